This is an optimization exercise on Yosys and OpenROAD, whose aim is small area, a short achievable clock period and few clock cycles, not a production implementation.
The RTL was checked by simulation tests, not by an equivalence proof against the original design.
Runs are listed by start time; runs that overlapped did not see each other's results, and the first one shown may already differ from the original design.
The series may have gaps, and a smaller design here may also do less where the tests do not look.
Power is estimated from default activity; no workload was simulated.

--- design/flow/design.v ---
module bprs_core (
    input  wire        clk,
    input  wire        rst,
    input  wire        h_valid,
    input  wire        h_write,
    input  wire [7:0]  h_addr,
    input  wire [63:0] h_wdata,
    output wire        h_ready,
    output reg  [63:0] h_rdata,
    output reg         m_valid,
    output reg         m_write,
    output reg  [12:0] m_addr,
    output reg  [63:0] m_wdata,
    output reg  [7:0]  m_wstrb,
    input  wire        m_ready,
    input  wire [63:0] m_rdata
);
    localparam [3:0] ST_OK          = 4'd0;
    localparam [3:0] ST_CONFIG      = 4'd1;
    localparam [3:0] ST_SIZE        = 4'd2;
    localparam [3:0] ST_SHORT       = 4'd3;
    localparam [3:0] ST_ALIGN       = 4'd4;
    localparam [3:0] ST_UNSUPPORTED = 4'd5;
    localparam [3:0] ST_ILLEGAL     = 4'd6;
    localparam [3:0] ST_OVERLAP     = 4'd7;
    localparam [3:0] ST_BUS         = 4'd8;
    localparam [3:0] OP_ROTL   = 4'h1;
    localparam [3:0] OP_ROTR   = 4'h2;
    localparam [3:0] OP_SFOLD  = 4'h3;
    localparam [3:0] OP_VROTL  = 4'h4;
    localparam [3:0] OP_VROTR  = 4'h5;
    localparam [3:0] OP_VSFOLD = 4'h6;
    localparam [3:0] OP_VSHL   = 4'h7;
    localparam [3:0] OP_VGMSB  = 4'h8;
    localparam [3:0] OP_BPRSE  = 4'h9;
    localparam [3:0] OP_BPRSD  = 4'hA;
    localparam [3:0] OP_BPRVE  = 4'hB;
    localparam [3:0] OP_BPRVD  = 4'hC;
    localparam [71:0] MEM_BYTES = 72'h10000;
    localparam [2:0] S_IDLE   = 3'd0;
    localparam [2:0] S_EXEC   = 3'd1;
    localparam [2:0] S_RD     = 3'd2;
    localparam [2:0] S_WR     = 3'd3;
    localparam [2:0] S_DONE   = 3'd4;
    reg [63:0]  xr [0:7];
    reg [127:0] qr [0:3];
    reg [3:0]   status;
    reg [2:0]   state;
    reg [31:0]  cmd;
    wire h_is_cmd = h_write && (h_addr == 8'h80);
    assign h_ready = (state == S_IDLE) ? !(h_valid && h_is_cmd) : (state == S_DONE);
    always @(*) begin
        h_rdata = 64'd0;
        if (h_addr < 8'h40)
            h_rdata = xr[h_addr[5:3]];
        else if (h_addr < 8'h80)
            h_rdata = h_addr[3] ? qr[h_addr[5:4]][127:64] : qr[h_addr[5:4]][63:0];
        else if (h_addr == 8'h88)
            h_rdata = {60'd0, status};
        else if (h_addr == 8'h90)
            h_rdata = 64'd1;             
    end
    wire [3:0] op   = cmd[31:28];
    wire [1:0] wsel = cmd[27:26];
    wire       sgn  = cmd[25];
    wire [6:0] pw   = cmd[24:18];
    wire [2:0] rd   = cmd[17:15];
    wire [2:0] rs1  = cmd[14:12];
    wire [2:0] rs2  = cmd[11:9];
    wire [5:0] amt  = cmd[8:3];
    wire [6:0]  wbits  = 7'd8 << wsel;           
    wire [1:0]  lbytes = wsel;                   
    wire [63:0] wmask  = (wsel == 2'd3) ? {64{1'b1}} : ((64'd1 << wbits) - 64'd1);
    reg [31:0] fmt_mask;
    reg        op_valid;
    always @(*) begin
        op_valid = 1'b1;
        fmt_mask = 32'hFFFFFFFF;
        case (op)
            OP_ROTL, OP_ROTR:              fmt_mask = 32'hF3FC0E07;
            OP_SFOLD:                      fmt_mask = 32'hF1FC0FFF;
            OP_VROTL, OP_VROTR, OP_VSHL:   fmt_mask = 32'hF3FE4E07;
            OP_VSFOLD:                     fmt_mask = 32'hF1FE4FFF;
            OP_VGMSB:                      fmt_mask = 32'hF3FC4FFF;
            OP_BPRSE, OP_BPRSD,
            OP_BPRVE, OP_BPRVD:            fmt_mask = 32'hF00001FF;
            default:                       op_valid = 1'b0;
        endcase
    end
    wire illegal = !op_valid || ((cmd & fmt_mask) != {op, 28'd0});
    wire is_vec_class = (op >= OP_VROTL && op <= OP_VGMSB) || op == OP_BPRVE || op == OP_BPRVD;
    wire is_transform = (op >= OP_BPRSE && op <= OP_BPRVD);
    wire is_vtransform = (op == OP_BPRVE || op == OP_BPRVD);
    wire uses_amt = (op == OP_ROTL || op == OP_ROTR || op == OP_VROTL || op == OP_VROTR || op == OP_VSHL);
    wire p_pow2  = (pw != 7'd0) && ((pw & (pw - 7'd1)) == 7'd0);
    wire p_legal = p_pow2 && (pw <= wbits);
    reg [2:0] lp;
    always @(*) begin
        case (pw)
            7'd1:  lp = 3'd0;
            7'd2:  lp = 3'd1;
            7'd4:  lp = 3'd2;
            7'd8:  lp = 3'd3;
            7'd16: lp = 3'd4;
            7'd32: lp = 3'd5;
            default: lp = 3'd6;
        endcase
    end
    wire [2:0] lw = {1'b0, wsel} + 3'd3;
    wire [2:0] lk = lw - lp;
    wire [6:0] kplanes = 7'd1 << lk;
    wire [63:0] t_dst = xr[rd];
    wire [63:0] t_src = xr[rs1];
    wire [63:0] t_n   = xr[rs2];
    wire [71:0] t_b   = {8'd0, t_n} << lbytes;           
    wire [71:0] src72 = {8'd0, t_src};
    wire [71:0] dst72 = {8'd0, t_dst};
    wire [63:0] kmask = {57'd0, kplanes} - 64'd1;
    wire [63:0] lmask = ({57'd0, 7'd16} >> lbytes) - 64'd1;   
    wire [63:0] bmask = {61'd0, 3'd7} >> (2'd3 - lbytes);      
    wire size_bad     = (t_n & kmask) != 64'd0;
    wire vsize_bad    = size_bad || ((t_n & lmask) != 64'd0);
    wire align_bad    = ((t_src & bmask) != 64'd0) || ((t_dst & bmask) != 64'd0);
    wire valign_bad   = (t_src[3:0] != 4'd0) || (t_dst[3:0] != 4'd0);
    wire b_nonzero    = (t_b != 72'd0);
    wire overlap      = b_nonzero && (src72 < dst72 + t_b) && (dst72 < src72 + t_b);
    wire bus_bad      = b_nonzero && ((src72 + t_b > MEM_BYTES) || (dst72 + t_b > MEM_BYTES));
    wire short_bad    = (t_b < 72'd16);
    reg [3:0] chk_status;
    always @(*) begin
        chk_status = ST_OK;
        if (illegal)
            chk_status = ST_ILLEGAL;
        else if (is_vec_class && wsel == 2'd3)
            chk_status = ST_UNSUPPORTED;
        else if (uses_amt && ({1'b0, amt} >= wbits))
            chk_status = ST_CONFIG;
        else if (is_transform && !p_legal)
            chk_status = ST_CONFIG;
        else if (is_vtransform && short_bad)
            chk_status = ST_SHORT;
        else if (is_transform && (is_vtransform ? vsize_bad : size_bad))
            chk_status = ST_SIZE;
        else if (is_transform && (is_vtransform ? valign_bad : align_bad))
            chk_status = ST_ALIGN;
        else if (is_transform && overlap)
            chk_status = ST_OVERLAP;
        else if (is_transform && bus_bad)
            chk_status = ST_BUS;
    end
    wire [63:0] s_in  = xr[rs1] & wmask;
    wire [63:0] s_rotl = ((s_in << amt) | (s_in >> (wbits - {1'b0, amt}))) & wmask;
    wire [63:0] s_rotr = ((s_in >> amt) | (s_in << (wbits - {1'b0, amt}))) & wmask;
    wire        s_sign = |(s_in & (64'd1 << (wbits - 7'd1)));
    wire [63:0] s_fold = (sgn && s_sign) ? (s_in ^ (wmask >> 1)) : s_in;
    wire [127:0] v_in = qr[rs1[1:0]];
    reg  [127:0] v_rotl8,  v_rotr8,  v_shl8,  v_fold8;
    reg  [127:0] v_rotl16, v_rotr16, v_shl16, v_fold16;
    reg  [127:0] v_rotl32, v_rotr32, v_shl32, v_fold32;
    reg  [15:0]  v_msb8;
    reg  [7:0]   v_msb16;
    reg  [3:0]   v_msb32;
    reg  [7:0]   l8;
    reg  [15:0]  l16;
    reg  [31:0]  l32;
    integer j;
    always @(*) begin
        for (j = 0; j < 16; j = j + 1) begin
            l8 = v_in[j*8 +: 8];
            v_rotl8[j*8 +: 8] = (l8 << amt) | (l8 >> (6'd8 - amt));
            v_rotr8[j*8 +: 8] = (l8 >> amt) | (l8 << (6'd8 - amt));
            v_shl8[j*8 +: 8]  = l8 << amt;
            v_fold8[j*8 +: 8] = (sgn && l8[7]) ? (l8 ^ 8'h7F) : l8;
            v_msb8[j] = l8[7];
        end
        for (j = 0; j < 8; j = j + 1) begin
            l16 = v_in[j*16 +: 16];
            v_rotl16[j*16 +: 16] = (l16 << amt) | (l16 >> (6'd16 - amt));
            v_rotr16[j*16 +: 16] = (l16 >> amt) | (l16 << (6'd16 - amt));
            v_shl16[j*16 +: 16]  = l16 << amt;
            v_fold16[j*16 +: 16] = (sgn && l16[15]) ? (l16 ^ 16'h7FFF) : l16;
            v_msb16[j] = l16[15];
        end
        for (j = 0; j < 4; j = j + 1) begin
            l32 = v_in[j*32 +: 32];
            v_rotl32[j*32 +: 32] = (l32 << amt) | (l32 >> (6'd32 - amt));
            v_rotr32[j*32 +: 32] = (l32 >> amt) | (l32 << (6'd32 - amt));
            v_shl32[j*32 +: 32]  = l32 << amt;
            v_fold32[j*32 +: 32] = (sgn && l32[31]) ? (l32 ^ 32'h7FFFFFFF) : l32;
            v_msb32[j] = l32[31];
        end
    end
    reg [127:0] v_res;
    always @(*) begin
        case (op)
            OP_VROTL:  v_res = (wsel == 2'd0) ? v_rotl8 : (wsel == 2'd1) ? v_rotl16 : v_rotl32;
            OP_VROTR:  v_res = (wsel == 2'd0) ? v_rotr8 : (wsel == 2'd1) ? v_rotr16 : v_rotr32;
            OP_VSFOLD: v_res = (wsel == 2'd0) ? v_fold8 : (wsel == 2'd1) ? v_fold16 : v_fold32;
            default:   v_res = (wsel == 2'd0) ? v_shl8  : (wsel == 2'd1) ? v_shl16  : v_shl32;
        endcase
    end
    wire [63:0] v_gmsb = (wsel == 2'd0) ? {48'd0, v_msb8} :
                         (wsel == 2'd1) ? {56'd0, v_msb16} : {60'd0, v_msb32};
    reg         t_enc;
    reg         t_sgn;
    reg  [1:0]  t_wsel;
    reg  [2:0]  t_lp;
    reg  [2:0]  t_lk;
    reg  [15:0] t_srcb;      
    reg  [15:0] t_dstb;      
    reg  [16:0] t_nn;        
    reg  [16:0] t_sg;        
    reg  [16:0] t_o;         
    reg  [16:0] t_e;         
    reg  [6:0]  t_s;         
    reg  [6:0]  t_j;         
    reg  [16:0] t_jsg;       
    reg  [63:0] t_acc;
    wire [6:0]  tw     = 7'd8 << t_wsel;
    wire [6:0]  tp     = 7'd1 << t_lp;
    wire [6:0]  tk     = 7'd1 << t_lk;
    wire [63:0] twmask = (t_wsel == 2'd3) ? {64{1'b1}} : ((64'd1 << tw) - 64'd1);
    wire [63:0] tpmask = (t_lp == 3'd6) ? {64{1'b1}} : ((64'd1 << tp) - 64'd1);
    wire [15:0] rd_idx  = t_enc ? (t_e[15:0] << t_lk) + {9'd0, t_j} : t_jsg[15:0] + t_e[15:0];
    wire [15:0] rd_byte = t_srcb + (rd_idx << t_wsel);
    wire [15:0] wr_byte = t_dstb + (t_o[15:0] << t_wsel);
    wire [63:0] rd_elem = (m_rdata >> {rd_byte[2:0], 3'd0}) & twmask;
    wire        re_sign = |(rd_elem & (64'd1 << (tw - 7'd1)));
    wire [63:0] re_fold = (t_sgn && re_sign) ? (rd_elem ^ (twmask >> 1)) : rd_elem;
    wire [63:0] re_pre  = ((re_fold << 1) | (re_fold >> (tw - 7'd1))) & twmask;
    wire [63:0] fld_src = t_enc ? re_pre : rd_elem;
    wire [6:0]  fld_sh  = tw - tp - (t_s << t_lp);
    wire [6:0]  put_sh  = tw - tp - (t_j << t_lp);
    wire [63:0] field   = (fld_src >> fld_sh) & tpmask;
    wire [63:0] acc_nxt = t_acc | (field << put_sh);
    wire [63:0] wo_rotr = ((t_acc >> 1) | (t_acc << (tw - 7'd1))) & twmask;
    wire        wo_sign = |(wo_rotr & (64'd1 << (tw - 7'd1)));
    wire [63:0] wo_post = (t_sgn && wo_sign) ? (wo_rotr ^ (twmask >> 1)) : wo_rotr;
    wire [63:0] wr_elem = t_enc ? t_acc : wo_post;
    wire [7:0]  wr_strb0 = (t_wsel == 2'd0) ? 8'h01 : (t_wsel == 2'd1) ? 8'h03 :
                           (t_wsel == 2'd2) ? 8'h0F : 8'hFF;
    always @(*) begin
        m_valid = 1'b0;
        m_write = 1'b0;
        m_addr  = rd_byte[15:3];
        m_wdata = 64'd0;
        m_wstrb = 8'd0;
        if (state == S_RD) begin
            m_valid = 1'b1;
        end else if (state == S_WR) begin
            m_valid = 1'b1;
            m_write = 1'b1;
            m_addr  = wr_byte[15:3];
            m_wdata = wr_elem << {wr_byte[2:0], 3'd0};
            m_wstrb = wr_strb0 << wr_byte[2:0];
        end
    end
    integer i;
    always @(posedge clk) begin
        if (rst) begin
            state  <= S_IDLE;
            status <= ST_OK;
            cmd    <= 32'd0;
            for (i = 0; i < 8; i = i + 1) xr[i] <= 64'd0;
            for (i = 0; i < 4; i = i + 1) qr[i] <= 128'd0;
            t_enc  <= 1'b0;
            t_sgn  <= 1'b0;
            t_wsel <= 2'd0;
            t_lp   <= 3'd0;
            t_lk   <= 3'd0;
            t_srcb <= 16'd0;
            t_dstb <= 16'd0;
            t_nn   <= 17'd0;
            t_sg   <= 17'd0;
            t_o    <= 17'd0;
            t_e    <= 17'd0;
            t_s    <= 7'd0;
            t_j    <= 7'd0;
            t_jsg  <= 17'd0;
            t_acc  <= 64'd0;
        end else begin
            case (state)
                S_IDLE: begin
                    if (h_valid && h_write) begin
                        if (h_addr < 8'h40)
                            xr[h_addr[5:3]] <= h_wdata;
                        else if (h_addr < 8'h80) begin
                            if (h_addr[3])
                                qr[h_addr[5:4]][127:64] <= h_wdata;
                            else
                                qr[h_addr[5:4]][63:0] <= h_wdata;
                        end else if (h_addr == 8'h80) begin
                            cmd   <= h_wdata[31:0];
                            state <= S_EXEC;
                        end
                    end
                end
                S_EXEC: begin
                    status <= chk_status;
                    state  <= S_DONE;
                    if (chk_status == ST_OK) begin
                        case (op)
                            OP_ROTL:  xr[rd] <= s_rotl;
                            OP_ROTR:  xr[rd] <= s_rotr;
                            OP_SFOLD: xr[rd] <= s_fold;
                            OP_VROTL, OP_VROTR, OP_VSFOLD, OP_VSHL:
                                      qr[rd[1:0]] <= v_res;
                            OP_VGMSB: xr[rd] <= v_gmsb;
                            default: begin
                                t_enc  <= (op == OP_BPRSE || op == OP_BPRVE);
                                t_sgn  <= sgn;
                                t_wsel <= wsel;
                                t_lp   <= lp;
                                t_lk   <= lk;
                                t_srcb <= t_src[15:0];
                                t_dstb <= t_dst[15:0];
                                t_nn   <= t_n[16:0];
                                t_sg   <= t_n[16:0] >> lk;
                                t_o    <= 17'd0;
                                t_e    <= 17'd0;
                                t_s    <= 7'd0;
                                t_j    <= 7'd0;
                                t_jsg  <= 17'd0;
                                t_acc  <= 64'd0;
                                if (t_n != 64'd0)
                                    state <= S_RD;
                            end
                        endcase
                    end
                end
                S_RD: begin
                    if (m_ready) begin
                        t_acc <= acc_nxt;
                        if (t_j == tk - 7'd1) begin
                            t_j   <= 7'd0;
                            t_jsg <= 17'd0;
                            state <= S_WR;
                        end else begin
                            t_j   <= t_j + 7'd1;
                            t_jsg <= t_jsg + t_sg;
                        end
                    end
                end
                S_WR: begin
                    if (m_ready) begin
                        t_acc <= 64'd0;
                        t_o   <= t_o + 17'd1;
                        if (t_enc) begin
                            if (t_e == t_sg - 17'd1) begin
                                t_e <= 17'd0;
                                t_s <= t_s + 7'd1;
                            end else
                                t_e <= t_e + 17'd1;
                        end else begin
                            if (t_s == tk - 7'd1) begin
                                t_s <= 7'd0;
                                t_e <= t_e + 17'd1;
                            end else
                                t_s <= t_s + 7'd1;
                        end
                        if (t_o == t_nn - 17'd1)
                            state <= S_DONE;
                        else
                            state <= S_RD;
                    end
                end
                S_DONE: begin
                    state <= S_IDLE;
                end
                default: state <= S_IDLE;
            endcase
        end
    end
endmodule
--- design/flow/run.sh ---
#!/bin/bash
# synth_recipe.tcl (not shown) runs the flow's synth.tcl, then flattens the netlist and writes it again
# the make line also repeats each setting of config.mk as NAME=value (left out here)
make -C /OpenROAD-flow-scripts/flow DESIGN_CONFIG=/design/flow/config.mk WORK_HOME=/design/flow/orfs CLKGATE_MAP_FILE= SYNTH_SCRIPT=/design/flow/synth_recipe.tcl finish
--- design/flow/config.mk ---
export PLATFORM = sky130hd
export DESIGN_NAME = bprs_core
export DESIGN_NICKNAME = bprs_core
export VERILOG_FILES = /design/flow/design.v
export SDC_FILE = /design/flow/constraint.sdc
export NUM_CORES = 8
export LEC_CHECK = 0
export CAP_MARGIN = 20
export CORE_MARGIN = 2
export CORE_UTILIZATION = 25
export PLACE_DENSITY = 0.35
export SLEW_MARGIN = 20
--- design/flow/constraint.sdc ---
create_clock -name core_clock -period 14.0 [get_ports {clk}]
set_input_delay 2.8000 -clock core_clock [delete_from_list [all_inputs] [get_ports {clk}]]
set_output_delay 2.8000 -clock core_clock [all_outputs]
set_load 0.01 [all_outputs]
==> summary.txt, run 1 <==
* Root Driver: clkbuf_16
* Cells after DPL at about 30000
* Pre-antenna DRT Iters at 8
* WS Path Type: reg -> reg
* Avg Cell Area, Syn at 7.71 um^2
* Share of layout cells above drive strength 1 at 0.137
* Most frequent cells after synthesis: nor2_1 (2998), nand2_1 (2706), a21oi_1 (1841)
* Routed Antenna Nets at 0
* Cell Pwr Density at 65.4 nW/um^2
* Cell with the most instances after synthesis: nor2_1
* Chip Width at around 800 um
* Wire per inst at between 40 and 50 um
* Hold Crit Start: t_acc[62]
* First-pass GRT wire length at 1730000 um
* Clock-pin slew on the worst setup and hold paths at 0.06 ns
* Fmax at 0.0765 GHz
* Initial antenna violation count at 150
* Vias per inst at 6.62
* Detailed-route via count at 200069
* Required time worst endpoint at around 15 ns
* Setup TNS at 0 ns
* Postcts setup bufs at 0
* Register-to-register setup slack at 0.93 ns
* Status: no timing/DRC/antenna violations
* Hold crit path type: reg -> reg
* Depth of the worst register-to-register path at 33
* DRT met1 WL at 514000 um
* Worst path top cell family by delay: compound AO/OA/AOI/OAI gates
* Yosys reg bits at 1283
* CTS tree: done
* Final layout net count at 21539
* # DRC at 0
* DR iter-0 viols at 32195
* Period utilisation layout at 0.934
* Cell repeated most along the worst path: a21oi_1
* Leakage power at 63.6 nW
* Peak supply drop at 0.220 mV
* Sequential cell area fraction in the yosys report at 0.215
* Max clock buf depth at 4
* RePlAce Congestion at between 1 and 1.5
* Number of synthesized flops with an enable pin at 1024
* CP peak stage delay at between 1 and 1.5 ns
* Port bufs at 292
* Sequential Area at 36000 um^2
* Uppermost layer routed: met5
* Most used DFF post-synth: edfxtp_1
* Ys async rst share at 0
* Cell taking the most area after synthesis: edfxtp_1
* Initial Util at 0.251
* # H-tree levels at 4
* Buffers & Inverters on Critical Path at 5
* DRT Wirelength at 1310000 um
* Startpoint Class: flop
* Worst hold stages at 2
* Syn-to-layout area delta at 12.8%
* Post-CTS sizing at 0
* Fillers at 73376
* Row cnt at 300
* DR WL met2 at 540000 um
* Synthesized cell area at 167000 um^2
* Max-cap viol count at 0
* FF-to-FF End: qr[2][38]
* Crit-path max FO at 32
* Yosys top cell area share at 0.184
* Post-DP HPWL at 959000 um
* Tot GR Track Use at 0.366
* Final Critical Period at 13.07 ns
* Unrepaired setup endpoints after global routing: false
* Yosys warns at 1
* Post-CTS Hold Buffers at 0
* WL met3 at approximately 150000 um
* Max Slew Vio Count at 0
* Hold path endpoint: t_acc[62]
* Clock Latency Late Sink at 1.02 ns
* CORE AREA at 667000 um^2
* Grt total ovfl at 0
* Cts bufs inserted at 176
* Die H at 823 um
* DIE AREA at 677000 um^2
* Post-route insts no fill at 30234
* Ports at 293
* Post-Syn Nets at 22241
* Final Hold Viols at 0
* Count of final setup violators at 0
* Worst slew pin tran at 1.35 ns
* Largest net degree at the start of global routing at about 130
* Critical-path top delay cell: o41ai_1
* Cell count after synthesis at 21721
* Worst Skew at 0.137 ns
* Worst Setup End Kind: flop
* Synth top area cells: edfxtp_1 (18%), mux4_2 (12%), nor2_1 (6.7%)
* Number of global-route vias before repair at 182379
* CTS Sinks at 1283
* Slew margin rel. at 0.0893
* Multi-input logic area at 124000 um^2
* Data arrival, critical path at 13.68 ns
* Synth cell types at 130
-- area by class of cell --
type,instances,area share
inverters,376,0.00784
clock inverters,98,0.00552
well taps,8909,0.0590
flip-flops and latches,1283,0.191
clock buffers,215,0.0245
diodes,171,0.00227
multi-input cells,18015,0.656
repair buffers,1167,0.0539
-- tightest hold or removal path, stage by stage (launching register included) --
cell     delay [ns]
dfxtp_1        0.32
nand2_1        0.06
nand2_1        0.04
-- state kept, by name (all words and copies together), names as in the netlist, 4 cells and up, named ones only --
signal,count
t_o,17
status,4
t_nn,17
cmd,32
t_e,17
xr,512
qr,512
fmt_mask,6
t_j,7
t_acc,64
t_dstb,16
t_srcb,16
t_s,7
t_sg,17
t_jsg,16
-- how the worst max path moves through the flow --
stage	from	to	depth (start not counted)
CTS	flop	xr[3][42]	34
floorplan	cmd[26]	xr[4][0]	36
global route	flop	xr[3][37]	34
finish	flop	qr[2][38]	33
global placement	flop	xr[3][42]	36
detailed placement	flop	xr[3][42]	34
-- cell families after synthesis --
logic type	Yosys count	synth area share
AO/OA/AOI/OAI	7110	0.273
XOR/XNOR	554	0.0291
adder cells (fa/ha/maj)	381	0.0289
buffers and inverters	2423	0.0566
flip-flops	1283	0.215
multiplexers	2092	0.193
AND/OR/NAND/NOR	7878	0.205
-- cells in the final DEF, fill, tap and decap left out, types with 376 or more instances in the layout --
cell	netlist	routed
a211oi_1	423	376
a21oi_1	1841	1838
buf_4	12	808
edfxtp_1	1024	1024
mux2_2	380	379
mux2i_1	840	833
mux4_2	868	868
nand2_1	2706	2678
nand3_1	409	408
nor2_1	2998	2944
nor3_1	521	509
o21ai_0	1811	1803
-- report_power, final --
group / total, mW / internal, mW / switching, mW
Combinational: 3.21 / 0.981 / 2.23
Sequential: 4.44 / 4.28 / 0.164
Clock: 4.69 / 2.64 / 2.05
-- per-layer routing --
| metal | vias to the layer above | GRT usage |
|---|---|---|
| met5 | - | 0 |
| met4 | 74 | 0.237 |
| met3 | 3409 | 0.126 |
| met2 | 14598 | 0.531 |
| met1 | 101039 | 0.461 |
| li1 | 80949 | - |
-- metrics by stage --
stage | setup WS [ns] | hold WS (ns) | instance area [um^2] | power [mW] | utilization
3_5_place_dp | 1.47 | 0.454 | 183000 | 7.58 | 0.274
5_1_grt | 0.727 | 0.490 | 189000 | 12.6 | 0.282
2_1_floorplan | 2.16 | 0.432 | 167000 | 6.04 | -
4_1_cts | 1.36 | 0.462 | 188000 | 12.3 | 0.282
3_3_place_gp | 1.27 | 0.447 | 182000 | 7.61 | 0.273
6_report | 0.931 | 0.464 | 189000 | 12.3 | 0.283
Testbench counts, summed over its fixed seeds: cycles 261,880.
==> run 2, diff against run 1 <==
==> design/flow/design.v (replaced) <==
module bprs_core (
    input  wire        clk,
    input  wire        rst,
    input  wire        h_valid,
    input  wire        h_write,
    input  wire [7:0]  h_addr,
    input  wire [63:0] h_wdata,
    output wire        h_ready,
    output reg  [63:0] h_rdata,
    output reg         m_valid,
    output reg         m_write,
    output reg  [12:0] m_addr,
    output reg  [63:0] m_wdata,
    output reg  [7:0]  m_wstrb,
    input  wire        m_ready,
    input  wire [63:0] m_rdata
);
    localparam [3:0] ST_OK          = 4'd0;
    localparam [3:0] ST_CONFIG      = 4'd1;
    localparam [3:0] ST_SIZE        = 4'd2;
    localparam [3:0] ST_SHORT       = 4'd3;
    localparam [3:0] ST_ALIGN       = 4'd4;
    localparam [3:0] ST_UNSUPPORTED = 4'd5;
    localparam [3:0] ST_ILLEGAL     = 4'd6;
    localparam [3:0] ST_OVERLAP     = 4'd7;
    localparam [3:0] ST_BUS         = 4'd8;
    localparam [3:0] OP_ROTL   = 4'h1;
    localparam [3:0] OP_ROTR   = 4'h2;
    localparam [3:0] OP_SFOLD  = 4'h3;
    localparam [3:0] OP_VROTL  = 4'h4;
    localparam [3:0] OP_VROTR  = 4'h5;
    localparam [3:0] OP_VSFOLD = 4'h6;
    localparam [3:0] OP_VSHL   = 4'h7;
    localparam [3:0] OP_VGMSB  = 4'h8;
    localparam [3:0] OP_BPRSE  = 4'h9;
    localparam [3:0] OP_BPRSD  = 4'hA;
    localparam [3:0] OP_BPRVE  = 4'hB;
    localparam [3:0] OP_BPRVD  = 4'hC;
    localparam [2:0] S_IDLE = 3'd0;    
    localparam [2:0] S_EXEC = 3'd1;    
    localparam [2:0] S_VHI  = 3'd2;    
    localparam [2:0] S_C1   = 3'd3;    
    localparam [2:0] S_C2   = 3'd4;    
    localparam [2:0] S_C3   = 3'd5;    
    localparam [2:0] S_RUN  = 3'd6;    
    reg [63:0]  xr [0:7];
    reg [127:0] qr [0:3];
    reg [3:0]   status;
    reg [2:0]   state;
    reg [31:0]  cmd;
    reg         hrdy;
    assign h_ready = hrdy;
    wire [3:0] op   = cmd[31:28];
    wire [1:0] wsel = cmd[27:26];
    wire       sgn  = cmd[25];
    wire [6:0] pw   = cmd[24:18];
    wire [2:0] rd   = cmd[17:15];
    wire [2:0] rs1  = cmd[14:12];
    wire [2:0] rs2  = cmd[11:9];
    wire [5:0] amt  = cmd[8:3];
    wire [6:0] wbits = 7'd8 << wsel;
    reg [31:0] fmt_mask;
    reg        op_valid;
    always @(*) begin
        op_valid = 1'b1;
        fmt_mask = 32'hFFFFFFFF;
        case (op)
            OP_ROTL, OP_ROTR:              fmt_mask = 32'hF3FC0E07;
            OP_SFOLD:                      fmt_mask = 32'hF1FC0FFF;
            OP_VROTL, OP_VROTR, OP_VSHL:   fmt_mask = 32'hF3FE4E07;
            OP_VSFOLD:                     fmt_mask = 32'hF1FE4FFF;
            OP_VGMSB:                      fmt_mask = 32'hF3FC4FFF;
            OP_BPRSE, OP_BPRSD,
            OP_BPRVE, OP_BPRVD:            fmt_mask = 32'hF00001FF;
            default:                       op_valid = 1'b0;
        endcase
    end
    wire illegal = !op_valid || ((cmd & fmt_mask) != {op, 28'd0});
    wire is_vec_class  = (op >= OP_VROTL && op <= OP_VGMSB) || op == OP_BPRVE || op == OP_BPRVD;
    wire is_transform  = (op >= OP_BPRSE && op <= OP_BPRVD);
    wire is_vtransform = (op == OP_BPRVE || op == OP_BPRVD);
    wire is_vprim      = (op >= OP_VROTL && op <= OP_VGMSB);
    wire uses_amt      = (op == OP_ROTL || op == OP_ROTR || op == OP_VROTL || op == OP_VROTR || op == OP_VSHL);
    wire p_pow2  = (pw != 7'd0) && ((pw & (pw - 7'd1)) == 7'd0);
    wire p_legal = p_pow2 && (pw <= wbits);
    reg [2:0] lp;
    always @(*) begin
        case (pw)
            7'd1:  lp = 3'd0;
            7'd2:  lp = 3'd1;
            7'd4:  lp = 3'd2;
            7'd8:  lp = 3'd3;
            7'd16: lp = 3'd4;
            7'd32: lp = 3'd5;
            default: lp = 3'd6;
        endcase
    end
    wire [2:0] lw = {1'b0, wsel} + 3'd3;
    wire [2:0] lk = lw - lp;
    reg [3:0] st_simple;
    always @(*) begin
        st_simple = ST_OK;
        if (illegal)
            st_simple = ST_ILLEGAL;
        else if (is_vec_class && wsel == 2'd3)
            st_simple = ST_UNSUPPORTED;
        else if (uses_amt && ({1'b0, amt} >= wbits))
            st_simple = ST_CONFIG;
        else if (is_transform && !p_legal)
            st_simple = ST_CONFIG;
    end
    reg [2:0] xsel;
    always @(*) begin
        case (state)
            S_IDLE:  xsel = h_addr[5:3];
            S_EXEC:  xsel = is_transform ? rs2 : rs1;
            S_C1:    xsel = rs1;
            default: xsel = rd;
        endcase
    end
    wire [63:0] xval = xr[xsel];
    wire [2:0] qsel = (state == S_IDLE) ? h_addr[5:3] : {rs1[1:0], state == S_VHI};
    wire [127:0] qfull = qr[qsel[2:1]];
    wire [63:0]  qval  = qsel[0] ? qfull[127:64] : qfull[63:0];
    reg [63:0] hval;
    always @(*) begin
        hval = 64'd0;
        if (h_addr < 8'h40)
            hval = xval;
        else if (h_addr < 8'h80)
            hval = qval;
        else if (h_addr == 8'h88)
            hval = {60'd0, status};
        else if (h_addr == 8'h90)
            hval = 64'd1;
    end
    wire [63:0] wmask = (wsel == 2'd3) ? {64{1'b1}} : ((64'd1 << wbits) - 64'd1);
    wire [63:0] p_src = is_vprim ? qval : (xval & wmask);
    wire [5:0]  wm1   = wbits[5:0] - 6'd1;
    wire [5:0]  ramt  = (op == OP_ROTR || op == OP_VROTR) ? ((6'd0 - amt) & wm1) : amt;
    reg [63:0] rs_st [0:6];
    integer ri, rk;
    always @(*) begin
        rs_st[0] = p_src;
        for (rk = 0; rk < 6; rk = rk + 1) begin
            for (ri = 0; ri < 64; ri = ri + 1) begin
                if (!ramt[rk])
                    rs_st[rk+1][ri] = rs_st[rk][ri];
                else begin
                    case (wsel)
                        2'd0:    rs_st[rk+1][ri] = rs_st[rk][(ri & ~7)  | ((ri - (1 << rk)) & 7)];
                        2'd1:    rs_st[rk+1][ri] = rs_st[rk][(ri & ~15) | ((ri - (1 << rk)) & 15)];
                        2'd2:    rs_st[rk+1][ri] = rs_st[rk][(ri & ~31) | ((ri - (1 << rk)) & 31)];
                        default: rs_st[rk+1][ri] = rs_st[rk][(ri - (1 << rk)) & 63];
                    endcase
                end
            end
        end
    end
    wire [63:0] p_rot = rs_st[6];
    reg [63:0] p_shm, p_fold;
    reg [7:0]  p_gm;
    integer fi;
    always @(*) begin
        for (fi = 0; fi < 64; fi = fi + 1) begin
            case (wsel)
                2'd0: begin
                    p_shm[fi]  = (fi[2:0] >= amt);
                    p_fold[fi] = p_src[fi] ^ (sgn && p_src[fi | 7] && (fi[2:0] != 3'd7));
                end
                2'd1: begin
                    p_shm[fi]  = (fi[3:0] >= amt);
                    p_fold[fi] = p_src[fi] ^ (sgn && p_src[fi | 15] && (fi[3:0] != 4'd15));
                end
                2'd2: begin
                    p_shm[fi]  = (fi[4:0] >= amt);
                    p_fold[fi] = p_src[fi] ^ (sgn && p_src[fi | 31] && (fi[4:0] != 5'd31));
                end
                default: begin
                    p_shm[fi]  = 1'b1;
                    p_fold[fi] = p_src[fi] ^ (sgn && p_src[63] && (fi != 63));
                end
            endcase
        end
        for (fi = 0; fi < 8; fi = fi + 1) begin
            case (wsel)
                2'd0:    p_gm[fi] = p_src[fi*8 + 7];
                2'd1:    p_gm[fi] = (fi < 4) ? p_src[fi*16 + 15] : 1'b0;
                default: p_gm[fi] = (fi < 2) ? p_src[fi*32 + 31] : 1'b0;
            endcase
        end
    end
    reg [63:0] p_res;
    always @(*) begin
        case (op)
            OP_SFOLD, OP_VSFOLD: p_res = p_fold;
            OP_VSHL:             p_res = p_rot & p_shm;
            default:             p_res = p_rot;
        endcase
    end
    reg [7:0] gm_lo;
    wire [63:0] gm_res = (wsel == 2'd0) ? {48'd0, p_gm, gm_lo} :
                         (wsel == 2'd1) ? {56'd0, p_gm[3:0], gm_lo[3:0]} :
                                          {60'd0, p_gm[1:0], gm_lo[1:0]};
    wire [1:0]  lbytes = wsel;
    wire [66:0] n_b    = {3'd0, xval} << lbytes;           
    wire [6:0]  kmask  = (7'd1 << lk) - 7'd1;
    wire [4:0]  lmask  = (5'd16 >> lbytes) - 5'd1;
    reg  [63:0] c_b;         
    reg         c_bbig;      
    reg         c_bnz;       
    reg         c_short, c_size, c_alsrc, c_aldst, c_bus;
    reg  [63:0] c_src;
    reg  [64:0] c_diff;      
    reg  [15:0] c_dst;
    wire [63:0] bmask = {61'd0, 3'd7} >> (2'd3 - lbytes);
    wire        al_bad = is_vtransform ? (xval[3:0] != 4'd0) : ((xval & bmask) != 64'd0);
    wire [17:0] bus_sum = {1'b0, xval[16:0]} + {1'b0, c_b[16:0]};
    wire        bus_bad = c_bnz && (c_bbig || (c_b[63:17] != 47'd0) || (xval[63:17] != 47'd0) ||
                                    (bus_sum > 18'd65536));
    wire        d_neg = c_diff[64];
    wire [65:0] ov_a  = {c_diff[64], c_diff};
    wire [65:0] ov_b  = {2'b00, c_b};
    wire [65:0] ov_t  = d_neg ? (ov_a + ov_b) : (ov_a - ov_b);
    wire        ov_cmp = d_neg ? (!ov_t[65] && (ov_t != 66'd0)) : ov_t[65];
    wire        overlap = c_bnz && (c_bbig || ov_cmp);
    reg [3:0] st_final;
    always @(*) begin
        st_final = ST_OK;
        if (c_short)
            st_final = ST_SHORT;
        else if (c_size)
            st_final = ST_SIZE;
        else if (c_alsrc || c_aldst)
            st_final = ST_ALIGN;
        else if (overlap)
            st_final = ST_OVERLAP;
        else if (c_bus)
            st_final = ST_BUS;
    end
    reg         e_enc, e_sgn;
    reg  [1:0]  e_ws;         
    reg  [2:0]  e_lp, e_lk;   
    reg  [15:0] e_src, e_dst;
    reg  [16:0] e_b;          
    reg  [16:0] e_sgb;        
    reg  [13:0] e_c;          
    reg  [13:0] e_nwo;        
    reg  [2:0]  e_gb;         
    reg  [3:0]  e_endb;       
    wire        e_big = e_lk[2];
    wire [6:0]  e_d   = 7'd64 >> e_lk;           
    wire [3:0]  e_nl  = e_big ? 4'd8 : (4'd1 << e_lk);
    wire [2:0]  e_as  = e_src[2:0];
    wire [2:0]  e_ad  = e_dst[2:0];
    reg [511:0] lb;           
    reg [63:0]  raw;   reg raw_v;
    reg [5:0]   raw_s; reg raw_part; reg [2:0] raw_o;
    reg [63:0]  carry;
    reg [63:0]  rr;    reg rr_v;
    reg [63:0]  tt;    reg tt_v;
    reg [63:0]  uu;    reg uu_v;
    reg [63:0]  xd;    reg xd_v;
    reg [12:0]  xd_addr;
    reg [7:0]   xd_strb;
    reg [5:0]   pt_s; reg pt_part; reg [2:0] pt_o;
    reg [12:0]  l_ptr   [0:7];
    reg [2:0]   l_fs    [0:7];
    reg         l_first [0:7];
    reg [6:0]   l_aux   [0:7];    
    reg         l_infl  [0:7];
    reg [3:0]   su_cnt;           
    reg [16:0]  su_addr;
    reg [12:0]  s_ptr;
    reg [13:0]  s_left;
    reg         s_havec;
    reg [13:0]  s_made;
    reg [13:0]  cd;               
    reg [7:0]   pend;             
    reg [1:0]   fl_state;         
    reg         e_lastc;
    reg [19:0]  dx;               
    reg         rs_act;           
    reg         rs_cap;           
    reg [5:0]   rs_s;
    reg         rs_part;
    reg [16:0]  rs_pa;
    reg [16:0]  rs_off;
    reg [3:0]   rs_cnt;           
    reg         rs_wait;          
    reg [13:0]  ow;               
    reg [511:0] lb_sh;
    integer bi;
    always @(*) begin
        for (bi = 0; bi < 512; bi = bi + 1) begin
            case (e_lk)
                3'd0: lb_sh[bi] = ((bi % 512) >= 448) ? tt[(bi / 512) * 64 + (bi % 512) - 448] : lb[(bi + 64) % 512];
                3'd1: lb_sh[bi] = ((bi % 256) >= 224) ? tt[(bi / 256) * 32 + (bi % 256) - 224] : lb[(bi + 32) % 512];
                3'd2: lb_sh[bi] = ((bi % 128) >= 112) ? tt[(bi / 128) * 16 + (bi % 128) - 112] : lb[(bi + 16) % 512];
                3'd3: lb_sh[bi] = ((bi % 64) >= 56)   ? tt[(bi / 64) * 8 + (bi % 64) - 56]     : lb[(bi + 8) % 512];
                3'd4: lb_sh[bi] = ((bi % 32) >= 28)   ? tt[(bi / 32) * 4 + (bi % 32) - 28]     : lb[(bi + 4) % 512];
                3'd5: lb_sh[bi] = ((bi % 16) >= 14)   ? tt[(bi / 16) * 2 + (bi % 16) - 14]     : lb[(bi + 2) % 512];
                default: lb_sh[bi] = ((bi % 8) >= 7)  ? tt[(bi / 8)] : lb[(bi + 1) % 512];
            endcase
        end
    end
    reg [63:0] ug;
    integer ui;
    always @(*) begin
        for (ui = 0; ui < 64; ui = ui + 1) begin
            case (e_lk)
                3'd0: ug[ui] = lb[(ui / 64) * 512 + (ui % 64)];
                3'd1: ug[ui] = lb[(ui / 32) * 256 + (ui % 32)];
                3'd2: ug[ui] = lb[(ui / 16) * 128 + (ui % 16)];
                3'd3: ug[ui] = lb[(ui / 8) * 64 + (ui % 8)];
                3'd4: ug[ui] = lb[(ui / 4) * 32 + (ui % 4)];
                3'd5: ug[ui] = lb[(ui / 2) * 16 + (ui % 2)];
                default: ug[ui] = lb[ui * 8];
            endcase
        end
    end
    wire [2:0]  tr_w  = e_enc ? {1'b0, e_ws} + 3'd3 : 3'd6 - e_lk;
    wire [63:0] tr_in = e_enc ? rr : uu;
    reg  [63:0] tr_out;
    integer ti, tw_i, tp_i;
    always @(*) begin
        tr_out = tr_in;
        for (tw_i = 1; tw_i < 6; tw_i = tw_i + 1) begin
            for (tp_i = 0; tp_i < tw_i; tp_i = tp_i + 1) begin
                if (tr_w == tw_i && e_lp == tp_i) begin
                    for (ti = 0; ti < 64; ti = ti + 1)
                        tr_out[(((ti >> tp_i) & ((1 << (tw_i - tp_i)) - 1)) << (6 - tw_i + tp_i)) |
                               ((ti >> tw_i) << tp_i) | (ti & ((1 << tp_i) - 1))] = tr_in[ti];
                end
            end
        end
    end
    wire [63:0] rv_in = e_enc ? xd : raw;
    reg  [63:0] rv_out;
    integer vi;
    always @(*) begin
        for (vi = 0; vi < 64; vi = vi + 1) begin
            case (e_ws)
                2'd0: rv_out[vi] = rv_in[(vi & ~7)  | (7  - (vi & 7))];
                2'd1: rv_out[vi] = rv_in[(vi & ~15) | (15 - (vi & 15))];
                2'd2: rv_out[vi] = rv_in[(vi & ~31) | (31 - (vi & 31))];
                default: rv_out[vi] = rv_in[63 - vi];
            endcase
        end
    end
    reg [7:0] sb_rev;
    integer sbi;
    always @(*) begin
        for (sbi = 0; sbi < 8; sbi = sbi + 1) begin
            case (e_ws)
                2'd0: sb_rev[sbi] = xd_strb[sbi];
                2'd1: sb_rev[sbi] = xd_strb[sbi ^ 1];
                2'd2: sb_rev[sbi] = xd_strb[sbi ^ 3];
                default: sb_rev[sbi] = xd_strb[sbi ^ 7];
            endcase
        end
    end
    wire [63:0]  fn_hi = e_enc ? raw : rr;
    wire [2:0]   fn_a  = e_enc ? e_as : e_ad;
    wire [63:0]  fn_lo = (fn_a == 3'd0) ? fn_hi : carry;
    wire [2:0]   fn_sh = e_enc ? e_as : (3'd0 - e_ad);
    wire [127:0] fn_w  = {fn_hi, fn_lo} >> {fn_sh, 3'b000};
    wire [63:0]  fn_out = fn_w[63:0];
    wire [63:0] f_in = e_enc ? fn_out : tt;
    reg  [63:0] f_out;
    integer gi;
    always @(*) begin
        for (gi = 0; gi < 64; gi = gi + 1) begin
            case (e_ws)
                2'd0: f_out[gi] = ((gi & 7) == 7)   ? f_in[gi] : (f_in[(gi & ~7)  | (6  - (gi & 7))]  ^ (e_sgn & f_in[gi | 7]));
                2'd1: f_out[gi] = ((gi & 15) == 15) ? f_in[gi] : (f_in[(gi & ~15) | (14 - (gi & 15))] ^ (e_sgn & f_in[gi | 15]));
                2'd2: f_out[gi] = ((gi & 31) == 31) ? f_in[gi] : (f_in[(gi & ~31) | (30 - (gi & 31))] ^ (e_sgn & f_in[gi | 31]));
                default: f_out[gi] = (gi == 63)     ? f_in[gi] : (f_in[62 - gi] ^ (e_sgn & f_in[63]));
            endcase
        end
    end
    reg  [2:0]   x_p;
    reg  [3:0]   x_off;
    wire [63:0]  x_hi = lb[{x_p, 6'd0} +: 64];
    wire [63:0]  x_lo = lb[{x_p - 3'd1, 6'd0} +: 64];
    wire [127:0] x_w  = {x_hi, x_lo} >> {x_off, 3'b000};
    wire [63:0]  x_out = x_w[63:0];
    reg  [4:0]   ld_sh;        
    reg  [15:0]  ld_mask;
    reg  [2:0]   ld_q;
    reg  [127:0] ld_bus;
    integer lj, lbb;
    always @(*) begin
        for (lj = 0; lj < 16; lj = lj + 1) begin
            ld_bus[lj*8 +: 8] = 8'd0;
            for (lbb = 0; lbb < 8; lbb = lbb + 1)
                if (lj - lbb + 8 == ld_sh)
                    ld_bus[lj*8 +: 8] = rv_out[lbb*8 +: 8];
        end
    end
    function [7:0] bmask_f;
        input [3:0] lo;
        input [3:0] hi;
        integer k;
        begin
            for (k = 0; k < 8; k = k + 1)
                bmask_f[k] = (k >= lo) && (k < hi);
        end
    endfunction
    wire run      = (state == S_RUN);
    wire port_free = !m_valid || m_ready;
    wire rd_out   = m_valid && !m_write;           
    reg  [7:0] l_need, l_ready, l_cross;
    reg  [7:0] l_flush;
    integer li;
    always @(*) begin
        for (li = 0; li < 8; li = li + 1) begin
            l_need[li]  = (li < e_nl) && (su_cnt > li) && !l_infl[li] &&
                          (l_aux[li] < e_d) && ({13'd0, l_aux[li]} < dx);
            l_ready[li] = (li >= e_nl) || ((su_cnt > li) && !l_infl[li] &&
                          ((l_aux[li] >= e_d) || ({13'd0, l_aux[li]} >= dx)));
            l_cross[li] = (li < e_nl) && ({1'b0, l_aux[li][5:0]} + e_d >= 7'd64);
            l_flush[li] = (li < e_nl) && (l_aux[li][5:3] > e_gb);
        end
    end
    function [2:0] ffs8;
        input [7:0] v;
        begin
            ffs8 = v[0] ? 3'd0 : v[1] ? 3'd1 : v[2] ? 3'd2 : v[3] ? 3'd3 :
                   v[4] ? 3'd4 : v[5] ? 3'd5 : v[6] ? 3'd6 : 3'd7;
        end
    endfunction
    wire [2:0] need_s = ffs8(l_need);
    wire [2:0] pend_s = ffs8(pend);
    wire [2:0]  pc_o   = rs_pa[2:0];
    wire [6:0]  pc_b7  = {rs_cnt, 3'b000} >> e_lk;
    wire [4:0]  pc_b   = pc_b7[4:0];                                   
    wire [2:0]  pc_ts  = (e_lk == 3'd4) ? {rs_s[0], 2'b00} :
                         (e_lk == 3'd5) ? {rs_s[1:0], 1'b0} : rs_s[2:0];   
    wire [2:0]  pc_p   = (e_lk == 3'd4) ? rs_s[3:1] : (e_lk == 3'd5) ? rs_s[4:2] : rs_s[5:3];
    wire [4:0]  pc_end = {2'b00, pc_o} + pc_b;                        
    wire        pc_two = (pc_end > 5'd8);
    wire [5:0]  e_k    = (e_lk == 3'd4) ? 6'd15 : (e_lk == 3'd5) ? 6'd31 : 6'd63;    
    reg        want_rd;
    reg [12:0] rd_addr;
    reg [5:0]  rd_s; reg rd_part; reg [2:0] rd_o;
    wire [2:0] e_cnt3 = {2'b00, raw_v} + {2'b00, rr_v} + {2'b00, tt_v} + {2'b00, rd_out};
    always @(*) begin
        want_rd = 1'b0;
        rd_addr = s_ptr;
        rd_s = 6'd0; rd_part = 1'b0; rd_o = 3'd0;
        if (run) begin
            if (e_enc) begin
                want_rd = (s_left != 14'd0) && (e_cnt3 < 3'd3);
                rd_addr = s_ptr;
            end else if (!e_big) begin
                want_rd = (l_need != 8'd0);
                rd_addr = l_ptr[need_s];
                rd_s    = {3'd0, need_s};
            end else begin
                want_rd = rs_act && !rs_wait;
                rd_addr = rs_pa[15:3] + {12'd0, rs_part};
                rd_s    = rs_s;
                rd_part = rs_part;
                rd_o    = pc_o;
            end
        end
    end
    wire wr_sel   = run && xd_v && (e_enc || !want_rd);
    wire rd_sel   = want_rd && !wr_sel;
    wire xd_take  = port_free && wr_sel;
    wire rd_issue = port_free && rd_sel;
    wire xd_free  = !xd_v || xd_take;
    wire dep_ok   = e_big ? !rs_act : ((su_cnt == e_nl) && (pend == 8'd0) && (fl_state == 2'd0));
    wire dep_go   = run && e_enc && tt_v && dep_ok;
    wire e_tt_free = !tt_v || dep_go;
    wire e_tr_go  = run && e_enc && rr_v && e_tt_free;
    wire e_rr_free = !rr_v || e_tr_go;
    wire e_raw_c  = run && e_enc && raw_v && (e_as != 3'd0) && !s_havec;        
    wire e_chunk  = run && e_enc && raw_v && ((e_as == 3'd0) || s_havec) && e_rr_free;
    wire e_flush  = run && e_enc && !raw_v && (s_left == 14'd0) && !rd_out && (e_as != 3'd0) &&
                    (s_made != e_c) && e_rr_free;
    wire d_last   = (ow == e_nwo - 14'd1);
    wire d_xd_go  = run && !e_enc && rr_v && xd_free;
    wire d_flush  = run && !e_enc && !rr_v && (ow == e_c) && (ow != e_nwo) && xd_free;
    wire d_rr_free = !rr_v || d_xd_go;
    wire d_f_go   = run && !e_enc && tt_v && d_rr_free;
    wire d_tt_free = !tt_v || d_f_go;
    wire d_tr_go  = run && !e_enc && uu_v && d_tt_free;
    wire d_uu_free = !uu_v || d_tr_go;
    wire d_cap    = run && !e_enc && d_uu_free && (cd != e_c) &&
                    (e_big ? (rs_cap && (rs_cnt != 4'd0)) : ((su_cnt == e_nl) && (l_ready == 8'hFF)));
    wire [2:0] pd_fsb = l_fs[pend_s];
    wire [2:0] pd_mpb = l_aux[pend_s][5:3];
    wire       sc_go  = run && e_enc && !e_big && (pend != 8'd0) && xd_free;
    wire [3:0] sc_lo  = l_first[pend_s] ? {1'b0, pd_fsb} : 4'd0;
    wire [3:0] sc_hi  = (fl_state == 2'd1) ? ({1'b0, pd_mpb} - {1'b0, e_gb}) :
                        (e_lastc && (pd_mpb < e_gb)) ? (4'd8 - ({1'b0, e_gb} - {1'b0, pd_mpb})) : 4'd8;
    wire       pc_go  = run && e_enc && e_big && rs_act && xd_free;
    reg  [3:0] pc_skip;
    always @(*) begin
        case (e_lk)
            3'd4:    pc_skip = (rs_cnt == 4'd8) ? 4'd0 : 4'd2;    
            3'd5:    pc_skip = (rs_cnt == 4'd8) ? 4'd0 : 4'd1;
            default: pc_skip = 4'd0;
        endcase
    end
    wire [3:0] pc_start = 4'd8 + {1'b0, pc_ts} + pc_skip;
    always @(*) begin
        x_p   = 3'd0;
        x_off = 4'd0;
        if (!e_big) begin
            x_p   = (({3'd0, pend_s} + 6'd1) << (3'd3 - e_lk)) - 6'd1;
            x_off = (fl_state == 2'd1) ? (4'd0 - {1'b0, pd_mpb}) : (4'd8 - {1'b0, pd_mpb});
        end else begin
            x_p   = pc_p;
            x_off = rs_part ? (pc_start + 4'd8 - {1'b0, pc_o}) : (pc_start - {1'b0, pc_o});
        end
    end
    wire       ld_go = run && !e_enc && raw_v;
    wire [2:0] ld_ls = raw_s[2:0];
    wire       ld_first = l_first[ld_ls];
    wire [2:0] ld_fs = l_fs[ld_ls];
    wire [3:0] ld_vb = l_aux[ld_ls][6:3];
    wire [4:0] r_pb  = pc_b;
    wire [2:0] r_ts  = (e_lk == 3'd4) ? {raw_s[0], 2'b00} :
                       (e_lk == 3'd5) ? {raw_s[1:0], 1'b0} : raw_s[2:0];
    always @(*) begin
        ld_sh   = 5'd8;
        ld_mask = 16'd0;
        ld_q    = 3'd0;
        if (!e_big) begin
            ld_q = ld_ls << (3'd3 - e_lk);
            if (ld_first) begin
                ld_sh   = 5'd8 - {2'b00, ld_fs};
                ld_mask = {8'd0, bmask_f(4'd0, 4'd8 - {1'b0, ld_fs})};
            end else begin
                ld_sh   = 5'd8 + {1'b0, ld_vb};
                ld_mask = {8'd0, 8'hFF} << ld_vb;
            end
        end else begin
            ld_q = (e_lk == 3'd4) ? raw_s[3:1] : (e_lk == 3'd5) ? raw_s[4:2] : raw_s[5:3];
            if (!raw_part) begin
                ld_sh   = 5'd8 + {2'b00, r_ts} - {2'b00, raw_o};
                ld_mask = {8'd0, bmask_f({1'b0, r_ts}, ({1'b0, r_ts} + ((r_pb > (5'd8 - {2'b00, raw_o})) ?
                                          (4'd8 - {1'b0, raw_o}) : r_pb[3:0])))};
            end else begin
                ld_sh   = 5'd16 + {2'b00, r_ts} - {2'b00, raw_o};
                ld_mask = {8'd0, bmask_f({1'b0, r_ts} + 4'd8 - {1'b0, raw_o}, {1'b0, r_ts} + r_pb[3:0])};
            end
        end
    end
    integer i, s;
    always @(posedge clk) begin
        if (rst) begin
            state  <= S_IDLE;
            hrdy   <= 1'b0;
            status <= ST_OK;
            cmd    <= 32'd0;
            for (i = 0; i < 8; i = i + 1) xr[i] <= 64'd0;
            for (i = 0; i < 4; i = i + 1) qr[i] <= 128'd0;
            m_valid <= 1'b0;
            m_write <= 1'b0;
            raw_v  <= 1'b0;
            rr_v   <= 1'b0;
            tt_v   <= 1'b0;
            uu_v   <= 1'b0;
            xd_v   <= 1'b0;
        end else begin
            case (state)
                S_IDLE: begin
                    if (hrdy) begin
                        hrdy <= 1'b0;
                    end else if (h_valid) begin
                        if (!h_write) begin
                            h_rdata <= hval;
                            hrdy    <= 1'b1;
                        end else if (h_addr == 8'h80) begin
                            cmd   <= h_wdata[31:0];
                            state <= S_EXEC;
                        end else begin
                            if (h_addr < 8'h40)
                                xr[h_addr[5:3]] <= h_wdata;
                            else if (h_addr < 8'h80) begin
                                if (h_addr[3])
                                    qr[h_addr[5:4]][127:64] <= h_wdata;
                                else
                                    qr[h_addr[5:4]][63:0] <= h_wdata;
                            end
                            hrdy <= 1'b1;
                        end
                    end
                end
                S_EXEC: begin
                    if (st_simple != ST_OK) begin
                        status <= st_simple;
                        hrdy   <= 1'b1;
                        state  <= S_IDLE;
                    end else if (is_transform) begin
                        c_b     <= n_b[63:0];
                        c_bbig  <= (n_b[66:64] != 3'd0);
                        c_bnz   <= (n_b != 67'd0);
                        c_short <= is_vtransform && (n_b < 67'd16);
                        c_size  <= ((xval[6:0] & kmask) != 7'd0) ||
                                   (is_vtransform && ((xval[4:0] & lmask) != 5'd0));
                        state   <= S_C1;
                    end else if (is_vprim) begin
                        if (op == OP_VGMSB)
                            gm_lo <= p_gm;
                        else
                            qr[rd[1:0]][63:0] <= p_res;
                        state <= S_VHI;
                    end else begin
                        xr[rd] <= p_res;
                        status <= ST_OK;
                        hrdy   <= 1'b1;
                        state  <= S_IDLE;
                    end
                end
                S_VHI: begin
                    if (op == OP_VGMSB)
                        xr[rd] <= gm_res;
                    else
                        qr[rd[1:0]][127:64] <= p_res;
                    status <= ST_OK;
                    hrdy   <= 1'b1;
                    state  <= S_IDLE;
                end
                S_C1: begin
                    c_src   <= xval;
                    c_alsrc <= al_bad;
                    c_bus   <= bus_bad;
                    state   <= S_C2;
                end
                S_C2: begin
                    c_dst   <= xval[15:0];
                    c_diff  <= {1'b0, c_src} - {1'b0, xval};
                    c_aldst <= al_bad;
                    c_bus   <= c_bus || bus_bad;
                    state   <= S_C3;
                end
                S_C3: begin
                    status <= st_final;
                    if (st_final != ST_OK || !c_bnz) begin
                        hrdy  <= 1'b1;
                        state <= S_IDLE;
                    end else begin
                        state <= S_RUN;
                    end
                end
                default: ;
            endcase
            if (state == S_C3) begin
                e_enc   <= (op == OP_BPRSE || op == OP_BPRVE);
                e_sgn   <= sgn;
                e_ws    <= wsel;
                e_lp    <= lp;
                e_lk    <= lk;
                e_src   <= c_src[15:0];
                e_dst   <= c_dst;
                e_b     <= c_b[16:0];
                e_sgb   <= c_b[16:0] >> lk;
                e_c     <= (c_b[16:0] + 17'd7) >> 3;
                e_nwo   <= ({14'd0, c_dst[2:0]} + c_b[16:0] + 17'd7) >> 3;
                e_endb  <= (((c_dst[2:0] + c_b[2:0]) & 3'd7) == 3'd0) ? 4'd8 : {1'b0, (c_dst[2:0] + c_b[2:0]) & 3'd7};
                e_gb    <= ((3'd0 - c_b[2:0]) & 3'd7) >> lk;     
                s_ptr   <= c_src[15:3];
                s_left  <= ({14'd0, c_src[2:0]} + c_b[16:0] + 17'd7) >> 3;
                s_havec <= 1'b0;
                s_made  <= 14'd0;
                cd      <= 14'd0;
                pend    <= 8'd0;
                fl_state <= 2'd0;
                e_lastc <= 1'b0;
                dx      <= {c_b[16:0], 3'b000} >> lk;
                su_cnt  <= 4'd0;
                su_addr <= (op == OP_BPRSE || op == OP_BPRVE) ? {1'b0, c_dst} : c_src[16:0];
                rs_act  <= (op == OP_BPRSD || op == OP_BPRVD) && lk[2];
                rs_cap  <= 1'b0;
                rs_s    <= 6'd0;
                rs_part <= 1'b0;
                rs_pa   <= c_src[16:0];
                rs_off  <= 17'd0;
                rs_cnt  <= ((op == OP_BPRSE || op == OP_BPRVE) || (((c_b[16:0] + 17'd7) >> 3) >= 17'd8)) ? 4'd8 :
                           ((c_b[16:0] + 17'd7) >> 3);
                rs_wait <= 1'b0;
                ow      <= 14'd0;
                for (i = 0; i < 8; i = i + 1) l_infl[i] <= 1'b0;
            end
            if (run) begin
                if (!e_big && su_cnt != e_nl) begin
                    for (i = 0; i < 8; i = i + 1)
                        if (su_cnt == i) begin
                            l_ptr[i]   <= su_addr[15:3];
                            l_fs[i]    <= su_addr[2:0];
                            l_first[i] <= 1'b1;
                            l_aux[i]   <= e_enc ? {1'b0, su_addr[2:0], 3'b000} : 7'd0;
                        end
                    su_addr <= su_addr + e_sgb;
                    su_cnt  <= su_cnt + 4'd1;
                end
            end
            if (port_free) begin
                if (xd_take) begin
                    m_valid <= 1'b1;
                    m_write <= 1'b1;
                    m_addr  <= xd_addr;
                    m_wdata <= e_enc ? rv_out : xd;
                    m_wstrb <= e_enc ? sb_rev : xd_strb;
                end else if (rd_issue) begin
                    m_valid <= 1'b1;
                    m_write <= 1'b0;
                    m_addr  <= rd_addr;
                    pt_s    <= rd_s;
                    pt_part <= rd_part;
                    pt_o    <= rd_o;
                end else begin
                    m_valid <= 1'b0;
                end
            end
            if (m_valid && m_ready && !m_write) begin
                raw      <= m_rdata;
                raw_s    <= pt_s;
                raw_part <= pt_part;
                raw_o    <= pt_o;
            end
            if (rd_issue && e_enc) begin
                s_ptr  <= s_ptr + 13'd1;
                s_left <= s_left - 14'd1;
            end
            if (e_raw_c) begin
                carry   <= raw;
                s_havec <= 1'b1;
            end
            if (e_chunk || e_flush) begin
                carry  <= raw;
                rr     <= f_out;
                s_made <= s_made + 14'd1;
            end
            if (e_tr_go)
                tt <= tr_out;
            if (dep_go) begin
                lb <= lb_sh;
                cd <= cd + 14'd1;
                if (!e_big) begin
                    for (i = 0; i < 8; i = i + 1)
                        l_aux[i] <= {1'b0, l_aux[i][5:0] + e_d[5:0]};
                    pend <= l_cross;
                    if (cd + 14'd1 == e_c)
                        e_lastc <= 1'b1;
                end else begin
                    if (rs_cnt == 4'd1 || cd + 14'd1 == e_c) begin
                        rs_act  <= 1'b1;
                        rs_s    <= 6'd0;
                        rs_part <= 1'b0;
                        rs_pa   <= {1'b0, e_dst} + rs_off;
                        rs_cnt  <= 4'd8 - rs_cnt + 4'd1;    
                    end else
                        rs_cnt <= rs_cnt - 4'd1;
                end
            end
            if (sc_go) begin
                pend[pend_s] <= 1'b0;
                for (i = 0; i < 8; i = i + 1)
                    if (pend_s == i) begin
                        l_ptr[i]   <= l_ptr[i] + 13'd1;
                        l_first[i] <= 1'b0;
                    end
            end
            if (run && e_enc && !e_big && e_lastc && pend == 8'd0 && fl_state == 2'd0 && !sc_go) begin
                fl_state <= 2'd1;
                pend     <= l_flush;
            end else if (run && e_enc && !e_big && fl_state == 2'd1 && pend == 8'd0) begin
                fl_state <= 2'd2;
            end
            if (pc_go) begin
                if (!rs_part && pc_two)
                    rs_part <= 1'b1;
                else begin
                    rs_part <= 1'b0;
                    rs_s    <= rs_s + 6'd1;
                    rs_pa   <= rs_pa + e_sgb;
                    if (rs_s == e_k) begin
                        rs_act <= 1'b0;
                        rs_off <= rs_off + {10'd0, e_d};      
                        rs_cnt <= 4'd8;
                    end
                end
            end
            if (rd_issue && !e_enc) begin
                if (!e_big) begin
                    for (i = 0; i < 8; i = i + 1)
                        if (need_s == i) begin
                            l_infl[i] <= 1'b1;
                            l_ptr[i]  <= l_ptr[i] + 13'd1;
                        end
                end else begin
                    if (!rs_part && pc_two)
                        rs_part <= 1'b1;
                    else begin
                        rs_part <= 1'b0;
                        rs_s    <= rs_s + 6'd1;
                        rs_pa   <= rs_pa + e_sgb;
                        if (rs_s == e_k)
                            rs_wait <= 1'b1;
                    end
                end
            end
            if (ld_go) begin
                for (i = 0; i < 8; i = i + 1) begin
                    for (s = 0; s < 8; s = s + 1) begin
                        if (ld_q == i && ld_mask[s])
                            lb[i*64 + s*8 +: 8] <= ld_bus[s*8 +: 8];
                        if (!e_big && ld_q + 3'd1 == i && ld_mask[8 + s])
                            lb[i*64 + s*8 +: 8] <= ld_bus[64 + s*8 +: 8];
                    end
                end
                if (!e_big) begin
                    for (i = 0; i < 8; i = i + 1)
                        if (ld_ls == i) begin
                            l_infl[i]  <= 1'b0;
                            l_first[i] <= 1'b0;
                            l_aux[i]   <= l_aux[i] + (l_first[i] ? (7'd64 - {1'b0, l_fs[i], 3'b000}) : 7'd64);
                        end
                end
            end
            if (run && !e_enc && e_big && rs_wait && !rd_out && !raw_v) begin
                rs_wait <= 1'b0;
                rs_act  <= 1'b0;
                rs_cap  <= 1'b1;
            end
            if (d_cap) begin
                uu <= ug;
                lb <= lb_sh;
                cd <= cd + 14'd1;
                if (!e_big) begin
                    for (i = 0; i < 8; i = i + 1)
                        l_aux[i] <= (l_aux[i] >= e_d) ? (l_aux[i] - e_d) : 7'd0;
                    dx <= (dx > {13'd0, e_d}) ? (dx - {13'd0, e_d}) : 20'd0;
                end else begin
                    rs_cnt <= rs_cnt - 4'd1;
                    if (rs_cnt == 4'd1) begin
                        rs_cap  <= 1'b0;
                        rs_off  <= rs_off + {10'd0, e_d};
                        if (cd + 14'd1 != e_c) begin
                            rs_act  <= 1'b1;
                            rs_s    <= 6'd0;
                            rs_part <= 1'b0;
                            rs_pa   <= {1'b0, e_src} + rs_off + {10'd0, e_d};
                            rs_cnt  <= ((e_c - cd - 14'd1) >= 14'd8) ? 4'd8 : (e_c[3:0] - cd[3:0] - 4'd1);
                        end
                    end
                end
            end
            if (d_tr_go)
                tt <= tr_out;
            if (d_f_go)
                rr <= f_out;
            if (d_xd_go || d_flush) begin
                if (d_xd_go)
                    carry <= rr;
                ow <= ow + 14'd1;
            end
            if (sc_go) begin
                xd      <= x_out;
                xd_addr <= l_ptr[pend_s];
                xd_strb <= bmask_f(sc_lo, sc_hi);
            end else if (pc_go) begin
                xd      <= x_out;
                xd_addr <= rs_pa[15:3] + {12'd0, rs_part};
                xd_strb <= rs_part ? bmask_f(4'd0, pc_end[3:0] - 4'd8) :
                                     bmask_f({1'b0, pc_o}, pc_two ? 4'd8 : pc_end[3:0]);
            end else if (d_xd_go || d_flush) begin
                xd      <= fn_out;
                xd_addr <= e_dst[15:3] + ow[12:0];
                xd_strb <= bmask_f((ow == 14'd0) ? {1'b0, e_ad} : 4'd0, d_last ? e_endb : 4'd8);
            end
            raw_v <= (m_valid && m_ready && !m_write) ||
                     (raw_v && !(e_raw_c || e_chunk || ld_go));
            rr_v  <= (e_chunk || e_flush || d_f_go) || (rr_v && !(e_tr_go || d_xd_go));
            tt_v  <= (e_tr_go || d_tr_go) || (tt_v && !(dep_go || d_f_go));
            uu_v  <= d_cap || (uu_v && !d_tr_go);
            xd_v  <= (sc_go || pc_go || d_xd_go || d_flush) || (xd_v && !xd_take);
            if (run) begin
                if ((e_enc ? (e_big ? (cd == e_c && !rs_act) : (fl_state == 2'd2))
                           : (ow == e_nwo)) &&
                    !xd_v && !want_rd && (!m_valid || m_ready)) begin
                    hrdy  <= 1'b1;
                    state <= S_IDLE;
                    m_valid <= 1'b0;
                end
            end
        end
    end
endmodule
==> run 2 against run 1 <==
Effect of this change:
- clock skew increased by 0.0062 ns
- design area is 46% higher
- critical path type is now in -> reg
- critical endpoint is now qr[2][36]
- highest routed layer unchanged
- clock power is 130% higher
- synthesized cell count rose by 28%
- core utilization rose by 0.79 points
- the layout now fails its checks (antenna violations)
==> summary.txt, run 2 <==
* Peak supply drop at 0.104 mV
* Cts bufs inserted at 409
* Worst slew pin tran at approximately 1.5 ns
* Yosys reg bits at about 2800
* CORE AREA at 950000 um^2
* Detailed-route via count at 271603
* Max clock buf depth at 5
* Routed Antenna Nets at 4
* Initial antenna violation count at 411
* DIE AREA at 960000 um^2
* Most frequent cells after synthesis: nand2_1 (3317), edfxtp_1 (2794), nor2_1 (2623)
* Final Critical Period at 10.34 ns
* Die H at 980 um
* Cells after DPL at 39521
* Chip Width at 980 um
* DRT Wirelength at about 2000000 um
* Data arrival, critical path at 11.33 ns
* CTS Sinks at 2848
* Pre-antenna DRT Iters at 13
* CTS tree: done
* Ys async rst share at 0
* Clock Latency Late Sink at 1.12 ns
* WS Path Type: in -> reg
* Unrepaired setup endpoints after global routing: false
* Most used DFF post-synth: edfxtp_1
* Cell Pwr Density at 90.3 nW/um^2
* Number of global-route vias before repair at 238376
* Slew margin rel. at 0.0137
* Hold crit path type: reg -> reg
* # DRC at 0
* Avg Cell Area, Syn at 8.57 um^2
* Fillers at 101208
* Count of final setup violators at 0
* Post-CTS Hold Buffers at 0
* Status: complete, but fails checks
* Post-CTS sizing at 0
* Yosys top cell area share at 0.353
* Tot GR Track Use at 0.405
* Setup TNS at 0 ns
* Postcts setup bufs at 0
* Most frequent cells in the layout: nand2_1 (3272), edfxtp_1 (2794), nor2_1 (2544)
* Port bufs at around 300
* Startpoint Class: input port
* Final Total Pwr at 24.9 mW
* Period utilisation layout at 0.739
* Largest net degree at the start of global routing at around 150
* Post-route insts no fill at 40716
* Grt total ovfl at 0
* Post-DP HPWL at 1490000 um
* Row cnt at 358
* Yosys warns at 7
* DR iter-0 viols at 49396
* Max Slew Vio Count at 0
* Critical-path top delay cell: a21oi_1
* Crit-path cells: clkdlybuf4s50_1, or4b_4, nand2_2, buf_4, a211oi_1, a311o_1, a21oi_1, buf_4, a31oi_4, buf_4, a32oi_1, o211ai_1, o31ai_1, a22oi_1, a31oi_1, nor4_1, o32ai_1, a22o_1, nor2b_1
* Post-Syn Nets at 28562
* Ports at 293
* Fmax at 0.0967 GHz
* Leakage power at 98.3 nW
* Largest registers: lb (512), qr (512), xr (512)
* Max-cap viol count at 0
* Violated checks: antenna violations
* Clock-pin slew on the worst setup and hold paths at 0.06 ns
* Required time worst endpoint at 14.99 ns
* Cell count after synthesis at around 28000
* Wire per inst at ~50 um
* Synthesized cell area at 238000 um^2
* Worst Skew at approximately 0.14 ns
* Worst Setup End Kind: flop
* Initial Util at 0.251
* Sequential cell area fraction in the yosys report at 0.357
* First-pass GRT wire length at ~2600000 um
* Final layout net count at 28135
* RePlAce Congestion at 1.10
* Final Hold Viols at 0
* Synth cell types at 120
* Root Driver: clkbuf_16
* Cell with the most instances after synthesis: nand2_1
* # H-tree levels at 5
* Cell repeated most along the worst path: buf_4
* Number of synthesized flops with an enable pin at roughly 2800
* Crit-path max FO at 41
* Synth top area cells: edfxtp_1 (35%), nand2_1 (5.2%), mux2i_1 (5.1%)
* Share of layout cells above drive strength 1 at 0.130
* Commonest non-fill, non-tap cell in the layout: nand2_1
* Syn-to-layout area delta at 16.1%
* CP peak stage delay at 0.98 ns
* Buffers & Inverters on Critical Path at 4
* Vias per inst at 6.67
* Cell taking the most area after synthesis: edfxtp_1
* Worst path top cell family by delay: compound AO/OA/AOI/OAI gates
==> run 2: cell type report <==
cell class | count | area [um^2] | share of cell area
diodes | 462 | 1160 | 0.00418
clock buffers | 497 | 10700 | 0.0388
clock inverters | 223 | 2230 | 0.00807
inverters | 697 | 2670 | 0.00966
multi-input cells | 21420 | 142000 | 0.516
flip-flops and latches | 2848 | 85000 | 0.308
well taps | 12600 | 15800 | 0.0571
repair buffers | 1969 | 16300 | 0.0590
==> run 2: metal layers <==
| layer | GRT usage | routed length (um) | vias up |
|---|---|---|---|
| met4 | 0.323 | 194000 | 106 |
| met1 | 0.505 | 799000 | 138104 |
| met2 | 0.545 | 793000 | 22357 |
| met5 | 0.00873 | 1480 | - |
| met3 | 0.166 | 248000 | 5729 |
| li1 | - | - | 105307 |
==> run 2: worst paths after layout <==
check | startpoint | end | slack, ns | cells past startpoint
setup / recovery | h_addr[4] | qr[2][36] | 3.66 | 19
hold / removal | pt_part | raw_part | 0.38 | 0
setup reg to reg | e_lk[0] | lb[347] | 4.54 | 19
hold reg to reg | pt_part | raw_part | 0.38 | 0
==> run 2: where the power goes <==
group / leakage (nW) / switching, mW / internal, mW
clock network: 6.34 / 4.59 / 6.16
logic: 64.4 / 3.21 / 1.07
registers: 27.6 / 0.263 / 9.64
total: 98.3 / 8.07 / 16.9
==> run 2: per-stage QoR <==
stage	utilization	instance area [um^2]	hold slack (ns)	setup slack, ns
after floorplan	-	238000	0.400	0.142
after global placement	0.275	261000	0.401	2.10
after detailed placement	0.276	262000	0.406	2.58
after CTS	0.289	275000	0.382	3.68
after global routing	0.290	275000	0.417	3.39
final	0.291	276000	0.380	3.66
==> run 2: logic make-up after synthesis <==
group,after synthesis,synth area share
simple gates,8515,0.157
fa+ha+maj,649,0.0359
mux,1898,0.0912
flops,2848,0.357
xor+xnor,783,0.0288
compound gates,9575,0.273
buf+inv,3504,0.0567
==> run 2: worst register-to-register path, delay by kind of cell, from the launching register on <==
kind                       cells  cell delay [ns]
and+or+nand+nor                6             3.38
AOI/OAI and AO/OA              6             2.71
buffers and inverters          6             2.27
adders and majority gates      1             0.56
DFF                            1             0.35
Testbench counts for the RTL of run 2, summed over its fixed seeds: cycles 30,499.
==> run 3, diff against run 2 <==
==> design/flow/design.v (replaced) <==
module bprs_core (
    input  wire        clk,
    input  wire        rst,
    input  wire        h_valid,
    input  wire        h_write,
    input  wire [7:0]  h_addr,
    input  wire [63:0] h_wdata,
    output wire        h_ready,
    output reg  [63:0] h_rdata,
    output reg         m_valid,
    output reg         m_write,
    output reg  [12:0] m_addr,
    output reg  [63:0] m_wdata,
    output reg  [7:0]  m_wstrb,
    input  wire        m_ready,
    input  wire [63:0] m_rdata
);
    localparam [3:0] ST_OK          = 4'd0;
    localparam [3:0] ST_CONFIG      = 4'd1;
    localparam [3:0] ST_SIZE        = 4'd2;
    localparam [3:0] ST_SHORT       = 4'd3;
    localparam [3:0] ST_ALIGN       = 4'd4;
    localparam [3:0] ST_UNSUPPORTED = 4'd5;
    localparam [3:0] ST_ILLEGAL     = 4'd6;
    localparam [3:0] ST_OVERLAP     = 4'd7;
    localparam [3:0] ST_BUS         = 4'd8;
    localparam [3:0] OP_ROTL   = 4'h1;
    localparam [3:0] OP_ROTR   = 4'h2;
    localparam [3:0] OP_SFOLD  = 4'h3;
    localparam [3:0] OP_VROTL  = 4'h4;
    localparam [3:0] OP_VROTR  = 4'h5;
    localparam [3:0] OP_VSFOLD = 4'h6;
    localparam [3:0] OP_VSHL   = 4'h7;
    localparam [3:0] OP_VGMSB  = 4'h8;
    localparam [3:0] OP_BPRSE  = 4'h9;
    localparam [3:0] OP_BPRSD  = 4'hA;
    localparam [3:0] OP_BPRVE  = 4'hB;
    localparam [3:0] OP_BPRVD  = 4'hC;
    localparam [3:0] S_IDLE = 4'd0;    
    localparam [3:0] S_F    = 4'd1;    
    localparam [3:0] S_P    = 4'd2;    
    localparam [3:0] S_PH   = 4'd3;    
    localparam [3:0] S_T1   = 4'd4;    
    localparam [3:0] S_T2   = 4'd5;    
    localparam [3:0] S_T3   = 4'd6;    
    localparam [3:0] S_SL   = 4'd7;    
    localparam [3:0] S_RUN  = 4'd8;    
    localparam [3:0] S_RD   = 4'd9;    
    reg [63:0]  xr [0:7];
    reg [63:0]  qr [0:7];       
    reg [7:0]   xz;
    reg [7:0]   qz;
    reg [3:0]   status;
    reg [3:0]   state;
    reg [31:0]  cmd;
    reg [3:0]   aq;             
    reg         hrdy;
    assign h_ready = hrdy;
    wire [3:0] op   = cmd[31:28];
    wire [1:0] wsel = cmd[27:26];
    wire       sgn  = cmd[25];
    wire [6:0] pw   = cmd[24:18];
    wire [2:0] rd   = cmd[17:15];
    wire [2:0] rs1  = cmd[14:12];
    wire [2:0] rs2  = cmd[11:9];
    wire [5:0] amt  = cmd[8:3];
    wire [6:0] wbits = 7'd8 << wsel;
    reg [31:0] fmt_mask;
    reg        op_valid;
    always @(*) begin
        op_valid = 1'b1;
        fmt_mask = 32'hFFFFFFFF;
        case (op)
            OP_ROTL, OP_ROTR:              fmt_mask = 32'hF3FC0E07;
            OP_SFOLD:                      fmt_mask = 32'hF1FC0FFF;
            OP_VROTL, OP_VROTR, OP_VSHL:   fmt_mask = 32'hF3FE4E07;
            OP_VSFOLD:                     fmt_mask = 32'hF1FE4FFF;
            OP_VGMSB:                      fmt_mask = 32'hF3FC4FFF;
            OP_BPRSE, OP_BPRSD,
            OP_BPRVE, OP_BPRVD:            fmt_mask = 32'hF00001FF;
            default:                       op_valid = 1'b0;
        endcase
    end
    wire illegal = !op_valid || ((cmd & fmt_mask) != {op, 28'd0});
    wire is_vec_class  = (op >= OP_VROTL && op <= OP_VGMSB) || op == OP_BPRVE || op == OP_BPRVD;
    wire is_transform  = (op >= OP_BPRSE && op <= OP_BPRVD);
    wire is_vtransform = (op == OP_BPRVE || op == OP_BPRVD);
    wire is_enc        = (op == OP_BPRSE || op == OP_BPRVE);
    wire is_vprim      = (op >= OP_VROTL && op <= OP_VGMSB);
    wire uses_amt      = (op == OP_ROTL || op == OP_ROTR || op == OP_VROTL || op == OP_VROTR || op == OP_VSHL);
    wire p_pow2  = (pw != 7'd0) && ((pw & (pw - 7'd1)) == 7'd0);
    wire p_legal = p_pow2 && (pw <= wbits);
    reg [2:0] lp;
    always @(*) begin
        case (pw)
            7'd1:  lp = 3'd0;
            7'd2:  lp = 3'd1;
            7'd4:  lp = 3'd2;
            7'd8:  lp = 3'd3;
            7'd16: lp = 3'd4;
            7'd32: lp = 3'd5;
            default: lp = 3'd6;
        endcase
    end
    wire [2:0] lw = {1'b0, wsel} + 3'd3;
    wire [2:0] lk = lw - lp;
    reg [3:0] st_simple;
    always @(*) begin
        st_simple = ST_OK;
        if (illegal)
            st_simple = ST_ILLEGAL;
        else if (is_vec_class && wsel == 2'd3)
            st_simple = ST_UNSUPPORTED;
        else if (uses_amt && ({1'b0, amt} >= wbits))
            st_simple = ST_CONFIG;
        else if (is_transform && !p_legal)
            st_simple = ST_CONFIG;
    end
    reg [3:0]  sl_cnt;          
    reg [1:0]  sl_pass;         
    reg  [7:0]  xs1h;           
    reg  [7:0]  qs1h;           
    reg         hsel_q;         
    reg  [63:0] xval, qval;
    integer rx;
    always @(*) begin
        xval = 64'd0;
        qval = 64'd0;
        for (rx = 0; rx < 8; rx = rx + 1) begin
            xval = xval | (xr[rx] & {64{xs1h[rx] && !xz[rx]}});
            qval = qval | (qr[rx] & {64{qs1h[rx] && !qz[rx]}});
        end
    end
    wire [63:0] hval = hsel_q ? qval : xval;
    wire [3:0]  hw_op = h_wdata[31:28];
    wire        hw_tr = (hw_op >= OP_BPRSE) && (hw_op <= OP_BPRVD);
    wire        hw_vp = (hw_op >= OP_VROTL) && (hw_op <= OP_VGMSB);
    wire [63:0] hval_c = (h_addr == 8'h88) ? {60'd0, status} : (h_addr == 8'h90) ? 64'd1 : 64'd0;
    wire [5:0]  wm1   = wbits[5:0] - 6'd1;
    wire [5:0]  ramt  = (op == OP_ROTR || op == OP_VROTR) ? ((6'd0 - amt) & wm1) : amt;
    reg  [5:0]  pr_amt;       
    reg  [3:0]  pr_w;         
    reg         pr_vec;       
    wire [63:0] wmask = pr_w[3] ? {64{1'b1}} : pr_w[2] ? 64'h00000000FFFFFFFF :
                        pr_w[1] ? 64'h000000000000FFFF : 64'h00000000000000FF;
    wire [63:0] p_src = pr_vec ? h_rdata : (h_rdata & wmask);
    reg [63:0] rs_st [0:6];
    integer ri, rk;
    always @(*) begin
        rs_st[0] = p_src;
        for (rk = 0; rk < 6; rk = rk + 1) begin
            for (ri = 0; ri < 64; ri = ri + 1) begin
                if (!pr_amt[rk])
                    rs_st[rk+1][ri] = rs_st[rk][ri];
                else
                    rs_st[rk+1][ri] = (pr_w[0] & rs_st[rk][(ri & ~7)  | ((ri - (1 << rk)) & 7)]) |
                                      (pr_w[1] & rs_st[rk][(ri & ~15) | ((ri - (1 << rk)) & 15)]) |
                                      (pr_w[2] & rs_st[rk][(ri & ~31) | ((ri - (1 << rk)) & 31)]) |
                                      (pr_w[3] & rs_st[rk][(ri - (1 << rk)) & 63]);
            end
        end
    end
    wire [63:0] p_rot = rs_st[6];
    reg [63:0] p_shm, p_fold;
    reg [7:0]  p_gm;
    integer fi;
    always @(*) begin
        for (fi = 0; fi < 64; fi = fi + 1) begin
            case (1'b1)
                pr_w[0]: begin
                    p_shm[fi]  = (fi[2:0] >= amt);
                    p_fold[fi] = p_src[fi] ^ (sgn && p_src[fi | 7] && (fi[2:0] != 3'd7));
                end
                pr_w[1]: begin
                    p_shm[fi]  = (fi[3:0] >= amt);
                    p_fold[fi] = p_src[fi] ^ (sgn && p_src[fi | 15] && (fi[3:0] != 4'd15));
                end
                pr_w[2]: begin
                    p_shm[fi]  = (fi[4:0] >= amt);
                    p_fold[fi] = p_src[fi] ^ (sgn && p_src[fi | 31] && (fi[4:0] != 5'd31));
                end
                default: begin
                    p_shm[fi]  = 1'b1;
                    p_fold[fi] = p_src[fi] ^ (sgn && p_src[63] && (fi != 63));
                end
            endcase
        end
        for (fi = 0; fi < 8; fi = fi + 1) begin
            if (pr_w[0])
                p_gm[fi] = p_src[fi*8 + 7];
            else if (pr_w[1])
                p_gm[fi] = (fi < 4) ? p_src[fi*16 + 15] : 1'b0;
            else
                p_gm[fi] = (fi < 2) ? p_src[fi*32 + 31] : 1'b0;
        end
    end
    reg [7:0] gm_lo;
    reg [63:0] p_res;
    always @(*) begin
        case (op)
            OP_SFOLD, OP_VSFOLD: p_res = p_fold;
            OP_VSHL:             p_res = p_rot & p_shm;
            OP_VGMSB:            p_res = (wsel == 2'd0) ? {48'd0, p_gm, gm_lo} :
                                         (wsel == 2'd1) ? {56'd0, p_gm[3:0], gm_lo[3:0]} :
                                                          {60'd0, p_gm[1:0], gm_lo[1:0]};
            default:             p_res = p_rot;
        endcase
    end
    wire [1:0]  lbytes = wsel;
    wire [6:0]  kmask  = (7'd1 << lk) - 7'd1;
    wire [4:0]  lmask  = (5'd16 >> lbytes) - 5'd1;
    wire [66:0] n_b    = {3'd0, h_rdata} << lbytes;       
    reg  [16:0] c_b;          
    reg         c_bbig;       
    reg         c_bnz;        
    reg         c_short, c_size, c_alsrc, c_sbig;
    reg  [16:0] c_src;
    reg  [17:0] c_sb;         
    reg  [17:0] c_smb;        
    reg         c_bus;
    wire [63:0] bmask  = {61'd0, 3'd7} >> (2'd3 - lbytes);
    wire        al_bad = is_vtransform ? (h_rdata[3:0] != 4'd0) : ((h_rdata & bmask) != 64'd0);
    wire        v_big  = (h_rdata[63:17] != 47'd0);
    wire [17:0] d_sb   = {1'b0, h_rdata[16:0]} + {1'b0, c_b};
    wire        d_over = d_sb[17] || (d_sb[16] && d_sb[15:0] != 16'd0);    
    wire [18:0] d_lo   = {2'b00, h_rdata[16:0]} - {c_smb[17], c_smb};         
    wire        ov_fast = (h_rdata[16:0] < c_sb[16:0] || c_sb[17]) && !d_lo[18] && (d_lo != 19'd0);
    reg [3:0] st_t3;
    reg       t3_slow;
    always @(*) begin
        st_t3   = ST_OK;
        t3_slow = 1'b0;
        if (c_short)
            st_t3 = ST_SHORT;
        else if (c_size)
            st_t3 = ST_SIZE;
        else if (c_alsrc || al_bad)
            st_t3 = ST_ALIGN;
        else if (c_bnz && (c_bbig || c_sbig || v_big))
            t3_slow = 1'b1;
        else if (c_bnz && ov_fast)
            st_t3 = ST_OVERLAP;
        else if (c_bus || (c_bnz && d_over))
            st_t3 = ST_BUS;
    end
    reg         sl_c;         
    reg  [7:0]  sl_r;         
    wire [7:0]  sl_a   = (sl_pass == 2'd1) ? 8'd0 : h_rdata[7:0];
    wire [7:0]  sl_b   = (sl_pass == 2'd1) ? h_rdata[7:0] : sl_r;
    wire [8:0]  sl_sum = {1'b0, sl_a} - {1'b0, sl_b} - {8'd0, sl_c};
    reg         e_enc, e_sgn;
    reg  [1:0]  e_ws;         
    reg  [2:0]  e_lp;         
    reg  [6:0]  e_k1h;        
    reg  [6:1]  lb_sn;        
    reg  [15:0] e_dst;
    reg  [16:0] e_sgb;        
    reg  [13:0] e_c;          
    reg  [13:0] e_nwo;        
    reg  [2:0]  e_fsh;        
    reg         e_prime;      
    reg  [2:0]  e_gb;         
    reg  [3:0]  e_endb;       
    reg         e_k1;         
    reg         e_big;        
    reg         e_lm;         
    reg  [6:0]  e_d;          
    reg  [6:0]  e_rt;         
    reg  [7:0]  e_lmask;      
    reg  [2:0]  e_trw;        
    reg  [5:0]  e_k;          
    reg         su_done;      
    reg  [2:0]  e_nlm1;       
    wire [2:0]  e_ad  = e_dst[2:0];
    reg [511:0] lb;           
    reg [63:0]  raw;   reg raw_v;
    reg [4:0]   raw_sh; reg [10:0] raw_mask; reg [2:0] raw_q; reg [2:0] raw_ls;    
    reg [63:0]  carry;
    reg [63:0]  rr;    reg rr_v;
    reg [63:0]  tt;    reg tt_v;
    reg [4:0]   pt_sh; reg [10:0] pt_mask; reg [2:0] pt_q; reg [2:0] pt_ls;    
    reg [12:0]  l_ptr   [0:7];
    reg [2:0]   l_fs    [0:7];
    reg         l_first [0:7];
    reg [6:0]   l_aux   [0:7];    
    reg         l_infl  [0:7];
    reg [3:0]   su_cnt;
    reg [16:0]  su_addr;
    reg [12:0]  s_ptr;
    reg [13:0]  s_left;
    reg         s_havec;
    reg [13:0]  s_made;
    reg [13:0]  cd;               
    reg [7:0]   pend;             
    reg [1:0]   fl_state;         
    reg         e_lastc;
    reg [19:0]  dx;               
    reg         wa_v;
    reg [2:0]   wa_s;
    reg [5:0]   wa_ps;
    reg [15:0]  wa_pa;
    reg         wa_part;
    reg         wa_full;
    reg         wd_v;
    reg [2:0]   wd_s;         
    reg [7:0]   wd_p;         
    reg [3:0]   wd_off;       
    reg [7:0]   wd_strb;
    reg [12:0]  wd_addr;
    reg         rs_act;
    reg         rs_cap;
    reg [5:0]   rs_s;
    reg         rs_part;
    reg [16:0]  rs_pa;
    reg [16:0]  rs_rb;            
    reg [3:0]   rs_cnt;
    reg         rs_wait;
    reg [13:0]  ow;               
    reg         s_lnz;            
    reg         s_mnd;            
    reg         ow_nd;            
    reg         ow_c;             
    reg         ow_last;          
    reg         ow_z;             
    reg         cd_nd;            
    reg         cd_last;          
    reg [511:0] lb_sh;
    integer bi;
    always @(*) begin
        for (bi = 0; bi < 512; bi = bi + 1) begin
            case (1'b1)
                !lb_sn[1]: lb_sh[bi] = ((bi % 256) >= 224) ? tt[(bi / 256) * 32 + (bi % 256) - 224] : lb[(bi + 32) % 512];
                !lb_sn[2]: lb_sh[bi] = ((bi % 128) >= 112) ? tt[(bi / 128) * 16 + (bi % 128) - 112] : lb[(bi + 16) % 512];
                !lb_sn[3]: lb_sh[bi] = ((bi % 64) >= 56)   ? tt[(bi / 64) * 8 + (bi % 64) - 56]     : lb[(bi + 8) % 512];
                !lb_sn[4]: lb_sh[bi] = ((bi % 32) >= 28)   ? tt[(bi / 32) * 4 + (bi % 32) - 28]     : lb[(bi + 4) % 512];
                !lb_sn[5]: lb_sh[bi] = ((bi % 16) >= 14)   ? tt[(bi / 16) * 2 + (bi % 16) - 14]     : lb[(bi + 2) % 512];
                default: lb_sh[bi] = ((bi % 8) >= 7)  ? tt[(bi / 8)] : lb[(bi + 1) % 512];
            endcase
        end
    end
    reg [63:0] ug;
    integer ui;
    always @(*) begin
        for (ui = 0; ui < 64; ui = ui + 1) begin
            case (1'b1)
                e_k1h[1]: ug[ui] = lb[(ui / 32) * 256 + (ui % 32)];
                e_k1h[2]: ug[ui] = lb[(ui / 16) * 128 + (ui % 16)];
                e_k1h[3]: ug[ui] = lb[(ui / 8) * 64 + (ui % 8)];
                e_k1h[4]: ug[ui] = lb[(ui / 4) * 32 + (ui % 4)];
                e_k1h[5]: ug[ui] = lb[(ui / 2) * 16 + (ui % 2)];
                default: ug[ui] = lb[ui * 8];
            endcase
        end
    end
    wire [2:0]  tr_w  = e_trw;
    wire [63:0] tr_in = e_enc ? rr : ug;
    reg  [63:0] tr_out;
    integer ti, tw_i, tp_i;
    always @(*) begin
        tr_out = tr_in;
        for (tw_i = 1; tw_i < 6; tw_i = tw_i + 1) begin
            for (tp_i = 0; tp_i < tw_i; tp_i = tp_i + 1) begin
                if (tr_w == tw_i && e_lp == tp_i) begin
                    for (ti = 0; ti < 64; ti = ti + 1)
                        tr_out[(((ti >> tp_i) & ((1 << (tw_i - tp_i)) - 1)) << (6 - tw_i + tp_i)) |
                               ((ti >> tw_i) << tp_i) | (ti & ((1 << tp_i) - 1))] = tr_in[ti];
                end
            end
        end
    end
    wire [63:0] rv_in;
    reg  [63:0] rv_out;
    integer vi;
    always @(*) begin
        for (vi = 0; vi < 64; vi = vi + 1) begin
            case (e_ws)
                2'd0: rv_out[vi] = rv_in[(vi & ~7)  | (7  - (vi & 7))];
                2'd1: rv_out[vi] = rv_in[(vi & ~15) | (15 - (vi & 15))];
                2'd2: rv_out[vi] = rv_in[(vi & ~31) | (31 - (vi & 31))];
                default: rv_out[vi] = rv_in[63 - vi];
            endcase
        end
    end
    reg  [63:0] rd_rev;
    integer di;
    always @(*) begin
        for (di = 0; di < 64; di = di + 1) begin
            case (e_ws)
                2'd0: rd_rev[di] = m_rdata[(di & ~7)  | (7  - (di & 7))];
                2'd1: rd_rev[di] = m_rdata[(di & ~15) | (15 - (di & 15))];
                2'd2: rd_rev[di] = m_rdata[(di & ~31) | (31 - (di & 31))];
                default: rd_rev[di] = m_rdata[63 - di];
            endcase
        end
    end
    reg          fn_dec;       
    reg          e_srcp;       
    reg  [2:0]   fn_sh;        
    reg          fn_z;         
    reg          e_dec;        
    wire [63:0]  fn_hi  = fn_dec ? rr : raw;
    wire [63:0]  fn_lo  = fn_z ? fn_hi : (fn_dec && !rr_v) ? rr : carry;    
    wire [127:0] fn_w   = {fn_hi, fn_lo} >> {fn_sh, 3'b000};
    wire [63:0]  fn_out = fn_w[63:0];
    wire [63:0] f_in   = e_srcp ? fn_out : tt;
    reg  [63:0] f_out;
    integer gi, gw, gb, gt;
    always @(*) begin
        for (gi = 0; gi < 64; gi = gi + 1) begin
            f_out[gi] = f_in[gi];
            for (gw = 0; gw < 4; gw = gw + 1) begin
                if (e_ws == gw) begin
                    gb = gi & ((8 << gw) - 1);       
                    gt = gi - gb;                     
                    f_out[gi] = (gb == (8 << gw) - 1) ? f_in[gi] :
                                (f_in[gt + (8 << gw) - 2 - gb] ^ (e_sgn & f_in[gt + (8 << gw) - 1]));
                end
            end
        end
    end
    wire [3:0]   x_off = wd_off;
    reg  [63:0]  x_hi;
    reg  [23:0]  x_lo;
    integer xi;
    always @(*) begin
        x_hi = 64'd0;
        x_lo = 24'd0;
        for (xi = 0; xi < 8; xi = xi + 1) begin
            x_hi = x_hi | (lb[xi*64 +: 64] & {64{wd_p[xi]}});
            x_lo = x_lo | (lb[((xi + 7) % 8)*64 + 40 +: 24] & {24{wd_p[xi]}});
        end
    end
    wire [119:0] x_v  = {x_hi, x_lo, x_lo[23:0], x_lo[7:0]};
    wire [119:0] x_w  = x_v >> {x_off, 3'b000};
    wire [63:0]  x_out = x_w[63:0];
    reg  [7:0] sb_in;
    reg  [7:0] sb_rev;
    integer sbi;
    always @(*) begin
        for (sbi = 0; sbi < 8; sbi = sbi + 1) begin
            case (e_ws)
                2'd0: sb_rev[sbi] = sb_in[sbi];
                2'd1: sb_rev[sbi] = sb_in[sbi ^ 1];
                2'd2: sb_rev[sbi] = sb_in[sbi ^ 3];
                default: sb_rev[sbi] = sb_in[sbi ^ 7];
            endcase
        end
    end
    wire [4:0]   ld_sh = raw_sh;
    reg  [87:0]  ld_bus;
    integer lj, lbb;
    always @(*) begin
        for (lj = 0; lj < 11; lj = lj + 1) begin
            ld_bus[lj*8 +: 8] = 8'd0;
            for (lbb = 0; lbb < 8; lbb = lbb + 1)
                if (lj - lbb + 8 == ld_sh)
                    ld_bus[lj*8 +: 8] = raw[lbb*8 +: 8];
        end
    end
    function [7:0] bmask_f;
        input [3:0] lo;
        input [3:0] hi;
        integer k;
        begin
            for (k = 0; k < 8; k = k + 1)
                bmask_f[k] = (k >= lo) && (k < hi);
        end
    endfunction
    function [2:0] ffs8;
        input [7:0] v;
        begin
            ffs8 = v[0] ? 3'd0 : v[1] ? 3'd1 : v[2] ? 3'd2 : v[3] ? 3'd3 :
                   v[4] ? 3'd4 : v[5] ? 3'd5 : v[6] ? 3'd6 : 3'd7;
        end
    endfunction
    reg  run_r;                       
    wire run       = run_r;
    wire port_free = !m_valid || m_ready;
    wire rd_out    = m_valid && !m_write;
    reg  [7:0] l_need, l_ready;           
    reg  [7:0] l_cross, l_flush;
    integer li;
    always @(*) begin
        for (li = 0; li < 8; li = li + 1) begin
            l_cross[li] = e_lmask[li] && ({1'b0, l_aux[li][5:0]} + e_d >= 7'd64);
            l_flush[li] = e_lmask[li] && (l_aux[li][5:3] > e_gb);
        end
    end
    wire [2:0] need_s = ffs8(l_need);
    wire [2:0] pend_s = ffs8(pend);
    wire [2:0]  pc_o   = rs_pa[2:0];
    wire [4:0]  pc_b   = rs_cnt[3] ? e_d[4:0] : {1'b0, e_d[4:1]};        
    wire [2:0]  pc_ts  = e_k1h[4] ? {rs_s[0], 2'b00} :
                         e_k1h[5] ? {rs_s[1:0], 1'b0} : rs_s[2:0];    
    wire [2:0]  pc_p   = e_k1h[4] ? rs_s[3:1] : e_k1h[5] ? rs_s[4:2] : rs_s[5:3];
    wire [4:0]  pc_end = {2'b00, pc_o} + pc_b;
    wire        pc_two = (pc_end > 5'd8);
    wire [3:0]  pc_skip = rs_cnt[3] ? 4'd0 : e_k1h[4] ? 4'd2 : 4'd1;
    wire [3:0]  pc_start = 4'd7 + {1'b0, pc_ts} + pc_skip;             
    reg        want_rd;
    reg [12:0] rd_addr;
    wire       s_lt3 = !((raw_v && rr_v && tt_v) || (raw_v && rr_v && rd_out) ||
                         (raw_v && tt_v && rd_out) || (rr_v && tt_v && rd_out));
    wire       s_lt2 = !((raw_v && rr_v) || (raw_v && rd_out) || (rr_v && rd_out));
    always @(*) begin
        want_rd = 1'b0;
        rd_addr = s_ptr;
        if (run) begin
            if (e_enc || e_k1) begin
                want_rd = s_lnz && (e_k1 ? s_lt2 : s_lt3);
            end else if (e_lm) begin
                want_rd = (l_need != 8'd0);
                rd_addr = l_ptr[need_s];
            end else begin
                want_rd = rs_act && !rs_wait;
                rd_addr = rs_pa[15:3] + {12'd0, rs_part};
            end
        end
    end
    reg  [4:0]  rq_sh;
    reg  [10:0] rq_mask;
    reg  [2:0]  rq_q;
    wire        rq_first = l_first[need_s];
    wire [2:0]  rq_fs    = l_fs[need_s];
    wire [6:0]  rq_vc    = d_cap ? (l_aux[need_s] - e_d) : l_aux[need_s];
    wire [2:0]  rq_vb    = rq_vc[5:3];
    wire [4:0]  pc_lim   = (pc_b > (5'd8 - {2'b00, pc_o})) ? (5'd8 - {2'b00, pc_o}) : pc_b;
    always @(*) begin
        rq_sh   = 5'd8;
        rq_mask = 11'd0;
        rq_q    = 3'd0;
        if (e_lm) begin
            rq_q = e_k1h[1] ? {need_s[0], 2'b00} : e_k1h[2] ? {need_s[1:0], 1'b0} : need_s;
            if (rq_first) begin
                rq_sh   = 5'd8 - {2'b00, rq_fs};
                rq_mask = {3'd0, bmask_f(4'd0, 4'd8 - {1'b0, rq_fs})};
            end else begin
                rq_sh   = 5'd8 + {2'b00, rq_vb};
                rq_mask = {3'd0, 8'hFF} << rq_vb;
            end
        end else begin
            rq_q = pc_p;
            if (!rs_part) begin
                rq_sh   = 5'd8 + {2'b00, pc_ts} - {2'b00, pc_o};
                rq_mask = {3'd0, bmask_f({1'b0, pc_ts}, {1'b0, pc_ts} + pc_lim[3:0])};
            end else begin
                rq_sh   = 5'd16 + {2'b00, pc_ts} - {2'b00, pc_o};
                rq_mask = {3'd0, bmask_f({1'b0, pc_ts} + 4'd8 - {1'b0, pc_o}, {1'b0, pc_ts} + pc_b[3:0])};
            end
        end
    end
    wire wr_wd   = run && e_enc && !e_k1 && wd_v;                  
    wire wr_out  = run && (!e_enc || e_k1) && ow_nd &&
                   (rr_v || (!e_k1 && ow_c));                       
    wire want_wr = wr_wd || wr_out;
    wire wr_sel  = want_wr && (e_enc || !want_rd);
    wire rd_sel  = want_rd && !wr_sel;
    wire wr_go   = port_free && wr_sel;
    wire rd_issue = port_free && rd_sel;
    wire src_path  = run && e_srcp;
    wire e_tt_free;
    wire s_rr_free = !rr_v || (!e_k1 && e_tr_go);
    wire s_raw_c   = src_path && raw_v && e_prime && !s_havec;      
    wire s_chunk   = src_path && raw_v && (!e_prime || s_havec) && s_rr_free;
    wire s_flush   = src_path && !raw_v && !s_lnz && !rd_out && s_mnd && s_rr_free;
    wire dep_ok    = !wd_v && !wa_v && (e_big ? !rs_act : (su_done && (pend == 8'd0) && (fl_state == 2'd0)));
    wire dep_go    = run && e_enc && !e_k1 && tt_v && dep_ok;
    assign e_tt_free = !tt_v || dep_go;
    wire e_tr_go   = run && e_enc && !e_k1 && rr_v && e_tt_free;
    wire d_rr_free = !rr_v;
    wire d_f_go    = run && fn_dec && tt_v && d_rr_free;
    wire d_tt_free = !tt_v || !rr_v;          
    wire d_cap     = run && fn_dec && d_tt_free && cd_nd &&
                     (e_big ? (rs_cap && (rs_cnt != 4'd0)) : (su_done && (l_ready == 8'hFF)));
    wire       wd_take = wr_go && wr_wd;
    wire       wd_free = !wd_v || wd_take;
    wire       wb_load = wa_v && wd_free;
    wire       wa_free = !wa_v || wb_load;
    wire       wa_load_l = run && e_enc && e_lm && (pend != 8'd0) && wa_free;
    wire       wa_load_p = run && e_enc && e_big && rs_act && wa_free;
    wire [2:0]  qc_o    = wa_pa[2:0];
    wire [4:0]  qc_b    = wa_full ? e_d[4:0] : {1'b0, e_d[4:1]};
    wire [2:0]  qc_ts   = e_k1h[4] ? {wa_ps[0], 2'b00} : e_k1h[5] ? {wa_ps[1:0], 1'b0} : wa_ps[2:0];
    wire [2:0]  qc_p    = e_k1h[4] ? wa_ps[3:1] : e_k1h[5] ? wa_ps[4:2] : wa_ps[5:3];
    wire [4:0]  qc_end  = {2'b00, qc_o} + qc_b;
    wire        qc_two  = (qc_end > 5'd8);
    wire [3:0]  qc_skip = wa_full ? 4'd0 : e_k1h[4] ? 4'd2 : 4'd1;
    wire [3:0]  qc_start = 4'd7 + {1'b0, qc_ts} + qc_skip;
    wire [2:0] nd_mpb = l_aux[wa_s][5:3];
    wire [3:0] nd_lo  = l_first[wa_s] ? {1'b0, l_fs[wa_s]} : 4'd0;
    wire [3:0] nd_hi  = (fl_state == 2'd1) ? ({1'b0, nd_mpb} - {1'b0, e_gb}) :
                        (e_lastc && (nd_mpb < e_gb)) ? (4'd8 - ({1'b0, e_gb} - {1'b0, nd_mpb})) : 4'd8;
    reg  [2:0] nd_p;
    reg  [3:0] nd_off;
    reg  [7:0] nd_strb;
    reg [12:0] nd_addr;
    always @(*) begin
        if (!e_big) begin
            nd_p    = e_k1h[1] ? {wa_s[0], 2'b11} : e_k1h[2] ? {wa_s[1:0], 1'b1} : wa_s;
            nd_off  = (fl_state == 2'd1) ? (4'd15 - {1'b0, nd_mpb}) : (4'd7 - {1'b0, nd_mpb});
            sb_in   = bmask_f(nd_lo, nd_hi);
            nd_addr = l_ptr[wa_s];
        end else begin
            nd_p    = qc_p;
            nd_off  = wa_part ? (qc_start + 4'd8 - {1'b0, qc_o}) : (qc_start - {1'b0, qc_o});
            sb_in   = wa_part ? bmask_f(4'd0, qc_end[3:0] - 4'd8) :
                                bmask_f({1'b0, qc_o}, qc_two ? 4'd8 : qc_end[3:0]);
            nd_addr = wa_pa[15:3] + {12'd0, wa_part};
        end
        nd_strb = sb_rev;
    end
    assign rv_in = e_k1 ? rr : x_out;
    wire       ld_go   = run && fn_dec && raw_v;
    wire [2:0] ld_ls   = raw_ls;
    wire [10:0] ld_mask = raw_mask;
    wire [2:0] ld_q    = raw_q;
    wire [6:0]  ld_v = l_aux[ld_ls] + (l_first[ld_ls] ? (7'd64 - {1'b0, l_fs[ld_ls], 3'b000}) : 7'd64);
    reg  [6:0]  la_nx [0:7];
    reg  [7:0]  inf_nx;
    reg  [7:0]  set_nx;
    reg  [19:0] dx_nx;
    integer ln;
    always @(*) begin
        dx_nx = dx;
        if (d_cap && e_lm)
            dx_nx = (dx > {13'd0, e_d}) ? (dx - {13'd0, e_d}) : 20'd0;
        for (ln = 0; ln < 8; ln = ln + 1) begin
            la_nx[ln]  = l_aux[ln];
            inf_nx[ln] = l_infl[ln];
            set_nx[ln] = (su_cnt > ln) || (su_cnt == ln && run && e_lm && !su_done);
            if (run && e_lm && !su_done && su_cnt == ln)
                la_nx[ln] = e_enc ? {1'b0, su_addr[2:0], 3'b000} : 7'd0;
            else if (dep_go && e_lm)
                la_nx[ln] = {1'b0, l_aux[ln][5:0] + e_d[5:0]};
            else if (ld_go && e_lm && ld_ls == ln)
                la_nx[ln] = ld_v;
            else if (d_cap && e_lm)
                la_nx[ln] = (l_aux[ln] >= e_d) ? (l_aux[ln] - e_d) : 7'd0;
            if (state == S_T3)
                inf_nx[ln] = 1'b0;
            if (rd_issue && fn_dec && e_lm && need_s == ln)
                inf_nx[ln] = 1'b1;
            if (ld_go && e_lm && ld_ls == ln)
                inf_nx[ln] = 1'b0;
        end
    end
    reg [511:0] lb_nx;
    integer pi, pj;
    always @(*) begin
        lb_nx = lb;
        if (dep_go || d_cap)
            lb_nx = lb_sh;
        else if (ld_go) begin
            for (pi = 0; pi < 8; pi = pi + 1)
                for (pj = 0; pj < 8; pj = pj + 1) begin
                    if (ld_q == pi && ld_mask[pj])
                        lb_nx[pi*64 + pj*8 +: 8] = ld_bus[pj*8 +: 8];
                    else if (pj < 3 && ld_q + 3'd1 == pi && ld_mask[8 + pj])
                        lb_nx[pi*64 + pj*8 +: 8] = ld_bus[64 + pj*8 +: 8];
                end
        end
    end
    wire [7:0]  ow_strb = bmask_f(ow_z ? {1'b0, e_ad} : 4'd0, ow_last ? e_endb : 4'd8);
    wire e_fin = run && !want_rd && !want_wr && !wd_v && !wa_v && (pend == 8'd0) && !rs_act &&
                 ((e_enc && !e_k1) ? (e_big ? (!cd_nd && !rs_act) : (fl_state == 2'd2))
                                   : !ow_nd) && port_free;
    reg  [7:0]  hwx, hwq;
    reg  [7:0]  xw_en, qw_en;
    reg  [63:0] w_data;
    always @(*) begin
        xw_en  = 8'd0;
        qw_en  = 8'd0;
        w_data = p_res;
        if (state == S_IDLE) begin
            w_data = h_wdata;
            xw_en  = hwx;
            qw_en  = hwq;
        end else if (state == S_P) begin
            if (!is_vprim)
                xw_en[rd] = 1'b1;
            else if (op != OP_VGMSB)
                qw_en[{rd[1:0], 1'b0}] = 1'b1;
        end else if (state == S_PH) begin
            if (op == OP_VGMSB)
                xw_en[rd] = 1'b1;
            else
                qw_en[{rd[1:0], 1'b1}] = 1'b1;
        end
    end
    integer i;
    always @(posedge clk) begin
        for (i = 0; i < 8; i = i + 1) begin
            if (xw_en[i]) xr[i] <= w_data;
            if (qw_en[i]) qr[i] <= w_data;
        end
    end
    always @(posedge clk) begin
        if (rst) begin
            state   <= S_IDLE;
            hrdy    <= 1'b0;
            status  <= ST_OK;
            xz      <= 8'hFF;
            qz      <= 8'hFF;
            hwx     <= 8'd0;
            hwq     <= 8'd0;
            run_r   <= 1'b0;
            m_valid <= 1'b0;
            m_write <= 1'b0;
            raw_v   <= 1'b0;
            rr_v    <= 1'b0;
            tt_v    <= 1'b0;
            wd_v    <= 1'b0;
            wa_v    <= 1'b0;
        end else begin
            xz <= xz & ~xw_en;
            qz <= qz & ~qw_en;
            hwx <= (state == S_IDLE && !hrdy && h_valid && h_write && h_addr[7:6] == 2'b00) ? (8'd1 << h_addr[5:3]) : 8'd0;
            hwq <= (state == S_IDLE && !hrdy && h_valid && h_write && h_addr[7:6] == 2'b01) ? (8'd1 << h_addr[5:3]) : 8'd0;
            case (state)
                S_IDLE: begin
                    if (!hrdy)
                        h_rdata <= hval_c;    
                    cmd    <= h_wdata[31:0];
                    xs1h   <= 8'd1 << (h_addr[7] ? (hw_tr ? h_wdata[11:9] : h_wdata[14:12]) : h_addr[5:3]);
                    qs1h   <= 8'd1 << (h_addr[7] ? {h_wdata[13:12], 1'b0} : h_addr[5:3]);
                    hsel_q <= h_addr[7] ? hw_vp : h_addr[6];
                    if (hrdy) begin
                        hrdy <= 1'b0;
                    end else if (h_valid) begin
                        if (h_write && h_addr == 8'h80) begin
                            state  <= S_F;
                            run_r  <= 1'b0;
                        end else if (!h_write && h_addr < 8'h80) begin
                            state  <= S_RD;
                        end else begin
                            hrdy <= 1'b1;
                        end
                    end
                end
                S_F: begin
                    h_rdata <= hval;
                    xs1h    <= 8'd1 << rs1;
                    qs1h    <= 8'd1 << {rs1[1:0], 1'b1};
                    pr_amt  <= ramt;
                    pr_w    <= 4'd1 << wsel;
                    pr_vec  <= is_vprim;
                    if (st_simple != ST_OK) begin
                        status <= st_simple;
                        hrdy   <= 1'b1;
                        state  <= S_IDLE;
                    end else if (is_transform)
                        state <= S_T1;
                    else
                        state <= S_P;
                end
                S_P: begin
                    if (is_vprim) begin
                        gm_lo   <= p_gm;
                        h_rdata <= hval;           
                        state   <= S_PH;
                    end else begin
                        status <= ST_OK;
                        hrdy   <= 1'b1;
                        state  <= S_IDLE;
                    end
                end
                S_PH: begin
                    status <= ST_OK;
                    hrdy   <= 1'b1;
                    state  <= S_IDLE;
                end
                S_T1: begin
                    c_b     <= n_b[16:0];
                    c_bbig  <= (n_b[66:17] != 50'd0);
                    c_bnz   <= (h_rdata != 64'd0);
                    c_short <= is_vtransform && (n_b < 67'd16);
                    c_size  <= ((h_rdata[6:0] & kmask) != 7'd0) ||
                               (is_vtransform && ((h_rdata[4:0] & lmask) != 5'd0));
                    h_rdata <= hval;               
                    hsel_q  <= 1'b0;
                    xs1h    <= 8'd1 << rd;
                    state   <= S_T2;
                end
                S_T2: begin
                    c_src   <= h_rdata[16:0];
                    c_sbig  <= v_big;
                    c_alsrc <= al_bad;
                    c_sb    <= d_sb;
                    c_smb   <= {1'b0, h_rdata[16:0]} - {1'b0, c_b};
                    c_bus   <= c_bnz && (c_bbig || v_big || d_over);
                    h_rdata <= hval;               
                    state   <= S_T3;
                end
                S_T3: begin
                    xs1h    <= 8'd1 << rs1;
                    sl_cnt  <= 4'd0;
                    sl_pass <= 2'd0;
                    sl_c    <= 1'b0;
                    if (t3_slow)
                        state <= S_SL;
                    else begin
                        status <= st_t3;
                        if (st_t3 != ST_OK || !c_bnz) begin
                            hrdy  <= 1'b1;
                            state <= S_IDLE;
                        end else
                            begin state <= S_RUN; run_r <= 1'b1; end
                    end
                end
                S_SL: begin
                    sl_cnt <= sl_cnt + 4'd1;
                    sl_r   <= xval[sl_cnt[2:0]*8 +: 8];
                    if (sl_pass == 2'd3) begin
                        h_rdata <= h_rdata >> lbytes;
                        sl_pass <= 2'd2;
                        sl_cnt  <= 4'd0;
                    end else if (sl_pass == 2'd1 || sl_cnt != 4'd0) begin
                        h_rdata <= {sl_sum[7:0], h_rdata[63:8]};
                        sl_c    <= sl_sum[8];
                        if (sl_cnt == ((sl_pass == 2'd1) ? 4'd7 : 4'd8)) begin
                            sl_cnt <= 4'd0;
                            sl_c   <= 1'b0;
                            xs1h <= 8'd1 << rs2;
                            if (sl_pass == 2'd0)
                                sl_pass <= sl_sum[8] ? 2'd1 : 2'd3;
                            else if (sl_pass == 2'd1)
                                sl_pass <= 2'd3;
                            else begin
                                status <= sl_sum[8] ? ST_OVERLAP : ST_BUS;
                                hrdy   <= 1'b1;
                                state  <= S_IDLE;
                            end
                        end
                    end
                end
                S_RD: begin
                    h_rdata <= hval;
                    hrdy    <= 1'b1;
                    state   <= S_IDLE;
                end
                S_RUN: begin
                    if (e_fin) begin
                        hrdy  <= 1'b1;
                        state <= S_IDLE;
                        run_r <= 1'b0;
                    end
                end
                default: state <= S_IDLE;
            endcase
            if (state == S_T3) begin
                e_enc   <= is_enc;
                e_sgn   <= sgn;
                e_ws    <= wsel;
                e_lp    <= lp;
                e_k1h   <= 7'd1 << lk;
                lb_sn   <= ~(6'd1 << (lk - 3'd1));
                e_dst   <= h_rdata[15:0];
                e_sgb   <= c_b >> lk;
                e_c     <= (c_b + 17'd7) >> 3;
                e_nwo   <= ({14'd0, h_rdata[2:0]} + c_b + 17'd7) >> 3;
                e_fsh   <= (lk == 3'd0) ? (c_src[2:0] - h_rdata[2:0]) : c_src[2:0];
                e_prime <= (lk == 3'd0) ? (c_src[2:0] > h_rdata[2:0]) : (c_src[2:0] != 3'd0);
                e_endb  <= (((h_rdata[2:0] + c_b[2:0]) & 3'd7) == 3'd0) ? 4'd8 : {1'b0, (h_rdata[2:0] + c_b[2:0]) & 3'd7};
                e_gb    <= ((3'd0 - c_b[2:0]) & 3'd7) >> lk;
                s_ptr   <= c_src[15:3];
                s_left  <= ({14'd0, c_src[2:0]} + c_b + 17'd7) >> 3;
                s_havec <= 1'b0;
                s_made  <= 14'd0;
                cd      <= 14'd0;
                pend    <= 8'd0;
                fl_state <= 2'd0;
                e_lastc <= 1'b0;
                su_cnt  <= 4'd0;
                su_addr <= is_enc ? {1'b0, h_rdata[15:0]} : c_src;
                rs_act  <= !is_enc && lk[2];
                rs_cap  <= 1'b0;
                rs_s    <= 6'd0;
                rs_part <= 1'b0;
                rs_pa   <= c_src;
                rs_rb   <= is_enc ? {1'b0, h_rdata[15:0]} : c_src;
                rs_cnt  <= (is_enc || (((c_b + 17'd7) >> 3) >= 17'd8)) ? 4'd8 : ((c_b + 17'd7) >> 3);
                rs_wait <= 1'b0;
                ow      <= 14'd0;
                s_lnz   <= 1'b1;
                s_mnd   <= 1'b1;
                ow_nd   <= 1'b1;
                ow_c    <= 1'b0;
                ow_last <= ((({14'd0, h_rdata[2:0]} + c_b + 17'd7) >> 3) == 17'd1);
                ow_z    <= 1'b1;
                cd_nd   <= 1'b1;
                cd_last <= (((c_b + 17'd7) >> 3) == 17'd1);
                e_k1    <= (lk == 3'd0);
                fn_dec  <= !is_enc && (lk != 3'd0);
                e_srcp  <= is_enc || (lk == 3'd0);
                e_dec   <= !is_enc;
                fn_sh   <= (lk == 3'd0) ? (c_src[2:0] - h_rdata[2:0]) : is_enc ? c_src[2:0] : (3'd0 - h_rdata[2:0]);
                fn_z    <= ((lk == 3'd0) ? (c_src[2:0] - h_rdata[2:0]) : is_enc ? c_src[2:0] : (3'd0 - h_rdata[2:0])) == 3'd0;
                e_big   <= lk[2];
                e_lm    <= (lk != 3'd0) && !lk[2];
                e_d     <= 7'd64 >> lk;
                e_rt    <= (lk == 3'd3) ? 7'd8 : 7'd32;
                e_lmask <= (lk == 3'd1) ? 8'h03 : (lk == 3'd2) ? 8'h0F : (lk == 3'd3) ? 8'hFF : 8'h00;
                e_nlm1  <= (lk == 3'd1) ? 3'd1 : (lk == 3'd2) ? 3'd3 : 3'd7;
                e_trw   <= is_enc ? lw : (3'd6 - lk);
                e_k     <= (lk == 3'd4) ? 6'd15 : (lk == 3'd5) ? 6'd31 : 6'd63;
                su_done <= 1'b0;
            end
            if (run && e_lm && !su_done) begin
                for (i = 0; i < 8; i = i + 1)
                    if (su_cnt == i) begin
                        l_ptr[i]   <= su_addr[15:3];
                        l_fs[i]    <= su_addr[2:0];
                        l_first[i] <= 1'b1;
                    end
                su_addr <= su_addr + e_sgb;
                su_cnt  <= su_cnt + 4'd1;
                su_done <= (su_cnt[2:0] == e_nlm1);
            end
            for (i = 0; i < 8; i = i + 1) begin
                l_aux[i]  <= la_nx[i];
                l_infl[i] <= inf_nx[i];
                l_need[i] <= run && !e_enc && e_lm && e_lmask[i] && set_nx[i] && !inf_nx[i] &&
                             (la_nx[i] < e_rt) && ((dx_nx[19:7] != 13'd0) || (la_nx[i] < dx_nx[6:0]));
                l_ready[i] <= !e_lmask[i] || (set_nx[i] && !inf_nx[i] &&
                              ((la_nx[i] >= e_d) || ((dx_nx[19:7] == 13'd0) && (la_nx[i] >= dx_nx[6:0]))));
            end
            dx <= (state == S_T3) ? ({c_b, 3'b000} >> lk) : dx_nx;
            if (port_free) begin
                if (wr_go) begin
                    m_valid <= 1'b1;
                    m_write <= 1'b1;
                    if (wr_wd) begin
                        m_addr  <= wd_addr;
                        m_wdata <= rv_out;
                        m_wstrb <= wd_strb;
                    end else begin
                        m_addr  <= e_dst[15:3] + ow[12:0];
                        m_wdata <= e_k1 ? (e_enc ? rv_out : rr) : fn_out;
                        m_wstrb <= ow_strb;
                    end
                end else if (rd_issue) begin
                    m_valid <= 1'b1;
                    m_write <= 1'b0;
                    m_addr  <= rd_addr;
                    pt_sh   <= rq_sh;
                    pt_mask <= rq_mask;
                    pt_q    <= rq_q;
                    pt_ls   <= need_s;
                end else begin
                    m_valid <= 1'b0;
                end
            end
            if (m_valid && m_ready && !m_write) begin
                raw      <= e_dec ? rd_rev : m_rdata;
                raw_sh   <= pt_sh;
                raw_mask <= pt_mask;
                raw_q    <= pt_q;
                raw_ls   <= pt_ls;
            end
            if (rd_issue && e_srcp) begin
                s_ptr  <= s_ptr + 13'd1;
                s_left <= s_left - 14'd1;
                s_lnz  <= (s_left != 14'd1);
            end
            if (s_raw_c) begin
                carry   <= raw;
                s_havec <= 1'b1;
            end
            if (s_chunk || s_flush) begin
                carry  <= raw;
                rr     <= f_out;
                s_made <= s_made + 14'd1;
                s_mnd  <= (s_made + 14'd1 != (e_k1 ? e_nwo : e_c));
            end
            if (e_tr_go || d_cap)
                tt <= tr_out;
            lb <= lb_nx;
            if (dep_go || d_cap) begin
                cd      <= cd + 14'd1;
                cd_nd   <= !cd_last;
                cd_last <= (cd + 14'd2 == e_c);
            end
            if (dep_go) begin
                if (e_lm) begin
                    pend <= l_cross;
                    if (cd_last)
                        e_lastc <= 1'b1;
                end else begin
                    if (rs_cnt == 4'd1 || cd_last) begin
                        rs_act  <= 1'b1;
                        rs_s    <= 6'd0;
                        rs_part <= 1'b0;
                        rs_pa   <= rs_rb;
                        rs_cnt  <= 4'd8 - rs_cnt + 4'd1;
                    end else
                        rs_cnt <= rs_cnt - 4'd1;
                end
            end
            if (wa_load_l || wa_load_p) begin
                wa_v    <= 1'b1;
                wa_s    <= pend_s;
                wa_ps   <= rs_s;
                wa_pa   <= rs_pa[15:0];
                wa_part <= rs_part;
                wa_full <= rs_cnt[3];
            end else if (wb_load)
                wa_v <= 1'b0;
            if (wa_load_l)
                pend[pend_s] <= 1'b0;
            if (wb_load) begin
                wd_v    <= 1'b1;
                wd_s    <= wa_s;
                wd_p    <= 8'd1 << nd_p;
                wd_off  <= nd_off;
                wd_strb <= nd_strb;
                wd_addr <= nd_addr;
            end else if (wd_take)
                wd_v <= 1'b0;
            if (wd_take && e_lm) begin
                for (i = 0; i < 8; i = i + 1)
                    if (wd_s == i) begin
                        l_ptr[i]   <= wd_addr + 13'd1;
                        l_first[i] <= 1'b0;
                    end
            end
            if (run && e_enc && e_lm && e_lastc && pend == 8'd0 && !wa_v && !wd_v && fl_state == 2'd0) begin
                fl_state <= 2'd1;
                pend     <= l_flush;
            end else if (run && e_enc && e_lm && fl_state == 2'd1 && pend == 8'd0 && !wa_v && !wd_v) begin
                fl_state <= 2'd2;
            end
            if (wa_load_p) begin
                if (!rs_part && pc_two)
                    rs_part <= 1'b1;
                else begin
                    rs_part <= 1'b0;
                    rs_s    <= rs_s + 6'd1;
                    rs_pa   <= rs_pa + e_sgb;
                    if (rs_s == e_k) begin
                        rs_act <= 1'b0;
                        rs_rb  <= rs_rb + {10'd0, e_d};
                        rs_cnt <= 4'd8;
                    end
                end
            end
            if (rd_issue && fn_dec) begin
                if (e_lm) begin
                    for (i = 0; i < 8; i = i + 1)
                        if (need_s == i) begin
                            l_ptr[i]  <= rd_addr + 13'd1;
                        end
                end else begin
                    if (!rs_part && pc_two)
                        rs_part <= 1'b1;
                    else begin
                        rs_part <= 1'b0;
                        rs_s    <= rs_s + 6'd1;
                        rs_pa   <= rs_pa + e_sgb;
                        if (rs_s == e_k)
                            rs_wait <= 1'b1;
                    end
                end
            end
            if (ld_go && e_lm) begin
                for (i = 0; i < 8; i = i + 1)
                    if (ld_ls == i) begin
                        l_first[i] <= 1'b0;
                    end
            end
            if (run && fn_dec && e_big && rs_wait && !rd_out && !raw_v) begin
                rs_wait <= 1'b0;
                rs_act  <= 1'b0;
                rs_cap  <= 1'b1;
            end
            if (d_cap) begin
                if (e_lm) begin
                end else begin
                    rs_cnt <= rs_cnt - 4'd1;
                    if (rs_cnt == 4'd1) begin
                        rs_cap <= 1'b0;
                        rs_rb  <= rs_rb + {10'd0, e_d};
                        if (!cd_last) begin
                            rs_act  <= 1'b1;
                            rs_s    <= 6'd0;
                            rs_part <= 1'b0;
                            rs_pa   <= rs_rb + {10'd0, e_d};
                            rs_cnt  <= ((e_c - cd - 14'd1) >= 14'd8) ? 4'd8 : (e_c[3:0] - cd[3:0] - 4'd1);
                        end
                    end
                end
            end
            if (d_f_go) begin
                rr    <= f_out;
                carry <= rr;
            end
            if (wr_go && wr_out) begin
                ow      <= ow + 14'd1;
                ow_nd   <= (ow + 14'd1 != e_nwo);
                ow_c    <= (ow + 14'd1 == e_c);
                ow_last <= (ow + 14'd2 == e_nwo);
                ow_z    <= 1'b0;
            end
            raw_v <= (m_valid && m_ready && !m_write) ||
                     (raw_v && !(s_raw_c || s_chunk || ld_go));
            rr_v  <= (s_chunk || s_flush || d_f_go) ||
                     (rr_v && !(e_tr_go || (wr_go && wr_out)));
            tt_v  <= (e_tr_go || d_cap) || (tt_v && !(dep_go || d_f_go));
        end
    end
endmodule
--- a/design/flow/config.mk
+++ b/design/flow/config.mk
@@ -7,6 +7,6 @@
 export LEC_CHECK = 0
-export CAP_MARGIN = 20
+export CAP_MARGIN = 40
 export CORE_MARGIN = 2
-export CORE_UTILIZATION = 25
-export PLACE_DENSITY = 0.35
-export SLEW_MARGIN = 20
+export CORE_UTILIZATION = 40
+export PLACE_DENSITY = 0.55
+export SLEW_MARGIN = 40
==> run 3 against run 2 <==
Effect of this change:
- now clean on timing, DRC and antenna
- die area is 45% lower
- worst hold slack better by 0.013 ns
- cell count is 27% lower
- clock skew is 0.00089 ns higher
- sequential share of layout area is 4.4 points higher
- count of clock-buffer cells in the layout is 103 lower
- synthesized cell count is 19% lower
- register-to-register slack better by 3.1 ns
- combinational power is 25% higher
==> summary.txt, run 3 <==
* Yosys reg bits at 2761
* Detailed-route via count at 211248
* Avg Cell Area, Syn at 9.21 um^2
* Max Slew Vio Count at 0
* DR iter-0 viols at about 35000
* Synthesized cell area at between 200000 and 250000 um^2
* Cell taking the most area after synthesis: edfxtp_1
* Port bufs at 292
* Ys async rst share at 0
* Most used DFF post-synth: edfxtp_1
* Largest registers: lb (512), qr (512), xr (512)
* Max-cap viol count at 0
* Number of synthesized flops with an enable pin at between 2000 and 3000
* Synth cell types at 120
* Most frequent cells after synthesis: edfxtp_1 (2705), nor2_1 (2350), a21oi_1 (2035)
* Startpoint Class: flop
* First-pass GRT wire length at 1730000 um
* Sequential cell area fraction in the yosys report at 0.397
* Cell count after synthesis at 22525
* Post-DP HPWL at 922000 um
* Vias per inst at 7.12
* Root Driver: clkbuf_16
* Ports at between 200 and 300
* Hold crit path type: reg -> reg
* Postcts setup bufs at 0
* Routed Antenna Nets at 0
* Post-CTS Hold Buffers at 0
* Worst Setup End Kind: flop
* Crit-path max FO at 29
* Commonest non-fill, non-tap cell in the layout: edfxtp_1
* Cell Pwr Density at 105 nW/um^2
* Row cnt at 264
* Worst slew pin tran at 1.12 ns
* CORE AREA at 517000 um^2
* Required time worst endpoint at around 15 ns
* WS Path Type: reg -> reg
* # H-tree levels at 5
* Setup TNS at 0 ns
* Yosys top cell area share at 0.392
* Fillers at 49937
* DRT Wirelength at 1310000 um
* Worst Skew at 0.144 ns
* Period utilisation layout at 0.451
* Count of final setup violators at 0
* Placement-stage worst setup slack at 6.90 ns
* Worst Slack Setup Final at approximately 7.7 ns
* Peak supply drop at 0.156 mV
* Wire per inst at 44.0 um
* Chip Width at slightly above 700 um
* Tot GR Track Use at 0.480
* Grt total ovfl at 0
* Slew margin rel. at 0.254
* Fmax at 0.158 GHz
* Largest net degree at the start of global routing at 203
* Unrepaired setup endpoints after global routing: false
* Most frequent cells in the layout: edfxtp_1 (2705), nor2_1 (2305), a21oi_1 (1994)
* Max clock buf depth at 4
* Post-Syn Nets at approximately 23000
* Share of layout cells above drive strength 1 at 0.120
* Pre-antenna DRT Iters at 22
* Cell with the most instances after synthesis: edfxtp_1
* Synth top area cells: edfxtp_1 (39%), mux2i_1 (9.7%), a21oi_1 (4.9%)
* DIE AREA at 524000 um^2
* Leakage power at 85.5 nW
* Status: no timing/DRC/antenna violations
* CTS tree: done
* Syn-to-layout area delta at 13.1%
* Yosys warns at 90
* Clock Latency Late Sink at 1.11 ns
* RePlAce Congestion at 1.10
* Clock-pin slew on the worst setup and hold paths at 0.06 ns
* Cts bufs inserted at 341
* Data arrival, critical path at 7.05 ns
* # DRC at 0
* CTS Sinks at 2761
* Number of global-route vias before repair at ~190k
* Final Critical Period at 6.32 ns
* Initial antenna violation count at 179
* Final layout net count at around 23000
* Die H at 724 um
* Post-CTS sizing at 0
* Initial Util at 0.401
* Final Hold Viols at 0
[run 3: cell types whose count changed after synthesis, moves of 148 or more]
cell | before | now
clkbuf_1 | 2221 | 1675
inv_1 | 681 | 464
mux2i_1 | 1218 | 2000
nor2b_1 | 456 | 140
o22ai_1 | 535 | 286
a221o_1 | 298 | 66
nor2_1 | 2623 | 2350
a22oi_1 | 871 | 1019
a211oi_1 | 500 | 233
nand3_1 | 746 | 542
nand2_1 | 3317 | 1973
a221oi_1 | 630 | 274
mux2_2 | 512 | 248
[run 3: kinds of logic after synthesis]
group | synth area share
muxes | 0.134
and+or+nand+nor | 0.131
buffers and inverters | 0.0492
xor gates and xnor gates | 0.0275
adders and majority gates | 0.0362
AOI/OAI and AO/OA | 0.225
DFF | 0.397
[run 3: area by class of cell]
class / count / area, um^2 / area share
timing repair buffer: 1431 / 12500 / 0.0535
multi-input combinational: 17118 / 117000 / 0.500
inverter: 488 / 1860 / 0.00793
antenna: 315 / 788 / 0.00336
tap: 6916 / 8650 / 0.0369
clock buffer: 394 / 8790 / 0.0375
clock inverter: 233 / 2280 / 0.00974
sequential: 2761 / 82400 / 0.351
[run 3: per-stage QoR]
stage,utilization,cell area [um^2],hold slack (ns),instances,power [mW]
after floorplan,-,207000,0.400,22525,13.0
after global placement,0.425,220000,0.403,28599,15.4
after detailed placement,0.429,222000,0.405,28669,15.5
after CTS,0.451,233000,0.394,29296,24.5
after global routing,0.453,234000,0.403,29436,25.1
final,0.454,234000,0.392,29656,24.6
[run 3: metal layers]
metal	vias to the layer above	share of wire	global-route usage
met5	-	0.00040	0.00714
met2	17651	0.42	0.694
met3	5300	0.12	0.170
li1	84840	-	-
met1	103409	0.34	0.552
met4	48	0.12	0.445
[run 3: worst paths after layout]
| check | cells past startpoint | slack [ns] | endpoint | start |
|---|---|---|---|---|
| worst min register to register | 0 | 0.39 | raw_mask[5] | pt_mask[5] |
| worst max register to register | 23 | 7.68 | l_ready[5] | raw_ls[0] |
| worst max-delay path | 23 | 7.68 | l_ready[5] | raw_ls[0] |
| worst min-delay path | 0 | 0.39 | raw_mask[5] | pt_mask[5] |
[run 3: critical path, stage by stage (launching register included)]
cell and delay (ns):
edfxtp_1 0.32, buf_4 0.36, inv_1 0.33, nor2_1 0.46
a22o_1 0.20, a32oi_1 0.05, a21oi_1 0.25, inv_1 0.09
ha_1 0.29, and2_1 0.17, fa_1 0.46, xor2_4 0.57
o21ai_0 0.19, o22a_1 0.21, o21ai_0 0.47, ha_1 0.34
nor2b_1 0.13, o21ai_0 0.15, o21ai_0 0.11, nor2_1 0.15
o21a_1 0.14, nor2_1 0.04, a211oi_1 0.35, o21ai_0 0.16
[run 3: where the power goes]
| group | leakage, nW | internal, mW | switching [mW] | total [mW] |
|---|---|---|---|---|
| clock network | 5.30 | 4.97 | 4.16 | 9.13 |
| logic | 54.8 | 1.51 | 3.85 | 5.35 |
| registers | 25.3 | 9.89 | 0.272 | 10.2 |
Testbench counts for the RTL of run 3, summed over its fixed seeds: cycles 30,281.
==> run 4, diff against run 3 <==
--- a/design/flow/design.v
+++ b/design/flow/design.v
@@ -400,3 +400,3 @@
     reg          e_dec;        
-    wire [63:0]  fn_hi  = fn_dec ? rr : raw;
+    wire [63:0]  fn_hi  = e_srcp ? raw : rr;
     wire [63:0]  fn_lo  = fn_z ? fn_hi : (fn_dec && !rr_v) ? rr : carry;    
@@ -616,3 +616,2 @@
     wire [2:0] ld_q    = raw_q;
-    wire [6:0]  ld_v = l_aux[ld_ls] + (l_first[ld_ls] ? (7'd64 - {1'b0, l_fs[ld_ls], 3'b000}) : 7'd64);
     reg  [6:0]  la_nx [0:7];
@@ -635,3 +634,3 @@
             else if (ld_go && e_lm && ld_ls == ln)
-                la_nx[ln] = ld_v;
+                la_nx[ln] = l_aux[ln] + (l_first[ln] ? (7'd64 - {1'b0, l_fs[ln], 3'b000}) : 7'd64);
             else if (d_cap && e_lm)
==> run 4 against run 3 <==
Effect of this change:
- highest routed layer unchanged
- clock power decreased by 2%
- largest power group unchanged
- non-clock buffer count shrank 99
- now fails the layout checks on antenna violations
- power down 1.4%
- count of clock-buffer cells in the layout rose by 21
- fmax grew 1.8%
- synthesized cell count decreased by 0.35%
- sequential share of layout area rose by 0.19 points
- critical path type unchanged
==> summary.txt, run 4 <==
* Status: complete, but fails checks
* Violated checks: antenna violations
* Unrepaired setup endpoints after global routing: false
* Worst Skew at approximately 0.10 ns
* Cts bufs inserted at between 300 and 400
* FF-to-FF Start: e_d[5]
* Number of synthesized flops with an enable pin at 2705
* Worst slew pin tran at 1.13 ns
* Data arrival, critical path at about 7 ns
* Chip Width at just over 700 um
* Hold crit path type: reg -> reg
* Period utilisation layout at 0.444
* # DRC at 0
* Count of final setup violators at 0
* Wire per inst at 42.6 um
* WS Path Type: reg -> reg
* Final core utilization at 0.452
* Share of layout cells above drive strength 1 at 0.112
* Most frequent cells after synthesis: edfxtp_1 (2705), nor2_1 (2262), nand2_1 (2047)
* Largest registers: lb (512), qr (512), xr (512)
* Placement-stage worst setup slack at slightly above 7 ns
* RePlAce Congestion at 1.10
* Sequential cell area fraction in the yosys report at 0.397
* Final Critical Period at 6.21 ns
* Cell Pwr Density at 104 nW/um^2
* Required time worst endpoint at 14.76 ns
* Synthesized cell area at 207000 um^2
* Grt total ovfl at 0
* Crit path launch: e_d[5]
* CORE AREA at 517000 um^2
* Clock-pin slew on the worst setup and hold paths at 0.06 ns
* Cell taking the most area after synthesis: edfxtp_1
* Worst Setup End Kind: flop
* Initial antenna violation count at about 170
* Max Slew Vio Count at 0
* Peak supply drop at 0.247 mV
* Vias per inst at 7.10
* Final layout net count at 22712
* Final Total Pwr at 24.3 mW
* DIE AREA at approximately 520000 um^2
* Internal power at 16.3 mW
* First-pass GRT wire length at roughly 1700000 um
* DR iter-0 viols at 34586
* CTS Sinks at 2761
* Clock Latency Late Sink at 1.10 ns
* Max clock buf depth at 4
* Sw frac at 0.329
* Startpoint Class: flop
* Slew margin rel. at 0.248
* Comb power frac at 0.212
* Final hold slack at 0.414 ns
* Crit-path max FO at between 40 and 50
* Fmax at around 0.16 GHz
* Tot GR Track Use at 0.461
* Leakage power at 85.9 nW
* Number of global-route vias before repair at approximately 180k
* DRT Wirelength at ~1300000 um
* Yosys warns at 90
* # H-tree levels at 5
* Row cnt at 264
* Cell with the most instances after synthesis: edfxtp_1
* Synth cell types at 109
* Syn-to-layout area delta at 12.5%
* Clk network pwr share at 0.370
* Ports at ~290
* Pre-antenna DRT Iters at 14
* Avg Cell Area, Syn at 9.23 um^2
* Max-cap viol count at 0
* Detailed-route via count at ~210k
* Routed Antenna Nets at 1
* Synth top area cells: edfxtp_1 (39%), mux2i_1 (9.5%), a21oi_1 (4.8%)
* Sw Pwr at 7.99 mW
* Setup TNS at 0 ns
* Ys async rst share at 0
* Yosys top cell area share at 0.392
* Most frequent cells in the layout: edfxtp_1 (2705), nor2_1 (2219), nand2_1 (2007)
* Most used DFF post-synth: edfxtp_1
* Die H at between 700 and 800 um
* Commonest non-fill, non-tap cell in the layout: edfxtp_1
* Largest net degree at the start of global routing at 191
* Post-CTS Hold Buffers at 0
* CTS tree: done
* Hold Crit Start: pt_ls[2]
* Worst Slack Setup Final at 7.79 ns
* Sequential fraction of design power at 0.418
* Yosys reg bits at approximately 2800
* Root Driver: clkbuf_16
* Post-Syn Nets at between 20000 and 25000
* Post-CTS sizing at 0
* Initial Util at 0.401
* Port bufs at 292
* Final Hold Viols at 0
* Postcts setup bufs at 0
* Cell count after synthesis at 22447
* Post-DP HPWL at about 890000 um
[run 4: logic make-up after synthesis]
kind of cell,count (synthesis),share of synthesized area
xor gates and xnor gates,686,0.0291
AOI/OAI and AO/OA,7176,0.221
buffers and inverters,2606,0.0482
DFF,2761,0.397
and+or+nand+nor,6172,0.132
muxes,2440,0.134
adders and majority gates,606,0.0383
[run 4: worst max-delay path, cell delays in order (launching register included)]
cell and delay (ns):
edfxtp_1 0.47, buf_4 0.50, buf_4 0.73, or2_2 0.79, nand2_1 0.82, a31oi_1 0.40
buf_4 0.29, o21ai_0 0.10, o21ai_0 0.20, o211ai_1 0.11, a221oi_1 0.34, a2111oi_0 0.12
a211o_1 0.32, a21oi_1 0.66
[run 4: worst paths after layout]
kind                             endpoint  slack, ns  cells past startpoint
worst min-delay path            raw_ls[2]       0.41                      0
worst max register to register     tt[43]       7.79                     13
worst max-delay path               tt[43]       7.79                     13
worst min register to register  raw_ls[2]       0.41                      0
[run 4: layer usage]
layer,routed length [um],track usage,vias to the layer above,part of all wire
li1,-,-,84286,-
met1,430000,0.529,101639,0.34
met2,523000,0.667,17909,0.42
met3,155000,0.165,5408,0.12
met4,147000,0.431,46,0.12
met5,446,0.000550,-,0.00036
[run 4: power groups by stage]
stage | Clock, mW | Combinational [mW] | Sequential (mW)
after floorplan | 0 | 2.66 | 10.2
after global placement | 0 | 4.89 | 10.3
after detailed placement | 0 | 4.96 | 10.3
after CTS | 8.97 | 4.98 | 10.1
after global routing | 9.26 | 5.32 | 10.2
final | 8.99 | 5.15 | 10.2
[run 4: metrics by stage]
step | cells | cell area, um^2
global route | 29221 | 233000
floorplan | 22447 | 207000
detailed placement | 28501 | 221000
CTS | 29118 | 232000
global placement | 28421 | 219000
finish | 29486 | 233000
[run 4: final cells by class]
| type | count | area, um^2 |
|---|---|---|
| antenna | 325 | 813 |
| inverter | 455 | 1730 |
| clock buffer | 415 | 8960 |
| timing repair buffer | 1332 | 11800 |
| tap | 6916 | 8650 |
| multi-input combinational | 17080 | 117000 |
| clock inverter | 202 | 1870 |
| sequential | 2761 | 82400 |
| fill | 49714 | 283000 |
Testbench counts for the RTL of run 4, summed over its fixed seeds: cycles 30,281.
==> run 5, diff against run 4 <==
--- a/design/flow/design.v
+++ b/design/flow/design.v
@@ -48,2 +48,3 @@
     localparam [3:0] S_RD   = 4'd9;    
+    localparam [3:0] S_W    = 4'd10;   
     reg [63:0]  xr [0:7];
@@ -297,2 +298,3 @@
     reg [19:0]  dx;               
+    reg [19:0]  dxm;              
     reg         wa_v;
@@ -395,2 +397,5 @@
     end
+    wire [63:0]  fc_in = e_dec ? rd_rev : m_rdata;
+    wire [127:0] fc_w  = {fc_in, carry} >> {fn_sh, 3'b000};
+    wire [63:0]  fc    = fn_z ? fc_in : fc_w[63:0];
     reg          fn_dec;       
@@ -400,7 +405,7 @@
     reg          e_dec;        
-    wire [63:0]  fn_hi  = e_srcp ? raw : rr;
-    wire [63:0]  fn_lo  = fn_z ? fn_hi : (fn_dec && !rr_v) ? rr : carry;    
+    wire [63:0]  fn_hi  = rr;
+    wire [63:0]  fn_lo  = (fn_z || !rr_v) ? rr : carry;      
     wire [127:0] fn_w   = {fn_hi, fn_lo} >> {fn_sh, 3'b000};
     wire [63:0]  fn_out = fn_w[63:0];
-    wire [63:0] f_in   = e_srcp ? fn_out : tt;
+    wire [63:0] f_in   = e_srcp ? raw : tt;
     reg  [63:0] f_out;
@@ -564,3 +569,3 @@
     wire s_chunk   = src_path && raw_v && (!e_prime || s_havec) && s_rr_free;
-    wire s_flush   = src_path && !raw_v && !s_lnz && !rd_out && s_mnd && s_rr_free;
+    wire s_flush   = src_path && !raw_v && !s_lnz && !rd_out && s_mnd;    
     wire dep_ok    = !wd_v && !wa_v && (e_big ? !rs_act : (su_done && (pend == 8'd0) && (fl_state == 2'd0)));
@@ -620,2 +625,3 @@
     reg  [19:0] dx_nx;
+    wire [19:0] dx0 = {c_b, 3'b000} >> lk;
     integer ln;
@@ -624,3 +630,3 @@
         if (d_cap && e_lm)
-            dx_nx = (dx > {13'd0, e_d}) ? (dx - {13'd0, e_d}) : 20'd0;
+            dx_nx = dxm;
         for (ln = 0; ln < 8; ln = ln + 1) begin
@@ -671,3 +677,3 @@
         qw_en  = 8'd0;
-        w_data = p_res;
+        w_data = carry;                
         if (state == S_IDLE) begin
@@ -676,9 +682,7 @@
             qw_en  = hwq;
-        end else if (state == S_P) begin
-            if (!is_vprim)
-                xw_en[rd] = 1'b1;
-            else if (op != OP_VGMSB)
-                qw_en[{rd[1:0], 1'b0}] = 1'b1;
         end else if (state == S_PH) begin
-            if (op == OP_VGMSB)
+            if (op != OP_VGMSB)
+                qw_en[{rd[1:0], 1'b0}] = 1'b1;
+        end else if (state == S_W) begin
+            if (!is_vprim || op == OP_VGMSB)
                 xw_en[rd] = 1'b1;
@@ -755,2 +759,3 @@
                 S_P: begin
+                    carry <= p_res;
                     if (is_vprim) begin
@@ -759,9 +764,10 @@
                         state   <= S_PH;
-                    end else begin
-                        status <= ST_OK;
-                        hrdy   <= 1'b1;
-                        state  <= S_IDLE;
-                    end
+                    end else
+                        state   <= S_W;
                 end
                 S_PH: begin
+                    carry <= p_res;
+                    state <= S_W;
+                end
+                S_W: begin
                     status <= ST_OK;
@@ -925,3 +931,7 @@
             end
-            dx <= (state == S_T3) ? ({c_b, 3'b000} >> lk) : dx_nx;
+            dx <= (state == S_T3) ? dx0 : dx_nx;
+            if (state == S_T3)
+                dxm <= (dx0 > ({13'd0, 7'd64} >> lk)) ? (dx0 - ({13'd0, 7'd64} >> lk)) : 20'd0;
+            else if (d_cap && e_lm)
+                dxm <= (dxm > {13'd0, e_d}) ? (dxm - {13'd0, e_d}) : 20'd0;
             if (port_free) begin
@@ -952,3 +962,5 @@
             if (m_valid && m_ready && !m_write) begin
-                raw      <= e_dec ? rd_rev : m_rdata;
+                raw      <= e_srcp ? fc : fc_in;
+                if (e_srcp)
+                    carry <= fc_in;
                 raw_sh   <= pt_sh;
@@ -963,8 +975,7 @@
             end
-            if (s_raw_c) begin
-                carry   <= raw;
+            if (s_raw_c)
                 s_havec <= 1'b1;
-            end
-            if (s_chunk || s_flush) begin
-                carry  <= raw;
+            if (s_flush)
+                raw <= fc;
+            if (s_chunk) begin
                 rr     <= f_out;
@@ -1048,3 +1059,3 @@
                         if (need_s == i) begin
-                            l_ptr[i]  <= rd_addr + 13'd1;
+                            l_ptr[i]  <= l_ptr[i] + 13'd1;
                         end
@@ -1101,5 +1112,5 @@
             end
-            raw_v <= (m_valid && m_ready && !m_write) ||
+            raw_v <= (m_valid && m_ready && !m_write) || s_flush ||
                      (raw_v && !(s_raw_c || s_chunk || ld_go));
-            rr_v  <= (s_chunk || s_flush || d_f_go) ||
+            rr_v  <= (s_chunk || d_f_go) ||
                      (rr_v && !(e_tr_go || (wr_go && wr_out)));
==> run 5 against run 4 <==
Effect of this change:
- the run now finishes clean
- flip-flop and latch count rose by 20
- synthesized cell count rose by 3.5%
- non-clock buffer count rose by 182
- clock power rose by 4.0%
- via count rose by 5.0%
- power rose by 4.0%
- sequential power barely moved
- combinational power rose by 12%
- global-route usage rose by 3.3 points
- fmax fell by 2.0%
==> summary.txt, run 5 <==
* FF-to-FF End: dxm[0]
* Worst hold stages at 0
* Number of global-route vias before repair at approximately 190k
* Synth top area cells: edfxtp_1 (38%), mux2i_1 (9.5%), a21oi_1 (5.1%)
* Met2 GRT Util at 0.690
* Final Critical Period at 6.34 ns
* FF-to-FF Start: cmd[18]
* Vias per inst at 7.21
* Final Hold Viols at 0
* Hold path endpoint: raw_sh[0]
* CTS tree: done
* # DRC at 0
* Count of final setup violators at 0
* Grt total ovfl at 0
* Period utilisation layout at 0.453
* Met3 GRT Util at 0.201
* Final core utilization at 0.454
* Cell taking the most area after synthesis: edfxtp_1
* Largest net degree at the start of global routing at 205
* Initial antenna violation count at 219
* CTS Sinks at between 2000 and 3000
* Hold crit path type: reg -> reg
* Clock Latency Late Sink at 1.12 ns
* First-pass GRT wire length at approximately 1800000 um
* RePlAce Congestion at approximately 1.1
* Max clock buf depth at 4
* DRT Wirelength at about 1400000 um
* Syn-to-layout area delta at 13.1%
* Pre-antenna DRT Iters at 10
* WS Path Type: reg -> reg
* Leakage power at 88.7 nW
* Slew margin rel. at 0.255
* Final hold slack at 0.408 ns
* Cell Pwr Density at between 100 and 150 nW/um^2
* Yosys warns at 90
* Crit-path max FO at 25
* Post-Syn Nets at 23997
* Synthesized cell area at approximately 210000 um^2
* Sequential fraction of design power at 0.402
* Avg Cell Area, Syn at between 9 and 10 um^2
* Root Driver: clkbuf_16
* Sw frac at 0.337
* DR iter-0 viols at ~38000
* Final layout net count at 23640
* Met1 Use GR at 0.580
* Final Instance Area at 241000 um^2
* Commonest non-fill, non-tap cell in the layout: edfxtp_1
* Tot GR Track Use at 0.494
* Internal power at 16.7 mW
* DP Area at 228000 um^2
* Most used DFF post-synth: edfxtp_1
* Port bufs at 292
* Worst slew pin tran at between 1 and 1.5 ns
* Ys async rst share at 0
* Comb power frac at 0.228
* Worst Setup End Kind: flop
* Most frequent cells after synthesis: edfxtp_1 (2725), nand2_1 (2318), nor2_1 (2166)
* Yosys reg bits at 2781
* Clk network pwr share at 0.370
* Detailed-route via count at 219724
* Postcts setup bufs at 0
* Chip Width at about 730 um
* Post-CTS Hold Buffers at 0
* Post-CTS sizing at 0
* Cell with the most instances after synthesis: edfxtp_1
* Fmax at approximately 0.16 GHz
* CORE AREA at 532000 um^2
* Share of layout cells above drive strength 1 at 0.114
* Cell count after synthesis at between 20000 and 25000
* Status: no timing/DRC/antenna violations
* Data arrival, critical path at 7.04 ns
* Setup TNS at 0 ns
* # H-tree levels at 5
* Ports at about 290
* Sequential cell area fraction in the yosys report at 0.389
* Fillers at 51384
* Largest registers: lb (512), qr (512), xr (512)
* Worst Skew at approximately 0.18 ns
* Register-to-register setup slack at 7.66 ns
* Unrepaired setup endpoints after global routing: false
* Max Slew Vio Count at 0
* Final Total Pwr at roughly 25 mW
* DIE AREA at 539000 um^2
* Most frequent cells in the layout: edfxtp_1 (2725), nand2_1 (2291), a21oi_1 (2127)
* Clock-pin slew on the worst setup and hold paths at 0.07 ns
* GRT Max-Usage Layer: met2
* Post-DP HPWL at 985000 um
* Startpoint Class: flop
* Max-cap viol count at 0
* Synth cell types at 109
* Hold Crit Start: pt_sh[0]
* Sw Pwr at roughly 8.5 mW
* Initial Util at 0.401
* Yosys top cell area share at 0.384
* Depth of the worst register-to-register path at 18
* Cts bufs inserted at 341
* Required time worst endpoint at 14.70 ns
* Number of synthesized flops with an enable pin at ~2700
* Routed Antenna Nets at 0
* Row cnt at between 200 and 300
* Wire per inst at about 45 um
* Die H at approximately 730 um
* Peak supply drop at 0.135 mV
[run 5: changes by cell type after synthesis, sizes merged, moves of 33 or more]
cell	delta
a21oi	+157
inv	+42
nor2	-97
mux2	-86
o221ai	-41
nand2	+275
mux2i	+70
a22oi	+102
mux4	+60
a211oi	+61
xnor2	+71
buf	+46
o211ai	-71
a222oi	-33
[run 5: cell type report]
cell class                 count  area, um^2  share of cell area
multi-input combinational  17749      122000               0.506
sequential                  2781       83000               0.344
timing repair buffer        1514       13400              0.0556
clock buffer                 424        8960              0.0371
tap                         7020        8780              0.0364
clock inverter               200        2340             0.00970
inverter                     493        1870             0.00777
antenna                      289         723             0.00300
[run 5: worst max-delay path, cell delays in order, from the launching register on]
cell	delay (ns)
edfxtp_1	0.50
inv_1	0.12
or4_1	0.52
a2111o_1	0.46
inv_1	0.12
fa_2	0.65
inv_1	0.49
ha_1	0.35
nand2_1	0.18
ha_1	0.38
nor2b_1	0.14
o21ai_0	0.26
a21boi_0	0.19
o21ai_0	0.17
nand2b_1	0.11
a211oi_1	0.46
o2111ai_1	0.18
nand2_1	0.54
o22ai_1	0.18
[run 5: cell families (layout without fill, tap and decap cells)]
logic type | count (synthesis) | count (layout) | share of synthesized area
AOI/OAI and AO/OA | 7488 | 7488 | 0.225
adders and majority gates | 626 | 626 | 0.0384
buffers and inverters | 2707 | 2631 | 0.0484
DFF | 2781 | 2781 | 0.389
other | 0 | 289 | 0
xor gates and xnor gates | 768 | 768 | 0.0316
muxes | 2484 | 2484 | 0.135
and+or+nand+nor | 6383 | 6383 | 0.133
[run 5: worst max-delay path by stage]
stage | slack, ns | endpoint | cells after the start | startpoint
6_report | 7.66 | dxm[0] | 18 | cmd[18]
5_1_grt | 7.20 | dxm[13] | 19 | cmd[22]
4_1_cts | 7.75 | dxm[0] | 18 | cmd[18]
3_5_place_dp | 7.48 | lb[371] | 6 | rst
3_3_place_gp | 7.27 | dxm[14] | 19 | cmd[20]
2_1_floorplan | 0.78 | qz[7] | 3 | rst
[run 5: through the flow]
step | setup WS [ns] | instances
finish | 7.66 | 30470
global route | 7.20 | 30248
CTS | 7.75 | 30107
detailed placement | 7.48 | 29483
global placement | 7.27 | 29392
floorplan | 0.778 | 23237
[run 5: layer usage]
layer,wire (um),share of wire
met3,180000,0.13
met5,1120,0.00082
met4,154000,0.11
met1,482000,0.35
met2,561000,0.41
[run 5: power by group through the flow]
stage	clock (mW)	sequential, mW	combinational (mW)
after global routing	9.63	10.2	5.96
final	9.35	10.2	5.77
after CTS	9.32	10.1	5.47
after floorplan	0	10.2	3.10
after global placement	0	10.3	5.39
after detailed placement	0	10.3	5.44
Testbench counts for the RTL of run 5, summed over its fixed seeds: cycles 30,505.

## afterwards: timing with drivers on the ports
No port has a modelled driver above. Below, the same layouts with a new extraction and two added sets of constraints.
Step 1 assumes that a clkbuf_16 drives the clock port and a buf_2 every other input.
Step 2, shift: input delay + t, output delay - t, t = (earliest + latest rising clock arrival at the registers) / 2. This alone moves slack from input paths to output paths.
Slacks: ideal / step 1 / step 2; pairs: ideal / step 1.
| run | t (ns) | slack for setup (ns) | latest minus earliest clock arrival (ns) |
|---|---|---|---|
| run 1 | 1.103 | 0.931 / 0.931 / 0.931 | 0.139 / 0.138 |
| run 2 | 1.227 | 3.659 / 3.678 / 2.451 | 0.168 / 0.168 |
| run 3 | 1.173 | 7.680 / 7.680 / 7.404 | 0.159 / 0.159 |
| run 4 | 1.196 | 7.789 / 7.789 / 6.965 | 0.118 / 0.119 |
| run 5 | 1.177 | 7.664 / 7.664 / 7.358 | 0.177 / 0.178 |
The setup slack of run 2, which loses most, moves by +0.019 ns with the drivers and by -1.208 ns with both steps.
